From an optimization exercise on the open Yosys and OpenROAD flow, aimed at small area, a short achievable clock period and few clock cycles; shortcuts taken in it are not production practice.
Where RTL was checked, it was by simulation tests only, not by an equivalence proof against the original.
Runs are listed by start time; runs that overlapped did not see each other's results, and the first one shown may already differ from the original design.
Not every run is shown, and edits may drop behaviour that the tests do not exercise.
Function not checked in runs 2 to 13: the RTL went through the layout flow alone.
Power and IR drop assume default switching activity.

File: design/flow/run.sh
#!/bin/bash
# synth_recipe.tcl (not shown) runs the flow's synth.tcl, then flattens the netlist and writes it again
# the make line also repeats each setting of config.mk as NAME=value (left out here)
make -C /OpenROAD-flow-scripts/flow DESIGN_CONFIG=/design/flow/config.mk WORK_HOME=/design/flow/orfs CLKGATE_MAP_FILE= SYNTH_SCRIPT=/design/flow/synth_recipe.tcl finish
File: design/flow/config.mk
export PLATFORM = sky130hd
export DESIGN_NAME = akdv_core
export DESIGN_NICKNAME = akdv_core
export VERILOG_FILES = /design/flow/design.v
export SDC_FILE = /design/flow/constraint.sdc
export NUM_CORES = 4
export LEC_CHECK = 0
export CAP_MARGIN = 20
export CORE_MARGIN = 2
export CORE_UTILIZATION = 40
export SLEW_MARGIN = 20
File: design/flow/constraint.sdc
create_clock -name core_clock -period 15.0 [get_ports {clk}]
set_input_delay 3.0000 -clock core_clock [delete_from_list [all_inputs] [get_ports {clk}]]
set_output_delay 3.0000 -clock core_clock [all_outputs]
set_load 0.01 [all_outputs]
File: design/flow/design.v
module akdv_core (
    input  wire        clk,
    input  wire        rst,           
    input  wire        cmd_valid,
    output wire        cmd_ready,
    input  wire [1:0]  cmd_op,        
    input  wire [8:0]  cmd_w,
    input  wire [8:0]  cmd_h,
    input  wire [3:0]  cmd_b,
    input  wire [7:0]  cmd_idx,
    output reg         rsp_valid,
    output reg  [3:0]  rsp_acc,
    input  wire        grid_valid,
    output wire        grid_ready,
    input  wire [23:0] grid_rgb,      
    input  wire        pix_valid,
    output wire        pix_ready,
    input  wire [23:0] pix_rgb,       
    output reg         out_valid,
    output reg  [7:0]  out_byte,
    input  wire        rx_valid,
    output wire        rx_ready,
    input  wire [7:0]  rx_byte,
    output reg         lum_valid,
    output reg         lum_bit,
    output reg  [8:0]  lum_pre,
    output reg  [8:0]  lum_post,
    output wire        fault,
    output reg  [1:0]  fault_code     
);
    localparam PH_IDLE  = 2'd0;
    localparam PH_GRID  = 2'd1;
    localparam PH_PIX   = 2'd2;
    localparam PH_FAULT = 2'd3;
    function [3:0] bump;
        input [3:0] a;
        input       inc;
        begin
            if (inc)
                bump = (a == 4'd15) ? 4'd15 : a + 4'd1;
            else
                bump = (a == 4'd0) ? 4'd0 : a - 4'd1;
        end
    endfunction
    reg  [1:0]  ph;
    reg         dec;
    reg         sess;          
    reg         f0;            
    reg  [8:0]  cfg_w;
    reg  [8:0]  cfg_h;
    reg  [3:0]  cfg_b;
    reg  [8:0]  gxe;           
    reg  [8:0]  gye;           
    reg  [5:0]  ksub;          
    reg  [8:0]  nacc;          
    reg  [8:0]  npix;          
    reg  [8:0]  rem;           
    reg  [8:0]  pf;            
    reg         cmd_rdy, grid_rdy, pix_rdy, rx_rdy;
    reg         fault_r;
    reg  [6:0]  ecnt;          
    reg         eflag;
    reg         ef0;           
    reg  [7:0]  cp;            
    reg  [8:0]  cpx;           
    reg  [3:0]  cbx;           
    reg  [3:0]  cby;           
    reg  [5:0]  ccell;         
    reg  [5:0]  crow;          
    assign cmd_ready  = cmd_rdy;
    assign grid_ready = grid_rdy;
    assign pix_ready  = pix_rdy;
    assign rx_ready   = rx_rdy;
    assign fault      = fault_r;
    wire        cmd_fire  = cmd_valid & cmd_rdy;
    wire        grid_fire = grid_valid & grid_rdy;
    wire        pix_fire  = pix_valid & pix_rdy;
    wire        rx_fire   = rx_valid & rx_rdy;
    wire        cmd_start = cmd_fire & ~cmd_op[1];
    wire        cmd_reset = cmd_fire & (cmd_op == 2'd3);
    wire        cmd_rd    = cmd_fire & (cmd_op == 2'd2);
    wire [7:0]  b2        = cfg_b * cfg_b;
    wire [8:0]  nacc_nx   = nacc + {1'b0, b2};
    wire        row_end_g = (gxe == cfg_w);
    wire        last_cell = row_end_g & (gye == cfg_h);
    wire [6:0]  rx_len    = rx_byte[6:0];
    wire        rx_zero   = (rx_len == 7'd0);
    wire        rx_over   = ({2'b00, rx_len} > rem);
    wire        rx_last   = ({2'b00, rx_len} == rem);
    reg  [1:0]  ph_n;
    always @(*) begin
        ph_n = ph;
        if (grid_fire & last_cell)
            ph_n = PH_PIX;
        if (pix_fire & (rem == 9'd1))
            ph_n = PH_GRID;
        if (rx_fire) begin
            if (rx_zero | rx_over)
                ph_n = PH_FAULT;
            else if (rx_last)
                ph_n = PH_GRID;
        end
        if (cmd_start)
            ph_n = PH_GRID;
        if (cmd_reset)
            ph_n = PH_IDLE;
    end
    wire [6:0]  ecnt_n    = (ph == PH_FAULT) ? 7'd0 :
                            rx_fire ? rx_len :
                            (ecnt != 7'd0) ? ecnt - 7'd1 : 7'd0;
    wire        iss_dec  = (ecnt != 7'd0) & ~fault_r;
    wire        iss      = pv1 | iss_dec;
    wire        cp_last  = ({1'b0, cp} + 9'd1 == npix);
    wire [5:0]  ksub_n    = grid_fire ? (last_cell ? 6'd0 : ksub + 6'd1) : ksub;
    wire        blk_last  = (cby == cfg_b - 4'd1);
    wire        wrap_now  = iss & cp_last;      
    wire        safe_n    = (ecnt_n <= 7'd2) |
                            (~wrap_now & ((ksub_n < crow) | (blk_last & (ksub_n < ccell))));
    always @(posedge clk) begin
        if (rst) begin
            ph       <= PH_IDLE;
            sess     <= 1'b0;
            f0       <= 1'b0;
            cmd_rdy  <= 1'b1;
            grid_rdy <= 1'b0;
            pix_rdy  <= 1'b0;
            rx_rdy   <= 1'b0;
            fault_r  <= 1'b0;
            ecnt     <= 7'd0;
        end else begin
            ph       <= ph_n;
            ecnt     <= ecnt_n;
            cmd_rdy  <= (ph_n != PH_PIX) & (ecnt_n == 7'd0) & ~pix_fire;
            grid_rdy <= (ph_n == PH_GRID) & safe_n;
            pix_rdy  <= (ph_n == PH_PIX) & ~dec;
            rx_rdy   <= (ph_n == PH_PIX) & dec & (ecnt_n <= 7'd1);
            fault_r  <= (ph_n == PH_FAULT);
            if (cmd_start) begin
                sess <= 1'b1;
                f0   <= 1'b1;
            end
            if (cmd_reset)
                sess <= 1'b0;
            if ((pix_fire & (rem == 9'd1)) | (rx_fire & rx_last))
                f0 <= 1'b0;
        end
    end
    always @(posedge clk) begin
        if (rx_fire)
            eflag <= rx_byte[7];
        if (rx_fire)
            fault_code <= rx_zero ? 2'd1 : 2'd2;
        if (cmd_start) begin
            dec   <= cmd_op[0];
            cfg_w <= cmd_w;
            cfg_h <= cmd_h;
            cfg_b <= cmd_b;
        end
        if (cmd_start) begin
            gxe  <= {5'd0, cmd_b};
            gye  <= {5'd0, cmd_b};
            nacc <= 9'd0;
        end else if (grid_fire) begin
            if (row_end_g) begin
                gxe <= {5'd0, cfg_b};
                gye <= last_cell ? {5'd0, cfg_b} : gye + {5'd0, cfg_b};
            end else begin
                gxe <= gxe + {5'd0, cfg_b};
            end
            nacc <= last_cell ? 9'd0 : nacc_nx;
        end
        if (cmd_start)
            ksub <= 6'd0;
        else
            ksub <= ksub_n;
        if (grid_fire & last_cell) begin
            npix <= nacc_nx;
            rem  <= nacc_nx;
        end else if (pix_fire) begin
            rem  <= rem - 9'd1;
        end else if (rx_fire) begin
            rem  <= rem - {2'b00, rx_len};
        end
        if (cmd_start | cmd_reset | (grid_fire & last_cell))
            pf <= 9'd0;
        else if (pix_fire)
            pf <= pf + 9'd1;
        else if (rx_fire & ~rx_zero & ~rx_over)
            pf <= pf + {2'b00, rx_len};
    end
    reg  [23:0] in_rgb;
    reg         gv1;           
    reg  [5:0]  k1;
    reg         pv1;           
    reg         tv1;           
    reg  [7:0]  idx1;
    always @(posedge clk) begin
        in_rgb <= grid_rdy ? grid_rgb : pix_rgb;
        k1     <= ksub;
        idx1   <= cmd_idx;
        if (rst) begin
            gv1 <= 1'b0;
            pv1 <= 1'b0;
            tv1 <= 1'b0;
        end else begin
            gv1 <= grid_fire;
            pv1 <= pix_fire;
            tv1 <= cmd_rd;
        end
    end
    wire        row_end  = (cpx + 9'd1 == cfg_w);
    wire        bx_last  = (cbx == cfg_b - 4'd1);
    wire [9:0]  sum1     = {2'b00, in_rgb[23:16]} + {2'b00, in_rgb[15:8]} + {2'b00, in_rgb[7:0]};
    wire        zero1    = ~sess | ({1'b0, idx1} >= npix) | (f0 & ({1'b0, idx1} >= pf));
    always @(posedge clk) begin
        if (cmd_start) begin
            ef0   <= 1'b1;
            cp    <= 8'd0;
            cpx   <= 9'd0;
            cbx   <= 4'd0;
            cby   <= 4'd0;
            ccell <= 6'd0;
            crow  <= 6'd0;
        end else if (iss) begin
            if (cp_last) begin
                ef0   <= 1'b0;
                cp    <= 8'd0;
                cpx   <= 9'd0;
                cbx   <= 4'd0;
                cby   <= 4'd0;
                ccell <= 6'd0;
                crow  <= 6'd0;
            end else begin
                cp <= cp + 8'd1;
                if (row_end) begin
                    cpx <= 9'd0;
                    cbx <= 4'd0;
                    if (blk_last) begin
                        cby   <= 4'd0;
                        ccell <= ccell + 6'd1;
                        crow  <= ccell + 6'd1;
                    end else begin
                        cby   <= cby + 4'd1;
                        ccell <= crow;
                    end
                end else begin
                    cpx <= cpx + 9'd1;
                    if (bx_last) begin
                        cbx   <= 4'd0;
                        ccell <= ccell + 6'd1;
                    end else begin
                        cbx   <= cbx + 4'd1;
                    end
                end
            end
        end
    end
    reg  [9:0]  sum2;
    reg         gv2;
    reg  [5:0]  k2;
    reg         xv2;           
    reg         dv2;           
    reg         tk2;           
    reg  [7:0]  p2;
    reg  [5:0]  cell2;
    reg         last2;
    reg         fz2;
    reg         fl2;
    always @(posedge clk) begin
        sum2  <= sum1;
        k2    <= k1;
        p2    <= tv1 ? idx1 : cp;
        cell2 <= ccell;
        last2 <= cp_last;
        fz2   <= tv1 ? zero1 : ef0;
        fl2   <= eflag;
        dv2   <= iss_dec;
        tk2   <= tv1;
        if (rst) begin
            gv2 <= 1'b0;
            xv2 <= 1'b0;
        end else begin
            gv2 <= gv1;
            xv2 <= iss | tv1;
        end
    end
    wire [19:0] lum_prod = sum2 * 10'd683;
    wire [7:0]  lum2     = lum_prod[18:11];         
    reg  [511:0] grid;         
    genvar gi;
    generate
        for (gi = 0; gi < 64; gi = gi + 1) begin : g_grid
            always @(posedge clk)
                if (gv2 & (k2 == gi))
                    grid[gi*8 +: 8] <= lum2;
        end
    endgenerate
    wire [7:0]  glum2 = grid[cell2*8 +: 8];
    reg  [7:0]  lum3;
    reg  [7:0]  glum3;
    reg         xv3, dv3, tk3, last3, fz3, fl3;
    reg  [7:0]  p3;
    always @(posedge clk) begin
        lum3  <= lum2;
        glum3 <= glum2;
        dv3   <= dv2;
        tk3   <= tk2;
        last3 <= last2;
        fz3   <= fz2;
        fl3   <= fl2;
        p3    <= p2;
        if (rst)
            xv3 <= 1'b0;
        else
            xv3 <= xv2;
    end
    reg  [1023:0] acc;         
    wire [9:0]  d3    = {2'b00, lum3} - {2'b00, glum3};
    wire [4:0]  thr3  = d3[9] ? 5'd0 : ({1'b0, d3[7:4]} + {4'd0, |d3[3:0]});
    wire [3:0]  araw3 = acc[p3*4 +: 4];
    reg  [4:0]  thr4;
    reg  [3:0]  a4;
    reg  [7:0]  glum4;
    reg         xv4, dv4, tk4, last4, fl4;
    reg  [7:0]  p4;
    always @(posedge clk) begin
        thr4  <= thr3;
        a4    <= fz3 ? 4'd0 : araw3;
        glum4 <= glum3;
        dv4   <= dv3;
        tk4   <= tk3;
        last4 <= last3;
        fl4   <= fl3;
        p4    <= p3;
        if (rst)
            xv4 <= 1'b0;
        else
            xv4 <= xv3;
    end
    wire        ebit4 = ({1'b0, a4} < thr4);
    wire        bit4  = dv4 ? fl4 : ebit4;
    wire [3:0]  a2_4  = bump(a4, bit4);
    wire        wr4   = xv4 & ~tk4;
    wire        en4   = xv4 & ~tk4 & ~dv4;
    genvar ai;
    generate
        for (ai = 0; ai < 256; ai = ai + 1) begin : g_acc
            always @(posedge clk)
                if (wr4 & (p4 == ai))
                    acc[ai*4 +: 4] <= a2_4;
        end
    endgenerate
    reg         run_flag;
    reg  [6:0]  run_len;
    reg         fl_v;
    reg  [7:0]  fl_byte;
    reg         pk_emit;
    reg  [7:0]  pk_byte;
    reg         pk_flag;
    reg  [6:0]  pk_len;
    always @(*) begin
        pk_emit = 1'b0;
        pk_byte = {run_flag, run_len};
        pk_flag = ebit4;
        pk_len  = 7'd1;
        if (run_len != 7'd0) begin
            if (ebit4 == run_flag)
                pk_len = run_len + 7'd1;
            else
                pk_emit = 1'b1;
        end
        if (pk_len == 7'd127) begin
            pk_emit = 1'b1;
            pk_byte = {pk_flag, 7'd127};
            pk_len  = 7'd0;
        end
    end
    always @(posedge clk) begin
        lum_bit  <= fl4;
        lum_pre  <= {1'b0, glum4} + {1'b0, a4, 4'b0000};
        lum_post <= {1'b0, glum4} + {1'b0, a2_4, 4'b0000};
        rsp_acc  <= a4;
        if (en4) begin
            run_flag <= pk_flag;
            fl_byte  <= {pk_flag, pk_len};
        end
        out_byte <= fl_v ? fl_byte : pk_byte;
        if (rst) begin
            run_len   <= 7'd0;
            fl_v      <= 1'b0;
            out_valid <= 1'b0;
            lum_valid <= 1'b0;
            rsp_valid <= 1'b0;
        end else begin
            if (en4)
                run_len <= last4 ? 7'd0 : pk_len;
            fl_v      <= en4 & last4 & (pk_len != 7'd0);
            out_valid <= fl_v | (en4 & pk_emit);
            lum_valid <= xv4 & dv4;
            rsp_valid <= xv4 & tk4;
        end
    end
endmodule
==> results of run 1 <==
stage by stage:
stage | setup WS (ns) | hold slack [ns] | std cells
2_1_floorplan | 1.28 | 0.310 | 4321
3_3_place_gp | 8.89 | 0.310 | 6812
3_5_place_dp | 8.86 | 0.312 | 6812
4_1_cts | 8.82 | 0.326 | 7167
5_1_grt | 8.83 | 0.326 | 7168
6_report | 9.19 | 0.321 | 7168
final cells by class:
cell class | instances | area share, %
clock buffer | 258 | 6.02
clock inverter | 97 | 1.18
tap | 2511 | 3.63
timing repair buffer | 190 | 2.06
inverter | 143 | 0.631
sequential | 1860 | 61.5
multi-input combinational | 2109 | 25.0
worst min-delay path by stage:
stage	startpoint	endpoint	slack, ns
final	p2[0]$_DFF_P_	p3[0]$_DFF_P_	0.32
after global routing	fl4$_DFF_P_	lum_bit$_DFF_P_	0.33
after CTS	p2[3]$_DFF_P_	p3[3]$_DFF_P_	0.33
after detailed placement	p2[3]$_DFF_P_	p3[3]$_DFF_P_	0.31
after global placement	last2$_DFF_P_	last3$_DFF_P_	0.31
after floorplan	dv2$_DFF_P_	dv3$_DFF_P_	0.31
synth_stat cells (all sizes together), types with 5 or more instances:
| cell | number |
|---|---|
| a22oi | 8 |
| o211ai | 6 |
| a221oi | 24 |
| xnor2 | 70 |
| mux4 | 457 |
| and3 | 12 |
| nor3b | 7 |
| inv | 142 |
| dfxtp | 264 |
| mux2 | 39 |
| nand3b | 5 |
| a21o | 23 |
| mux2i | 61 |
| a22o | 9 |
| fa | 39 |
| nand2 | 131 |
| o2bb2ai | 6 |
| nor2b | 38 |
| and2 | 13 |
| o21a | 9 |
| o22ai | 28 |
| ha | 163 |
| a31oi | 9 |
| a32o | 5 |
| nor2 | 464 |
| or2 | 9 |
| edfxtp | 1596 |
| clkbuf | 135 |
| xor2 | 64 |
| a21oi | 84 |
| nand4 | 20 |
| or3 | 14 |
| o21bai | 8 |
| o21ai | 86 |
| or4 | 5 |
| nor4 | 9 |
| buf | 74 |
| a211oi | 9 |
| nand2b | 23 |
| o31ai | 10 |
| nor3 | 38 |
| nand3 | 59 |
sequential cells by signal, summed over array words and instances (netlist names), 10 cells and up:
register and cells:
acc 1024, grid 512, in_rgb 24, sum2 10
routing by layer:
layer / GRT usage [%] / up-vias
li1: - / 17300
met1: 24.0 / 20000
met2: 30.2 / 1062
met3: 2.94 / 231
met4: 4.99 / 4
met5: 0 / -
worst register-to-register path, cell delays in order, from the launching register on:
cell	delay, ns
dfxtp_1	0.87
ha_1	0.40
a21o_1	0.15
a21o_1	0.16
a21oi_1	0.58
o31ai_1	0.26
buf_4	0.24
o211ai_1	0.10
o21ai_0	0.17
nand2_4	0.63
buf_4	1.00
buf_4	0.82
kinds of logic (layout without fill, tap and decap cells):
family	count (synthesis)	count (layout)	share of synthesized area (%)
compound gates	352	352	3.02
xor+xnor	134	134	1.54
fa+ha+maj	202	202	3.71
buf+inv	352	688	1.82
flops	1860	1860	69.9
mux	557	557	14.9
simple gates	864	864	5.09
placed cells by master (no fill, tap or decap), types with 9 or more instances in the layout:
| cell | instances |
|---|---|
| and3_1 | 12 |
| nor2_1 | 463 |
| dfxtp_1 | 257 |
| a21oi_1 | 82 |
| or3_1 | 14 |
| nor2b_1 | 37 |
| nand3_1 | 56 |
| and2_1 | 13 |
| bufinv_16 | 14 |
| o31ai_1 | 10 |
| o21a_1 | 9 |
| mux2_2 | 39 |
| o21ai_0 | 81 |
| clkbuf_1 | 51 |
| clkbuf_16 | 193 |
| xnor2_1 | 65 |
| mux2i_1 | 61 |
| fa_1 | 39 |
| nor3_1 | 36 |
| a31oi_1 | 9 |
| a21o_1 | 23 |
| a221oi_1 | 24 |
| a211oi_1 | 9 |
| a22o_1 | 9 |
| mux4_2 | 457 |
| clkdlybuf4s50_1 | 134 |
| nand2_1 | 127 |
| ha_1 | 163 |
| o22ai_1 | 28 |
| clkinv_1 | 25 |
| edfxtp_1 | 1596 |
| inv_1 | 140 |
| nand4_1 | 20 |
| xor2_1 | 62 |
| clkbuf_8 | 14 |
| nand2b_1 | 23 |
| nor4_1 | 9 |
| buf_4 | 54 |
| clkinv_2 | 32 |
==> results.json, run 1 <==
{
  "status": "complete, no violations",
  "critical_path.cell_chain": "ha_1 -> a21o_1 -> a21o_1 -> a21oi_1 -> o31ai_1 -> buf_4 -> o211ai_1 -> o21ai_0 -> nand2_4 -> buf_4 -> buf_4",
  "r2r_slack_ns": 9.19,
  "synth_area_leaders": "edfxtp_1 (63%), mux4_2 (14%), dfxtp_1 (6.9%)",
  "syn_nets": 4617,
  "port_buffers": 134,
  "slew_violations": 0,
  "gp_congestion": 0.794,
  "async_reset_ff_share_pct": 0,
  "routedWlPerCell_um": 24.0,
  "rr_startpoint": "a4[1]$_SDFF_PP0_",
  "yosys.area.top_type": "edfxtp_1",
  "yosysSeqAreaShare_pct": 69.9,
  "globalRouteTotalUtil_pct": 17.9,
  "wl_met2_um": 85900,
  "num_antenna_cells": 0,
  "cts.clk_slew.worst_paths_ns": 0.06,
  "cts-hold-fix-buffers": 0,
  "holdPathStages": 0,
  "pin_count": 135,
  "cpLargestDelayFamily": "buffers and inverters",
  "fin_crit_ns": 5.81,
  "netlist_area_um2": 76100,
  "grt_pass1_wl_um": 260000,
  "crit_start": "a4[1]$_SDFF_PP0_",
  "seqCellArea_um2": 53200,
  "synth_cells": 4321,
  "fillers": 16100,
  "cts-root-buf": "clkbuf_16",
  "area_growth_pct": 13.8,
  "finalCritPeriodShare_pct": 38.7,
  "final_nets": 4790,
  "multiInputGateArea_um2": 21700,
  "yosysTopAreaCellShare_pct": 63.0,
  "dr.pass1.iters": 5,
  "drc": 0,
  "worstPathRequired_ns": 15.49,
  "topRoutingLayerUsed": "met5",
  "timing.slew.headroom_pct": 26.5,
  "cts_tree": "done",
  "maxCapViolCount": 0,
  "clockBufferDepth": 3,
  "setup_viol": 0,
  "start_util_pct": 40.1,
  "cts_made_buffers": 190,
  "cts_max_level": 4,
  "tightest_slew_ns": 1.10,
  "crit_path_frequent_cell": "buf_4",
  "min_path_type": "register to register",
  "post_synth_num_cell_types": 77,
  "via_count": 38600,
  "ys_seq_elements": 1860,
  "dieArea_um2": 194000,
  "hpwl_um": 112000,
  "crit_path_start_kind": "register",
  "crit_path_end_kind": "register",
  "crit_end": "acc[541]$_DFFE_PP_",
  "slowest_delay_ns": 0.93,
  "fin_worst_skew_ns": 0.0366,
  "fin_setup_tns_ns": 0,
  "path_class": "register to register",
  "synth_ff_type": "edfxtp_1",
  "worstPathArrival_ns": 6.29,
  "grt_max_degree": 104,
  "clock.fmax_ghz": 0.172,
  "wirelength_met1_um": 73000,
  "wl_met3_um": 9340,
  "ant_nets": 0,
  "yosysWarnings": 1,
  "first_iter_violations": 3327,
  "drive_gt1_share_pct": 18.9,
  "vias_per_cell": 5.38,
  "core_region_area_um2": 190000,
  "worst-path-buf-inv": 3,
  "crit_slowest_cell": "buf_4",
  "clk_latency_ns": 0.84,
  "num_rows": 160,
  "gr-total-overflow": 0,
  "postCtsSetupBuffers": 0,
  "clkSinkCount": 1860,
  "cts_resized": 0,
  "first_global_vias": 40000,
  "syn-mean-instance-area_um2": 17.6,
  "reg2regPathDepth": 11,
  "path_depth": 11,
  "fin_util_pct": 45.7,
  "dieHeight_um": 440,
  "drt_wl_total_um": 172000,
  "die-width_um": 440,
  "grt_setup_unrepaired": "false",
  "design_area_um2": 86600,
  "synth_edf_count": 1596,
  "cp_max_fo": 103,
  "hold_viol": 0,
  "grt_antenna_before_repair": 5,
  "placed_area_um2": 80300,
  "reg2reg_to": "acc[541]$_DFFE_PP_"
}
Testbench counts, summed over its fixed seeds: cycles 65,873.
Power of run 1 is not shown: default switching activity piles up to over one toggle a cycle in this logic, so the estimate is an artifact.
==> inputs of run 2 (changes only) <==
--- a/design/flow/design.v
+++ b/design/flow/design.v
@@ -288,19 +288,12 @@
     wire [7:0]  lum2     = lum_prod[18:11];         
-    reg  [511:0] grid;         
-    genvar gi;
-    generate
-        for (gi = 0; gi < 64; gi = gi + 1) begin : g_grid
-            always @(posedge clk)
-                if (gv2 & (k2 == gi))
-                    grid[gi*8 +: 8] <= lum2;
-        end
-    endgenerate
-    wire [7:0]  glum2 = grid[cell2*8 +: 8];
     reg  [7:0]  lum3;
-    reg  [7:0]  glum3;
+    reg         gv3;
+    reg  [5:0]  k3;
     reg         xv3, dv3, tk3, last3, fz3, fl3;
     reg  [7:0]  p3;
+    reg  [5:0]  cell3;
     always @(posedge clk) begin
         lum3  <= lum2;
-        glum3 <= glum2;
+        k3    <= k2;
+        cell3 <= cell2;
         dv3   <= dv2;
@@ -311,12 +304,27 @@
         p3    <= p2;
-        if (rst)
+        if (rst) begin
+            gv3 <= 1'b0;
             xv3 <= 1'b0;
-        else
+        end else begin
+            gv3 <= gv2;
             xv3 <= xv2;
+        end
     end
+    reg  [511:0] grid;         
+    genvar gi;
+    generate
+        for (gi = 0; gi < 64; gi = gi + 1) begin : g_grid
+            always @(posedge clk)
+                if (gv3 & (k3 == gi))
+                    grid[gi*8 +: 8] <= lum3;
+        end
+    endgenerate
     reg  [1023:0] acc;         
-    wire [9:0]  d3    = {2'b00, lum3} - {2'b00, glum3};
-    wire [4:0]  thr3  = d3[9] ? 5'd0 : ({1'b0, d3[7:4]} + {4'd0, |d3[3:0]});
+    reg  [3:0]  a2_5;
+    reg  [7:0]  p5;
+    reg         wr5;
+    wire [7:0]  glum3 = grid[cell3*8 +: 8];
     wire [3:0]  araw3 = acc[p3*4 +: 4];
-    reg  [4:0]  thr4;
+    wire [3:0]  ard3  = (wr5 & (p5 == p3)) ? a2_5 : araw3;
+    reg  [7:0]  lum4;
     reg  [3:0]  a4;
@@ -326,4 +334,4 @@
     always @(posedge clk) begin
-        thr4  <= thr3;
-        a4    <= fz3 ? 4'd0 : araw3;
+        lum4  <= lum3;
+        a4    <= fz3 ? 4'd0 : ard3;
         glum4 <= glum3;
@@ -339,7 +347,15 @@
     end
-    wire        ebit4 = ({1'b0, a4} < thr4);
+    wire [8:0]  biased4 = {1'b0, glum4} + {1'b0, a4, 4'b0000};
+    wire        ebit4 = (biased4 < {1'b0, lum4});
     wire        bit4  = dv4 ? fl4 : ebit4;
     wire [3:0]  a2_4  = bump(a4, bit4);
-    wire        wr4   = xv4 & ~tk4;
     wire        en4   = xv4 & ~tk4 & ~dv4;
+    always @(posedge clk) begin
+        a2_5 <= a2_4;
+        p5   <= p4;
+        if (rst)
+            wr5 <= 1'b0;
+        else
+            wr5 <= xv4 & ~tk4;
+    end
     genvar ai;
@@ -348,4 +364,4 @@
             always @(posedge clk)
-                if (wr4 & (p4 == ai))
-                    acc[ai*4 +: 4] <= a2_4;
+                if (wr5 & (p5 == ai))
+                    acc[ai*4 +: 4] <= a2_5;
         end
@@ -379,3 +395,3 @@
         lum_bit  <= fl4;
-        lum_pre  <= {1'b0, glum4} + {1'b0, a4, 4'b0000};
+        lum_pre  <= biased4;
         lum_post <= {1'b0, glum4} + {1'b0, a2_4, 4'b0000};
--- a/design/flow/config.mk
+++ b/design/flow/config.mk
@@ -7,5 +7,6 @@
 export LEC_CHECK = 0
-export CAP_MARGIN = 20
+export ABC_CLOCK_PERIOD_IN_PS = 4000
+export CAP_MARGIN = 60
 export CORE_MARGIN = 2
 export CORE_UTILIZATION = 40
-export SLEW_MARGIN = 20
+export SLEW_MARGIN = 60
==> results.json, run 2 <==
{
  "core_region_area_um2": 190000,
  "hpwl_um": 114000,
  "cts-root-buf": "clkbuf_16",
  "globalRouteTotalUtil_pct": 17.8,
  "fin_crit_ns": 5.51,
  "first_global_vias": 40700,
  "synth_edf_count": 1596,
  "ys_top_cells_by_count": "edfxtp_1 (1596), nor2_1 (463), mux4_2 (458), dfxtp_1 (285), inv_1 (159)",
  "vias_per_cell": 5.39,
  "routedWlPerCell_um": 23.7,
  "clock.fmax_ghz": 0.181,
  "worstPathArrival_ns": 6.24,
  "vdd.ir_drop.worst_mv": 0.234,
  "postCtsSetupBuffers": 0,
  "num_rows": 160,
  "cts_resized": 0,
  "design_area_um2": 88300,
  "gp_congestion": 0.808,
  "min_path_type": "register to register",
  "crit_slowest_cell": "clkdlybuf4s50_1",
  "reg2regPathDepth": 17,
  "path_class": "input pin to register",
  "placed_area_um2": 81900,
  "gr-total-overflow": 0,
  "die-width_um": 441,
  "maxCapViolCount": 0,
  "synth_area_leaders": "edfxtp_1 (63%), mux4_2 (14%), dfxtp_1 (7.5%)",
  "via_count": 39000,
  "dieHeight_um": 441,
  "crit_path_end_kind": "register",
  "cts-hold-fix-buffers": 0,
  "grt_setup_unrepaired": "false",
  "syn-mean-instance-area_um2": 17.6,
  "yosysTopAreaCellShare_pct": 62.8,
  "yosys.area.top_type": "edfxtp_1",
  "clkSinkCount": 1881,
  "critical_path.cell_chain": "clkdlybuf4s50_1 -> nand2_2 -> nand2b_1 -> ha_1 -> inv_1 -> fa_1 -> nor2b_1 -> o21ai_0 -> a21boi_0 -> o21ai_0 -> a21boi_0 -> o21ai_0 -> or3_1 -> a21oi_1",
  "yosysWarnings": 1,
  "clockBufferDepth": 3,
  "fin_worst_skew_ns": 0.0612,
  "drive_gt1_share_pct": 22.2,
  "hold_viol": 0,
  "netlist_area_um2": 76300,
  "timing.slew.headroom_pct": 60.1,
  "layout_commonest_cell": "edfxtp_1",
  "drc": 0,
  "p_per_area_nw_per_um2": 188,
  "dieArea_um2": 194000,
  "multiInputGateArea_um2": 21800,
  "regMostFlops": "acc",
  "async_reset_ff_share_pct": 0,
  "grt_antenna_before_repair": 4,
  "syn_nets": 4621,
  "grt_pass1_wl_um": 261000,
  "p_leak_nw": 29.0,
  "slowest_delay_ns": 0.67,
  "cts.clk_slew.worst_paths_ns": 0.06,
  "worstPathRequired_ns": 15.73,
  "largest_reg_flops": 1024,
  "setup_viol": 0,
  "fillers": 15800,
  "cp_max_fo": 21,
  "power_mw": 16.6,
  "synth_ff_type": "edfxtp_1",
  "holdPathStages": 0,
  "tightest_slew_ns": 0.596,
  "synth.most_common_cell": "edfxtp_1",
  "final_nets": 4838,
  "synth_cells": 4332,
  "cts_made_buffers": 192,
  "yosysSeqAreaShare_pct": 70.3,
  "pin_count": 135,
  "grt_max_degree": 94,
  "reg_top3": "acc (1024), grid (512), in_rgb (24)",
  "ys_seq_elements": 1881,
  "dr.pass1.iters": 5,
  "fin_setup_tns_ns": 0,
  "cts_tree": "done",
  "post_synth_num_cell_types": 75,
  "area_growth_pct": 15.7,
  "ant_nets": 0,
  "finalCritPeriodShare_pct": 36.7,
  "status": "complete, no violations",
  "first_iter_violations": 3394,
  "crit_path_start_kind": "input pin",
  "seqCellArea_um2": 53700,
  "drt_wl_total_um": 172000,
  "final_cell_mix": "edfxtp_1 (1596), mux4_2 (458), nor2_1 (395), dfxtp_1 (257), clkbuf_16 (197)",
  "port_buffers": 134,
  "start_util_pct": 40.2,
  "slew_violations": 0,
  "cts_max_level": 4,
  "clk_latency_ns": 0.85,
  "crit_path_frequent_cell": "o21ai_0"
}
-- run 2: changes by cell type in the layout (fill, tap and decap cells not counted), moves of 16 or more --
cell     previous run  this run
buf_4              54        28
buf_12              0        19
nor2_2              1        44
nor2_4              0        24
mux2i_1            61        12
inv_1             140       159
nand2_1           127       111
a21oi_1            82       101
xnor2_1            65        86
buf_16              1        18
dfxtp_2             1        17
o21ai_0            81        53
nor2_1            463       395
a22oi_1             8        51
-- run 2: through the flow --
stage | worst slack (ns) | hold slack (ns) | util (%) | cells
6_report | 9.49 | 0.323 | 46.5 | 7230
5_1_grt | 9.09 | 0.326 | 46.5 | 7230
4_1_cts | 9.54 | 0.322 | 46.4 | 7225
3_5_place_dp | 8.68 | 0.312 | 43.1 | 6862
3_3_place_gp | 8.41 | 0.310 | 42.3 | 6812
2_1_floorplan | 8.88 | 0.310 | - | 4332
-- run 2: cells by family after synthesis --
| family | Yosys count | share of synthesized area [%] |
|---|---|---|
| multiplexers | 510 | 14.3 |
| XOR/XNOR | 142 | 1.63 |
| flip-flops | 1881 | 70.3 |
| AND/OR/NAND/NOR | 855 | 5.03 |
| adder cells (fa/ha/maj) | 195 | 3.58 |
| buffers and inverters | 370 | 1.93 |
| AO/OA/AOI/OAI | 379 | 3.32 |
-- run 2: power breakdown --
part | leakage (nW) | switching (mW) | internal, mW
clock network | 3.11 | 2.04 | 2.71
registers | 16.9 | 0.234 | 6.31
logic | 9.02 | 2.89 | 2.43
-- run 2: metal layers --
layer  global-route usage (%)  vias up  routed length [um]
met4                     4.33        0                2930
met2                     28.8     1050               82700
met5                        0        -                   0
li1                         -    17400                   -
met1                     25.2    20300               76600
met3                     2.93      200                9310
-- run 2: critical path: cells and delay by family --
| kind | cells | cell delay [ns] |
|---|---|---|
| and+or+nand+nor | 4 | 0.94 |
| buffers and inverters | 2 | 0.74 |
| adders and majority gates | 2 | 0.60 |
| AOI/OAI and AO/OA | 6 | 0.96 |
-- run 2: final timing paths --
kind                         start            endpoint  slack (ns)
hold reg to reg   cell2[2]$_DFF_P_    cell3[2]$_DFF_P_        0.32
setup reg to reg   sum2[8]$_DFF_P_     lum3[5]$_DFF_P_       10.35
setup / recovery         pix_valid  pf[8]$_SDFFE_PP0P_        9.49
hold / removal    cell2[2]$_DFF_P_    cell3[2]$_DFF_P_        0.32
-- run 2: area by class of cell --
type / count / share of cell area (%)
diodes: 1 / 0.00283
clock inverters: 110 / 1.29
repair buffers: 234 / 3.12
inverters: 159 / 0.676
multi-input cells: 2081 / 24.7
flip-flops and latches: 1881 / 60.8
clock buffers: 253 / 5.90
well taps: 2511 / 3.56
==> inputs of run 3 (changes only) <==
--- a/design/flow/config.mk
+++ b/design/flow/config.mk
@@ -7,3 +7,2 @@
 export LEC_CHECK = 0
-export ABC_CLOCK_PERIOD_IN_PS = 4000
 export CAP_MARGIN = 60
==> results.json, run 3 <==
{
  "postCtsSetupBuffers": 0,
  "timing.slew.headroom_pct": 60.1,
  "num_rows": 160,
  "setup_viol": 0,
  "path_class": "input pin to register",
  "maxCapViolCount": 0,
  "syn-mean-instance-area_um2": 17.6,
  "p_per_area_nw_per_um2": 188,
  "fin_setup_tns_ns": 0,
  "dieHeight_um": 441,
  "worstPathRequired_ns": 15.73,
  "clkSinkCount": 1881,
  "cts.clk_slew.worst_paths_ns": 0.06,
  "status": "complete, no violations",
  "fin_crit_ns": 5.51,
  "gp_congestion": 0.808,
  "grt_pass1_wl_um": 261000,
  "grt_setup_unrepaired": "false",
  "synth_area_leaders": "edfxtp_1 (63%), mux4_2 (14%), dfxtp_1 (7.5%)",
  "crit_slowest_cell": "clkdlybuf4s50_1",
  "cts-root-buf": "clkbuf_16",
  "holdWs_ns": 0.323,
  "fillers": 15800,
  "drt_wl_total_um": 172000,
  "gr-total-overflow": 0,
  "cts-hold-fix-buffers": 0,
  "min_path_type": "register to register",
  "swShare_pct": 31.1,
  "synth_edf_count": 1596,
  "slowest_delay_ns": 0.67,
  "start_util_pct": 40.2,
  "clock.fmax_ghz": 0.181,
  "hold_viol": 0,
  "synth.most_common_cell": "edfxtp_1",
  "drive_gt1_share_pct": 22.2,
  "async_reset_ff_share_pct": 0,
  "tightest_slew_ns": 0.596,
  "pwr-share-clk_pct": 28.6,
  "vias_per_cell": 5.39,
  "netlist_area_um2": 76300,
  "synth_cells": 4332,
  "dr.pass1.iters": 5,
  "critical_path.cell_chain": "clkdlybuf4s50_1 -> nand2_2 -> nand2b_1 -> ha_1 -> inv_1 -> fa_1 -> nor2b_1 -> o21ai_0 -> a21boi_0 -> o21ai_0 -> a21boi_0 -> o21ai_0 -> or3_1 -> a21oi_1",
  "placed_area_um2": 81900,
  "pin_count": 135,
  "final_cell_mix": "edfxtp_1 (1596), mux4_2 (458), nor2_1 (395), dfxtp_1 (257), clkbuf_16 (197)",
  "switchingPower_mw": 5.16,
  "yosysSeqAreaShare_pct": 70.3,
  "finalCritPeriodShare_pct": 36.7,
  "first_global_vias": 40700,
  "clk_latency_ns": 0.85,
  "p_int_mw": 11.5,
  "reg_top3": "acc (1024), grid (512), in_rgb (24)",
  "ant_nets": 0,
  "grt_antenna_before_repair": 4,
  "ys_seq_elements": 1881,
  "crit_path_end_kind": "register",
  "first_iter_violations": 3394,
  "final_nets": 4838,
  "final_cells": 7230,
  "crit_path_frequent_cell": "o21ai_0",
  "pwr-share-comb_pct": 32.0,
  "cp_max_fo": 21,
  "clockBufferDepth": 3,
  "design_area_um2": 88300,
  "crit_path_start_kind": "input pin",
  "routedWlPerCell_um": 23.7,
  "yosys.area.top_type": "edfxtp_1",
  "pwr-share-seq_pct": 39.4,
  "syn_nets": 4621,
  "largest_reg_flops": 1024,
  "dieArea_um2": 194000,
  "hpwl_um": 114000,
  "area_growth_pct": 15.7,
  "cts_tree": "done",
  "regMostFlops": "acc",
  "drc": 0,
  "cts_resized": 0,
  "yosysWarnings": 1,
  "layout_commonest_cell": "edfxtp_1",
  "cts_max_level": 4,
  "port_buffers": 134,
  "slew_violations": 0,
  "core_region_area_um2": 190000,
  "worstPathArrival_ns": 6.24,
  "cts_made_buffers": 192,
  "placed_cells": 6862,
  "fin_util_pct": 46.5,
  "p_leak_nw": 29.0,
  "die-width_um": 441,
  "post_synth_num_cell_types": 75,
  "yosysTopAreaCellShare_pct": 62.8,
  "synth_ff_type": "edfxtp_1",
  "globalRouteTotalUtil_pct": 17.8,
  "ys_top_cells_by_count": "edfxtp_1 (1596), nor2_1 (463), mux4_2 (458), dfxtp_1 (285), inv_1 (159)",
  "fin_worst_skew_ns": 0.0612,
  "vdd.ir_drop.worst_mv": 0.234,
  "grt_max_degree": 94,
  "via_count": 39000
}
## run 3: metrics by stage
stage / total power [mW] / setup WS, ns
3_5_place_dp: 12.0 / 8.68
3_3_place_gp: 11.8 / 8.41
4_1_cts: 16.8 / 9.54
5_1_grt: 17.6 / 9.09
6_report: 16.6 / 9.49
2_1_floorplan: 10.3 / 8.88
## run 3: power by group through the flow
stage	registers, mW	logic (mW)	clock network, mW
2_1_floorplan	6.79	3.54	0
3_3_place_gp	6.76	5.01	0
3_5_place_dp	6.66	5.37	0
4_1_cts	6.55	5.41	4.87
5_1_grt	6.57	5.93	5.07
6_report	6.54	5.32	4.76
## run 3: routing by layer
| layer | track usage [%] | routed length [um] | part of all wire (%) | up-vias |
|---|---|---|---|---|
| li1 | - | - | - | 17400 |
| met1 | 25.2 | 76600 | 45 | 20300 |
| met2 | 28.8 | 82700 | 48 | 1050 |
| met3 | 2.93 | 9310 | 5.4 | 200 |
| met4 | 4.33 | 2930 | 1.7 | 0 |
| met5 | 0 | 0 | 0 | - |
## run 3: worst max-delay path, delay by kind of cell
kind,cells,cell delay [ns]
compound gates,6,0.96
simple gates,4,0.94
fa+ha+maj,2,0.60
buf+inv,2,0.74
## run 3: path summary, 6_finish.rpt
kind	from	end	slack, ns	depth (start not counted)
max	pix_valid	pf[8]$_SDFFE_PP0P_	9.49	14
min	cell2[2]$_DFF_P_	cell3[2]$_DFF_P_	0.32	0
max reg2reg	sum2[8]$_DFF_P_	lum3[5]$_DFF_P_	10.35	17
min reg2reg	cell2[2]$_DFF_P_	cell3[2]$_DFF_P_	0.32	0
## run 3: logic make-up (layout without fill, tap and decap cells)
logic type | Yosys count | count (layout) | synth area share, %
DFF | 1881 | 1881 | 70.3
and+or+nand+nor | 855 | 855 | 5.03
muxes | 510 | 510 | 14.3
AOI/OAI and AO/OA | 379 | 379 | 3.32
buffers and inverters | 370 | 756 | 1.93
adders and majority gates | 195 | 195 | 3.58
xor gates and xnor gates | 142 | 142 | 1.63
other | 0 | 1 | 0
## run 3: final cells by class
cell class | count | area, um2 | area share [%]
sequential | 1881 | 53700 | 60.8
multi-input combinational | 2081 | 21800 | 24.7
clock buffer | 253 | 5210 | 5.90
tap | 2511 | 3140 | 3.56
timing repair buffer | 234 | 2760 | 3.12
clock inverter | 110 | 1140 | 1.29
inverter | 159 | 597 | 0.676
antenna | 1 | 2.50 | 0.00283
==> inputs of run 4 (changes only) <==
--- a/design/flow/design.v
+++ b/design/flow/design.v
@@ -69,2 +69,14 @@
     reg  [5:0]  crow;          
+    reg         ra_pend;       
+    reg  [3:0]  ra_row;
+    reg         fa_pend;       
+    reg         rd_pend;       
+    reg  [7:0]  rd_idx;
+    reg         rd_zero;
+    reg         rot_busy;
+    reg         rot_rd;        
+    reg         rot_ra;        
+    reg  [3:0]  rot_row;
+    reg  [3:0]  rot_left;      
+    reg  [3:0]  rot_step;      
     assign cmd_ready  = cmd_rdy;
@@ -107,10 +119,71 @@
     end
+    reg  [8:0]  pf_n;
+    always @(*) begin
+        pf_n = pf;
+        if (cmd_start | cmd_reset | (grid_fire & last_cell))
+            pf_n = 9'd0;
+        else if (pix_fire)
+            pf_n = pf + 9'd1;
+        else if (rx_fire & ~rx_zero & ~rx_over)
+            pf_n = pf + {2'b00, rx_len};
+    end
+    reg         pv1;           
+    wire        cp_last  = ({1'b0, cp} + 9'd1 == npix);
+    wire        row_end  = (cpx + 9'd1 == cfg_w);
+    wire        bx_last  = (cbx == cfg_b - 4'd1);
+    wire        blk_last = (cby == cfg_b - 4'd1);
+    wire        blk_all  = rd_pend | fa_pend | (rot_busy & ~rot_ra);
+    wire        ra_hit   = ra_pend & (cp[7:4] == ra_row);
+    wire        iss_dec  = (ecnt != 7'd0) & ~fault_r & ~blk_all & ~ra_hit;
+    wire        iss      = pv1 | iss_dec;
+    wire        part_row = (cp[3:0] != 4'd15);           
+    wire        ra_set   = iss & cp_last & part_row;
+    wire        ra_done  = rot_busy & rot_ra & (rot_left == 4'd0);
     wire [6:0]  ecnt_n    = (ph == PH_FAULT) ? 7'd0 :
                             rx_fire ? rx_len :
-                            (ecnt != 7'd0) ? ecnt - 7'd1 : 7'd0;
-    wire        iss_dec  = (ecnt != 7'd0) & ~fault_r;
-    wire        iss      = pv1 | iss_dec;
-    wire        cp_last  = ({1'b0, cp} + 9'd1 == npix);
+                            iss_dec ? ecnt - 7'd1 : ecnt;
+    reg  [7:0]  cp_n;
+    reg  [8:0]  cpx_n;
+    reg  [3:0]  cbx_n, cby_n;
+    reg  [5:0]  ccell_n, crow_n;
+    reg         ef0_n;
+    always @(*) begin
+        cp_n = cp; cpx_n = cpx; cbx_n = cbx; cby_n = cby; ccell_n = ccell; crow_n = crow;
+        ef0_n = ef0;
+        if (cmd_start) begin
+            ef0_n = 1'b1;
+            cp_n = 8'd0; cpx_n = 9'd0; cbx_n = 4'd0; cby_n = 4'd0; ccell_n = 6'd0; crow_n = 6'd0;
+        end else if (iss) begin
+            if (cp_last) begin
+                ef0_n = 1'b0;
+                cp_n = 8'd0; cpx_n = 9'd0; cbx_n = 4'd0; cby_n = 4'd0; ccell_n = 6'd0; crow_n = 6'd0;
+            end else begin
+                cp_n = cp + 8'd1;
+                if (row_end) begin
+                    cpx_n = 9'd0;
+                    cbx_n = 4'd0;
+                    if (blk_last) begin
+                        cby_n   = 4'd0;
+                        ccell_n = ccell + 6'd1;
+                        crow_n  = ccell + 6'd1;
+                    end else begin
+                        cby_n   = cby + 4'd1;
+                        ccell_n = crow;
+                    end
+                end else begin
+                    cpx_n = cpx + 9'd1;
+                    if (bx_last) begin
+                        cbx_n   = 4'd0;
+                        ccell_n = ccell + 6'd1;
+                    end else begin
+                        cbx_n   = cbx + 4'd1;
+                    end
+                end
+            end
+        end
+    end
+    wire        ra_pend_n = (ra_pend & ~ra_done) | ra_set;
+    wire [3:0]  ra_row_n  = ra_set ? cp[7:4] : ra_row;
+    wire        iss_ok_n  = ~(ra_pend_n & (cp_n[7:4] == ra_row_n)) & ~blk_all & ~cmd_rd;
     wire [5:0]  ksub_n    = grid_fire ? (last_cell ? 6'd0 : ksub + 6'd1) : ksub;
-    wire        blk_last  = (cby == cfg_b - 4'd1);
     wire        wrap_now  = iss & cp_last;      
@@ -118,2 +191,3 @@
                             (~wrap_now & ((ksub_n < crow) | (blk_last & (ksub_n < ccell))));
+    wire        pix_ok_n  = ~(ra_pend_n & (pf_n[7:4] == ra_row_n)) & ~blk_all;
     always @(posedge clk) begin
@@ -129,2 +203,3 @@
             ecnt     <= 7'd0;
+            ra_pend  <= 1'b0;
         end else begin
@@ -132,6 +207,9 @@
             ecnt     <= ecnt_n;
-            cmd_rdy  <= (ph_n != PH_PIX) & (ecnt_n == 7'd0) & ~pix_fire;
+            ra_pend  <= ra_pend_n;
+            cmd_rdy  <= (ph_n != PH_PIX) & (ecnt_n == 7'd0) & ~pix_fire &
+                        ~cmd_rd & ~rd_pend & ~(rot_busy & rot_rd & (rot_left != 4'd0));
             grid_rdy <= (ph_n == PH_GRID) & safe_n;
-            pix_rdy  <= (ph_n == PH_PIX) & ~dec;
-            rx_rdy   <= (ph_n == PH_PIX) & dec & (ecnt_n <= 7'd1);
+            pix_rdy  <= (ph_n == PH_PIX) & ~dec & pix_ok_n;
+            rx_rdy   <= (ph_n == PH_PIX) & dec &
+                        ((ecnt_n == 7'd0) | ((ecnt_n == 7'd1) & iss_ok_n));
             fault_r  <= (ph_n == PH_FAULT);
@@ -183,8 +261,11 @@
         end
-        if (cmd_start | cmd_reset | (grid_fire & last_cell))
-            pf <= 9'd0;
-        else if (pix_fire)
-            pf <= pf + 9'd1;
-        else if (rx_fire & ~rx_zero & ~rx_over)
-            pf <= pf + {2'b00, rx_len};
+        pf <= pf_n;
+        cp    <= cp_n;
+        cpx   <= cpx_n;
+        cbx   <= cbx_n;
+        cby   <= cby_n;
+        ccell <= ccell_n;
+        crow  <= crow_n;
+        ef0   <= ef0_n;
+        ra_row <= ra_row_n;
     end
@@ -193,5 +274,2 @@
     reg  [5:0]  k1;
-    reg         pv1;           
-    reg         tv1;           
-    reg  [7:0]  idx1;
     always @(posedge clk) begin
@@ -199,3 +277,2 @@
         k1     <= ksub;
-        idx1   <= cmd_idx;
         if (rst) begin
@@ -203,3 +280,2 @@
             pv1 <= 1'b0;
-            tv1 <= 1'b0;
         end else begin
@@ -207,52 +283,5 @@
             pv1 <= pix_fire;
-            tv1 <= cmd_rd;
         end
     end
-    wire        row_end  = (cpx + 9'd1 == cfg_w);
-    wire        bx_last  = (cbx == cfg_b - 4'd1);
     wire [9:0]  sum1     = {2'b00, in_rgb[23:16]} + {2'b00, in_rgb[15:8]} + {2'b00, in_rgb[7:0]};
-    wire        zero1    = ~sess | ({1'b0, idx1} >= npix) | (f0 & ({1'b0, idx1} >= pf));
-    always @(posedge clk) begin
-        if (cmd_start) begin
-            ef0   <= 1'b1;
-            cp    <= 8'd0;
-            cpx   <= 9'd0;
-            cbx   <= 4'd0;
-            cby   <= 4'd0;
-            ccell <= 6'd0;
-            crow  <= 6'd0;
-        end else if (iss) begin
-            if (cp_last) begin
-                ef0   <= 1'b0;
-                cp    <= 8'd0;
-                cpx   <= 9'd0;
-                cbx   <= 4'd0;
-                cby   <= 4'd0;
-                ccell <= 6'd0;
-                crow  <= 6'd0;
-            end else begin
-                cp <= cp + 8'd1;
-                if (row_end) begin
-                    cpx <= 9'd0;
-                    cbx <= 4'd0;
-                    if (blk_last) begin
-                        cby   <= 4'd0;
-                        ccell <= ccell + 6'd1;
-                        crow  <= ccell + 6'd1;
-                    end else begin
-                        cby   <= cby + 4'd1;
-                        ccell <= crow;
-                    end
-                end else begin
-                    cpx <= cpx + 9'd1;
-                    if (bx_last) begin
-                        cbx   <= 4'd0;
-                        ccell <= ccell + 6'd1;
-                    end else begin
-                        cbx   <= cbx + 4'd1;
-                    end
-                end
-            end
-        end
-    end
     reg  [9:0]  sum2;
@@ -262,3 +291,2 @@
     reg         dv2;           
-    reg         tk2;           
     reg  [7:0]  p2;
@@ -271,9 +299,8 @@
         k2    <= k1;
-        p2    <= tv1 ? idx1 : cp;
+        p2    <= cp;
         cell2 <= ccell;
         last2 <= cp_last;
-        fz2   <= tv1 ? zero1 : ef0;
+        fz2   <= ef0;
         fl2   <= eflag;
         dv2   <= iss_dec;
-        tk2   <= tv1;
         if (rst) begin
@@ -283,3 +310,3 @@
             gv2 <= gv1;
-            xv2 <= iss | tv1;
+            xv2 <= iss;
         end
@@ -291,3 +318,3 @@
     reg  [5:0]  k3;
-    reg         xv3, dv3, tk3, last3, fz3, fl3;
+    reg         xv3, dv3, last3, fz3, fl3;
     reg  [7:0]  p3;
@@ -299,3 +326,2 @@
         dv3   <= dv2;
-        tk3   <= tk2;
         last3 <= last2;
@@ -321,13 +347,6 @@
     endgenerate
-    reg  [1023:0] acc;         
-    reg  [3:0]  a2_5;
-    reg  [7:0]  p5;
-    reg         wr5;
     wire [7:0]  glum3 = grid[cell3*8 +: 8];
-    wire [3:0]  araw3 = acc[p3*4 +: 4];
-    wire [3:0]  ard3  = (wr5 & (p5 == p3)) ? a2_5 : araw3;
     reg  [7:0]  lum4;
-    reg  [3:0]  a4;
     reg  [7:0]  glum4;
-    reg         xv4, dv4, tk4, last4, fl4;
+    reg         xv4, dv4, last4, fz4, fl4;
     reg  [7:0]  p4;
@@ -335,7 +354,6 @@
         lum4  <= lum3;
-        a4    <= fz3 ? 4'd0 : ard3;
         glum4 <= glum3;
         dv4   <= dv3;
-        tk4   <= tk3;
         last4 <= last3;
+        fz4   <= fz3;
         fl4   <= fl3;
@@ -347,23 +365,109 @@
     end
-    wire [8:0]  biased4 = {1'b0, glum4} + {1'b0, a4, 4'b0000};
-    wire        ebit4 = (biased4 < {1'b0, lum4});
-    wire        bit4  = dv4 ? fl4 : ebit4;
-    wire [3:0]  a2_4  = bump(a4, bit4);
-    wire        en4   = xv4 & ~tk4 & ~dv4;
+    wire [9:0]  d4    = {2'b00, lum4} - {2'b00, glum4};
+    wire [4:0]  thr4  = d4[9] ? 5'd0 : ({1'b0, d4[7:4]} + {4'd0, |d4[3:0]});
+    reg  [4:0]  thr5;
+    reg  [7:0]  glum5;
+    reg         xv5, dv5, last5, fz5, fl5;
+    reg  [7:0]  p5;
     always @(posedge clk) begin
-        a2_5 <= a2_4;
-        p5   <= p4;
+        thr5  <= thr4;
+        glum5 <= glum4;
+        dv5   <= dv4;
+        last5 <= last4;
+        fz5   <= fz4;
+        fl5   <= fl4;
+        p5    <= p4;
         if (rst)
-            wr5 <= 1'b0;
+            xv5 <= 1'b0;
         else
-            wr5 <= xv4 & ~tk4;
+            xv5 <= xv4;
     end
-    genvar ai;
+    reg  [1023:0] acc;         
+    wire        rot_scan = rot_busy & rot_rd;
+    wire [3:0]  hrow     = rot_scan ? rot_row : p5[7:4];
+    wire [3:0]  head5    = acc[hrow*64 +: 4];
+    wire [3:0]  a5       = fz5 ? 4'd0 : head5;
+    wire        ebit5    = ({1'b0, a5} < thr5);
+    wire        bit5     = dv5 ? fl5 : ebit5;
+    wire [3:0]  a2_5     = bump(a5, bit5);
+    wire        en5      = xv5 & ~dv5;              
+    genvar ri, si;
     generate
-        for (ai = 0; ai < 256; ai = ai + 1) begin : g_acc
+        for (ri = 0; ri < 16; ri = ri + 1) begin : g_row
+            wire self = rot_busy & (rot_row == ri);
+            wire step = self | (xv5 & (p5[7:4] == ri));
+            for (si = 0; si < 15; si = si + 1) begin : g_slot
+                always @(posedge clk)
+                    if (step)
+                        acc[(ri*16+si)*4 +: 4] <= acc[(ri*16+si+1)*4 +: 4];
+            end
             always @(posedge clk)
-                if (wr5 & (p5 == ai))
-                    acc[ai*4 +: 4] <= a2_5;
+                if (step)
+                    acc[(ri*16+15)*4 +: 4] <= self ? acc[(ri*16)*4 +: 4] : a2_5;
         end
     endgenerate
+    wire        pipe_busy = xv2 | xv3 | xv4 | xv5 | pv1;
+    wire        rot_free  = ~rot_busy | (rot_left == 4'd0);
+    wire        ra_start  = xv5 & last5 & (p5[3:0] != 4'd15);
+    always @(posedge clk) begin
+        if (cmd_rd) begin
+            rd_idx <= cmd_idx;
+        end
+        if (rst) begin
+            rot_busy <= 1'b0;
+            fa_pend  <= 1'b0;
+            rd_pend  <= 1'b0;
+        end else begin
+            if (rot_busy) begin
+                rot_left <= rot_left - 4'd1;
+                rot_step <= rot_step + 4'd1;
+                if (rot_left == 4'd0)
+                    rot_busy <= 1'b0;
+            end
+            if (ra_start) begin
+                rot_busy <= 1'b1;
+                rot_rd   <= 1'b0;
+                rot_ra   <= 1'b1;
+                rot_row  <= p5[7:4];
+                rot_left <= 4'd14 - p5[3:0];
+                rot_step <= 4'd0;
+            end else if (rot_free & ~pipe_busy & ~ra_pend & fa_pend) begin
+                fa_pend  <= 1'b0;
+                if (cp[3:0] != 4'd0) begin
+                    rot_busy <= 1'b1;
+                    rot_rd   <= 1'b0;
+                    rot_ra   <= 1'b0;
+                    rot_row  <= cp[7:4];
+                    rot_left <= 4'd15 - cp[3:0];
+                    rot_step <= 4'd0;
+                end
+            end else if (rot_free & ~pipe_busy & ~ra_pend & rd_pend) begin
+                rd_pend  <= 1'b0;
+                rot_busy <= 1'b1;
+                rot_rd   <= 1'b1;
+                rot_ra   <= 1'b0;
+                rot_row  <= rd_idx[7:4];
+                rot_left <= 4'd15;
+                rot_step <= 4'd0;
+            end
+            if (rx_fire & (rx_zero | rx_over))
+                fa_pend <= 1'b1;
+            if (cmd_rd)
+                rd_pend <= 1'b1;
+        end
+        if (cmd_rd)
+            rd_zero <= 1'b0;
+        if (tv1)
+            rd_zero <= zero1;
+    end
+    reg         tv1;
+    reg  [7:0]  idx1;
+    wire        zero1 = ~sess | ({1'b0, idx1} >= npix) | (f0 & ({1'b0, idx1} >= pf));
+    always @(posedge clk) begin
+        idx1 <= cmd_idx;
+        if (rst)
+            tv1 <= 1'b0;
+        else
+            tv1 <= cmd_rd;
+    end
     reg         run_flag;
@@ -379,6 +483,6 @@
         pk_byte = {run_flag, run_len};
-        pk_flag = ebit4;
+        pk_flag = ebit5;
         pk_len  = 7'd1;
         if (run_len != 7'd0) begin
-            if (ebit4 == run_flag)
+            if (ebit5 == run_flag)
                 pk_len = run_len + 7'd1;
@@ -393,8 +497,9 @@
     end
+    wire        rd_hit = rot_scan & (rot_step == rd_idx[3:0]);
     always @(posedge clk) begin
-        lum_bit  <= fl4;
-        lum_pre  <= biased4;
-        lum_post <= {1'b0, glum4} + {1'b0, a2_4, 4'b0000};
-        rsp_acc  <= a4;
-        if (en4) begin
+        lum_bit  <= fl5;
+        lum_pre  <= {1'b0, glum5} + {1'b0, a5, 4'b0000};
+        lum_post <= {1'b0, glum5} + {1'b0, a2_5, 4'b0000};
+        rsp_acc  <= rd_zero ? 4'd0 : head5;
+        if (en5) begin
             run_flag <= pk_flag;
@@ -410,8 +515,8 @@
         end else begin
-            if (en4)
-                run_len <= last4 ? 7'd0 : pk_len;
-            fl_v      <= en4 & last4 & (pk_len != 7'd0);
-            out_valid <= fl_v | (en4 & pk_emit);
-            lum_valid <= xv4 & dv4;
-            rsp_valid <= xv4 & tk4;
+            if (en5)
+                run_len <= last5 ? 7'd0 : pk_len;
+            fl_v      <= en5 & last5 & (pk_len != 7'd0);
+            out_valid <= fl_v | (en5 & pk_emit);
+            lum_valid <= xv5 & dv5;
+            rsp_valid <= rd_hit;
         end
==> results.json, run 4 <==
{
  "status": "complete, no violations",
  "hold_viol": 0,
  "synth_comb_area_leader": "multiplexers",
  "yosysTopAreaCellShare_pct": 68.4,
  "synthSimpleGateAreaFrac_pct": 4.81,
  "die-width_um": 425,
  "rr_startpoint": "rot_busy$_SDFF_PP0_",
  "fin_setup_tns_ns": 0,
  "cts_tree": "done",
  "clk_latency_ns": 0.84,
  "fillers": 14700,
  "reg2reg_to": "lum_post[8]$_DFF_P_",
  "dr.pass1.iters": 6,
  "drc": 0,
  "ys_top_cells_by_count": "edfxtp_1 (1619), dfxtp_1 (300), nor2_1 (231), mux4_2 (180), nand2_1 (176)",
  "synth_area_leaders": "edfxtp_1 (68%), dfxtp_1 (8.5%), mux4_2 (5.7%)",
  "netlist_area_um2": 71000,
  "yosys.area.top_type": "edfxtp_1",
  "area_growth_pct": 16.2,
  "finalCritPeriodShare_pct": 39.4,
  "drt_wl_total_um": 138000,
  "synth_edf_count": 1619,
  "dieHeight_um": 425,
  "critical_path.cell_chain": "clkdlybuf4s50_1 -> inv_1 -> ha_1 -> nand2b_1 -> a21oi_1 -> o31ai_2 -> a21oi_1 -> a21oi_1 -> a211oi_1 -> or4b_1 -> or4_1 -> a211oi_1",
  "synthAdderAreaFrac_pct": 4.10,
  "regMostFlops": "acc",
  "post_synth_num_cell_types": 81,
  "hold_end": "cell3[1]$_DFF_P_",
  "synth-xor-area-share_pct": 1.96,
  "worstPathArrival_ns": 6.65,
  "final_nets": 4513,
  "cts-hold-fix-buffers": 0,
  "synth.most_common_cell": "edfxtp_1",
  "cp_max_fo": 6,
  "core_region_area_um2": 176000,
  "crit_path_end_kind": "register",
  "clkSinkCount": 1919,
  "num_rows": 154,
  "gp_congestion": 0.827,
  "synth_cells": 3930,
  "clock.fmax_ghz": 0.169,
  "maxCapViolCount": 0,
  "first_iter_violations": 2804,
  "timing.slew.headroom_pct": 58.9,
  "grt_setup_unrepaired": "false",
  "hp-start": "cell2[1]$_DFF_P_",
  "holdPathStages": 0,
  "synth_mux_area_share_pct": 7.44,
  "r2r_slack_ns": 9.96,
  "grt_antenna_before_repair": 3,
  "reg2regPathDepth": 20,
  "min_path_type": "register to register",
  "final_cells": 6717,
  "vias_per_cell": 5.02,
  "cts.clk_slew.worst_paths_ns": 0.06,
  "cpLargestDelayFamily": "compound AO/OA/AOI/OAI gates",
  "grt_max_degree": 66,
  "largest_reg_flops": 1024,
  "cts_made_buffers": 190,
  "drive_gt1_share_pct": 17.6,
  "start_util_pct": 40.3,
  "syn-mean-instance-area_um2": 18.1,
  "final_cell_mix": "edfxtp_1 (1619), dfxtp_1 (286), clkbuf_16 (195), mux4_2 (180), nand2_1 (175)",
  "p_leak_nw": 27.7,
  "slowest_delay_ns": 0.69,
  "p_per_area_nw_per_um2": 175,
  "yosysSeqAreaShare_pct": 76.9,
  "gr-total-overflow": 0,
  "port_buffers": 134,
  "layout_commonest_cell": "edfxtp_1",
  "via_count": 33700,
  "routedWlPerCell_um": 20.6,
  "synth_ff_type": "edfxtp_1",
  "globalRouteTotalUtil_pct": 15.3,
  "reg_top3": "acc (1024), grid (512), in_rgb (24)",
  "fin_crit_ns": 5.91,
  "worst-path-buf-inv": 2,
  "crit_slowest_cell": "clkdlybuf4s50_1",
  "vdd.ir_drop.worst_mv": 0.207,
  "cts_resized": 0,
  "tightest_slew_ns": 0.613,
  "first_global_vias": 33300,
  "hpwl_um": 89900,
  "worstPathRequired_ns": 15.74,
  "path_class": "input pin to register",
  "crit_path_frequent_cell": "a21oi_1",
  "postCtsSetupBuffers": 0,
  "dieArea_um2": 181000,
  "grt_pass1_wl_um": 208000,
  "async_reset_ff_share_pct": 0,
  "crit_path_start_kind": "input pin",
  "ys_seq_elements": 1919,
  "cts_max_level": 4,
  "clockBufferDepth": 3,
  "fin_worst_skew_ns": 0.0690,
  "ant_nets": 0,
  "cts-root-buf": "clkbuf_16",
  "synth_compound_area_share_pct": 3.27,
  "yosysWarnings": 1,
  "syn_nets": 4233,
  "slew_violations": 0,
  "placed_cells": 6353,
  "pin_count": 135,
  "setup_viol": 0
}
## run 4: changes by cell type in the layout (fill, tap and decap cells not counted), moves of 27 or more
| cell | delta |
|---|---|
| dfxtp_1 | +29 |
| nand2_1 | +64 |
| nor2_1 | -231 |
| a22oi_1 | -43 |
| mux4_2 | -278 |
| clkbuf_8 | +27 |
| mux2_2 | +47 |
## run 4: logic make-up (layout without fill, tap and decap cells)
group / after synthesis / in the layout
other: 0 / 4
xor gates and xnor gates: 157 / 157
AOI/OAI and AO/OA: 366 / 366
DFF: 1919 / 1919
and+or+nand+nor: 712 / 712
adders and majority gates: 209 / 209
muxes: 291 / 291
buffers and inverters: 276 / 719
## run 4: layout make-up
| cell class | instances | area (um2) | share of cell area [%] |
|---|---|---|---|
| Timing Repair Buffer | 192 | 2020 | 2.44 |
| Tap cell | 2340 | 2930 | 3.55 |
| Clock inverter | 98 | 1110 | 1.34 |
| Antenna cell | 4 | 10.0 | 0.0121 |
| Clock buffer | 257 | 5310 | 6.43 |
| Inverter | 172 | 647 | 0.783 |
| Sequential cell | 1919 | 54600 | 66.2 |
| Multi-Input combinational cell | 1735 | 15900 | 19.3 |
## run 4: worst max path at each step
stage,start,end,slack [ns],cells past startpoint
finish,rx_byte[1],rx_rdy$_SDFF_PP0_,9.09,12
global route,grid_valid,grid_rdy$_SDFF_PP0_,8.92,14
CTS,rx_byte[1],rx_rdy$_SDFF_PP0_,9.25,12
detailed placement,grid_valid,grid_rdy$_SDFF_PP0_,8.28,14
global placement,grid_valid,grid_rdy$_SDFF_PP0_,8.03,14
floorplan,p5[5]$_DFF_P_,acc[256]$_DFFE_PP_,9.09,3
## run 4: per-layer routing
layer	global-route usage [%]	wire length, um	up-vias
met5	0	0	-
met3	2.72	6410	234
met2	23.8	64800	843
met1	21.8	63700	17000
li1	-	-	15600
met4	4.76	3490	0
## run 4: through the flow
| step | utilization, % | hold WS [ns] | setup slack, ns | power (mW) | cell area, um2 |
|---|---|---|---|---|---|
| final | 46.8 | 0.301 | 9.09 | 14.5 | 82600 |
| after global routing | 46.8 | 0.309 | 8.92 | 15.3 | 82600 |
| after CTS | 46.7 | 0.301 | 9.25 | 14.7 | 82400 |
| after detailed placement | 43.1 | 0.312 | 8.28 | 9.88 | 76000 |
| after global placement | 42.8 | 0.310 | 8.03 | 9.75 | 75400 |
| after floorplan | - | 0.310 | 9.09 | 8.79 | 71000 |
## run 4: worst register-to-register path: stages, from the launching register on
cell and delay [ns]:
dfxtp_2 0.61, nand2_2 0.38, mux2_4 0.50, mux4_2 0.32, mux2i_1 0.28, mux2i_1 0.20, nand2_1 0.25, inv_2 0.09
ha_1 0.18, a21oi_1 0.20, a21boi_0 0.20, a31oi_1 0.08, nand4b_1 0.15, nand2_1 0.21, o22ai_4 0.35, ha_1 0.25
inv_1 0.06, fa_1 0.39, nor2b_1 0.12, o21ai_0 0.08, nand2b_1 0.07
## run 4: where the power goes
group / leakage (nW) / internal, mW / switching (mW)
sequential: 17.1 / 6.19 / 0.175
combinational: 7.46 / 1.50 / 1.85
clock: 3.12 / 2.74 / 2.03
==> inputs of run 5 (changes only) <==
--- a/design/flow/config.mk
+++ b/design/flow/config.mk
@@ -7,5 +7,5 @@
 export LEC_CHECK = 0
-export CAP_MARGIN = 60
+export CAP_MARGIN = 20
 export CORE_MARGIN = 2
 export CORE_UTILIZATION = 40
-export SLEW_MARGIN = 60
+export SLEW_MARGIN = 20
==> results.json, run 5 <==
{
  "status": "complete, no violations",
  "cts_tree": "done",
  "setup_viol": 0,
  "synth.most_common_cell": "edfxtp_1",
  "port_buffers": 134,
  "die-width_um": 425,
  "timing.slew.headroom_pct": 29.5,
  "pin_count": 135,
  "wl_met3_um": 7230,
  "hpwl_um": 89100,
  "min_path_type": "register to register",
  "gp_congestion": 0.827,
  "final_cell_mix": "edfxtp_1 (1619), dfxtp_1 (289), nor2_1 (231), clkbuf_16 (198), mux4_2 (180)",
  "layout_commonest_cell": "edfxtp_1",
  "ys_seq_elements": 1919,
  "final_nets": 4498,
  "largest_reg_flops": 1024,
  "fin_util_pct": 46.6,
  "clockBufferDepth": 3,
  "yosys.area.top_type": "edfxtp_1",
  "via_count": 33700,
  "area_growth_pct": 15.6,
  "clk_latency_ns": 0.84,
  "async_reset_ff_share_pct": 0,
  "regMostFlops": "acc",
  "hold_viol": 0,
  "first_iter_violations": 2914,
  "tightest_slew_ns": 1.05,
  "fillers": 14800,
  "synth_edf_count": 1619,
  "vdd.ir_drop.worst_mv": 0.229,
  "power_mw": 14.6,
  "yosysWarnings": 1,
  "worstPathRequired_ns": 15.71,
  "p_per_area_nw_per_um2": 177,
  "slew_violations": 0,
  "cts_made_buffers": 193,
  "topRoutingLayerUsed": "met4",
  "netlist_area_um2": 71000,
  "fin_crit_ns": 6.18,
  "drt_wl_total_um": 138000,
  "drive_gt1_share_pct": 15.2,
  "globalRouteTotalUtil_pct": 15.3,
  "path_class": "input pin to register",
  "crit_path_end_kind": "register",
  "cts_max_level": 4,
  "grt_pass1_wl_um": 208000,
  "postCtsSetupBuffers": 0,
  "wirelength_met1_um": 62800,
  "cts-root-buf": "clkbuf_16",
  "cp_max_fo": 21,
  "finalCritPeriodShare_pct": 41.2,
  "grt_setup_unrepaired": "false",
  "syn_nets": 4233,
  "ys_top_cells_by_count": "edfxtp_1 (1619), dfxtp_1 (300), nor2_1 (231), mux4_2 (180), nand2_1 (176)",
  "syn-mean-instance-area_um2": 18.1,
  "placed_area_um2": 75400,
  "cts-hold-fix-buffers": 0,
  "clkSinkCount": 1919,
  "yosysSeqAreaShare_pct": 76.9,
  "synth_area_leaders": "edfxtp_1 (68%), dfxtp_1 (8.5%), mux4_2 (5.7%)",
  "p_leak_nw": 27.6,
  "dieArea_um2": 181000,
  "fin_worst_skew_ns": 0.0715,
  "synth_cells": 3930,
  "gr-total-overflow": 0,
  "routedWlPerCell_um": 20.6,
  "wl_met2_um": 64100,
  "clock.fmax_ghz": 0.162,
  "ant_nets": 0,
  "dr.pass1.iters": 5,
  "design_area_um2": 82100,
  "yosysTopAreaCellShare_pct": 68.4,
  "cts.clk_slew.worst_paths_ns": 0.06,
  "vias_per_cell": 5.02,
  "cts_resized": 0,
  "synth_ff_type": "edfxtp_1",
  "post_synth_num_cell_types": 81,
  "reg_top3": "acc (1024), grid (512), in_rgb (24)",
  "start_util_pct": 40.3,
  "crit_path_start_kind": "input pin",
  "grt_max_degree": 66,
  "first_global_vias": 33300,
  "num_rows": 154,
  "fin_setup_tns_ns": 0,
  "drc": 0,
  "worstPathArrival_ns": 6.89,
  "grt_antenna_before_repair": 5,
  "maxCapViolCount": 0,
  "dieHeight_um": 425,
  "core_region_area_um2": 176000
}
==> run 5: through the flow <==
step           hold slack [ns]  instances  setup WS (ns)
6_report                 0.307       6710           8.82
5_1_grt                  0.315       6705           8.40
4_1_cts                  0.307       6705           8.84
3_5_place_dp             0.312       6340           7.87
3_3_place_gp             0.310       6340           8.03
2_1_floorplan            0.310       3930           9.09
==> run 5: power breakdown <==
part | internal, mW | total, mW | switching (mW)
combinational | 1.44 | 3.23 | 1.79
clock | 2.89 | 4.94 | 2.05
sequential | 6.19 | 6.40 | 0.203
total | 10.5 | 14.6 | 4.04
==> run 5: final timing paths <==
path / start / end / slack, ns / depth (start not counted)
setup / recovery: grid_valid / grid_rdy$_SDFF_PP0_ / 8.82 / 14
hold / removal: p2[7]$_DFF_P_ / p3[7]$_DFF_P_ / 0.31 / 0
setup reg to reg: rot_busy$_SDFF_PP0_ / lum_post[8]$_DFF_P_ / 9.18 / 20
hold reg to reg: p2[7]$_DFF_P_ / p3[7]$_DFF_P_ / 0.31 / 0
==> run 5: layout make-up <==
cell class | count | area (um2) | area share, %
flip-flops and latches | 1919 | 54600 | 66.5
multi-input cells | 1735 | 15500 | 18.9
clock buffers | 262 | 5400 | 6.57
well taps | 2340 | 2930 | 3.57
repair buffers | 174 | 1640 | 1.99
clock inverters | 103 | 1320 | 1.61
inverters | 172 | 646 | 0.786
diodes | 5 | 12.5 | 0.0152
==> run 5: worst max-delay path: stages <==
cell and delay [ns]:
clkdlybuf4s50_1 0.44, nand2_1 0.28, nor4_1 0.13, nand2_1 0.58, clkinv_1 0.71, nor2_1 0.32
ha_1 0.29, a21oi_1 0.14, nand2_1 0.07, a21oi_1 0.17, a21boi_0 0.11, o22ai_1 0.18
nand2_1 0.12, a2111oi_0 0.34
==> run 5: logic make-up after synthesis <==
group,count (synthesis),share of synthesized area (%)
simple gates,712,4.81
xor+xnor,157,1.96
compound gates,366,3.27
flops,1919,76.9
mux,291,7.44
fa+ha+maj,209,4.10
buf+inv,276,1.52
==> run 5: routing by layer <==
metal	up-vias	global-route usage [%]
met1	17000	21.8
met5	-	0
li1	15600	-
met2	870	23.6
met4	0	5.17
met3	241	2.79
==> inputs of run 6 (changes only) <==
--- a/design/flow/design.v
+++ b/design/flow/design.v
@@ -57,3 +57,2 @@
     reg  [8:0]  rem;           
-    reg  [8:0]  pf;            
     reg         cmd_rdy, grid_rdy, pix_rdy, rx_rdy;
@@ -99,4 +98,10 @@
     wire        rx_zero   = (rx_len == 7'd0);
-    wire        rx_over   = ({2'b00, rx_len} > rem);
-    wire        rx_last   = ({2'b00, rx_len} == rem);
+    reg         rem_big;
+    reg  [7:0]  rem_gth, rem_eqh;      
+    reg  [15:0] rem_gtl, rem_eql;      
+    wire        rx_eqh    = rem_eqh[rx_len[6:4]];
+    wire        rx_over   = ~rem_big & (rem_gth[rx_len[6:4]] | (rx_eqh & rem_gtl[rx_len[3:0]]));
+    wire        rx_last   = ~rem_big & rx_eqh & rem_eql[rx_len[3:0]];
+    reg         rx_sub;                    
+    reg  [6:0]  rx_len_r;
     reg  [1:0]  ph_n;
@@ -119,12 +124,27 @@
     end
-    reg  [8:0]  pf_n;
+    reg  [8:0]  rem_n;
     always @(*) begin
-        pf_n = pf;
-        if (cmd_start | cmd_reset | (grid_fire & last_cell))
-            pf_n = 9'd0;
+        rem_n = rem;
+        if (grid_fire & last_cell)
+            rem_n = nacc_nx;
         else if (pix_fire)
-            pf_n = pf + 9'd1;
-        else if (rx_fire & ~rx_zero & ~rx_over)
-            pf_n = pf + {2'b00, rx_len};
+            rem_n = rem - 9'd1;
+        else if (rx_sub)
+            rem_n = rem - {2'b00, rx_len_r};
     end
+    genvar mi;
+    generate
+        for (mi = 0; mi < 16; mi = mi + 1) begin : g_reml
+            always @(posedge clk) begin
+                rem_gtl[mi] <= (mi > rem_n[3:0]);
+                rem_eql[mi] <= (mi == rem_n[3:0]);
+            end
+        end
+        for (mi = 0; mi < 8; mi = mi + 1) begin : g_remh
+            always @(posedge clk) begin
+                rem_gth[mi] <= (mi > rem_n[6:4]);
+                rem_eqh[mi] <= (mi == rem_n[6:4]);
+            end
+        end
+    endgenerate
     reg         pv1;           
@@ -141,5 +161,5 @@
     wire        ra_done  = rot_busy & rot_ra & (rot_left == 4'd0);
+    wire [6:0]  ecnt_r    = iss_dec ? ecnt - 7'd1 : ecnt;    
     wire [6:0]  ecnt_n    = (ph == PH_FAULT) ? 7'd0 :
-                            rx_fire ? rx_len :
-                            iss_dec ? ecnt - 7'd1 : ecnt;
+                            rx_fire ? rx_len : ecnt_r;
     reg  [7:0]  cp_n;
@@ -184,10 +204,14 @@
     end
+    wire [7:0]  cp_adv    = iss ? (cp_last ? 8'd0 : cp + 8'd1) : cp;
     wire        ra_pend_n = (ra_pend & ~ra_done) | ra_set;
     wire [3:0]  ra_row_n  = ra_set ? cp[7:4] : ra_row;
-    wire        iss_ok_n  = ~(ra_pend_n & (cp_n[7:4] == ra_row_n)) & ~blk_all & ~cmd_rd;
+    wire        iss_ok_n  = ~(ra_pend_n & (cp_adv[7:4] == ra_row_n)) & ~blk_all & ~cmd_rd;
     wire [5:0]  ksub_n    = grid_fire ? (last_cell ? 6'd0 : ksub + 6'd1) : ksub;
     wire        wrap_now  = iss & cp_last;      
-    wire        safe_n    = (ecnt_n <= 7'd2) |
-                            (~wrap_now & ((ksub_n < crow) | (blk_last & (ksub_n < ccell))));
-    wire        pix_ok_n  = ~(ra_pend_n & (pf_n[7:4] == ra_row_n)) & ~blk_all;
+    wire [5:0]  ksub_1    = ksub + 6'd1;
+    wire        safe_n    = (rx_fire ? (rx_len <= 7'd2) : (ecnt_r <= 7'd2)) |
+                            (~wrap_now & ((ksub_1 < crow) | (blk_last & (ksub_1 < ccell))));
+    wire [7:0]  cp_n1     = cp_adv + 8'd1;
+    wire        pix_ok_n  = ~(ra_pend_n & ((cp_adv[7:4] == ra_row_n) | (cp_n1[7:4] == ra_row_n))) &
+                            ~blk_all;
     always @(posedge clk) begin
@@ -204,3 +228,5 @@
             ra_pend  <= 1'b0;
+            rx_sub   <= 1'b0;
         end else begin
+            rx_sub   <= rx_fire;
             ph       <= ph_n;
@@ -208,8 +234,9 @@
             ra_pend  <= ra_pend_n;
-            cmd_rdy  <= (ph_n != PH_PIX) & (ecnt_n == 7'd0) & ~pix_fire &
-                        ~cmd_rd & ~rd_pend & ~(rot_busy & rot_rd & (rot_left != 4'd0));
+            cmd_rdy  <= (ph != PH_PIX) & ~(grid_fire & last_cell) & ~rx_fire & ~pix_fire &
+                        (ecnt_r == 7'd0) & ~cmd_rd & ~rd_pend &
+                        ~(rot_busy & rot_rd & (rot_left != 4'd0));
             grid_rdy <= (ph_n == PH_GRID) & safe_n;
             pix_rdy  <= (ph_n == PH_PIX) & ~dec & pix_ok_n;
-            rx_rdy   <= (ph_n == PH_PIX) & dec &
-                        ((ecnt_n == 7'd0) | ((ecnt_n == 7'd1) & iss_ok_n));
+            rx_rdy   <= (ph_n == PH_PIX) & dec & ~rx_fire &
+                        ((ecnt_r == 7'd0) | ((ecnt_r == 7'd1) & iss_ok_n));
             fault_r  <= (ph_n == PH_FAULT);
@@ -253,11 +280,7 @@
             ksub <= ksub_n;
-        if (grid_fire & last_cell) begin
+        if (grid_fire & last_cell)
             npix <= nacc_nx;
-            rem  <= nacc_nx;
-        end else if (pix_fire) begin
-            rem  <= rem - 9'd1;
-        end else if (rx_fire) begin
-            rem  <= rem - {2'b00, rx_len};
-        end
-        pf <= pf_n;
+        rem <= rem_n;
+        rem_big <= (rem_n[8:7] != 2'b00);
+        rx_len_r <= rx_len;
         cp    <= cp_n;
@@ -313,3 +336,26 @@
     end
-    wire [19:0] lum_prod = sum2 * 10'd683;
+    reg  [13:0] u2b;
+    reg  [14:0] w2b;
+    reg         gv2b, xv2b, dv2b, last2b, fz2b, fl2b;
+    reg  [5:0]  k2b, cell2b;
+    reg  [7:0]  p2b;
+    always @(posedge clk) begin
+        u2b    <= {4'd0, sum2} + {3'd0, sum2, 1'b0} + {1'd0, sum2, 3'b000};
+        w2b    <= {5'd0, sum2} + {3'd0, sum2, 2'b00} + {1'd0, sum2, 4'b0000};
+        k2b    <= k2;
+        cell2b <= cell2;
+        dv2b   <= dv2;
+        last2b <= last2;
+        fz2b   <= fz2;
+        fl2b   <= fl2;
+        p2b    <= p2;
+        if (rst) begin
+            gv2b <= 1'b0;
+            xv2b <= 1'b0;
+        end else begin
+            gv2b <= gv2;
+            xv2b <= xv2;
+        end
+    end
+    wire [19:0] lum_prod = {6'd0, u2b} + {w2b, 5'b00000};
     wire [7:0]  lum2     = lum_prod[18:11];         
@@ -323,9 +369,9 @@
         lum3  <= lum2;
-        k3    <= k2;
-        cell3 <= cell2;
-        dv3   <= dv2;
-        last3 <= last2;
-        fz3   <= fz2;
-        fl3   <= fl2;
-        p3    <= p2;
+        k3    <= k2b;
+        cell3 <= cell2b;
+        dv3   <= dv2b;
+        last3 <= last2b;
+        fz3   <= fz2b;
+        fl3   <= fl2b;
+        p3    <= p2b;
         if (rst) begin
@@ -334,4 +380,4 @@
         end else begin
-            gv3 <= gv2;
-            xv3 <= xv2;
+            gv3 <= gv2b;
+            xv3 <= xv2b;
         end
@@ -386,3 +432,3 @@
     wire        rot_scan = rot_busy & rot_rd;
-    wire [3:0]  hrow     = rot_scan ? rot_row : p5[7:4];
+    reg  [3:0]  hrow;              
     wire [3:0]  head5    = acc[hrow*64 +: 4];
@@ -408,5 +454,9 @@
     endgenerate
-    wire        pipe_busy = xv2 | xv3 | xv4 | xv5 | pv1;
+    wire        pipe_busy = xv2 | xv2b | xv3 | xv4 | xv5 | pv1;
     wire        rot_free  = ~rot_busy | (rot_left == 4'd0);
     wire        ra_start  = xv5 & last5 & (p5[3:0] != 4'd15);
+    wire        fa_go     = rot_free & ~pipe_busy & ~ra_pend & fa_pend;
+    wire        rd_go     = ~ra_start & ~fa_go & rot_free & ~pipe_busy & ~ra_pend & rd_pend;
+    always @(posedge clk)
+        hrow <= rd_go ? rd_idx[7:4] : (rot_scan & (rot_left != 4'd0)) ? rot_row : p4[7:4];
     always @(posedge clk) begin
@@ -433,3 +483,3 @@
                 rot_step <= 4'd0;
-            end else if (rot_free & ~pipe_busy & ~ra_pend & fa_pend) begin
+            end else if (fa_go) begin
                 fa_pend  <= 1'b0;
@@ -443,3 +493,3 @@
                 end
-            end else if (rot_free & ~pipe_busy & ~ra_pend & rd_pend) begin
+            end else if (rd_go) begin
                 rd_pend  <= 1'b0;
@@ -464,3 +514,3 @@
     reg  [7:0]  idx1;
-    wire        zero1 = ~sess | ({1'b0, idx1} >= npix) | (f0 & ({1'b0, idx1} >= pf));
+    wire        zero1 = ~sess | ({1'b0, idx1} >= npix) | (f0 & (idx1 >= cp));
     always @(posedge clk) begin
@@ -472,2 +522,24 @@
     end
+    wire        rd_hit = rot_scan & (rot_step == rd_idx[3:0]);
+    reg  [7:0]  glum6;
+    reg  [3:0]  a6, a2_6, rsp6;
+    reg         ebit6, fl6, last6, en6, lv6, rv6;
+    always @(posedge clk) begin
+        glum6 <= glum5;
+        a6    <= a5;
+        a2_6  <= a2_5;
+        rsp6  <= rd_zero ? 4'd0 : head5;
+        ebit6 <= ebit5;
+        fl6   <= fl5;
+        last6 <= last5;
+        if (rst) begin
+            en6 <= 1'b0;
+            lv6 <= 1'b0;
+            rv6 <= 1'b0;
+        end else begin
+            en6 <= en5;
+            lv6 <= xv5 & dv5;
+            rv6 <= rd_hit;
+        end
+    end
     reg         run_flag;
@@ -483,6 +555,6 @@
         pk_byte = {run_flag, run_len};
-        pk_flag = ebit5;
+        pk_flag = ebit6;
         pk_len  = 7'd1;
         if (run_len != 7'd0) begin
-            if (ebit5 == run_flag)
+            if (ebit6 == run_flag)
                 pk_len = run_len + 7'd1;
@@ -497,9 +569,8 @@
     end
-    wire        rd_hit = rot_scan & (rot_step == rd_idx[3:0]);
     always @(posedge clk) begin
-        lum_bit  <= fl5;
-        lum_pre  <= {1'b0, glum5} + {1'b0, a5, 4'b0000};
-        lum_post <= {1'b0, glum5} + {1'b0, a2_5, 4'b0000};
-        rsp_acc  <= rd_zero ? 4'd0 : head5;
-        if (en5) begin
+        lum_bit  <= fl6;
+        lum_pre  <= {1'b0, glum6} + {1'b0, a6, 4'b0000};
+        lum_post <= {1'b0, glum6} + {1'b0, a2_6, 4'b0000};
+        rsp_acc  <= rsp6;
+        if (en6) begin
             run_flag <= pk_flag;
@@ -515,8 +586,8 @@
         end else begin
-            if (en5)
-                run_len <= last5 ? 7'd0 : pk_len;
-            fl_v      <= en5 & last5 & (pk_len != 7'd0);
-            out_valid <= fl_v | (en5 & pk_emit);
-            lum_valid <= xv5 & dv5;
-            rsp_valid <= rd_hit;
+            if (en6)
+                run_len <= last6 ? 7'd0 : pk_len;
+            fl_v      <= en6 & last6 & (pk_len != 7'd0);
+            out_valid <= fl_v | (en6 & pk_emit);
+            lum_valid <= lv6;
+            rsp_valid <= rv6;
         end
==> design/flow/flow/run.sh (new file) <==
#!/bin/bash
# Standard layout, with fast buffers on the ports instead of the default
# delay-cell buffers that buffer_ports picks on its own.
set -euo pipefail
export BUFFER_PORTS_ARGS="-buffer_cell sky130_fd_sc_hd__buf_4"
bash standard.sh > standard_flow.log 2>&1
==> design/flow/standard.sh (new file) <==
#!/bin/bash
# synth_recipe.tcl (not shown) runs the flow's synth.tcl, then flattens the netlist and writes it again
# the make line also repeats each setting of config.mk as NAME=value (left out here)
make -C /OpenROAD-flow-scripts/flow DESIGN_CONFIG=/design/flow/config.mk WORK_HOME=/design/flow/orfs CLKGATE_MAP_FILE= SYNTH_SCRIPT=/design/flow/synth_recipe.tcl "${@:-finish}"
--- a/design/flow/config.mk
+++ b/design/flow/config.mk
@@ -7,5 +7,5 @@
 export LEC_CHECK = 0
-export CAP_MARGIN = 20
+export CAP_MARGIN = 60
 export CORE_MARGIN = 2
 export CORE_UTILIZATION = 40
-export SLEW_MARGIN = 20
+export SLEW_MARGIN = 60
removed: design/flow/run.sh
==> results.json, run 6 <==
{
  "drc": 0,
  "grt_pass1_wl_um": 207000,
  "ys_top_cells_by_count": "edfxtp_1 (1610), dfxtp_1 (435), nor2_1 (280), mux4_2 (200), nand2_1 (168)",
  "gp_congestion": 0.842,
  "cts_made_buffers": 200,
  "crit_path_frequent_cell": "mux4_2",
  "ant_nets": 0,
  "port_buffers": 134,
  "slew_violations": 0,
  "syn_nets": 4289,
  "via_count": 34200,
  "pin_count": 135,
  "path_class": "input pin to register",
  "clock.fmax_ghz": 0.202,
  "synth_ff_type": "edfxtp_1",
  "finalCritPeriodShare_pct": 33.0,
  "clk_latency_ns": 0.84,
  "hpwl_um": 87300,
  "dr.pass1.iters": 5,
  "fin_util_pct": 46.6,
  "worstPathArrival_ns": 5.70,
  "ys_seq_elements": 2045,
  "final_cell_mix": "edfxtp_1 (1610), dfxtp_1 (418), nor2_1 (212), clkbuf_16 (205), mux4_2 (200)",
  "vdd.ir_drop.worst_mv": 0.106,
  "critical_path.cell_chain": "buf_4 -> mux4_2 -> mux4_2 -> nand2_1 -> a21oi_1 -> o21ai_0 -> nor4bb_1 -> nor3b_1 -> o31ai_1 -> a31oi_1",
  "globalRouteTotalUtil_pct": 14.6,
  "timing.slew.headroom_pct": 60.1,
  "area_growth_pct": 15.6,
  "cts-hold-fix-buffers": 0,
  "p_per_area_nw_per_um2": 159,
  "gr-total-overflow": 0,
  "crit_path_end_kind": "register",
  "r2r_slack_ns": 10.50,
  "num_rows": 156,
  "crit_start": "rx_byte[0]",
  "regMostFlops": "acc",
  "fin_worst_skew_ns": 0.0439,
  "hold_viol": 0,
  "layout_commonest_cell": "edfxtp_1",
  "rr_startpoint": "hrow[0]$_DFF_P_",
  "reg_top3": "acc (1024), grid (512), in_rgb (24)",
  "maxCapViolCount": 0,
  "yosysWarnings": 1,
  "dieHeight_um": 431,
  "netlist_area_um2": 73100,
  "drt_wl_total_um": 136000,
  "cts_max_level": 4,
  "cts_resized": 0,
  "slowest_delay_ns": 0.53,
  "worstPathRequired_ns": 15.75,
  "holdPathStages": 0,
  "clockBufferDepth": 3,
  "synth.most_common_cell": "edfxtp_1",
  "yosysTopAreaCellShare_pct": 66.2,
  "synth_cells": 4032,
  "hp-start": "fz4$_DFF_P_",
  "first_iter_violations": 2817,
  "syn-mean-instance-area_um2": 18.1,
  "yosys.area.top_type": "edfxtp_1",
  "cts.clk_slew.worst_paths_ns": 0.06,
  "postCtsSetupBuffers": 0,
  "start_util_pct": 40.3,
  "first_global_vias": 34300,
  "final_nets": 4572,
  "async_reset_ff_share_pct": 0,
  "clkSinkCount": 2045,
  "grt_setup_unrepaired": "false",
  "cts-root-buf": "clkbuf_16",
  "tightest_slew_ns": 0.598,
  "largest_reg_flops": 1024,
  "synth_area_leaders": "edfxtp_1 (66%), dfxtp_1 (12%), mux4_2 (6.2%)",
  "die-width_um": 431,
  "vias_per_cell": 4.98,
  "synth_edf_count": 1610,
  "status": "complete, no violations",
  "post_synth_num_cell_types": 78,
  "dieArea_um2": 186000,
  "p_leak_nw": 28.4,
  "setup_viol": 0,
  "fin_crit_ns": 4.95,
  "cts_tree": "done",
  "grt_antenna_before_repair": 10,
  "reg2regPathDepth": 14,
  "yosysSeqAreaShare_pct": 78.1,
  "crit_path_start_kind": "input pin",
  "core_region_area_um2": 181000,
  "crit_slowest_cell": "mux4_2",
  "min_path_type": "register to register",
  "fin_setup_tns_ns": 0,
  "grt_max_degree": 66,
  "routedWlPerCell_um": 19.8,
  "fillers": 15100,
  "cp_max_fo": 12,
  "drive_gt1_share_pct": 20.6
}
==> run 6: cell types whose count changed after synthesis, sizes merged, moves of 18 or more <==
| cell | change |
|---|---|
| mux2 | -18 |
| inv | -31 |
| o21ai | +21 |
| ha | -37 |
| xor2 | +18 |
| dfxtp | +135 |
| nor2 | +49 |
| mux4 | +20 |
| xnor2 | -26 |
==> run 6: cell type report <==
cell class              instances  area (um2)  area share [%]
well taps                    2370        2970            3.51
clock inverters               108        1080            1.28
diodes                          3        7.51         0.00889
flip-flops and latches       2045       57100            67.6
inverters                     139         522           0.618
multi-input cells            1735       15600            18.4
clock buffers                 268        5530            6.55
repair buffers                194        1680            1.99
==> run 6: through the flow <==
stage | total power [mW] | std cells | setup slack [ns] | hold WS [ns] | cell area (um2)
after global placement | 8.53 | 6458 | 9.26 | 0.310 | 77100
final | 13.4 | 6862 | 10.05 | 0.300 | 84400
after detailed placement | 8.64 | 6479 | 9.19 | 0.312 | 77700
after floorplan | 7.99 | 4032 | 9.01 | 0.310 | 73100
after CTS | 13.6 | 6855 | 10.08 | 0.295 | 84300
after global routing | 14.0 | 6860 | 9.98 | 0.305 | 84400
==> run 6: metal layers <==
| metal | track usage, % | share of wire [%] |
|---|---|---|
| met1 | 20.3 | 45 |
| met2 | 23.1 | 47 |
| met3 | 2.87 | 5.2 |
| met4 | 5.06 | 3.0 |
| met5 | 0 | 0.012 |
==> run 6: power breakdown <==
| group | internal [mW] | total [mW] | switching (mW) |
|---|---|---|---|
| combinational | 0.834 | 1.81 | 0.976 |
| sequential | 6.48 | 6.65 | 0.176 |
| clock | 2.80 | 4.94 | 2.14 |
==> run 6: cells by family after synthesis <==
group | after synthesis | synth area share (%)
and+or+nand+nor | 727 | 4.64
DFF | 2045 | 78.1
other | 1 | 0.00513
muxes | 290 | 7.52
buffers and inverters | 252 | 1.34
xor gates and xnor gates | 148 | 1.77
adders and majority gates | 164 | 3.12
AOI/OAI and AO/OA | 405 | 3.50
==> run 6: final timing paths <==
| path | endpoint |
|---|---|
| max | pix_rdy$_SDFF_PP0_ |
| min | fz5$_DFF_P_ |
| max reg2reg | acc[252]$_DFFE_PP_ |
| min reg2reg | fz5$_DFF_P_ |
==> run 6: worst max-delay path: cells and delay by family <==
family	cells	cell delay [ns]
mux	2	1.03
buf+inv	1	0.22
compound gates	4	0.70
simple gates	3	0.75
==> inputs of run 7 (changes only) <==
--- a/design/flow/design.v
+++ b/design/flow/design.v
@@ -85,6 +85,11 @@
     assign fault      = fault_r;
-    wire        cmd_fire  = cmd_valid & cmd_rdy;
-    wire        grid_fire = grid_valid & grid_rdy;
-    wire        pix_fire  = pix_valid & pix_rdy;
-    wire        rx_fire   = rx_valid & rx_rdy;
+    reg         cmd_ok, grid_ok, pix_ok, rx_ok;
+    wire        cmd_en    = (ph != PH_PIX) & cmd_ok;
+    wire        grid_en   = (ph == PH_GRID) & grid_ok;
+    wire        pix_en    = (ph == PH_PIX) & ~dec & pix_ok;
+    wire        rx_en     = (ph == PH_PIX) & dec & rx_ok;
+    wire        cmd_fire  = cmd_valid & cmd_en;
+    wire        grid_fire = grid_valid & grid_en;
+    wire        pix_fire  = pix_valid & pix_en;
+    wire        rx_fire   = rx_valid & rx_en;
     wire        cmd_start = cmd_fire & ~cmd_op[1];
@@ -222,2 +227,6 @@
             cmd_rdy  <= 1'b1;
+            cmd_ok   <= 1'b1;
+            grid_ok  <= 1'b0;
+            pix_ok   <= 1'b0;
+            rx_ok    <= 1'b0;
             grid_rdy <= 1'b0;
@@ -234,2 +243,7 @@
             ra_pend  <= ra_pend_n;
+            cmd_ok   <= ~rx_fire & ~pix_fire & (ecnt_r == 7'd0) & ~cmd_rd & ~rd_pend &
+                        ~(rot_busy & rot_rd & (rot_left != 4'd0));
+            grid_ok  <= safe_n;
+            pix_ok   <= pix_ok_n;
+            rx_ok    <= ~rx_fire & ((ecnt_r == 7'd0) | ((ecnt_r == 7'd1) & iss_ok_n));
             cmd_rdy  <= (ph != PH_PIX) & ~(grid_fire & last_cell) & ~rx_fire & ~pix_fire &
@@ -237,7 +251,12 @@
                         ~(rot_busy & rot_rd & (rot_left != 4'd0));
-            grid_rdy <= (ph_n == PH_GRID) & safe_n;
-            pix_rdy  <= (ph_n == PH_PIX) & ~dec & pix_ok_n;
-            rx_rdy   <= (ph_n == PH_PIX) & dec & ~rx_fire &
+            grid_rdy <= (cmd_start |
+                         ((ph == PH_GRID) & ~cmd_reset & ~(grid_fire & last_cell)) |
+                         (pix_fire & (rem == 9'd1)) |
+                         (rx_fire & rx_last)) & safe_n;
+            pix_rdy  <= ~dec & ~cmd_fire & pix_ok_n &
+                        (((ph == PH_PIX) & ~(pix_fire & (rem == 9'd1))) | (grid_fire & last_cell));
+            rx_rdy   <= dec & ~cmd_fire & ~rx_fire & ((ph == PH_PIX) | (grid_fire & last_cell)) &
                         ((ecnt_r == 7'd0) | ((ecnt_r == 7'd1) & iss_ok_n));
-            fault_r  <= (ph_n == PH_FAULT);
+            fault_r  <= ((ph == PH_FAULT) & ~cmd_start & ~cmd_reset) |
+                        (rx_fire & (rx_zero | rx_over));
             if (cmd_start) begin
@@ -298,3 +317,3 @@
     always @(posedge clk) begin
-        in_rgb <= grid_rdy ? grid_rgb : pix_rgb;
+        in_rgb <= ph[1] ? pix_rgb : grid_rgb;       
         k1     <= ksub;
==> results.json, run 7 <==
{
  "status": "complete, no violations",
  "dieHeight_um": 432,
  "port_buffers": 134,
  "p_per_area_nw_per_um2": 155,
  "cpLargestDelayFamily": "flip-flops",
  "reg_top3": "acc (1024), grid (512), in_rgb (24)",
  "clock.fmax_ghz": 0.220,
  "crit_path_start_kind": "register",
  "timing.slew.headroom_pct": 56.8,
  "fin_util_pct": 46.5,
  "power_mw": 13.1,
  "globalRouteTotalUtil_pct": 14.7,
  "start_util_pct": 40.2,
  "num_rows": 157,
  "crit_slowest_cell": "dfxtp_1",
  "slew_violations": 0,
  "netlist_area_um2": 73400,
  "fillers": 15300,
  "first_global_vias": 33900,
  "syn-mean-instance-area_um2": 18.2,
  "cts_resized": 0,
  "ys_seq_elements": 2049,
  "path_class": "register to primary output",
  "dr.pass1.iters": 8,
  "yosys.area.top_type": "edfxtp_1",
  "syn_nets": 4293,
  "first_iter_violations": 3278,
  "cts_tree": "done",
  "grt_setup_unrepaired": "false",
  "routedWlPerCell_um": 20.0,
  "dieArea_um2": 187000,
  "cts-root-buf": "clkbuf_16",
  "cts.clk_slew.worst_paths_ns": 0.06,
  "cts_max_level": 4,
  "async_reset_ff_share_pct": 0,
  "clockBufferDepth": 3,
  "min_path_type": "register to register",
  "largest_reg_flops": 1024,
  "cp_max_fo": 1,
  "hpwl_um": 89500,
  "pin_count": 135,
  "die-width_um": 432,
  "grt_pass1_wl_um": 208000,
  "synth.most_common_cell": "edfxtp_1",
  "fin_setup_tns_ns": 0,
  "yosysSeqAreaShare_pct": 77.9,
  "seqCellArea_um2": 57200,
  "clkSinkCount": 2049,
  "clk_latency_ns": 0.86,
  "maxCapViolCount": 0,
  "synth_ff_type": "edfxtp_1",
  "cts-hold-fix-buffers": 0,
  "multiInputGateArea_um2": 15900,
  "core_region_area_um2": 183000,
  "hold_viol": 0,
  "grt_antenna_before_repair": 11,
  "area_growth_pct": 15.7,
  "critical_path.cell_chain": "buf_4",
  "layout_commonest_cell": "edfxtp_1",
  "cts_made_buffers": 201,
  "post_synth_num_cell_types": 79,
  "via_count": 34300,
  "p_leak_nw": 28.5,
  "slowest_delay_ns": 0.52,
  "yosysWarnings": 1,
  "synth_cells": 4035,
  "ant_nets": 0,
  "vias_per_cell": 4.99,
  "gp_congestion": 0.834,
  "drive_gt1_share_pct": 21.1,
  "synth_area_leaders": "edfxtp_1 (66%), dfxtp_1 (12%), mux4_2 (6.1%)",
  "fin_crit_ns": 4.55,
  "postCtsSetupBuffers": 0,
  "gr-total-overflow": 0,
  "drt_wl_total_um": 138000,
  "fin_worst_skew_ns": 0.0802,
  "ys_top_cells_by_count": "edfxtp_1 (1610), dfxtp_1 (439), nor2_1 (257), mux4_2 (200), nand2_1 (156)",
  "synth_edf_count": 1610,
  "setup_viol": 0,
  "final_nets": 4575,
  "final_cell_mix": "edfxtp_1 (1610), dfxtp_1 (419), clkbuf_16 (203), mux4_2 (200), nor2_1 (190)",
  "worstPathRequired_ns": 12.00,
  "worst-path-buf-inv": 1,
  "vdd.ir_drop.worst_mv": 0.128,
  "drc": 0,
  "regMostFlops": "acc",
  "worstPathArrival_ns": 1.55,
  "crit_path_end_kind": "primary output",
  "finalCritPeriodShare_pct": 30.3,
  "tightest_slew_ns": 0.644,
  "grt_max_degree": 66,
  "yosysTopAreaCellShare_pct": 65.9
}
run 7: changes by cell type after synthesis, sizes merged, moves of 9 or more:
cell and delta:
nand2 -13, nor2 -24, o22ai +9, xnor2 +14, nand2b +14, a31oi -14
o21ai -18, nand3 +15, mux2 +31
run 7: layer usage:
metal	wire length [um]	vias to the layer above	global-route usage (%)	share of wire (%)
met1	62800	17200	20.9	46
li1	-	16000	-	-
met3	7070	245	2.85	5.1
met2	64200	847	22.8	47
met4	3690	4	4.93	2.7
met5	27	-	0	0.020
run 7: cells by family after synthesis:
kind of cell	after synthesis	synth area share [%]
flops	2049	77.9
simple gates	721	4.68
compound gates	372	3.20
mux	315	7.88
buf+inv	252	1.33
fa+ha+maj	164	3.12
xor+xnor	161	1.92
other cells	1	0.00511
run 7: final timing paths:
kind | depth (start not counted) | slack, ns | to | start
max | 1 | 10.45 | out_byte[7] | out_byte[7]$_DFF_P_
max reg2reg | 12 | 10.57 | pix_rdy$_SDFF_PP0_ | cp[0]$_SDFF_PP0_
min | 0 | 0.32 | cell3[2]$_DFF_P_ | cell2b[2]$_DFF_P_
min reg2reg | 0 | 0.32 | cell3[2]$_DFF_P_ | cell2b[2]$_DFF_P_
run 7: stage by stage:
| stage | cells | cell area [um2] | hold WS (ns) | setup WS, ns |
|---|---|---|---|---|
| after global routing | 6872 | 84900 | 0.316 | 10.26 |
| after detailed placement | 6498 | 78300 | 0.312 | 9.84 |
| final | 6878 | 84900 | 0.315 | 10.45 |
| after global placement | 6476 | 77400 | 0.310 | 9.38 |
| after CTS | 6871 | 84800 | 0.313 | 10.34 |
| after floorplan | 4035 | 73400 | 0.310 | 9.01 |
run 7: report_power, final:
part / internal (mW) / switching, mW
Combinational: 0.753 / 0.880
Clock: 2.73 / 2.12
Sequential: 6.47 / 0.167
run 7: area by class of cell:
cell class,instances,share of cell area [%]
timing repair buffer,194,2.10
sequential,2049,67.3
multi-input combinational,1734,18.8
inverter,137,0.606
antenna,6,0.0177
clock inverter,107,1.15
tap,2385,3.51
clock buffer,266,6.49
==> inputs of run 8 (changes only) <==
--- a/design/flow/design.v
+++ b/design/flow/design.v
@@ -131,9 +131,5 @@
     always @(*) begin
-        rem_n = rem;
+        rem_n = rem - {8'd0, pix_fire | rx_fire} - (rx_sub ? {2'b00, rx_len_r - 7'd1} : 9'd0);
         if (grid_fire & last_cell)
             rem_n = nacc_nx;
-        else if (pix_fire)
-            rem_n = rem - 9'd1;
-        else if (rx_sub)
-            rem_n = rem - {2'b00, rx_len_r};
     end
@@ -247,3 +243,4 @@
             pix_ok   <= pix_ok_n;
-            rx_ok    <= ~rx_fire & ((ecnt_r == 7'd0) | ((ecnt_r == 7'd1) & iss_ok_n));
+            rx_ok    <= rx_fire ? ((rx_len == 7'd1) & (rem != 9'd1) & iss_ok_n) :
+                                  ((ecnt_r == 7'd0) | ((ecnt_r == 7'd1) & iss_ok_n));
             cmd_rdy  <= (ph != PH_PIX) & ~(grid_fire & last_cell) & ~rx_fire & ~pix_fire &
@@ -257,4 +254,5 @@
                         (((ph == PH_PIX) & ~(pix_fire & (rem == 9'd1))) | (grid_fire & last_cell));
-            rx_rdy   <= dec & ~cmd_fire & ~rx_fire & ((ph == PH_PIX) | (grid_fire & last_cell)) &
-                        ((ecnt_r == 7'd0) | ((ecnt_r == 7'd1) & iss_ok_n));
+            rx_rdy   <= dec & ~cmd_fire & ((ph == PH_PIX) | (grid_fire & last_cell)) &
+                        (rx_fire ? ((rx_len == 7'd1) & (rem != 9'd1) & iss_ok_n) :
+                                   ((ecnt_r == 7'd0) | ((ecnt_r == 7'd1) & iss_ok_n)));
             fault_r  <= ((ph == PH_FAULT) & ~cmd_start & ~cmd_reset) |
==> results.json, run 8 <==
{
  "start_util_pct": 40.2,
  "slew_violations": 0,
  "clkSinkCount": 2049,
  "reg_top3": "acc (1024), grid (512), in_rgb (24)",
  "dieHeight_um": 433,
  "clk_latency_ns": 0.84,
  "timing.slew.headroom_pct": 57.8,
  "first_global_vias": 34500,
  "syn_nets": 4349,
  "cts_tree": "done",
  "num_rows": 157,
  "synth_compound_area_share_pct": 3.44,
  "final.setup.worst_slack_ns": 9.88,
  "drt_wl_total_um": 139000,
  "dp_worst_setup_slack_ns": 9.04,
  "yosysTopAreaCellShare_pct": 65.8,
  "min_path_type": "register to register",
  "hold_viol": 0,
  "gr-total-overflow": 0,
  "syn-mean-instance-area_um2": 18.0,
  "die-width_um": 433,
  "post_synth_num_cell_types": 83,
  "fin_setup_tns_ns": 0,
  "largest_reg_flops": 1024,
  "path_class": "input pin to register",
  "synthSimpleGateAreaFrac_pct": 4.95,
  "drive_gt1_share_pct": 20.3,
  "crit_path_start_kind": "input pin",
  "async_reset_ff_share_pct": 0,
  "worstPathRequired_ns": 15.77,
  "reg2regPathDepth": 11,
  "cts_max_level": 4,
  "yosysWarnings": 1,
  "crit_path_end_kind": "register",
  "synthAdderAreaFrac_pct": 3.23,
  "cts-root-buf": "clkbuf_16",
  "fillers": 15400,
  "grt_pass1_wl_um": 211000,
  "synth_area_leaders": "edfxtp_1 (66%), dfxtp_1 (12%), mux4_2 (6.2%)",
  "multiInputGateArea_um2": 15900,
  "area_growth_pct": 15.8,
  "vias_per_cell": 4.97,
  "postCtsSetupBuffers": 0,
  "core_region_area_um2": 183000,
  "holdPathStages": 0,
  "first_iter_violations": 2953,
  "setup_viol": 0,
  "gp_congestion": 0.827,
  "tightest_slew_ns": 0.631,
  "layout_commonest_cell": "edfxtp_1",
  "rr_startpoint": "cp[0]$_SDFF_PP0_",
  "pin_count": 135,
  "crit_end": "rem_eqh[4]$_DFF_P_",
  "final_cell_mix": "edfxtp_1 (1610), dfxtp_1 (418), nor2_1 (211), clkbuf_16 (210), mux4_2 (201)",
  "grt_max_degree": 66,
  "globalRouteTotalUtil_pct": 14.9,
  "crit_start": "rx_valid",
  "p_per_area_nw_per_um2": 157,
  "hpwl_um": 88300,
  "yosys.area.top_type": "edfxtp_1",
  "port_buffers": 134,
  "synth-xor-area-share_pct": 1.88,
  "grt_antenna_before_repair": 5,
  "drc": 0,
  "dieArea_um2": 187000,
  "ys_seq_elements": 2049,
  "synth_mux_area_share_pct": 7.32,
  "routedWlPerCell_um": 19.8,
  "seqCellArea_um2": 57200,
  "worstPathArrival_ns": 5.89,
  "cp_max_fo": 18,
  "cts_resized": 0,
  "via_count": 34700,
  "vdd.ir_drop.worst_mv": 0.103,
  "maxCapViolCount": 0,
  "cts.clk_slew.worst_paths_ns": 0.06,
  "fin_worst_skew_ns": 0.0746,
  "ant_nets": 0,
  "reg2reg_to": "pix_rdy$_SDFF_PP0_",
  "clockBufferDepth": 3,
  "ys_top_cells_by_count": "edfxtp_1 (1610), dfxtp_1 (439), nor2_1 (282), mux4_2 (201), nand2_1 (153)",
  "fin_crit_ns": 5.12,
  "r2r_slack_ns": 10.34,
  "finalCritPeriodShare_pct": 34.1,
  "final_nets": 4612,
  "synth.most_common_cell": "edfxtp_1",
  "regMostFlops": "acc",
  "synth_cells": 4085,
  "status": "complete, no violations",
  "synth_comb_area_leader": "multiplexers",
  "cts_made_buffers": 198,
  "synth_edf_count": 1610,
  "cts-hold-fix-buffers": 0,
  "yosysSeqAreaShare_pct": 77.7,
  "synth_ff_type": "edfxtp_1",
  "dr.pass1.iters": 6,
  "p_leak_nw": 28.6,
  "clock.fmax_ghz": 0.195,
  "grt_setup_unrepaired": "false",
  "netlist_area_um2": 73500
}
run 8: critical path: stages:
cell and delay [ns]:
buf_4 0.11, nand3_1 0.07, or2_2 0.31, nand2_1 0.17, fa_1 0.47, fa_1 0.43
nand2_1 0.08, a21oi_1 0.09, nor2b_1 0.13, o21a_1 0.13, nor3_1 0.05, nor2_1 0.09
a22o_1 0.27, inv_1 0.10, or2_2 0.31, nor2_1 0.08
run 8: layer usage:
layer / vias to the layer above / share of wire (%) / global-route usage [%]
li1: 16100 / - / -
met1: 17600 / 46 / 21.3
met2: 802 / 47 / 23.1
met3: 249 / 4.5 / 2.47
met4: 0 / 2.8 / 4.98
met5: - / 0 / 0
run 8: cells by family (layout without fill, tap and decap cells):
kind of cell | after synthesis | count (layout)
other | 1 | 3
buffers and inverters | 270 | 704
and+or+nand+nor | 762 | 762
xor gates and xnor gates | 158 | 158
adders and majority gates | 170 | 170
DFF | 2049 | 2049
AOI/OAI and AO/OA | 397 | 397
muxes | 278 | 278
run 8: final cells by class:
| cell class | instances | share of cell area [%] |
|---|---|---|
| clock buffers | 282 | 6.79 |
| repair buffers | 185 | 1.89 |
| inverters | 148 | 0.654 |
| clock inverters | 89 | 1.22 |
| well taps | 2464 | 3.62 |
| flip-flops and latches | 2049 | 67.2 |
| diodes | 2 | 0.00588 |
| multi-input cells | 1766 | 18.6 |
run 8: worst min-delay path by stage:
stage                            startpoint                end  slack (ns)
after floorplan            cell2[0]$_DFF_P_  cell2b[0]$_DFF_P_        0.31
after global placement          dv4$_DFF_P_        dv5$_DFF_P_        0.31
after detailed placement  cell2b[1]$_DFF_P_   cell3[1]$_DFF_P_        0.31
after CTS                    p2b[5]$_DFF_P_      p3[5]$_DFF_P_        0.32
after global routing         p2b[5]$_DFF_P_      p3[5]$_DFF_P_        0.32
final                        k2b[3]$_DFF_P_      k3[3]$_DFF_P_        0.32
run 8: report_power, final:
part | switching [mW] | internal [mW] | total [mW]
combinational | 0.930 | 0.768 | 1.70
sequential | 0.149 | 6.48 | 6.63
clock | 2.12 | 2.91 | 5.04
run 8: through the flow:
stage	power, mW	hold WS [ns]	instance area, um2	utilization [%]	std cells
5_1_grt	13.9	0.324	85100	46.5	6984
3_5_place_dp	8.48	0.312	78200	42.7	6611
4_1_cts	13.5	0.317	85000	46.5	6982
6_report	13.4	0.324	85100	46.5	6985
3_3_place_gp	8.39	0.310	77600	42.4	6597
2_1_floorplan	7.87	0.310	73500	-	4085
==> inputs of run 9 (changes only) <==
--- a/design/flow/design.v
+++ b/design/flow/design.v
@@ -56,2 +56,3 @@
     reg  [8:0]  npix;          
+    reg  [7:0]  nm1;           
     reg  [8:0]  rem;           
@@ -151,3 +152,3 @@
     reg         pv1;           
-    wire        cp_last  = ({1'b0, cp} + 9'd1 == npix);
+    wire        cp_last  = (cp == nm1);
     wire        row_end  = (cpx + 9'd1 == cfg_w);
@@ -205,6 +206,8 @@
     end
-    wire [7:0]  cp_adv    = iss ? (cp_last ? 8'd0 : cp + 8'd1) : cp;
     wire        ra_pend_n = (ra_pend & ~ra_done) | ra_set;
     wire [3:0]  ra_row_n  = ra_set ? cp[7:4] : ra_row;
-    wire        iss_ok_n  = ~(ra_pend_n & (cp_adv[7:4] == ra_row_n)) & ~blk_all & ~cmd_rd;
+    wire [3:0]  cprow1    = cp[7:4] + 4'd1;
+    wire        ra_near   = (ra_pend & ((ra_row == cp[7:4]) | (ra_row == cprow1) |
+                                        (cp_last & (ra_row == 4'd0)))) | ra_set;
+    wire        iss_ok_n  = ~ra_near & ~blk_all & ~cmd_rd;
     wire [5:0]  ksub_n    = grid_fire ? (last_cell ? 6'd0 : ksub + 6'd1) : ksub;
@@ -214,5 +217,3 @@
                             (~wrap_now & ((ksub_1 < crow) | (blk_last & (ksub_1 < ccell))));
-    wire [7:0]  cp_n1     = cp_adv + 8'd1;
-    wire        pix_ok_n  = ~(ra_pend_n & ((cp_adv[7:4] == ra_row_n) | (cp_n1[7:4] == ra_row_n))) &
-                            ~blk_all;
+    wire        pix_ok_n  = ~ra_near & ~blk_all;
     always @(posedge clk) begin
@@ -298,3 +299,6 @@
         if (grid_fire & last_cell)
+        begin
             npix <= nacc_nx;
+            nm1  <= nacc_nx[7:0] - 8'd1;
+        end
         rem <= rem_n;
==> results.json, run 9 <==
{
  "vdd.ir_drop.worst_mv": 0.129,
  "reg2reg_to": "rem_eqh[1]$_DFF_P_",
  "fin_crit_ns": 5.67,
  "fillers": 15300,
  "final_cell_mix": "edfxtp_1 (1622), dfxtp_1 (418), clkbuf_16 (209), nor2_1 (197), mux4_2 (193)",
  "pin_count": 135,
  "port_buffers": 134,
  "holdPathStages": 0,
  "seqCellArea_um2": 57400,
  "rr_startpoint": "ph[1]$_SDFF_PP0_",
  "routedWlPerCell_um": 20.1,
  "area_growth_pct": 15.9,
  "dp_worst_setup_slack_ns": 8.49,
  "slowest_delay_ns": 0.44,
  "drc": 0,
  "synth-xor-area-share_pct": 2.03,
  "synth_area_leaders": "edfxtp_1 (66%), dfxtp_1 (12%), mux4_2 (5.9%)",
  "final_nets": 4548,
  "synth_compound_area_share_pct": 3.07,
  "synth_edf_count": 1622,
  "synthAdderAreaFrac_pct": 3.27,
  "clock.fmax_ghz": 0.177,
  "grt_setup_unrepaired": "false",
  "clockBufferDepth": 3,
  "hpwl_um": 87900,
  "syn_nets": 4245,
  "vias_per_cell": 4.95,
  "syn-mean-instance-area_um2": 18.4,
  "timing.slew.headroom_pct": 58.8,
  "start_util_pct": 40.1,
  "crit_start": "rx_valid",
  "crit_slowest_cell": "fa_1",
  "fin_setup_tns_ns": 0,
  "final.setup.worst_slack_ns": 9.33,
  "async_reset_ff_share_pct": 0,
  "cts_tree": "done",
  "p_leak_nw": 28.6,
  "crit_path_end_kind": "register",
  "yosys.area.top_type": "edfxtp_1",
  "cts_max_level": 4,
  "cts_made_buffers": 198,
  "cts-root-buf": "clkbuf_16",
  "p_per_area_nw_per_um2": 152,
  "gr-total-overflow": 0,
  "cts.clk_slew.worst_paths_ns": 0.07,
  "synth_cells": 3979,
  "synthSimpleGateAreaFrac_pct": 4.45,
  "swShare_pct": 23.5,
  "globalRouteTotalUtil_pct": 14.7,
  "cts-hold-fix-buffers": 0,
  "worstPathRequired_ns": 15.75,
  "postCtsSetupBuffers": 0,
  "die-width_um": 432,
  "p_int_mw": 9.91,
  "reg2regPathDepth": 16,
  "via_count": 33900,
  "cts_resized": 0,
  "synth.most_common_cell": "edfxtp_1",
  "pwr-share-clk_pct": 38.8,
  "yosysSeqAreaShare_pct": 78.3,
  "dieArea_um2": 187000,
  "ant_nets": 0,
  "r2r_slack_ns": 10.65,
  "ys_seq_elements": 2057,
  "cp_max_fo": 16,
  "path_class": "input pin to register",
  "ys_top_cells_by_count": "edfxtp_1 (1622), dfxtp_1 (435), nor2_1 (265), mux4_2 (193), inv_1 (145)",
  "netlist_area_um2": 73300,
  "synth_ff_type": "edfxtp_1",
  "fin_worst_skew_ns": 0.0514,
  "clkSinkCount": 2057,
  "setup_viol": 0,
  "first_iter_violations": 2761,
  "finalCritPeriodShare_pct": 37.8,
  "yosysWarnings": 1,
  "critical_path.cell_chain": "buf_4 -> nand3_1 -> or2_2 -> inv_1 -> nor2_1 -> fa_1 -> fa_1 -> nand2b_1 -> a21oi_1 -> o21bai_1 -> a21oi_1 -> xnor2_1 -> mux2i_1 -> inv_1 -> or2_2 -> nor2_1",
  "drt_wl_total_um": 137000,
  "drive_gt1_share_pct": 21.0,
  "crit_path_start_kind": "input pin",
  "clk_latency_ns": 0.82,
  "reg_top3": "acc (1024), grid (512), in_rgb (24)",
  "num_rows": 157,
  "grt_max_degree": 66,
  "synth_mux_area_share_pct": 7.50,
  "grt_antenna_before_repair": 10,
  "tightest_slew_ns": 0.617,
  "pwr-share-seq_pct": 50.8,
  "slew_violations": 0,
  "grt_pass1_wl_um": 207000,
  "largest_reg_flops": 1024,
  "crit_end": "rem_eqh[1]$_DFF_P_",
  "regMostFlops": "acc",
  "multiInputGateArea_um2": 15400,
  "pwr-share-comb_pct": 10.5,
  "worstPathArrival_ns": 6.42,
  "gp_congestion": 0.813,
  "first_global_vias": 33900,
  "synth_comb_area_leader": "multiplexers",
  "hold_viol": 0,
  "dr.pass1.iters": 5,
  "post_synth_num_cell_types": 82,
  "layout_commonest_cell": "edfxtp_1",
  "maxCapViolCount": 0,
  "dieHeight_um": 432,
  "core_region_area_um2": 183000,
  "switchingPower_mw": 3.05,
  "yosysTopAreaCellShare_pct": 66.4,
  "status": "complete, no violations",
  "min_path_type": "register to register"
}
run 9: stage by stage:
stage	std cells	instance area [um2]	total power, mW	utilization, %	hold slack [ns]
floorplan	3979	73300	7.60	-	0.310
global placement	6443	77400	8.00	42.4	0.310
detailed placement	6461	78100	8.06	42.7	0.312
CTS	6831	84800	13.1	46.4	0.296
global route	6837	85000	13.5	46.5	0.303
finish	6842	85000	13.0	46.5	0.297
run 9: critical path, delay by kind of cell:
kind,cells,cell delay [ns]
adders and majority gates,2,0.83
muxes,1,0.22
AOI/OAI and AO/OA,3,0.57
and+or+nand+nor,6,1.21
xor gates and xnor gates,1,0.10
buffers and inverters,3,0.48
run 9: how the worst min path moves through the flow:
stage,start,endpoint
CTS,cell2[1]$_DFF_P_,cell2b[1]$_DFF_P_
global placement,cell2b[2]$_DFF_P_,cell3[2]$_DFF_P_
floorplan,cell2[0]$_DFF_P_,cell2b[0]$_DFF_P_
finish,cell2[1]$_DFF_P_,cell2b[1]$_DFF_P_
global route,cell2[1]$_DFF_P_,cell2b[1]$_DFF_P_
detailed placement,cell2[3]$_DFF_P_,cell2b[3]$_DFF_P_
run 9: area by class of cell:
cell class / instances / area share, %
multi-input combinational: 1674 / 18.2
clock buffer: 268 / 6.69
clock inverter: 102 / 1.25
sequential: 2057 / 67.6
inverter: 150 / 0.665
antenna: 5 / 0.0147
tap: 2385 / 3.51
timing repair buffer: 201 / 2.13
run 9: kinds of logic (layout without fill, tap and decap cells):
group,count (synthesis),in the layout
simple gates,690,690
fa+ha+maj,172,172
mux,291,291
compound gates,350,350
xor+xnor,170,170
other cells,1,6
flops,2057,2057
buf+inv,248,721
run 9: metal layers:
layer | wire length [um] | part of all wire, % | vias up | GRT usage [%]
met5 | 0 | 0 | - | 0
met1 | 63100 | 46 | 17100 | 20.8
met2 | 64200 | 47 | 735 | 23.0
met4 | 3210 | 2.3 | 0 | 4.51
met3 | 6690 | 4.9 | 223 | 2.91
li1 | - | - | 15800 | -
run 9: power groups by stage:
stage / registers, mW / logic (mW) / clock network, mW
2_1_floorplan: 6.78 / 0.821 / 0
3_3_place_gp: 6.70 / 1.29 / 0
3_5_place_dp: 6.71 / 1.36 / 0
4_1_cts: 6.58 / 1.37 / 5.17
5_1_grt: 6.59 / 1.53 / 5.39
6_report: 6.58 / 1.36 / 5.02
==> inputs of run 10 (changes only) <==
--- a/design/flow/design.v
+++ b/design/flow/design.v
@@ -131,6 +131,10 @@
     reg  [8:0]  rem_n;
+    wire [8:0]  rem_m1 = rem - 9'd1;
+    wire [8:0]  rem_rx = rem - {2'b00, rx_len_r};
     always @(*) begin
-        rem_n = rem - {8'd0, pix_fire | rx_fire} - (rx_sub ? {2'b00, rx_len_r - 7'd1} : 9'd0);
+        rem_n = rx_sub ? rem_rx : rem;
         if (grid_fire & last_cell)
             rem_n = nacc_nx;
+        else if (pix_fire)
+            rem_n = rem_m1;
     end
@@ -244,4 +248,3 @@
             pix_ok   <= pix_ok_n;
-            rx_ok    <= rx_fire ? ((rx_len == 7'd1) & (rem != 9'd1) & iss_ok_n) :
-                                  ((ecnt_r == 7'd0) | ((ecnt_r == 7'd1) & iss_ok_n));
+            rx_ok    <= ~rx_fire & ((ecnt_r == 7'd0) | ((ecnt_r == 7'd1) & iss_ok_n));
             cmd_rdy  <= (ph != PH_PIX) & ~(grid_fire & last_cell) & ~rx_fire & ~pix_fire &
@@ -255,5 +258,4 @@
                         (((ph == PH_PIX) & ~(pix_fire & (rem == 9'd1))) | (grid_fire & last_cell));
-            rx_rdy   <= dec & ~cmd_fire & ((ph == PH_PIX) | (grid_fire & last_cell)) &
-                        (rx_fire ? ((rx_len == 7'd1) & (rem != 9'd1) & iss_ok_n) :
-                                   ((ecnt_r == 7'd0) | ((ecnt_r == 7'd1) & iss_ok_n)));
+            rx_rdy   <= dec & ~cmd_fire & ~rx_fire & ((ph == PH_PIX) | (grid_fire & last_cell)) &
+                        ((ecnt_r == 7'd0) | ((ecnt_r == 7'd1) & iss_ok_n));
             fault_r  <= ((ph == PH_FAULT) & ~cmd_start & ~cmd_reset) |
==> results.json, run 10 <==
{
  "pin_count": 135,
  "drive_gt1_share_pct": 20.2,
  "dieHeight_um": 432,
  "slowest_delay_ns": 0.48,
  "synth_edf_count": 1622,
  "clockBufferDepth": 3,
  "reg2reg_to": "acc[383]$_DFFE_PP_",
  "yosys.area.top_type": "edfxtp_1",
  "maxCapViolCount": 0,
  "gr-total-overflow": 0,
  "netlist_area_um2": 73300,
  "hold_viol": 0,
  "status": "complete, no violations",
  "cts_max_level": 4,
  "final.setup.worst_slack_ns": 10.50,
  "timing.slew.headroom_pct": 61.2,
  "ys_seq_elements": 2057,
  "critical_path.cell_chain": "buf_4",
  "worstPathRequired_ns": 12.00,
  "r2r_slack_ns": 10.67,
  "largest_reg_flops": 1024,
  "final_cell_mix": "edfxtp_1 (1622), dfxtp_1 (417), clkbuf_16 (205), nor2_1 (200), mux4_2 (194)",
  "use_met1_pct": 21.7,
  "yosysWarnings": 1,
  "p_per_area_nw_per_um2": 154,
  "synth.most_common_cell": "edfxtp_1",
  "fin_worst_skew_ns": 0.0794,
  "reg_top3": "acc (1024), grid (512), in_rgb (24)",
  "holdPathStages": 0,
  "placed_area_um2": 77900,
  "min_path_type": "register to register",
  "hp-start": "dv2b$_DFF_P_",
  "first_global_vias": 33600,
  "layout_commonest_cell": "edfxtp_1",
  "cts_resized": 0,
  "cts_tree": "done",
  "path_class": "register to primary output",
  "die-width_um": 432,
  "grt_pass1_wl_um": 207000,
  "async_reset_ff_share_pct": 0,
  "area_growth_pct": 16.2,
  "worstPathArrival_ns": 1.50,
  "grt_antenna_before_repair": 10,
  "routedWlPerCell_um": 20.1,
  "clock.fmax_ghz": 0.222,
  "yosysSeqAreaShare_pct": 78.4,
  "design_area_um2": 85200,
  "reg2regPathDepth": 13,
  "synth_cells": 4001,
  "cp_max_fo": 2,
  "drc": 0,
  "cts-root-buf": "clkbuf_16",
  "fin_crit_ns": 4.50,
  "crit_path_start_kind": "register",
  "use_met3_pct": 2.86,
  "clkSinkCount": 2057,
  "grt_setup_unrepaired": "false",
  "syn-mean-instance-area_um2": 18.3,
  "hold_end": "dv3$_DFF_P_",
  "synth_area_leaders": "edfxtp_1 (66%), dfxtp_1 (12%), mux4_2 (6.0%)",
  "tightest_slew_ns": 0.577,
  "drt_wl_total_um": 138000,
  "hpwl_um": 88200,
  "vias_per_cell": 4.96,
  "worst-path-buf-inv": 1,
  "rr_startpoint": "hrow[0]$_DFF_P_",
  "ys_top_cells_by_count": "edfxtp_1 (1622), dfxtp_1 (435), nor2_1 (267), mux4_2 (194), nand2_1 (159)",
  "crit_path_end_kind": "primary output",
  "start_util_pct": 40.2,
  "dr.pass1.iters": 8,
  "finalCritPeriodShare_pct": 30.0,
  "cpLargestDelayFamily": "flip-flops",
  "clk_latency_ns": 0.85,
  "synth_ff_type": "edfxtp_1",
  "slew_violations": 0,
  "grt_busiest_layer": "met2",
  "dp_worst_setup_slack_ns": 9.75,
  "postCtsSetupBuffers": 0,
  "vdd.ir_drop.worst_mv": 0.168,
  "use_met2_pct": 21.9,
  "post_synth_num_cell_types": 79,
  "first_iter_violations": 3002,
  "cts-hold-fix-buffers": 0,
  "via_count": 34000,
  "dieArea_um2": 187000,
  "num_rows": 157,
  "syn_nets": 4261,
  "ant_nets": 0,
  "core_region_area_um2": 182000,
  "yosysTopAreaCellShare_pct": 66.5,
  "globalRouteTotalUtil_pct": 14.7,
  "regMostFlops": "acc",
  "grt_max_degree": 66,
  "setup_viol": 0,
  "p_leak_nw": 28.5,
  "cts_made_buffers": 203,
  "fin_setup_tns_ns": 0,
  "port_buffers": 134,
  "gp_congestion": 0.823,
  "final_nets": 4552,
  "crit_slowest_cell": "dfxtp_1",
  "cts.clk_slew.worst_paths_ns": 0.06
}
-- run 10: cell types whose count changed after synthesis, sizes merged, moves of 6 or more --
cell    before  now
and2        16    6
buf         36   30
clkbuf      62   76
mux2        73   57
nand2      141  159
nand3       46   64
nor3        43   35
nor4        18    8
o211ai       3   10
o21a        11    2
o21ai       92  106
xnor2       89   97
xor2        81   71
-- run 10: metal layers --
metal	vias up	part of all wire (%)
met5	-	0
met4	0	2.8
met3	249	5.3
met2	839	45
met1	17100	47
li1	15800	-
-- run 10: worst max path at each step --
stage / slack (ns) / to / depth (start not counted) / startpoint
global route: 10.44 / acc[383]$_DFFE_PP_ / 13 / hrow[0]$_DFF_P_
finish: 10.50 / fault / 1 / fault_r$_SDFF_PP0_
floorplan: 9.01 / acc[128]$_DFFE_PP_ / 2 / xv5$_SDFF_PP0_
global placement: 9.70 / ccell[2]$_SDFFE_PP0P_ / 9 / cmd_valid
detailed placement: 9.75 / rem_gtl[6]$_DFF_P_ / 8 / grid_valid
CTS: 10.41 / fault / 1 / fault_r$_SDFF_PP0_
-- run 10: worst reg2reg max path, stage by stage, from the launching register on --
cell	delay, ns
dfxtp_2	0.53
mux4_2	0.59
mux2i_1	0.15
mux2_2	0.20
or2_2	0.16
inv_1	0.15
ha_1	0.34
nand3_1	0.11
or4_1	0.41
o31ai_1	0.10
a221o_4	0.23
mux2i_4	0.46
inv_1	0.29
mux2_2	0.34
-- run 10: power breakdown --
group          leakage [nW]  switching, mW  total [mW]  internal, mW
Combinational          6.92          0.796        1.32         0.527
Clock                  3.41           2.19        5.23          3.04
Sequential             18.2          0.122        6.60          6.48
Total                  28.5           3.10        13.2          10.0
-- run 10: per-stage QoR --
| stage | util (%) | power [mW] | hold WS (ns) | cells |
|---|---|---|---|---|
| after floorplan | - | 7.59 | 0.310 | 4001 |
| after global placement | 42.4 | 8.01 | 0.310 | 6455 |
| after detailed placement | 42.7 | 8.07 | 0.312 | 6466 |
| after CTS | 46.6 | 13.3 | 0.303 | 6849 |
| after global routing | 46.7 | 13.7 | 0.303 | 6856 |
| final | 46.7 | 13.2 | 0.303 | 6858 |
-- run 10: logic make-up (layout without fill, tap and decap cells) --
family / Yosys count / after routing / synth area share (%)
flip-flops: 2057 / 2057 / 78.4
AO/OA/AOI/OAI: 368 / 368 / 3.26
XOR/XNOR: 168 / 168 / 2.01
buffers and inverters: 257 / 726 / 1.37
adder cells (fa/ha/maj): 166 / 166 / 3.16
other: 1 / 4 / 0.00512
AND/OR/NAND/NOR: 705 / 705 / 4.53
multiplexers: 279 / 279 / 7.31
-- run 10: final cells by class --
class | instances | area (um2)
Clock buffer | 262 | 5500
Inverter | 151 | 569
Tap cell | 2385 | 2980
Multi-Input combinational cell | 1687 | 15400
Fill cell | 15200 | 97300
Clock inverter | 121 | 1570
Sequential cell | 2057 | 57400
Antenna cell | 3 | 7.51
Timing Repair Buffer | 192 | 1690
==> inputs of run 11 (changes only) <==
--- a/design/flow/design.v
+++ b/design/flow/design.v
@@ -105,7 +105,12 @@
     reg         rem_big;
-    reg  [7:0]  rem_gth, rem_eqh;      
-    reg  [15:0] rem_gtl, rem_eql;      
-    wire        rx_eqh    = rem_eqh[rx_len[6:4]];
-    wire        rx_over   = ~rem_big & (rem_gth[rx_len[6:4]] | (rx_eqh & rem_gtl[rx_len[3:0]]));
-    wire        rx_last   = ~rem_big & rx_eqh & rem_eql[rx_len[3:0]];
+    reg  [7:0]  rem_gth;               
+    reg  [15:0] rem_gtl;               
+    wire [7:0]  rem_gth1  = {1'b1, rem_gth[7:1]};
+    wire [15:0] rem_gtl1  = {1'b1, rem_gtl[15:1]};
+    wire        rx_gth    = rem_gth[rx_len[6:4]];
+    wire        rx_gtl    = rem_gtl[rx_len[3:0]];
+    wire        rx_eqh    = ~rx_gth & rem_gth1[rx_len[6:4]];
+    wire        rx_eql    = ~rx_gtl & rem_gtl1[rx_len[3:0]];
+    wire        rx_over   = ~rem_big & (rx_gth | (rx_eqh & rx_gtl));
+    wire        rx_last   = ~rem_big & rx_eqh & rx_eql;
     reg         rx_sub;                    
@@ -145,3 +150,2 @@
                 rem_gtl[mi] <= (mi > rem_n[3:0]);
-                rem_eql[mi] <= (mi == rem_n[3:0]);
             end
@@ -151,3 +155,2 @@
                 rem_gth[mi] <= (mi > rem_n[6:4]);
-                rem_eqh[mi] <= (mi == rem_n[6:4]);
             end
@@ -317,8 +320,9 @@
     end
-    reg  [23:0] in_rgb;
+    reg  [9:0]  sum1;          
+    wire [23:0] in_rgb = ph[1] ? pix_rgb : grid_rgb;    
     reg         gv1;           
-    reg  [5:0]  k1;
+    reg         k1;            
     always @(posedge clk) begin
-        in_rgb <= ph[1] ? pix_rgb : grid_rgb;       
-        k1     <= ksub;
+        sum1   <= {2'b00, in_rgb[23:16]} + {2'b00, in_rgb[15:8]} + {2'b00, in_rgb[7:0]};
+        k1     <= (ksub == 6'd0);
         if (rst) begin
@@ -331,6 +335,5 @@
     end
-    wire [9:0]  sum1     = {2'b00, in_rgb[23:16]} + {2'b00, in_rgb[15:8]} + {2'b00, in_rgb[7:0]};
     reg  [9:0]  sum2;
     reg         gv2;
-    reg  [5:0]  k2;
+    reg         k2;
     reg         xv2;           
@@ -362,3 +365,4 @@
     reg         gv2b, xv2b, dv2b, last2b, fz2b, fl2b;
-    reg  [5:0]  k2b, cell2b;
+    reg         k2b;
+    reg  [5:0]  cell2b;
     reg  [7:0]  p2b;
@@ -386,3 +390,3 @@
     reg         gv3;
-    reg  [5:0]  k3;
+    reg         k3;
     reg         xv3, dv3, last3, fz3, fl3;
@@ -408,2 +412,7 @@
     reg  [511:0] grid;         
+    reg  [5:0]  kcnt;
+    wire [5:0]  kw3 = k3 ? 6'd0 : kcnt;
+    always @(posedge clk)
+        if (gv3)
+            kcnt <= kw3 + 6'd1;
     genvar gi;
@@ -412,3 +421,3 @@
             always @(posedge clk)
-                if (gv3 & (k3 == gi))
+                if (gv3 & (kw3 == gi))
                     grid[gi*8 +: 8] <= lum3;
--- a/design/flow/config.mk
+++ b/design/flow/config.mk
@@ -10,2 +10,3 @@
 export CORE_UTILIZATION = 40
+export CTS_CLUSTER_SIZE = 40
 export SLEW_MARGIN = 60
==> results.json, run 11 <==
{
  "status": "complete, no violations",
  "worstPathArrival_ns": 5.32,
  "hold_viol": 0,
  "grt_pass1_wl_um": 203000,
  "power_mw": 12.9,
  "setup_viol": 0,
  "slew_violations": 0,
  "wl_met3_um": 6600,
  "crit_path_end_kind": "register",
  "vdd.ir_drop.worst_mv": 0.105,
  "grt_setup_unrepaired": "false",
  "fin_crit_ns": 4.59,
  "vias_per_cell": 4.96,
  "start_util_pct": 40.1,
  "routedWlPerCell_um": 19.7,
  "wl_met2_um": 62500,
  "fin_util_pct": 46.5,
  "clockBufferDepth": 3,
  "clk_latency_ns": 0.83,
  "ant_nets": 0,
  "final.setup.worst_slack_ns": 10.41,
  "netlist_area_um2": 72300,
  "timing.slew.headroom_pct": 60.9,
  "cts_max_level": 4,
  "cts_made_buffers": 197,
  "min_path_type": "register to register",
  "switchingPower_mw": 3.07,
  "num_rows": 156,
  "dp_worst_setup_slack_ns": 9.60,
  "clkSinkCount": 2005,
  "postCtsSetupBuffers": 0,
  "pwr-share-seq_pct": 50.4,
  "pin_count": 135,
  "core_region_area_um2": 180000,
  "p_int_mw": 9.87,
  "dieHeight_um": 429,
  "worstPathRequired_ns": 15.73,
  "regMostFlops": "acc",
  "drc": 0,
  "synth_ff_type": "edfxtp_1",
  "gr-total-overflow": 0,
  "fin_setup_tns_ns": 0,
  "grt_max_degree": 66,
  "path_class": "input pin to register",
  "synth_area_leaders": "edfxtp_1 (68%), dfxtp_1 (10%), mux4_2 (5.9%)",
  "layout_commonest_cell": "edfxtp_1",
  "cts_tree": "done",
  "ys_seq_elements": 2005,
  "drt_wl_total_um": 133000,
  "placed_area_um2": 76900,
  "via_count": 33400,
  "swShare_pct": 23.7,
  "first_global_vias": 33300,
  "drive_gt1_share_pct": 21.0,
  "cts-root-buf": "clkbuf_16",
  "synth.most_common_cell": "edfxtp_1",
  "ys_top_cells_by_count": "edfxtp_1 (1628), dfxtp_1 (377), nor2_1 (245), mux4_2 (189), nand2_1 (152)",
  "syn_nets": 4177,
  "yosysWarnings": 1,
  "area_growth_pct": 15.8,
  "cts-hold-fix-buffers": 0,
  "p_leak_nw": 28.0,
  "yosysTopAreaCellShare_pct": 67.6,
  "finalCritPeriodShare_pct": 30.6,
  "p_per_area_nw_per_um2": 155,
  "globalRouteTotalUtil_pct": 14.4,
  "fin_worst_skew_ns": 0.0698,
  "wirelength_met1_um": 60500,
  "placed_cells": 6365,
  "hpwl_um": 84700,
  "async_reset_ff_share_pct": 0,
  "cts.clk_slew.worst_paths_ns": 0.06,
  "port_buffers": 134,
  "pwr-share-clk_pct": 38.5,
  "synth_edf_count": 1628,
  "tightest_slew_ns": 0.585,
  "cp_max_fo": 2,
  "pwr-share-comb_pct": 11.1,
  "gp_congestion": 0.794,
  "reg_top3": "acc (1024), grid (512), rem_gtl (15)",
  "topRoutingLayerUsed": "met5",
  "dr.pass1.iters": 5,
  "synth_cells": 3913,
  "holdWs_ns": 0.291,
  "final_cell_mix": "edfxtp_1 (1628), dfxtp_1 (360), clkbuf_16 (203), mux4_2 (189), nor2_1 (177)",
  "yosys.area.top_type": "edfxtp_1",
  "grt_antenna_before_repair": 11,
  "cts_resized": 0,
  "first_iter_violations": 2878,
  "syn-mean-instance-area_um2": 18.5,
  "yosysSeqAreaShare_pct": 78.1,
  "largest_reg_flops": 1024,
  "post_synth_num_cell_types": 86,
  "final_cells": 6741,
  "design_area_um2": 83700,
  "dieArea_um2": 184000,
  "clock.fmax_ghz": 0.218,
  "maxCapViolCount": 0,
  "final_nets": 4461,
  "crit_path_start_kind": "input pin",
  "die-width_um": 429
}
==> run 11: area by class of cell <==
type	count	area (um2)
diodes	4	10.0
clock buffers	253	5400
clock inverters	116	1310
fillers	15000	96500
inverters	133	502
multi-input cells	1669	15400
flip-flops and latches	2005	56500
well taps	2370	2970
repair buffers	191	1630
==> run 11: path summary, 6_finish.rpt <==
kind | cells past startpoint | end | slack (ns) | start
worst max-delay path | 13 | sum1[9]$_DFF_P_ | 10.41 | pix_rgb[1]
worst max register to register | 13 | acc[765]$_DFFE_PP_ | 10.56 | hrow[2]$_DFF_P_
worst min-delay path | 0 | k2b$_DFF_P_ | 0.29 | k2$_DFF_P_
worst min register to register | 0 | k2b$_DFF_P_ | 0.29 | k2$_DFF_P_
==> run 11: power by group through the flow <==
stage | registers, mW | clock network, mW | logic [mW]
final | 6.52 | 4.98 | 1.44
after global placement | 6.64 | 0 | 1.41
after CTS | 6.53 | 5.12 | 1.46
after floorplan | 6.66 | 0 | 0.934
after detailed placement | 6.65 | 0 | 1.45
after global routing | 6.54 | 5.33 | 1.62
==> run 11: layer usage <==
metal	vias up	global-route usage [%]
met5	-	0
met4	2	4.43
met3	227	2.73
met2	710	22.6
met1	16900	20.5
li1	15600	-
==> run 11: kinds of logic after synthesis <==
group	count (synthesis)	synth area share (%)
other	1	0.00519
buffers and inverters	239	1.34
and+or+nand+nor	664	4.30
muxes	293	7.58
DFF	2005	78.1
AOI/OAI and AO/OA	367	3.32
adders and majority gates	170	3.26
xor gates and xnor gates	174	2.13
==> run 11: worst max-delay path: stages <==
cell and delay [ns]:
buf_4 0.11, mux2_2 0.27, fa_1 0.54, ha_1 0.17, inv_1 0.06, fa_1 0.39
inv_1 0.07, a21oi_1 0.06, o21bai_1 0.20, a21o_1 0.15, a21o_1 0.14, a21oi_1 0.07
nor2b_1 0.09
==> inputs of run 12 (changes only) <==
--- a/design/flow/config.mk
+++ b/design/flow/config.mk
@@ -10,3 +10,2 @@
 export CORE_UTILIZATION = 40
-export CTS_CLUSTER_SIZE = 40
 export SLEW_MARGIN = 60
==> results.json, run 12 <==
{
  "status": "complete, no violations",
  "clk_latency_ns": 0.83,
  "core_region_area_um2": 180000,
  "ys_top_cells_by_count": "edfxtp_1 (1628), dfxtp_1 (377), nor2_1 (245), mux4_2 (189), nand2_1 (152)",
  "pwr-share-clk_pct": 38.5,
  "grt_max_degree": 66,
  "dr.pass1.iters": 5,
  "yosysWarnings": 1,
  "yosysTopAreaCellShare_pct": 67.6,
  "grt_antenna_before_repair": 11,
  "netlist_area_um2": 72300,
  "rr_startpoint": "hrow[2]$_DFF_P_",
  "synth_ff_type": "edfxtp_1",
  "grt_pass1_wl_um": 203000,
  "slowest_delay_ns": 0.54,
  "syn_nets": 4177,
  "first_global_vias": 33300,
  "cts-hold-fix-buffers": 0,
  "postCtsSetupBuffers": 0,
  "use_met3_pct": 2.73,
  "worstPathArrival_ns": 5.32,
  "slew_violations": 0,
  "reg_top3": "acc (1024), grid (512), rem_gtl (15)",
  "cpLargestDelayFamily": "adder cells",
  "clkSinkCount": 2005,
  "fin_util_pct": 46.5,
  "syn-mean-instance-area_um2": 18.5,
  "p_per_area_nw_per_um2": 155,
  "cts-root-buf": "clkbuf_16",
  "p_int_mw": 9.87,
  "crit_path_end_kind": "register",
  "largest_reg_flops": 1024,
  "regMostFlops": "acc",
  "power_mw": 12.9,
  "cts_tree": "done",
  "drive_gt1_share_pct": 21.0,
  "drc": 0,
  "yosys.area.top_type": "edfxtp_1",
  "pin_count": 135,
  "port_buffers": 134,
  "pwr-share-seq_pct": 50.4,
  "path_class": "input pin to register",
  "finalCritPeriodShare_pct": 30.6,
  "post_synth_num_cell_types": 86,
  "globalRouteTotalUtil_pct": 14.4,
  "async_reset_ff_share_pct": 0,
  "hold_viol": 0,
  "use_met2_pct": 22.6,
  "crit_end": "sum1[9]$_DFF_P_",
  "reg2regPathDepth": 13,
  "vias_per_cell": 4.96,
  "final_cells": 6741,
  "clock.fmax_ghz": 0.218,
  "crit_slowest_cell": "fa_1",
  "tightest_slew_ns": 0.585,
  "ant_nets": 0,
  "hpwl_um": 84700,
  "drt_wl_total_um": 133000,
  "synth.most_common_cell": "edfxtp_1",
  "reg2reg_to": "acc[765]$_DFFE_PP_",
  "num_rows": 156,
  "setup_viol": 0,
  "fin_setup_tns_ns": 0,
  "vdd.ir_drop.worst_mv": 0.105,
  "placed_cells": 6365,
  "cp_max_fo": 2,
  "final_cell_mix": "edfxtp_1 (1628), dfxtp_1 (360), clkbuf_16 (203), mux4_2 (189), nor2_1 (177)",
  "crit_path_start_kind": "input pin",
  "area_growth_pct": 15.8,
  "switchingPower_mw": 3.07,
  "swShare_pct": 23.7,
  "routedWlPerCell_um": 19.7,
  "critical_path.cell_chain": "buf_4 -> mux2_2 -> fa_1 -> ha_1 -> inv_1 -> fa_1 -> inv_1 -> a21oi_1 -> o21bai_1 -> a21o_1 -> a21o_1 -> a21oi_1 -> nor2b_1",
  "cts_resized": 0,
  "start_util_pct": 40.1,
  "yosysSeqAreaShare_pct": 78.1,
  "grt_setup_unrepaired": "false",
  "cts_max_level": 4,
  "crit_start": "pix_rgb[1]",
  "gr-total-overflow": 0,
  "dieHeight_um": 429,
  "p_leak_nw": 28.0,
  "maxCapViolCount": 0,
  "synth_area_leaders": "edfxtp_1 (68%), dfxtp_1 (10%), mux4_2 (5.9%)",
  "use_met1_pct": 20.5,
  "via_count": 33400,
  "cts_made_buffers": 197,
  "r2r_slack_ns": 10.56,
  "first_iter_violations": 2878,
  "clockBufferDepth": 3,
  "path_depth": 13,
  "grt_busiest_layer": "met2",
  "final_nets": 4461,
  "min_path_type": "register to register",
  "fin_crit_ns": 4.59,
  "fin_worst_skew_ns": 0.0698,
  "gp_congestion": 0.794,
  "fillers": 15000,
  "pwr-share-comb_pct": 11.1,
  "dieArea_um2": 184000,
  "synth_edf_count": 1628,
  "synth_cells": 3913,
  "worstPathRequired_ns": 15.73,
  "layout_commonest_cell": "edfxtp_1",
  "timing.slew.headroom_pct": 60.9,
  "ys_seq_elements": 2005,
  "worst-path-buf-inv": 3,
  "die-width_um": 429,
  "cts.clk_slew.worst_paths_ns": 0.06
}
[run 12: cell counts in the layout (fill, tap and decap cells not counted)]
No cell type changed its count.
[run 12: power by group through the flow]
stage / sequential [mW] / combinational [mW] / clock, mW
6_report: 6.52 / 1.44 / 4.98
5_1_grt: 6.54 / 1.62 / 5.33
4_1_cts: 6.53 / 1.46 / 5.12
3_5_place_dp: 6.65 / 1.45 / 0
3_3_place_gp: 6.64 / 1.41 / 0
2_1_floorplan: 6.66 / 0.934 / 0
[run 12: per-stage QoR]
step	instance area, um2	setup WS [ns]	hold WS [ns]
after floorplan	72300	9.01	0.310
after global placement	76300	9.51	0.310
after detailed placement	76900	9.60	0.312
after CTS	83600	10.39	0.287
after global routing	83700	10.30	0.291
final	83700	10.41	0.291
[run 12: how the worst min path moves through the flow]
stage,from,end,slack (ns),depth (start not counted)
floorplan,cell2[0]$_DFF_P_,cell2b[0]$_DFF_P_,0.31,0
global placement,last2$_DFF_P_,last2b$_DFF_P_,0.31,0
detailed placement,cell2b[1]$_DFF_P_,cell3[1]$_DFF_P_,0.31,0
CTS,k2$_DFF_P_,k2b$_DFF_P_,0.29,0
global route,k2$_DFF_P_,k2b$_DFF_P_,0.29,0
finish,k2$_DFF_P_,k2b$_DFF_P_,0.29,0
[run 12: final cells by class]
cell class	count	area [um2]	share of cell area, %
sequential	2005	56500	67.5
multi-input combinational	1669	15400	18.4
clock buffer	253	5400	6.45
tap	2370	2970	3.54
timing repair buffer	191	1630	1.95
clock inverter	116	1310	1.57
inverter	133	502	0.600
antenna	4	10.0	0.0120
[run 12: cells by family (layout without fill, tap and decap cells)]
family / Yosys count / in the layout / synth area share (%)
multiplexers: 293 / 293 / 7.58
other: 1 / 5 / 0.00519
AND/OR/NAND/NOR: 664 / 664 / 4.30
XOR/XNOR: 174 / 174 / 2.13
adder cells (fa/ha/maj): 170 / 170 / 3.26
AO/OA/AOI/OAI: 367 / 367 / 3.32
flip-flops: 2005 / 2005 / 78.1
buffers and inverters: 239 / 693 / 1.34
[run 12: worst reg2reg max path, delay by kind of cell, from the launching register on]
kind | cells | cell delay, ns
compound gates | 4 | 0.77
fa+ha+maj | 1 | 0.33
buf+inv | 1 | 0.24
mux | 4 | 1.48
flops | 1 | 0.54
simple gates | 3 | 0.78
[run 12: layer usage]
metal | part of all wire [%] | vias to the layer above | wire, um
met5 | 0.0098 | - | 13
met4 | 2.4 | 2 | 3160
met3 | 5.0 | 227 | 6600
met2 | 47 | 710 | 62500
met1 | 46 | 16900 | 60500
li1 | - | 15600 | -
==> inputs of run 13 (changes only) <==
--- a/design/flow/design.v
+++ b/design/flow/design.v
@@ -71,2 +71,3 @@
     reg  [3:0]  ra_row;
+    reg  [3:0]  ra_cnt;        
     reg         fa_pend;       
@@ -319,5 +320,6 @@
         ra_row <= ra_row_n;
+        if (ra_set)
+            ra_cnt <= 4'd14 - cp[3:0];
     end
-    reg  [9:0]  sum1;          
-    wire [23:0] in_rgb = ph[1] ? pix_rgb : grid_rgb;    
+    reg  [23:0] in_rgb;
     reg         gv1;           
@@ -325,3 +327,3 @@
     always @(posedge clk) begin
-        sum1   <= {2'b00, in_rgb[23:16]} + {2'b00, in_rgb[15:8]} + {2'b00, in_rgb[7:0]};
+        in_rgb <= ph[1] ? pix_rgb : grid_rgb;       
         k1     <= (ksub == 6'd0);
@@ -335,2 +337,3 @@
     end
+    wire [9:0]  sum1     = {2'b00, in_rgb[23:16]} + {2'b00, in_rgb[15:8]} + {2'b00, in_rgb[7:0]};
     reg  [9:0]  sum2;
@@ -340,3 +343,4 @@
     reg         dv2;           
-    reg  [7:0]  p2;
+    reg  [3:0]  p2;            
+    reg         ra2;
     reg  [5:0]  cell2;
@@ -348,3 +352,4 @@
         k2    <= k1;
-        p2    <= cp;
+        p2    <= cp[7:4];
+        ra2   <= cp_last & part_row;
         cell2 <= ccell;
@@ -367,3 +372,4 @@
     reg  [5:0]  cell2b;
-    reg  [7:0]  p2b;
+    reg  [3:0]  p2b;            
+    reg         ra2b;
     always @(posedge clk) begin
@@ -378,2 +384,3 @@
         p2b    <= p2;
+        ra2b   <= ra2;
         if (rst) begin
@@ -392,3 +399,4 @@
     reg         xv3, dv3, last3, fz3, fl3;
-    reg  [7:0]  p3;
+    reg  [3:0]  p3;            
+    reg         ra3;
     reg  [5:0]  cell3;
@@ -403,2 +411,3 @@
         p3    <= p2b;
+        ra3   <= ra2b;
         if (rst) begin
@@ -429,3 +438,4 @@
     reg         xv4, dv4, last4, fz4, fl4;
-    reg  [7:0]  p4;
+    reg  [3:0]  p4;            
+    reg         ra4;
     always @(posedge clk) begin
@@ -438,2 +448,3 @@
         p4    <= p3;
+        ra4   <= ra3;
         if (rst)
@@ -448,3 +459,4 @@
     reg         xv5, dv5, last5, fz5, fl5;
-    reg  [7:0]  p5;
+    reg  [3:0]  p5;            
+    reg         ra5;
     always @(posedge clk) begin
@@ -457,2 +469,3 @@
         p5    <= p4;
+        ra5   <= ra4;
         if (rst)
@@ -475,3 +488,3 @@
             wire self = rot_busy & (rot_row == ri);
-            wire step = self | (xv5 & (p5[7:4] == ri));
+            wire step = self | (xv5 & (p5 == ri));
             for (si = 0; si < 15; si = si + 1) begin : g_slot
@@ -488,3 +501,3 @@
     wire        rot_free  = ~rot_busy | (rot_left == 4'd0);
-    wire        ra_start  = xv5 & last5 & (p5[3:0] != 4'd15);
+    wire        ra_start  = xv5 & ra5;
     wire        fa_go     = rot_free & ~pipe_busy & ~ra_pend & fa_pend;
@@ -492,3 +505,3 @@
     always @(posedge clk)
-        hrow <= rd_go ? rd_idx[7:4] : (rot_scan & (rot_left != 4'd0)) ? rot_row : p4[7:4];
+        hrow <= rd_go ? rd_idx[7:4] : (rot_scan & (rot_left != 4'd0)) ? rot_row : p4;
     always @(posedge clk) begin
@@ -512,4 +525,4 @@
                 rot_ra   <= 1'b1;
-                rot_row  <= p5[7:4];
-                rot_left <= 4'd14 - p5[3:0];
+                rot_row  <= ra_row;
+                rot_left <= ra_cnt;
                 rot_step <= 4'd0;
==> results.json, run 13 <==
{
  "cts.clk_slew.worst_paths_ns": 0.06,
  "wl_met2_um": 63400,
  "min_path_type": "register to register",
  "crit_slowest_cell": "edfxtp_1",
  "grt_setup_unrepaired": "false",
  "synth_area_leaders": "edfxtp_1 (68%), dfxtp_1 (10%), mux4_2 (5.9%)",
  "cpLargestDelayFamily": "flip-flops",
  "fin_worst_skew_ns": 0.0757,
  "crit_path_end_kind": "primary output",
  "reg_top3": "acc (1024), grid (512), in_rgb (24)",
  "slew_violations": 0,
  "critical_path.cell_chain": "buf_4",
  "globalRouteTotalUtil_pct": 14.5,
  "fin_crit_ns": 4.38,
  "status": "complete, no violations",
  "fin_setup_tns_ns": 0,
  "vdd.ir_drop.worst_mv": 0.101,
  "synth_ff_type": "edfxtp_1",
  "layout_commonest_cell": "edfxtp_1",
  "netlist_area_um2": 72300,
  "drt_wl_total_um": 133000,
  "yosysSeqAreaShare_pct": 78.2,
  "clockBufferDepth": 3,
  "cp_max_fo": 1,
  "worst-path-buf-inv": 1,
  "r2r_slack_ns": 10.77,
  "dieArea_um2": 184000,
  "p_leak_nw": 28.2,
  "first_global_vias": 34000,
  "ys_top_cells_by_count": "edfxtp_1 (1632), dfxtp_1 (376), nor2_1 (255), mux4_2 (188), nand2_1 (152)",
  "syn_nets": 4188,
  "postCtsSetupBuffers": 0,
  "clock.fmax_ghz": 0.228,
  "grt_pass1_wl_um": 205000,
  "synth_edf_count": 1632,
  "worstPathRequired_ns": 12.00,
  "clk_latency_ns": 0.85,
  "yosysTopAreaCellShare_pct": 67.8,
  "hpwl_um": 85400,
  "dieHeight_um": 429,
  "final_nets": 4484,
  "pin_count": 135,
  "num_rows": 156,
  "dp_worst_setup_slack_ns": 9.96,
  "via_count": 33500,
  "cts_tree": "done",
  "async_reset_ff_share_pct": 0,
  "worstPathArrival_ns": 1.38,
  "synth_cells": 3925,
  "cts_made_buffers": 202,
  "dr.pass1.iters": 5,
  "regMostFlops": "acc",
  "ant_nets": 0,
  "final.setup.worst_slack_ns": 10.62,
  "start_util_pct": 40.1,
  "syn-mean-instance-area_um2": 18.4,
  "setup_viol": 0,
  "final_cell_mix": "edfxtp_1 (1632), dfxtp_1 (360), clkbuf_16 (205), nor2_1 (188), mux4_2 (188)",
  "finalCritPeriodShare_pct": 29.2,
  "clkSinkCount": 2008,
  "drive_gt1_share_pct": 21.3,
  "cts_max_level": 4,
  "slowest_delay_ns": 0.39,
  "post_synth_num_cell_types": 84,
  "first_iter_violations": 2619,
  "wirelength_met1_um": 60400,
  "design_area_um2": 84300,
  "crit_path_start_kind": "register",
  "routedWlPerCell_um": 19.7,
  "drc": 0,
  "topRoutingLayerUsed": "met4",
  "gp_congestion": 0.811,
  "vias_per_cell": 4.94,
  "cts-hold-fix-buffers": 0,
  "synth.most_common_cell": "edfxtp_1",
  "cts_resized": 0,
  "core_region_area_um2": 180000,
  "p_per_area_nw_per_um2": 153,
  "largest_reg_flops": 1024,
  "gr-total-overflow": 0,
  "path_class": "register to primary output",
  "hold_viol": 0,
  "port_buffers": 134,
  "tightest_slew_ns": 0.580,
  "timing.slew.headroom_pct": 61.2,
  "yosys.area.top_type": "edfxtp_1",
  "maxCapViolCount": 0,
  "area_growth_pct": 16.6,
  "yosysWarnings": 1,
  "grt_max_degree": 66,
  "cts-root-buf": "clkbuf_16",
  "placed_area_um2": 77000,
  "die-width_um": 429,
  "wl_met3_um": 5480,
  "power_mw": 12.9,
  "ys_seq_elements": 2008,
  "grt_antenna_before_repair": 5
}
==> run 13: cell count changes in the layout (fill, tap and decap cells not counted), moves of 11 or more <==
cell      before  now
o211ai_1      15    4
o21ai_0       71   88
nor2_1       177  188
nor2_4         2   16
inv_1        128  144
clkinv_2      28   44
nor2_2        66   51
==> run 13: per-stage QoR <==
step	std cells	util (%)	hold slack, ns
2_1_floorplan	3925	-	0.310
3_3_place_gp	6364	42.4	0.311
3_5_place_dp	6383	42.7	0.312
4_1_cts	6768	46.7	0.325
5_1_grt	6773	46.8	0.328
6_report	6775	46.8	0.320
==> run 13: layer usage <==
| layer | vias up | track usage [%] |
|---|---|---|
| met5 | - | 0 |
| met4 | 0 | 5.27 |
| met3 | 221 | 2.57 |
| met2 | 666 | 23.1 |
| met1 | 17000 | 20.0 |
| li1 | 15600 | - |
==> run 13: layout make-up <==
class	count	area [um2]
Clock buffer	251	5480
Fill cell	14900	95800
Timing Repair Buffer	193	1750
Antenna cell	3	7.51
Clock inverter	134	1670
Inverter	148	558
Tap cell	2370	2970
Multi-Input combinational cell	1668	15400
Sequential cell	2008	56600
==> run 13: power breakdown <==
part	internal, mW	switching [mW]	leakage (nW)
Sequential	6.35	0.126	17.8
Combinational	0.513	0.731	6.87
Clock	3.05	2.17	3.49
==> run 13: worst paths after layout <==
kind | to | startpoint | depth (start not counted)
hold / removal | cell3[4]$_DFF_P_ | cell2b[4]$_DFF_P_ | 0
setup reg to reg | acc[764]$_DFFE_PP_ | hrow[2]$_DFF_P_ | 14
hold reg to reg | cell3[4]$_DFF_P_ | cell2b[4]$_DFF_P_ | 0
setup / recovery | fault_code[0] | fault_code[0]$_DFFE_PP_ | 1
==> run 13: logic make-up (layout without fill, tap and decap cells) <==
kind of cell | Yosys count | count (layout) | synth area share, %
AOI/OAI and AO/OA | 351 | 351 | 3.12
xor gates and xnor gates | 176 | 176 | 2.13
adders and majority gates | 169 | 169 | 3.25
buffers and inverters | 249 | 726 | 1.37
DFF | 2008 | 2008 | 78.2
muxes | 296 | 296 | 7.60
other | 1 | 4 | 0.00519
and+or+nand+nor | 675 | 675 | 4.35

[afterwards: timing with drivers on the ports]
The results above use ideal ports. As a check the final layouts listed here were re-extracted and re-timed, cells and wires unchanged. Step 1 sets driving cells, clkbuf_16 on the clock port and buf_2 on the other inputs (assumed; they add their load-dependent delay and slew). Step 2 times the ports against the registers' clock, not the clock port: input delays grow and output delays shrink by t, the midpoint of the rising clock arrivals with the driver on. Slacks: no drivers / after step 1 / after step 2; pairs: no drivers / after step 1.
run | shift t [ns] | slack for setup (ns) | worst hold slack (ns) | worst setup path at the end | pins driven straight from the clock port
run 1 | 0.903 | 9.193 / 9.193 / 8.829 | 0.321 / 0.321 / 0.321 | input to register | 1
run 2 | 0.899 | 9.489 / 9.510 / 8.611 | 0.323 / 0.323 / 0.323 | input to register | 1
run 3 | 0.899 | 9.489 / 9.510 / 8.611 | 0.323 / 0.323 / 0.323 | input to register | 1
run 4 | 0.885 | 9.092 / 9.149 / 8.264 | 0.301 / 0.301 / 0.301 | input to register | 1
run 5 | 0.881 | 8.819 / 8.875 / 7.993 | 0.307 / 0.307 / 0.307 | input to register | 1
run 6 | 0.898 | 10.053 / 10.087 / 9.189 | 0.300 / 0.300 / 0.300 | input to register | 1
run 7 | 0.900 | 10.452 / 10.370 / 9.889 | 0.315 / 0.315 / 0.315 | input to register | 1
run 8 | 0.887 | 9.879 / 9.936 / 9.048 | 0.324 / 0.324 / 0.324 | input to register | 1
run 9 | 0.887 | 9.335 / 9.332 / 8.445 | 0.297 / 0.297 / 0.297 | input to register | 1
run 10 | 0.889 | 10.499 / 10.422 / 9.778 | 0.303 / 0.303 / 0.303 | input to register | 1
run 11 | 0.877 | 10.408 / 10.462 / 9.585 | 0.291 / 0.291 / 0.291 | input to register | 1
run 12 | 0.877 | 10.408 / 10.462 / 9.585 | 0.291 / 0.291 / 0.291 | input to register | 1
run 13 | 0.891 | 10.619 / 10.538 / 9.949 | 0.320 / 0.320 / 0.320 | input to register | 1
After both steps setup and hold are still met in every run listed. The setup slack of run 9, which loses most, moves by -0.003 ns with the drivers and by -0.890 ns with both steps.
